Background: an optimization exercise with open tools, aiming at small area. Do not read the settings as production practice.
RTL that was checked went through simulation tests only; none was proved equivalent to the original.
The runs stand in the order in which they began. Some may have run side by side, so a run need not build on the results above it, and the first need not be the original design.
Some runs may be left out. An edit can pass the tests and still lose a function that they never use.
No functional check of the RTL was part of runs 3 to 5.
In run 17 the design's own scripts or RTL, not TritonCTS, make the clock network.
The flow treats the clock pin as an ideal source. Dropping or thinning the clock tree relies on that and would not hold on a real chip.
Power is estimated from default activity; no workload was simulated.

==> design/flow/run.sh <==
#!/bin/bash
# synth_recipe.tcl (not shown) runs the flow's synth.tcl, then flattens the netlist and writes it again
# the make line also repeats each setting of config.mk as NAME=value (left out here)
make -C /OpenROAD-flow-scripts/flow DESIGN_CONFIG=/design/flow/config.mk WORK_HOME=/design/flow/orfs CLKGATE_MAP_FILE= SYNTH_SCRIPT=/design/flow/synth_recipe.tcl finish
==> design/flow/design.v <==
module rlc_decoder (
    input  wire        clk,
    input  wire        rst,           
    input  wire        arm,
    input  wire [5:0]  cfg_dw,        
    input  wire [4:0]  cfg_c,         
    input  wire [15:0] cfg_limit,     
    input  wire [6:0]  cfg_ratio,     
    output wire        idle,
    input  wire        rx_valid,
    input  wire [7:0]  rx_data,
    output wire        rx_ready,
    output wire        out_valid,
    input  wire        out_ready,
    output wire [31:0] out_data,
    output wire        out_pre,
    output wire        done,
    output wire        done_err,
    output wire [31:0] total_samples,
    output wire [31:0] delay_value
);
    localparam S_IDLE = 3'd0;
    localparam S_DIV  = 3'd1;
    localparam S_ACC  = 3'd2;
    localparam S_EXP  = 3'd3;
    localparam S_DONE = 3'd4;
    reg  [2:0]  state;
    reg  [5:0]  dw;
    reg  [4:0]  c;
    reg  [15:0] limit;
    reg         err;
    reg  [22:0] div_num;
    reg  [6:0]  div_rem;
    reg  [15:0] delay_raw;
    reg  [4:0]  div_cnt;
    reg  [47:0] raw;
    reg  [2:0]  bcnt;
    reg  [15:0] sidx;
    reg  [16:0] rcnt;
    reg  [31:0] total_r;
    reg  [31:0] delay_r;
    wire cfg_ok = (cfg_dw >= 6'd1) && (cfg_dw <= 6'd32) && (cfg_c <= 5'd16) &&
                  (cfg_limit != 16'd0) && (cfg_ratio <= 7'd100);
    wire [6:0]  sum_w     = {1'b0, dw} + {2'b00, c} + 7'd7;
    wire [2:0]  raw_bytes = sum_w[5:3];                   
    wire [6:0]  dsum_w    = {1'b0, dw} + 7'd7;
    wire [2:0]  data_bytes = dsum_w[5:3];                 
    wire [7:0]  rem_shift = {div_rem, div_num[22]};
    wire        rem_ge    = rem_shift >= 8'd100;
    wire [16:0] code_mask = (17'd1 << c) - 17'd1;
    wire [16:0] code      = {1'b0, raw[15:0]} & code_mask;
    wire [47:0] shifted   = raw >> c;
    wire [31:0] data_mask = (data_bytes == 3'd4) ? 32'hFFFFFFFF
                                                 : ((32'd1 << {data_bytes, 3'b000}) - 32'd1);
    wire last_byte   = (bcnt == raw_bytes - 3'd1);
    wire last_rep    = (rcnt == code);
    wire last_sample = (sidx == limit - 16'd1);
    assign idle          = (state == S_IDLE);
    assign rx_ready      = (state == S_ACC);
    assign out_valid     = (state == S_EXP);
    assign out_data      = shifted[31:0] & data_mask;
    assign out_pre       = (sidx < delay_raw);
    assign done          = (state == S_DONE);
    assign done_err      = err;
    assign total_samples = total_r;
    assign delay_value   = delay_r;
    always @(posedge clk) begin
        if (rst) begin
            state     <= S_IDLE;
            dw        <= 6'd0;
            c         <= 5'd0;
            limit     <= 16'd0;
            err       <= 1'b0;
            div_num   <= 23'd0;
            div_rem   <= 7'd0;
            delay_raw <= 16'd0;
            div_cnt   <= 5'd0;
            raw       <= 48'd0;
            bcnt      <= 3'd0;
            sidx      <= 16'd0;
            rcnt      <= 17'd0;
            total_r   <= 32'd0;
            delay_r   <= 32'd0;
        end else begin
            case (state)
                S_IDLE: begin
                    if (arm) begin
                        dw        <= cfg_dw;
                        c         <= cfg_c;
                        limit     <= cfg_limit;
                        err       <= !cfg_ok;
                        div_num   <= (cfg_limit - 16'd1) * cfg_ratio;
                        div_rem   <= 7'd0;
                        delay_raw <= 16'd0;
                        div_cnt   <= 5'd0;
                        bcnt      <= 3'd0;
                        sidx      <= 16'd0;
                        rcnt      <= 17'd0;
                        total_r   <= 32'd0;
                        delay_r   <= 32'd0;
                        state     <= cfg_ok ? S_DIV : S_DONE;
                    end
                end
                S_DIV: begin
                    div_num   <= {div_num[21:0], 1'b0};
                    div_rem   <= rem_ge ? (rem_shift - 8'd100) : rem_shift[6:0];
                    delay_raw <= {delay_raw[14:0], rem_ge};
                    div_cnt   <= div_cnt + 5'd1;
                    if (div_cnt == 5'd22)
                        state <= S_ACC;
                end
                S_ACC: begin
                    if (rx_valid) begin
                        if (bcnt == 3'd0)
                            raw <= {40'd0, rx_data};
                        else
                            raw[bcnt*8 +: 8] <= rx_data;
                        if (last_byte) begin
                            bcnt  <= 3'd0;
                            rcnt  <= 17'd0;
                            state <= S_EXP;
                        end else begin
                            bcnt <= bcnt + 3'd1;
                        end
                    end
                end
                S_EXP: begin
                    if (out_ready) begin
                        total_r <= total_r + 32'd1;
                        if (out_pre)
                            delay_r <= delay_r + 32'd1;
                        if (last_rep) begin
                            if (last_sample) begin
                                state <= S_DONE;
                            end else begin
                                sidx  <= sidx + 16'd1;
                                state <= S_ACC;
                            end
                        end else begin
                            rcnt <= rcnt + 17'd1;
                        end
                    end
                end
                default: begin   
                    state <= S_IDLE;
                end
            endcase
        end
    end
endmodule
==> design/flow/config.mk <==
export PLATFORM = sky130hd
export DESIGN_NAME = rlc_decoder
export DESIGN_NICKNAME = rlc_decoder
export VERILOG_FILES = /design/flow/design.v
export SDC_FILE = /design/flow/constraint.sdc
export NUM_CORES = 4
export LEC_CHECK = 0
export CAP_MARGIN = 20
export CORE_MARGIN = 2
export CORE_UTILIZATION = 40
export SLEW_MARGIN = 20
==> design/flow/constraint.sdc <==
create_clock -name core_clock -period 8.0 [get_ports {clk}]
set_input_delay 1.6000 -clock core_clock [delete_from_list [all_inputs] [get_ports {clk}]]
set_output_delay 1.6000 -clock core_clock [all_outputs]
set_load 0.01 [all_outputs]
==> reports/results.ini, run 1 <==
[status]
outcome=timing/DRC/antenna clean

[critical_path]
r2r-start=c[1]$_SDFFE_PP0P_
worst-r2r-setup-slack_ns=2.58
worst-path-max-fanout=8
critPathCaptureType=register
startpoint=cfg_limit[0]
cp_data_required_time_ns=8.38
critPathCapture=div_num[15]$_SDFFE_PP0P_
reg2reg_depth=19
critPathArrivalTime_ns=7.83
r2r-end=rcnt[10]$_SDFFE_PP0P_
path_class=input pin to register
start_kind=input pin

[flow_run]
cap_violations=0

[detailed_routing]
vias=16762
via_per_inst=5.59
drc=0
ant_nets=0
wirelength_um=51000
dr.pass1.iters=6
wl_per_cell_um=17.0
drt_iter0_drc=1197

[synth]
synth_compound_gate_area_share_pct=17.7
synthTopCellsByArea=dfxtp_1 (25%), fa_1 (9.2%), nand2_1 (5.5%)
ys_seq_area_share_pct=25.0
yosysTopAreaCellShare_pct=25.0
syn_nets=2507
yosysMostFrequentCell=nand2_1
synth_edf_count=0
ys_types=85
synthMuxAreaShare_pct=6.85
synth_top_cell_by_area=dfxtp_1
yosys_most_used_dff=dfxtp_1
synth-simple-area-share_pct=25.4
synth_xor_area_share_pct=5.12
synthTopCellsByCount=nand2_1 (269), nor2_1 (231), dfxtp_1 (230), a21oi_1 (163), inv_1 (150)
synth_area_mm2=0.0184
async_flop_share_pct=0
synth-seq-cells=230
syn_inst=2305
synth_comb_area_leader=simple AND/OR/NAND/NOR gates
yosys_warnings=1
syn_area_per_cell_um2=7.99
synthAdderAreaFrac_pct=14.0

[final_layout]
drive_above_1_share_pct=6.88
fin_nets=2580
synthToLayoutAreaGrowth_pct=15.4
fillCellCount=4491

[sta]
setup-violations-final=0
report.final.slew_viol_count=0
hold_violations=0
fin_crit_sh_pct=93.1
period_needed_ns=7.45
fin_setup_tns_ns=0
rsz0062_at_grt=no
max_slew.worst_pin.slew_ns=0.985
maxSlewHeadroom_pct=33.9
clock_skew_ns=0.0167
timing.fmax_mhz=134

[floorplan]
pin_count=149
placementRows=78
die_w_um=219
die_h_um=219
core_area_mm2=0.0454
die_area_mm2=0.0478
start_util_pct=40.6

[global_routing]
grt_max_degree=96
antenna_found_initial=1
grtUsageTotal_pct=21.1
grt_overflow_total=0
grt_pass1_wl_um=83600
grt_pass1_vias=16090

[power]
p_total_w=0.00418
ir_drop_v=0.000135
power_leakage_nw=7.81
powerDensity_mw_per_mm2=197

[clock_tree]
post_cts_buffers=0
htreeDepth=1
clock_path_buffers=3
cts_resized=0
cts_tree=built
cts_root_buf=clkbuf_16
clkLatencyLatePin_ns=0.55
cts.sinks=230
clk_pin_slew_ns=0.06
cts_buffers=28
ctsHoldBuffers=0

[placed_design]
io_buffers=148
gp_congestion=0.909
dpl.hpwl_um=38000

[min_path]
min_path_type=register to register

state kept, by name, indices dropped and copies added (netlist names), 5 cells and up:
register	cells
limit	16
c	5
sidx	16
div_num	23
rcnt	17
delay_r	32
dw	6
div_cnt	5
div_rem	7
delay_raw	16
total_r	32
raw	48
routing by layer:
metal	global-route usage, %	wire (um)
met4	6.85	1570
met5	0	13
met2	36.1	24500
met3	2.98	2200
met1	27.3	22800
cell type report:
cell class / count / area, um2 / share of cell area [%]
sequential: 230 / 4610 / 21.7
multi-input combinational: 1794 / 12700 / 60.0
clock inverter: 9 / 57.6 / 0.271
clock buffer: 41 / 851 / 4.01
timing repair buffer: 171 / 1660 / 7.79
tap: 600 / 751 / 3.53
antenna: 1 / 2.50 / 0.0118
inverter: 153 / 574 / 2.70
placed cells by master, fill, tap and decap left out, types with 9 or more instances in the layout:
cell type	count
nor3_1	29
buf_4	23
dfxtp_1	226
o211ai_1	21
and3_1	22
mux4_2	37
xnor2_1	57
fa_1	85
clkbuf_16	29
o21a_1	18
a22oi_1	64
nand2b_1	29
inv_1	150
nor2b_1	104
or3_1	51
o2111ai_1	9
a21oi_1	163
xor2_1	48
o21ai_0	88
or4_1	18
or2_2	15
nand2_1	267
nor4_1	11
nand4_1	33
o31ai_1	16
and2_1	21
nand3_1	74
a31oi_1	13
clkdlybuf4s50_1	147
ha_1	70
a211oi_1	22
a21o_1	15
mux2i_1	36
nor2_1	231
logic make-up (layout without fill, tap and decap cells):
| family | Yosys count | after routing |
|---|---|---|
| other | 0 | 1 |
| XOR/XNOR | 106 | 106 |
| flip-flops | 230 | 230 |
| buffers and inverters | 281 | 374 |
| multiplexers | 79 | 79 |
| AO/OA/AOI/OAI | 507 | 507 |
| AND/OR/NAND/NOR | 947 | 947 |
| adder cells (fa/ha/maj) | 155 | 155 |
critical path, cell delays in order:
cell             delay [ns]
clkdlybuf4s50_1        0.67
inv_1                  0.17
ha_1                   0.28
nand2_1                0.11
nor3_1                 0.07
xnor2_1                0.52
nor2b_1                0.16
fa_1                   0.58
fa_1                   0.43
fa_1                   0.54
inv_1                  0.05
fa_1                   0.53
inv_1                  0.04
ha_1                   0.20
nor4_1                 0.47
inv_1                  0.08
o311a_1                0.39
a211o_1                0.32
a21oi_1                0.17
nor2b_1                0.06
o311ai_0               0.29
a21oi_1                0.10
where the power goes:
group / internal, W / leakage [nW] / total (W) / switching, W
Clock: 0.000733 / 0.448 / 0.00124 / 0.000512
Sequential: 0.00121 / 1.86 / 0.00127 / 0.0000608
Combinational: 0.000679 / 5.51 / 0.00167 / 0.000988
how the worst min path moves through the flow:
stage / startpoint / to / slack, ns / cells past startpoint
final: div_num[1]$_SDFFE_PP0P_ / div_num[1]$_SDFFE_PP0P_ / 0.47 / 2
after global routing: delay_raw[3]$_SDFFE_PP0P_ / delay_raw[4]$_SDFFE_PP0P_ / 0.49 / 2
after CTS: div_num[1]$_SDFFE_PP0P_ / div_num[1]$_SDFFE_PP0P_ / 0.47 / 2
after detailed placement: div_num[1]$_SDFFE_PP0P_ / div_num[1]$_SDFFE_PP0P_ / 0.46 / 2
after global placement: div_num[4]$_SDFFE_PP0P_ / div_num[4]$_SDFFE_PP0P_ / 0.45 / 2
after floorplan: div_num[4]$_SDFFE_PP0P_ / div_num[4]$_SDFFE_PP0P_ / 0.44 / 2
per-stage QoR:
stage	instances	cell area [um2]	util (%)	hold slack [ns]	setup WS, ns
after global routing	2998	21200	46.8	0.488	0.0479
after CTS	2997	21200	46.8	0.466	0.585
after detailed placement	2947	20300	44.8	0.458	0.0238
after global placement	2947	20300	44.8	0.448	0.291
final	2999	21200	46.8	0.466	0.552
after floorplan	2305	18400	-	0.436	1.18
==> inputs of run 2 (changes only) <==
==> design/flow/design.v (replaced) <==
module rlc_decoder (
    input  wire        clk,
    input  wire        rst,           
    input  wire        arm,
    input  wire [5:0]  cfg_dw,        
    input  wire [4:0]  cfg_c,         
    input  wire [15:0] cfg_limit,     
    input  wire [6:0]  cfg_ratio,     
    output wire        idle,
    input  wire        rx_valid,
    input  wire [7:0]  rx_data,
    output wire        rx_ready,
    output wire        out_valid,
    input  wire        out_ready,
    output wire [31:0] out_data,
    output wire        out_pre,
    output wire        done,
    output wire        done_err,
    output wire [31:0] total_samples,
    output wire [31:0] delay_value
);
    localparam S_IDLE  = 3'd0;
    localparam S_MUL   = 3'd1;
    localparam S_SHIFT = 3'd2;
    localparam S_DROP  = 3'd3;
    localparam S_OUT   = 3'd4;
    localparam S_DONE  = 3'd6;
    localparam S_ERR   = 3'd7;
    reg  [2:0]  state;
    reg  [2:0]  k;           
    reg  [4:0]  c;           
    reg  [1:0]  d1;          
    reg         drop;        
    reg  [15:0] a;           
    reg  [22:0] e;           
    reg  [47:0] x;           
    reg  [31:0] total_r;
    reg  [31:0] delay_r;
    wire cfg_ok = (cfg_dw != 6'd0) && (cfg_dw <= 6'd32) && (cfg_c <= 5'd16) &&
                  (cfg_limit != 16'd0) && (cfg_ratio <= 7'd100);
    wire [5:0] dwm1 = cfg_dw - 6'd1;
    wire [3:0] drop_sum = {1'b0, dwm1[2:0]} + {1'b0, cfg_c[2:0]};
    wire [2:0]  clo = c[2:0];
    wire [15:0] rr  = {rx_data, rx_data} >> clo;
    wire [7:0]  r   = rr[7:0];                           
    wire [7:0]  lm  = 8'hFF >> clo;                      
    wire        k_neg     = k[2];
    wire        is_byte   = k_neg | (k[1:0] <= d1);
    wire        last_byte = !k_neg && (k[1:0] == d1);
    wire        last_step = (k == 3'd3);
    wire [7:0]  hm  = ~lm & {8{rx_ready}};
    wire [7:0]  m   = (r & hm) | (x[47:40] & ~hm);
    wire [15:0] th;
    genvar gi;
    generate
        for (gi = 0; gi < 16; gi = gi + 1) begin : g_th
            assign th[gi] = ({1'b0, c} + 6'd1 + gi) > 6'd16;    
        end
    endgenerate
    wire [15:0] code   = x[15:0] & th;
    wire [15:0] below;   
    assign below[0] = 1'b1;
    generate
        for (gi = 1; gi < 16; gi = gi + 1) begin : g_bl
            assign below[gi] = below[gi-1] & !code[gi-1];
        end
    endgenerate
    wire        last_rep = !(|code);
    wire [15:0] code_dec = code ^ (th & below);
    wire        pre   = (e >= 23'd100);
    wire [15:0] a_dec = a - 16'd1;
    wire        mul   = (state == S_MUL);
    wire [22:0] add_a = mul ? {e[21:0], 1'b0} : e;
    wire [22:0] add_b = mul ? (e[22] ? {7'd0, a_dec} : 23'd0) : 23'h7FFF9C;
    wire [22:0] add_s = add_a + add_b;
    wire take  = rx_valid && rx_ready;
    wire fire  = out_valid && out_ready;
    wire [31:0] tot_inc = total_r + 32'd1;
    assign idle          = (state == S_IDLE);
    assign rx_ready      = (state == S_DROP) || ((state == S_SHIFT) && is_byte);
    assign out_valid     = (state == S_OUT);
    assign out_data      = x[47:16];
    assign out_pre       = pre;
    assign done          = (state == S_DONE) || (state == S_ERR);
    assign done_err      = (state == S_ERR);
    assign total_samples = total_r;
    assign delay_value   = delay_r;
    always @(posedge clk) begin
        if (rst) begin
            state <= S_IDLE;
        end else begin
            case (state)
                S_IDLE: if (arm) state <= cfg_ok ? S_MUL : S_ERR;
                S_MUL:  if (k == 3'd6) state <= S_SHIFT;
                S_SHIFT: begin
                    if (!is_byte || rx_valid) begin
                        if (last_byte && drop)
                            state <= S_DROP;
                        else if (last_step)
                            state <= S_OUT;
                    end
                end
                S_DROP: if (rx_valid) state <= (d1 == 2'd3) ? S_OUT : S_SHIFT;
                S_OUT: begin
                    if (out_ready && last_rep)
                        state <= (a == 16'd1) ? S_DONE : S_SHIFT;
                end
                default: state <= S_IDLE;
            endcase
        end
    end
    always @(posedge clk) begin
        case (state)
            S_IDLE: begin
                if (arm) begin
                    c       <= cfg_c;
                    d1      <= dwm1[4:3];
                    drop    <= drop_sum[3];
                    a       <= cfg_limit;
                    e       <= {cfg_ratio, 16'd0};
                    k       <= 3'd0;
                    total_r <= 32'd0;
                    delay_r <= 32'd0;
                end
            end
            S_MUL: begin
                e <= add_s;
                k <= (k == 3'd6) ? {1'b0, 2'd0} - {1'b0, c[4:3]} : k + 3'd1;
            end
            S_SHIFT: begin
                if (!is_byte || rx_valid) begin
                    x <= {r & lm & {8{is_byte}}, m, x[39:8]};
                    k <= k + 3'd1;
                end
            end
            S_DROP: begin
                if (rx_valid)
                    x[47:40] <= m;
            end
            S_OUT: begin
                if (out_ready) begin
                    total_r <= tot_inc;
                    if (pre)
                        delay_r <= tot_inc;
                    if (last_rep) begin
                        a <= a_dec;
                        if (pre)
                            e <= add_s;
                        k <= {1'b0, 2'd0} - {1'b0, c[4:3]};
                    end else begin
                        x[15:0] <= code_dec;
                    end
                end
            end
            default: ;
        endcase
    end
endmodule
==> run 2 against run 1 <==
Against the previous run: total power is 27% higher; clock power is 31% lower; combinational power up 58%; fmax up 39%.
==> reports/results.ini, run 2 <==
[clock_tree]
post_cts_buffers=0  ; unchanged
cts.sinks=165  ; -28%
htreeDepth=4  ; +3
cts_tree=built
cts_resized=0  ; unchanged
cts_buffers=17  ; -39%
ctsHoldBuffers=0  ; unchanged
clkLatencyLatePin_ns=0.43  ; -0.12 ns
clk_pin_slew_ns=0.08  ; +0.02 ns
clock_path_buffers=2  ; -1
cts_root_buf=clkbuf_16

[power]
clock_power_share_pct=16.1  ; -14 points
powerDensity_mw_per_mm2=420  ; +110%
power_leakage_nw=4.60  ; -41%
ir_drop_v=0.000170  ; +26%
p_int_w=0.00306  ; +17%
p_switching_w=0.00226  ; +45%
p_seq_share_pct=34.1  ; +3.8 points
sw_frac_of_total_pct=42.5  ; +5.1 points
combPwrFrac_pct=49.7  ; +9.8 points
p_total_w=0.00532  ; +27%

[synth]
yosysMostFrequentCell=edfxtp_1
synth_compound_gate_area_share_pct=13.8  ; -3.9 points
synthTopCellsByArea=edfxtp_1 (47%), nand2_1 (5.5%), ha_1 (4.3%)
syn_area_per_cell_um2=9.90  ; +24%
syn_inst=1056  ; -54%
syn_nets=1140  ; -55%
synthMuxAreaShare_pct=2.92  ; -3.9 points
async_flop_share_pct=0  ; unchanged
yosys_warnings=1  ; unchanged
yosys_most_used_dff=edfxtp_1
synth_comb_area_leader=simple AND/OR/NAND/NOR gates
synthAdderAreaFrac_pct=4.50  ; -9.5 points
synth_xor_area_share_pct=7.09  ; +2.0 points
synth-seq-cells=165  ; -28%
ys_types=82  ; -3.5%
ys_seq_area_share_pct=47.1  ; +22 points
synth_area_mm2=0.0105  ; -43%
synthTopCellsByCount=edfxtp_1 (162), nand2_1 (154), nor2_1 (102), o21ai_0 (61), a21oi_1 (46)
yosysTopAreaCellShare_pct=46.5  ; +22 points
synth-simple-area-share_pct=18.9  ; -6.5 points
synth_edf_count=162  ; +162
synth_top_cell_by_area=edfxtp_1

[placed_design]
pre_cts_slack_ns=2.67  ; +2.64 ns
io_buffers=148  ; unchanged
dp_cells=1471  ; -50%
gp_congestion=0.873  ; -4.0%
dpl.hpwl_um=19700  ; -48%

[critical_path]
start_kind=register
cp_data_required_time_ns=8.14  ; -0.24 ns
worst-path-max-fanout=27  ; +19
startpoint=c[0]$_DFFE_PP_
critPathArrivalTime_ns=5.49  ; -2.34 ns
worst-r2r-setup-slack_ns=2.65  ; +0.07 ns
path_class=register to register
reg2reg_depth=12  ; -7
critPathCaptureType=register
r2r-end=e[6]$_SDFFCE_PP0P_
r2r-start=c[0]$_DFFE_PP_

[sta]
fin_setup_tns_ns=0  ; unchanged
period_needed_ns=5.35  ; -2.09 ns
hold_violations=0  ; unchanged
maxSlewHeadroom_pct=31.8  ; -2.1 points
timing.fmax_mhz=187  ; +39%
fin_crit_sh_pct=66.9  ; -26 points
max_slew.worst_pin.slew_ns=1.02  ; +0.0390 ns
clock_skew_ns=0.0145  ; -0.00222 ns
setup-violations-final=0  ; unchanged
report.final.slew_viol_count=0  ; unchanged
setup_ws_ns=2.65  ; +2.09 ns
rsz0062_at_grt=no

[final_layout]
layout_common_cells=edfxtp_1 (162), nand2_1 (153), clkdlybuf4s50_1 (148), nor2_1 (102), o21ai_0 (61)
synthToLayoutAreaGrowth_pct=21.1
reg.largest.list=x: 48 flops, delay_r: 32 flops, total_r: 32 flops
largest_reg_flops=48  ; unchanged
final_util_pct=49.0  ; +2.2 points
fin_nets=1240  ; -52%
drive_above_1_share_pct=6.42  ; -0.46 points
antenna_cells=0  ; -1
top_register=x
finalNonFillerCells=1504  ; -50%
final_common_cell=edfxtp_1

[global_routing]
grt_pass1_vias=7979  ; -50%
grtUsageTotal_pct=19.6  ; -1.5 points
grt_max_degree=85  ; -11%
grt_overflow_total=0  ; unchanged
antenna_found_initial=0  ; -1
grt_pass1_wl_um=43400  ; -48%

[detailed_routing]
wl_met3_um=1220  ; -45%
vias=8192  ; -51%
ant_nets=0  ; unchanged
via_per_inst=5.45  ; -2.5%
wl_met2_um=12400  ; -49%
highest_layer=met4
drc=0  ; unchanged
dr.pass1.iters=5  ; -1
wl_met1_um=12700  ; -44%
wl_per_cell_um=17.8  ; +4.5%
drt_iter0_drc=559  ; -53%
wirelength_um=26800  ; -48%

[floorplan]
die_w_um=166  ; -24%
die_area_mm2=0.0274  ; -43%
core_area_mm2=0.0258  ; -43%
start_util_pct=40.5  ; -0.11 points
pin_count=149  ; unchanged
die_h_um=166  ; -24%
placementRows=59  ; -24%

[min_path]
hold_end=x[28]$_DFFE_PP_
min_path_cells=0  ; -2
min_path_type=register to register
hp-start=x[36]$_DFFE_PP_

[status]
outcome=timing/DRC/antenna clean

[flow_run]
cap_violations=0  ; unchanged

## run 2: cell types whose count changed after synthesis, moves of 57 or more
cell / previous run / this run
a21oi_1: 163 / 46
a22oi_1: 64 / 7
clkbuf_1: 92 / 28
dfxtp_1: 230 / 3
edfxtp_1: 0 / 162
fa_1: 85 / 1
inv_1: 150 / 36
nand2_1: 269 / 154
nor2_1: 231 / 102
nor2b_1: 104 / 13
## run 2: cell type report
type	count	area, um2
fillers	2466	13200
multi-input cells	775	4970
repair buffers	158	1560
inverters	39	146
flip-flops and latches	165	4920
clock inverters	15	208
clock buffers	17	425
well taps	335	419
## run 2: power groups by stage
| stage | clock network [W] | logic [W] | registers [W] |
|---|---|---|---|
| after floorplan | 0 | 0.00180 | 0.00175 |
| after global placement | 0 | 0.00262 | 0.00182 |
| after detailed placement | 0 | 0.00263 | 0.00183 |
| after CTS | 0.000878 | 0.00264 | 0.00182 |
| after global routing | 0.000914 | 0.00293 | 0.00187 |
| final | 0.000858 | 0.00264 | 0.00182 |
## run 2: metal layers
metal / up-vias / track usage [%]
met5: - / 0
met4: 0 / 5.22
met3: 26 / 3.46
met2: 222 / 31.2
met1: 3908 / 27.7
li1: 4036 / -
## run 2: worst max path at each step
| stage | end | slack, ns | cells past startpoint |
|---|---|---|---|
| finish | e[6]$_SDFFCE_PP0P_ | 2.65 | 12 |
| global route | e[5]$_SDFFCE_PP0P_ | 2.28 | 12 |
| CTS | e[4]$_SDFFCE_PP0P_ | 2.64 | 11 |
| detailed placement | e[10]$_SDFFCE_PP0P_ | 2.67 | 11 |
| global placement | e[0]$_SDFFCE_PP0P_ | 2.77 | 11 |
| floorplan | e[0]$_SDFFCE_PP0P_ | 3.01 | 13 |
## run 2: logic make-up after synthesis
group,count (synthesis)
AND/OR/NAND/NOR,419
other,1
AO/OA/AOI/OAI,218
adder cells (fa/ha/maj),37
buffers and inverters,116
flip-flops,165
multiplexers,20
XOR/XNOR,80
## run 2: worst max-delay path, stage by stage (launching register included)
cell and delay [ns]:
edfxtp_1 1.03, ha_1 0.42, inv_1 0.07, ha_1 0.48, or3_1 0.41, a211o_1 0.33
a31oi_1 0.17, o211ai_1 0.16, a221o_2 0.51, nor4_4 0.56, nand2_2 0.20, o32ai_4 0.45
buf_6 0.24
## run 2: stage by stage
stage / hold WS (ns) / instance area, um2
CTS: 0.453 / 12600
global placement: 0.431 / 12000
finish: 0.448 / 12700
floorplan: 0.428 / 10500
global route: 0.457 / 12700
detailed placement: 0.431 / 12000
==> inputs of run 3 (changes only) <==
--- a/design/flow/design.v
+++ b/design/flow/design.v
@@ -70,10 +70,13 @@
     wire        pre   = (e >= 23'd100);
-    wire [15:0] a_dec = a - 16'd1;
     wire        mul   = (state == S_MUL);
+    wire        take  = rx_valid && rx_ready;
+    wire        fire  = out_valid && out_ready;
+    wire        s_end = fire && last_rep;                
+    wire        a_dn  = (mul && (k == 3'd0)) || s_end;
+    wire [15:0] a_nx  = a - {15'd0, a_dn};
     wire [22:0] add_a = mul ? {e[21:0], 1'b0} : e;
-    wire [22:0] add_b = mul ? (e[22] ? {7'd0, a_dec} : 23'd0) : 23'h7FFF9C;
+    wire [22:0] add_b = mul ? (e[22] ? {7'd0, a} : 23'd0)
+                            : ((s_end && pre) ? 23'h7FFF9C : 23'd0);
     wire [22:0] add_s = add_a + add_b;
-    wire take  = rx_valid && rx_ready;
-    wire fire  = out_valid && out_ready;
-    wire [31:0] tot_inc = total_r + 32'd1;
+    wire [31:0] tot_nx = idle ? 32'd0 : (total_r + {31'd0, fire});
     assign idle          = (state == S_IDLE);
@@ -93,3 +96,3 @@
                 S_IDLE: if (arm) state <= cfg_ok ? S_MUL : S_ERR;
-                S_MUL:  if (k == 3'd6) state <= S_SHIFT;
+                S_MUL:  if (k == 3'd7) state <= S_SHIFT;
                 S_SHIFT: begin
@@ -105,3 +108,3 @@
                     if (out_ready && last_rep)
-                        state <= (a == 16'd1) ? S_DONE : S_SHIFT;
+                        state <= (a == 16'd0) ? S_DONE : S_SHIFT;
                 end
@@ -112,19 +115,15 @@
     always @(posedge clk) begin
+        a       <= idle ? cfg_limit : a_nx;
+        e       <= idle ? {1'b0, cfg_ratio, 15'd0} : add_s;
+        total_r <= tot_nx;
+        if (idle || (fire && pre))
+            delay_r <= tot_nx;
+        if (idle) begin
+            c    <= cfg_c;
+            d1   <= dwm1[4:3];
+            drop <= drop_sum[3];
+        end
         case (state)
-            S_IDLE: begin
-                if (arm) begin
-                    c       <= cfg_c;
-                    d1      <= dwm1[4:3];
-                    drop    <= drop_sum[3];
-                    a       <= cfg_limit;
-                    e       <= {cfg_ratio, 16'd0};
-                    k       <= 3'd0;
-                    total_r <= 32'd0;
-                    delay_r <= 32'd0;
-                end
-            end
-            S_MUL: begin
-                e <= add_s;
-                k <= (k == 3'd6) ? {1'b0, 2'd0} - {1'b0, c[4:3]} : k + 3'd1;
-            end
+            S_IDLE: k <= 3'd0;
+            S_MUL:  k <= (k == 3'd7) ? {1'b0, 2'd0} - {1'b0, c[4:3]} : k + 3'd1;
             S_SHIFT: begin
@@ -141,13 +140,6 @@
                 if (out_ready) begin
-                    total_r <= tot_inc;
-                    if (pre)
-                        delay_r <= tot_inc;
-                    if (last_rep) begin
-                        a <= a_dec;
-                        if (pre)
-                            e <= add_s;
+                    if (last_rep)
                         k <= {1'b0, 2'd0} - {1'b0, c[4:3]};
-                    end else begin
+                    else
                         x[15:0] <= code_dec;
-                    end
                 end
==> run 3 against run 2 <==
Against the previous run: still clean; critical path depth rose by 9; worst setup slack got worse by 1.3 ns; sequential power fell by about 20%; non-clock buffer count fell by 2; total power fell by 19%; largest cell class unchanged; largest power group unchanged.
==> reports/results.ini, run 3 <==
[detailed_routing]
via_per_inst=5.26  ; -3.3%
drc=0  ; unchanged
vias=7744  ; -5.5%
ant_nets=0  ; unchanged
drt_iter0_drc=454  ; -19%
wirelength_um=25500  ; -4.8%
wl_per_cell_um=17.3  ; -2.7%
dr.pass1.iters=5  ; unchanged

[critical_path]
critical_path.cell_chain=ha_1 -> inv_1 -> ha_1 -> nand3b_1 -> a211o_1 -> o211ai_1 -> o221ai_1 -> a221oi_2 -> nor4b_4 -> nand4_2 -> nand2_1 -> ha_1 -> a211o_1 -> a21oi_1 -> o21ai_1 -> a41o_1 -> a41oi_1 -> o21ai_1 -> or4_1 -> and3_1 -> mux2_4
crit_top_cell=ha_1
start_kind=register
path_buf_inv=1  ; -1
slowest_delay_ns=0.64  ; -0.39 ns
critPathCaptureType=register
critPathTopFamily=compound AO/OA/AOI/OAI gates
worst-path-max-fanout=16  ; -41%
path_class=register to register
crit_slowest_cell=edfxtp_1
cp_data_required_time_ns=8.32  ; +0.18 ns
critPathArrivalTime_ns=6.99  ; +1.50 ns
worst-r2r-setup-slack_ns=1.33  ; -1.31 ns

[sta]
report.final.slew_viol_count=0  ; unchanged
fin_crit_sh_pct=83.3  ; +16 points
hold_violations=0  ; unchanged
clock_skew_ns=0.0160  ; +0.00152 ns
setup-violations-final=0  ; unchanged
fin_setup_tns_ns=0  ; unchanged
rsz0062_at_grt=no
timing.fmax_mhz=150  ; -20%
hold_ws_ns=0.456  ; +0.00796 ns
max_slew.worst_pin.slew_ns=0.966  ; -0.0580 ns
period_needed_ns=6.67  ; +1.31 ns
maxSlewHeadroom_pct=35.6  ; +3.9 points

[placed_design]
gp_congestion=0.905  ; +3.7%
io_buffers=148  ; unchanged
dpl.hpwl_um=18800  ; -4.6%

[final_layout]
synthToLayoutAreaGrowth_pct=22.5
final_util_pct=49.5  ; +0.52 points
largest_reg_flops=48  ; unchanged
final_common_cell=clkdlybuf4s50_1
antenna_cells=0  ; unchanged
multi_input_area_mm2=0.00498  ; +0.23%
top_register=x
drive_above_1_share_pct=8.46  ; +2.0 points
reg.largest.list=x: 48 flops, delay_r: 32 flops, total_r: 32 flops
seq_area_mm2=0.00421  ; -14%
fin_nets=1225  ; -1.2%
fillCellCount=2320  ; -5.9%
layout_common_cells=clkdlybuf4s50_1 (148), nand2_1 (137), nor2_1 (95), edfxtp_1 (91), dfxtp_1 (74)

[power]
power_leakage_nw=4.62  ; +0.57%
p_total_w=0.00431  ; -19%
ir_drop_v=0.000165  ; -2.9%
powerDensity_mw_per_mm2=362  ; -14%

[synth]
synthTopCellsByArea=edfxtp_1 (28%), dfxtp_1 (15%), ha_1 (5.5%)
synth_edf_count=91  ; -44%
syn_inst=1027  ; -2.7%
synth_area_mm2=0.00974  ; -6.8%
syn_nets=1118  ; -1.9%
synthTopCellsByCount=nand2_1 (137), nor2_1 (96), edfxtp_1 (91), dfxtp_1 (74), a21oi_1 (53)
ys_seq_area_share_pct=43.3  ; -3.8 points
yosys_warnings=1  ; unchanged
synth_top_cell_by_area=edfxtp_1
yosysTopAreaCellShare_pct=28.1  ; -18 points
syn_area_per_cell_um2=9.48  ; -4.2%
synth-seq-cells=165  ; unchanged
yosysMostFrequentCell=nand2_1
async_flop_share_pct=0  ; unchanged
yosys_most_used_dff=edfxtp_1
ys_types=81  ; -1.2%

[floorplan]
start_util_pct=40.4  ; -0.053 points
die_area_mm2=0.0256  ; -6.7%
die_w_um=160  ; -3.4%
placementRows=57  ; -3.4%
core_area_mm2=0.0241  ; -6.7%
pin_count=149  ; unchanged
die_h_um=160  ; -3.4%

[clock_tree]
cts_root_buf=clkbuf_16
clk_pin_slew_ns=0.08  ; about the same
clock_path_buffers=2  ; unchanged
ctsHoldBuffers=0  ; unchanged
cts_resized=0  ; unchanged
post_cts_buffers=0  ; unchanged
cts_tree=built
cts_buffers=17  ; unchanged
htreeDepth=4  ; unchanged
cts.sinks=165  ; unchanged
clkLatencyLatePin_ns=0.44  ; about the same

[status]
outcome=timing/DRC/antenna clean

[global_routing]
antenna_found_initial=0  ; unchanged
grt_max_degree=88  ; +3.5%
grtUsageTotal_pct=19.9  ; +0.32 points
grt_pass1_wl_um=40400  ; -6.9%
grt_overflow_total=0  ; unchanged
grt_pass1_vias=7567  ; -5.2%

[min_path]
min_path_type=register to register

[flow_run]
cap_violations=0  ; unchanged

==> run 3: cell types whose count changed in the layout (fill, tap and decap cells not counted), moves of 11 or more <==
| cell | delta |
|---|---|
| o21ai_0 | -13 |
| or3_1 | -13 |
| edfxtp_1 | -71 |
| dfxtp_1 | +71 |
| nand3_1 | +11 |
| nand2_1 | -16 |
| mux2_2 | +20 |
==> run 3: stage by stage <==
step	cell area, um2	setup WS, ns	instances
6_report	11900	1.33	1471
5_1_grt	11900	0.760	1471
4_1_cts	11900	1.36	1471
3_5_place_dp	11300	1.36	1439
3_3_place_gp	11300	1.50	1439
2_1_floorplan	9740	2.42	1027
==> run 3: final timing paths <==
check / startpoint / end / cells past startpoint
worst min register to register: x[30]$_DFFE_PP_ / x[22]$_DFFE_PP_ / 0
worst min-delay path: x[30]$_DFFE_PP_ / x[22]$_DFFE_PP_ / 0
worst max-delay path: c[1]$_DFFE_PP_ / e[22]$_SDFF_PP0_ / 21
worst max register to register: c[1]$_DFFE_PP_ / e[22]$_SDFF_PP0_ / 21
==> run 3: cell type report <==
| type | instances | area share [%] |
|---|---|---|
| sequential | 165 | 35.3 |
| clock inverter | 15 | 1.78 |
| multi-input combinational | 754 | 41.8 |
| clock buffer | 17 | 3.57 |
| timing repair buffer | 156 | 12.9 |
| inverter | 40 | 1.26 |
| tap | 324 | 3.40 |
==> run 3: power by group <==
| group | total (W) | switching, W | internal [W] | leakage (nW) |
|---|---|---|---|---|
| sequential | 0.00146 | 0.000229 | 0.00123 | 1.50 |
| clock | 0.000874 | 0.000436 | 0.000438 | 0.307 |
| combinational | 0.00198 | 0.00115 | 0.000832 | 2.82 |
| total | 0.00431 | 0.00182 | 0.00250 | 4.62 |
==> run 3: cell families (layout without fill, tap and decap cells) <==
group	after synthesis	count (layout)	synth area share, %
buffers and inverters	108	228	5.59
adders and majority gates	44	44	5.73
DFF	165	165	43.3
other	1	1	0.0385
xor gates and xnor gates	83	83	7.62
AOI/OAI and AO/OA	199	199	13.5
muxes	39	39	5.40
and+or+nand+nor	388	388	18.9
==> run 3: metal layers <==
metal  up-vias  part of all wire [%]  GRT usage, %
met4         0                   1.8          5.98
met2       185                    48          32.9
met5         -                     0             0
met3        30                   5.0          4.65
met1      3660                    45          26.1
li1       3869                     -             -
==> run 3: worst reg2reg max path, stage by stage, from the launching register on <==
cell      delay (ns)
edfxtp_1        0.64
ha_1            0.47
inv_1           0.11
ha_1            0.62
nand3b_1        0.17
a211o_1         0.33
o211ai_1        0.12
o221ai_1        0.22
a221oi_2        0.40
nor4b_4         0.52
nand4_2         0.40
nand2_1         0.18
ha_1            0.29
a211o_1         0.31
a21oi_1         0.15
o21ai_1         0.12
a41o_1          0.28
a41oi_1         0.24
o21ai_1         0.12
or4_1           0.42
and3_1          0.18
mux2_4          0.26
==> inputs of run 4 (changes only) <==
==> design/flow/flow/run.sh (new file) <==
#!/bin/bash
# The standard layout, with the port buffers made from the smallest buffer cell.
set -euo pipefail
export BUFFER_PORTS_ARGS="-buffer_cell sky130_fd_sc_hd__buf_1"
bash standard.sh > standard.log 2>&1
==> design/flow/standard.sh (new file) <==
#!/bin/bash
# synth_recipe.tcl (not shown) runs the flow's synth.tcl, then flattens the netlist and writes it again
# the make line also repeats each setting of config.mk as NAME=value (left out here)
make -C /OpenROAD-flow-scripts/flow DESIGN_CONFIG=/design/flow/config.mk WORK_HOME=/design/flow/orfs CLKGATE_MAP_FILE= SYNTH_SCRIPT=/design/flow/synth_recipe.tcl "${@:-finish}"
removed: design/flow/run.sh
==> run 4 against run 3 <==
Against the previous run: critical path depth stayed put; synthesized cell count stayed put; still clean; hold slack got worse by 0.012 ns; die area unchanged; routed wire length shrank 4.1%; highest routed layer unchanged; core utilization shrank 3.8 points.
==> reports/results.ini, run 4 <==
[sta]
setup-violations-final=0  ; unchanged
timing.fmax_mhz=149  ; -0.53%
clock_skew_ns=0.0154  ; -0.000575 ns
maxSlewHeadroom_pct=35.1  ; -0.54 points
hold_violations=0  ; unchanged
fin_crit_sh_pct=83.8  ; +0.45 points
max_slew.worst_pin.slew_ns=0.963  ; -0.00214 ns
report.final.slew_viol_count=0  ; unchanged
fin_setup_tns_ns=0  ; unchanged
period_needed_ns=6.70  ; +0.0358 ns
rsz0062_at_grt=no

[placed_design]
placed_area_mm2=0.0104  ; -8.1%
io_buffers=148  ; unchanged
gp_congestion=0.856  ; -5.4%
dpl.hpwl_um=18000  ; -4.2%

[global_routing]
grt_overflow_total=0  ; unchanged
antenna_found_initial=0  ; unchanged
grt_max_degree=88  ; unchanged
grt_pass1_wl_um=38600  ; -4.6%
grtUsageTotal_pct=18.9  ; -1.0 points
grt_pass1_vias=7292  ; -3.6%

[critical_path]
start_kind=register
path_class=register to register
critPathArrivalTime_ns=7.03  ; +0.04 ns
cp_data_required_time_ns=8.33  ; about the same
reg2reg_depth=21  ; unchanged
worst-r2r-setup-slack_ns=1.30  ; -0.04 ns
r2r-start=c[1]$_DFFE_PP_
r2r-end=e[22]$_SDFF_PP0_
critPathCaptureType=register
worst-path-max-fanout=16  ; unchanged
critPathCapture=e[22]$_SDFF_PP0_
startpoint=c[1]$_DFFE_PP_

[synth]
yosys_most_used_dff=edfxtp_1
ys_types=81  ; unchanged
ys_seq_area_share_pct=43.3  ; unchanged
synthTopCellsByArea=edfxtp_1 (28%), dfxtp_1 (15%), ha_1 (5.5%)
syn_area_per_cell_um2=9.48  ; unchanged
synthTopCellsByCount=nand2_1 (137), nor2_1 (96), edfxtp_1 (91), dfxtp_1 (74), a21oi_1 (53)
yosysTopAreaCellShare_pct=28.1  ; unchanged
syn_inst=1027  ; unchanged
synth_area_mm2=0.00974  ; unchanged
syn_nets=1118  ; unchanged
async_flop_share_pct=0  ; unchanged
synth_top_cell_by_area=edfxtp_1
yosysMostFrequentCell=nand2_1
yosys_warnings=1  ; unchanged
synth-seq-cells=165  ; unchanged
synth_edf_count=91  ; unchanged

[power]
power_leakage_nw=4.25  ; -8.0%
ir_drop_v=0.000168  ; +1.9%
powerDensity_mw_per_mm2=376  ; +4.0%

[floorplan]
pin_count=149  ; unchanged
die_w_um=160  ; unchanged
placementRows=57  ; unchanged
start_util_pct=40.4  ; unchanged
core_area_mm2=0.0241  ; unchanged
die_h_um=160  ; unchanged
die_area_mm2=0.0256  ; unchanged

[final_layout]
synthToLayoutAreaGrowth_pct=13.2
antenna_cells=0  ; unchanged
top_register=x
final_common_cell=buf_1
fin_area_mm2=0.0110  ; -7.6%
final_util_pct=45.7  ; -3.8 points
fin_nets=1227  ; +0.16%
reg.largest.list=x: 48 flops, delay_r: 32 flops, total_r: 32 flops
layout_common_cells=buf_1 (148), nand2_1 (137), nor2_1 (95), edfxtp_1 (91), dfxtp_1 (74)
drive_above_1_share_pct=8.62  ; +0.16 points
fillCellCount=2412  ; +4.0%
largest_reg_flops=48  ; unchanged

[detailed_routing]
vias=7756  ; +0.15%
drc=0  ; unchanged
wl_per_cell_um=16.6  ; -4.2%
via_per_inst=5.27  ; about the same
wirelength_um=24400  ; -4.1%
ant_nets=0  ; unchanged
drt_iter0_drc=476  ; +4.8%
dr.pass1.iters=5  ; unchanged

[min_path]
min_path_type=register to register

[flow_run]
cap_violations=0  ; unchanged

[clock_tree]
cts_resized=0  ; unchanged
htreeDepth=4  ; unchanged
cts_buffers=17  ; unchanged
clk_pin_slew_ns=0.08  ; about the same
post_cts_buffers=0  ; unchanged
cts_root_buf=clkbuf_16
cts.sinks=165  ; unchanged
ctsHoldBuffers=0  ; unchanged
cts_tree=built
clock_path_buffers=2  ; unchanged
clkLatencyLatePin_ns=0.43  ; about the same

[status]
outcome=timing/DRC/antenna clean

[run 4: cell counts after synthesis]
No cell type changed its count.
[run 4: through the flow]
step                      setup slack, ns  total power [W]  std cells  hold slack (ns)
after detailed placement             1.36          0.00328       1441            0.435
after floorplan                      2.42          0.00282       1027            0.428
final                                1.30          0.00414       1473            0.444
after global routing                0.714          0.00443       1473            0.458
after CTS                            1.33          0.00416       1473            0.448
after global placement               1.49          0.00327       1441            0.429
[run 4: area by class of cell]
cell class              instances  area (um2)  area share [%]
repair buffers                158         631            5.72
multi-input cells             754        4980            45.2
inverters                      40         150            1.36
flip-flops and latches        165        4210            38.2
clock inverters                15         211            1.92
well taps                     324         405            3.68
clock buffers                  17         425            3.86
[run 4: worst min path at each step]
stage                          startpoint  cells past startpoint               to
after floorplan           x[24]$_DFFE_PP_                      0  x[16]$_DFFE_PP_
after global placement    x[32]$_DFFE_PP_                      0  x[24]$_DFFE_PP_
after detailed placement  x[35]$_DFFE_PP_                      0  x[27]$_DFFE_PP_
after CTS                 x[30]$_DFFE_PP_                      0  x[22]$_DFFE_PP_
after global routing      x[38]$_DFFE_PP_                      0  x[30]$_DFFE_PP_
final                     x[35]$_DFFE_PP_                      0  x[27]$_DFFE_PP_
[run 4: cells by family after synthesis]
group                      synth area share [%]
DFF                                        43.3
and+or+nand+nor                            18.9
buffers and inverters                      5.59
muxes                                      5.40
adders and majority gates                  5.73
AOI/OAI and AO/OA                          13.5
xor gates and xnor gates                   7.62
other                                    0.0385
[run 4: report_power, final]
group	total (W)	internal, W	switching (W)
clock	0.000870	0.000436	0.000433
sequential	0.00146	0.00123	0.000229
combinational	0.00182	0.000679	0.00114
total	0.00414	0.00234	0.00180
[run 4: metal layers]
metal | vias up | track usage (%) | routed length, um
met5 | - | 0 | 0
met4 | 0 | 6.76 | 560
met3 | 31 | 4.49 | 1430
met2 | 246 | 29.7 | 11200
met1 | 3592 | 25.6 | 11300
li1 | 3887 | - | -
[run 4: critical path: stages, from the launching register on]
cell	delay [ns]
edfxtp_1	0.64
ha_1	0.46
inv_1	0.11
ha_1	0.49
nor2b_1	0.27
o211ai_1	0.19
a22oi_1	0.28
o221ai_1	0.22
a221oi_2	0.39
nor4b_4	0.49
nand4_2	0.41
nand2_1	0.19
ha_1	0.29
a211o_1	0.32
a21oi_1	0.16
o21ai_1	0.13
a41o_1	0.28
a41oi_1	0.28
o21ai_1	0.13
or4_1	0.43
and3_1	0.18
mux2_4	0.26
==> inputs of run 5 (changes only) <==
--- a/design/flow/design.v
+++ b/design/flow/design.v
@@ -38,6 +38,20 @@
     reg  [31:0] delay_r;
-    wire cfg_ok = (cfg_dw != 6'd0) && (cfg_dw <= 6'd32) && (cfg_c <= 5'd16) &&
-                  (cfg_limit != 16'd0) && (cfg_ratio <= 7'd100);
-    wire [5:0] dwm1 = cfg_dw - 6'd1;
-    wire [3:0] drop_sum = {1'b0, dwm1[2:0]} + {1'b0, cfg_c[2:0]};
+    wire dw_ok  = (|cfg_dw) && (!cfg_dw[5] || (cfg_dw[4:0] == 5'd0));           
+    wire c_ok   = !cfg_c[4] || (cfg_c[3:0] == 4'd0);                            
+    wire r_ok   = !(cfg_ratio[6] && cfg_ratio[5] &&
+                    (cfg_ratio[4] || cfg_ratio[3] || (cfg_ratio[2] && (cfg_ratio[1] || cfg_ratio[0]))));
+    wire cfg_ok = dw_ok && c_ok && r_ok && (|cfg_limit);
+    wire [4:0] dwm1;
+    wire [5:0] dwb;
+    assign dwb[0] = 1'b1;
+    genvar gi;
+    generate
+        for (gi = 0; gi < 5; gi = gi + 1) begin : g_dw
+            assign dwm1[gi]  = cfg_dw[gi] ^ dwb[gi];
+            assign dwb[gi+1] = dwb[gi] & !cfg_dw[gi];
+        end
+    endgenerate
+    wire dc1 = dwm1[0] & cfg_c[0];
+    wire dc2 = (dwm1[1] & cfg_c[1]) | (dc1 & (dwm1[1] ^ cfg_c[1]));
+    wire drop_in = (dwm1[2] & cfg_c[2]) | (dc2 & (dwm1[2] ^ cfg_c[2]));
     wire [2:0]  clo = c[2:0];
@@ -46,4 +60,5 @@
     wire [7:0]  lm  = 8'hFF >> clo;                      
+    wire [2:0]  k_start   = {c[4] | c[3], c[4] | c[3], c[3]};    
     wire        k_neg     = k[2];
-    wire        is_byte   = k_neg | (k[1:0] <= d1);
+    wire        is_byte   = k_neg | (!k[1] & d1[1]) | ((k[1] == d1[1]) & (!k[0] | d1[0]));
     wire        last_byte = !k_neg && (k[1:0] == d1);
@@ -52,31 +67,57 @@
     wire [7:0]  m   = (r & hm) | (x[47:40] & ~hm);
-    wire [15:0] th;
-    genvar gi;
+    wire [15:0] th = ~(16'hFFFF >> c);                   
+    wire [15:0] code   = x[15:0] & th;
+    wire        last_rep = !(|code);
+    wire [15:0] code_dec;                        
+    wire [16:0] cb;
+    assign cb[0] = 1'b1;
     generate
-        for (gi = 0; gi < 16; gi = gi + 1) begin : g_th
-            assign th[gi] = ({1'b0, c} + 6'd1 + gi) > 6'd16;    
+        for (gi = 0; gi < 16; gi = gi + 1) begin : g_cd
+            assign code_dec[gi] = code[gi] ^ cb[gi];
+            assign cb[gi+1]     = cb[gi] & !code[gi];
         end
     endgenerate
-    wire [15:0] code   = x[15:0] & th;
-    wire [15:0] below;   
-    assign below[0] = 1'b1;
+    wire        pre   = (|e[22:7]) || (e[6] && e[5] && (e[4] || e[3] || e[2]));    
+    wire        mul   = (state == S_MUL);
+    wire        mul_x = &total_r[6:0];                   
+    wire        fire  = out_valid && out_ready;
+    wire        s_end = fire && last_rep;                
+    wire        e_sub = !mul && s_end && pre;
+    wire [15:0] a_nx;
+    wire [16:0] ab;
+    assign ab[0] = s_end;
     generate
-        for (gi = 1; gi < 16; gi = gi + 1) begin : g_bl
-            assign below[gi] = below[gi-1] & !code[gi-1];
+        for (gi = 0; gi < 16; gi = gi + 1) begin : g_a
+            assign a_nx[gi]  = a[gi] ^ ab[gi];
+            assign ab[gi+1]  = ab[gi] & !a[gi];
         end
     endgenerate
-    wire        last_rep = !(|code);
-    wire [15:0] code_dec = code ^ (th & below);
-    wire        pre   = (e >= 23'd100);
-    wire        mul   = (state == S_MUL);
-    wire        take  = rx_valid && rx_ready;
-    wire        fire  = out_valid && out_ready;
-    wire        s_end = fire && last_rep;                
-    wire        a_dn  = (mul && (k == 3'd0)) || s_end;
-    wire [15:0] a_nx  = a - {15'd0, a_dn};
-    wire [22:0] add_a = mul ? {e[21:0], 1'b0} : e;
-    wire [22:0] add_b = mul ? (e[22] ? {7'd0, a} : 23'd0)
-                            : ((s_end && pre) ? 23'h7FFF9C : 23'd0);
-    wire [22:0] add_s = add_a + add_b;
-    wire [31:0] tot_nx = idle ? 32'd0 : (total_r + {31'd0, fire});
+    wire a_one = (a[15:1] == 15'd0) && a[0];
+    localparam [22:0] M100 = 23'h7FFF9C;
+    wire [22:0] add_b;
+    wire [22:0] add_s;
+    wire [23:0] ec;
+    assign ec[0] = 1'b0;
+    generate
+        for (gi = 0; gi < 23; gi = gi + 1) begin : g_e
+            if (gi == 0)
+                assign add_b[gi] = mul ? (mul_x || a[gi]) : (e_sub && M100[gi]);
+            else if (gi < 16)
+                assign add_b[gi] = mul ? (!mul_x && a[gi]) : (e_sub && M100[gi]);
+            else
+                assign add_b[gi] = e_sub;
+            assign add_s[gi]   = e[gi] ^ add_b[gi] ^ ec[gi];
+            assign ec[gi+1]    = (e[gi] & add_b[gi]) | (ec[gi] & (e[gi] ^ add_b[gi]));
+        end
+    endgenerate
+    wire [31:0] t_inc;
+    wire [32:0] tc;
+    assign tc[0] = fire || mul;
+    generate
+        for (gi = 0; gi < 32; gi = gi + 1) begin : g_t
+            assign t_inc[gi] = total_r[gi] ^ tc[gi];
+            assign tc[gi+1]  = tc[gi] & total_r[gi];
+        end
+    endgenerate
+    wire [31:0] tot_nx = idle ? ({32{cfg_ok}} & {25'h1FFFFFF, ~cfg_ratio}) : t_inc;
     assign idle          = (state == S_IDLE);
@@ -96,3 +137,3 @@
                 S_IDLE: if (arm) state <= cfg_ok ? S_MUL : S_ERR;
-                S_MUL:  if (k == 3'd7) state <= S_SHIFT;
+                S_MUL:  if (mul_x) state <= S_SHIFT;
                 S_SHIFT: begin
@@ -108,3 +149,3 @@
                     if (out_ready && last_rep)
-                        state <= (a == 16'd0) ? S_DONE : S_SHIFT;
+                        state <= a_one ? S_DONE : S_SHIFT;
                 end
@@ -116,5 +157,5 @@
         a       <= idle ? cfg_limit : a_nx;
-        e       <= idle ? {1'b0, cfg_ratio, 15'd0} : add_s;
+        e       <= idle ? {16'hFFFF, ~cfg_ratio} : add_s;
         total_r <= tot_nx;
-        if (idle || (fire && pre))
+        if ((mul && mul_x) || (fire && pre) || (idle && !cfg_ok))
             delay_r <= tot_nx;
@@ -123,7 +164,6 @@
             d1   <= dwm1[4:3];
-            drop <= drop_sum[3];
+            drop <= drop_in;
         end
         case (state)
-            S_IDLE: k <= 3'd0;
-            S_MUL:  k <= (k == 3'd7) ? {1'b0, 2'd0} - {1'b0, c[4:3]} : k + 3'd1;
+            S_MUL:  k <= k_start;
             S_SHIFT: begin
@@ -131,3 +171,3 @@
                     x <= {r & lm & {8{is_byte}}, m, x[39:8]};
-                    k <= k + 3'd1;
+                    k <= {k[2] ^ (k[1] & k[0]), k[1] ^ k[0], !k[0]};
                 end
@@ -141,3 +181,3 @@
                     if (last_rep)
-                        k <= {1'b0, 2'd0} - {1'b0, c[4:3]};
+                        k <= k_start;
                     else
--- a/design/flow/config.mk
+++ b/design/flow/config.mk
@@ -10,2 +10,4 @@
 export CORE_UTILIZATION = 40
+export CTS_BUF_LIST = sky130_fd_sc_hd__clkbuf_8
+export CTS_CLUSTER_SIZE = 40
 export SLEW_MARGIN = 20
==> run 5 against run 4 <==
Against the previous run: highest routed layer unchanged; sequential power increased by 5%; die area decreased by 13%; critical path depth increased by 10; synthesized cell count decreased by 27%; combinational power increased by 7%; clock skew increased by 0.0053 ns; hold slack improved by 0.017 ns; now fails the layout checks on negative setup slack; critical endpoint is now e[22]$_SDFF_PP1_.
==> reports/results.ini, run 5 <==
[power]
power_leakage_nw=4.24  ; -0.42%
powerDensity_mw_per_mm2=410  ; +9.2%
ir_drop_v=0.000186  ; +11%

[detailed_routing]
wl_per_cell_um=15.8  ; -4.8%
wirelength_um=19300  ; -21%
via_per_inst=4.92  ; -6.5%
vias=6013  ; -22%
ant_nets=0  ; unchanged
drc=0  ; unchanged
drt_iter0_drc=378  ; -21%
dr.pass1.iters=5  ; unchanged

[floorplan]
die_area_mm2=0.0222  ; -13%
die_h_um=149  ; -6.9%
start_util_pct=40.4  ; about the same
pin_count=149  ; unchanged
core_area_mm2=0.0208  ; -14%
placementRows=53  ; -7.0%
die_w_um=149  ; -6.9%

[sta]
report.final.slew_viol_count=0  ; unchanged
maxSlewHeadroom_pct=50.0  ; +15 points
setup-violations-final=4  ; +4
setup_ws_ns=-1.08  ; -2.38 ns
max_slew.worst_pin.slew_ns=0.740  ; -0.224 ns
hold_violations=0  ; unchanged
clock_skew_ns=0.0208  ; +0.00533 ns
period_needed_ns=9.08  ; +2.38 ns
timing.fmax_mhz=110  ; -26%
fin_crit_sh_pct=113  ; +30 points
rsz0062_at_grt=yes
hold_ws_ns=0.461  ; +0.0171 ns

[synth]
async_flop_share_pct=0  ; unchanged
syn_inst=752  ; -27%
yosysMostFrequentCell=nor2_1
synth_area_mm2=0.00841  ; -14%
yosysTopAreaCellShare_pct=32.5  ; +4.4 points
synth_edf_count=91  ; unchanged
synth-seq-cells=165  ; unchanged
synth_top_cell_by_area=edfxtp_1
syn_nets=890  ; -20%
yosys_most_used_dff=edfxtp_1
ys_types=66  ; -19%
ys_seq_area_share_pct=50.1  ; +6.8 points
syn_area_per_cell_um2=11.2  ; +18%
synthTopCellsByArea=edfxtp_1 (33%), dfxtp_1 (18%), ha_1 (10%)
synthTopCellsByCount=nor2_1 (119), edfxtp_1 (91), dfxtp_1 (74), ha_1 (70), a21oi_1 (52)
yosys_warnings=1  ; unchanged

[critical_path]
path_buf_inv=4  ; +3
cp_data_required_time_ns=8.41  ; +0.08 ns
start_kind=input pin
critPathArrivalTime_ns=9.49  ; +2.46 ns
critPathTopFamily=adder cells
crit_top_cell=fa_2
worst-r2r-setup-slack_ns=-1.03  ; -2.33 ns
slowest_delay_ns=0.38  ; -0.26 ns
worst-path-max-fanout=2  ; -14
path_class=input pin to register
critPathCaptureType=register
crit_slowest_cell=fa_2

[final_layout]
reg.largest.list=x: 48 flops, delay_r: 32 flops, total_r: 32 flops
final_common_cell=buf_1
final_util_pct=48.3  ; +2.6 points
largest_reg_flops=48  ; unchanged
layout_common_cells=buf_1 (147), nor2_1 (118), edfxtp_1 (91), buf_4 (78), dfxtp_1 (74)
fillCellCount=1999  ; -17%
drive_above_1_share_pct=19.6  ; +11 points
antenna_cells=0  ; unchanged
fin_area_mm2=0.0101  ; -8.8%
fin_nets=1071  ; -13%
synthToLayoutAreaGrowth_pct=19.6
top_register=x

[clock_tree]
cts.sinks=165  ; unchanged
cts_tree=built
clk_pin_slew_ns=0.11  ; +0.03 ns
cts_root_buf=clkbuf_8
htreeDepth=4  ; unchanged
clock_path_buffers=2  ; unchanged
ctsHoldBuffers=0  ; unchanged
cts_buffers=17  ; unchanged
clkLatencyLatePin_ns=0.47  ; +0.04 ns

[placed_design]
gp_congestion=0.843  ; -1.6%
placed_area_mm2=0.00956  ; -7.9%
io_buffers=148  ; unchanged
dpl.hpwl_um=14400  ; -20%

[global_routing]
grt_max_degree=71  ; -19%
grt_pass1_vias=5896  ; -19%
grt_pass1_wl_um=30700  ; -20%
antenna_found_initial=0  ; unchanged
grt_overflow_total=0  ; unchanged
grtUsageTotal_pct=17.9  ; -1.0 points

[status]
outcome=failed layout checks
violations=negative setup slack

[flow_run]
cap_violations=0  ; unchanged

[min_path]
min_path_type=register to register

==> run 5: where the power goes <==
part           total [W]  switching [W]  internal (W)  leakage, nW
Clock           0.000629       0.000379      0.000251        0.206
Sequential       0.00154       0.000180       0.00136         1.48
Combinational    0.00195        0.00117      0.000785         2.55
==> run 5: layout make-up <==
cell class / instances / area (um2) / share of cell area [%]
clock buffer: 18 / 248 / 2.46
clock inverter: 14 / 178 / 1.77
inverter: 52 / 195 / 1.94
multi-input combinational: 469 / 3700 / 36.8
sequential: 165 / 4210 / 41.9
tap: 275 / 344 / 3.42
timing repair buffer: 228 / 1170 / 11.7
==> run 5: metal layers <==
layer / global-route usage [%] / up-vias / part of all wire, %
met4: 5.81 / 0 / 2.1
met5: 0 / - / 0
met2: 30.0 / 149 / 48
met1: 23.4 / 2852 / 45
li1: - / 2983 / -
met3: 3.61 / 29 / 4.5
==> run 5: cells by family (layout without fill, tap and decap cells) <==
| family | count (synthesis) | count (layout) | synth area share, % |
|---|---|---|---|
| flops | 165 | 165 | 50.1 |
| mux | 25 | 25 | 4.40 |
| simple gates | 214 | 214 | 11.7 |
| compound gates | 131 | 131 | 10.3 |
| xor+xnor | 6 | 6 | 0.625 |
| fa+ha+maj | 93 | 93 | 15.7 |
| buf+inv | 118 | 312 | 7.13 |
==> run 5: path summary, 6_finish.rpt <==
path / startpoint / to / cells after the start
max: out_ready / e[22]$_SDFF_PP1_ / 31
min: x[34]$_DFFE_PP_ / x[26]$_DFFE_PP_ / 0
max reg2reg: c[1]$_DFFE_PP_ / e[22]$_SDFF_PP1_ / 32
min reg2reg: x[34]$_DFFE_PP_ / x[26]$_DFFE_PP_ / 0
==> run 5: per-stage QoR <==
stage,power (W),std cells,setup slack [ns],setup TNS (ns)
after floorplan,0.00283,752,-1.49,-4.59
after global placement,0.00347,1186,-1.76,-6.98
after detailed placement,0.00351,1186,-1.88,-7.63
after CTS,0.00417,1220,-1.10,-2.73
after global routing,0.00448,1221,-1.40,-3.92
final,0.00413,1221,-1.08,-2.69
==> run 5: repair_timing <==
action | 4_1_cts | 5_1_grt
pin swaps | 1 | 7
gates resized for setup | 10 | 5
hold endpoints to repair | 0 | 0
setup buffers | 2 | 1
setup endpoints to repair | 5 | 7
==> inputs of run 6 (changes only) <==
--- a/design/flow/design.v
+++ b/design/flow/design.v
@@ -26,2 +26,3 @@
     localparam S_OUT   = 3'd4;
+    localparam S_MULE  = 3'd5;      
     localparam S_DONE  = 3'd6;
@@ -35,2 +36,3 @@
     reg  [22:0] e;           
+    reg         ec12;        
     reg  [47:0] x;           
@@ -80,3 +82,3 @@
     wire        pre   = (|e[22:7]) || (e[6] && e[5] && (e[4] || e[3] || e[2]));    
-    wire        mul   = (state == S_MUL);
+    wire        mul   = (state[1:0] == 2'b01);            
     wire        mul_x = &total_r[6:0];                   
@@ -99,3 +101,3 @@
     wire [23:0] ec;
-    assign ec[0] = 1'b0;
+    assign ec[0]  = 1'b0;
     generate
@@ -108,4 +110,9 @@
                 assign add_b[gi] = e_sub;
-            assign add_s[gi]   = e[gi] ^ add_b[gi] ^ ec[gi];
-            assign ec[gi+1]    = (e[gi] & add_b[gi]) | (ec[gi] & (e[gi] ^ add_b[gi]));
+            if (gi == 12) begin : g_c
+                assign add_s[gi] = e[gi] ^ add_b[gi] ^ ec12;
+                assign ec[gi+1]  = (e[gi] & add_b[gi]) | (ec12 & (e[gi] ^ add_b[gi]));
+            end else begin : g_s
+                assign add_s[gi] = e[gi] ^ add_b[gi] ^ ec[gi];
+                assign ec[gi+1]  = (e[gi] & add_b[gi]) | (ec[gi] & (e[gi] ^ add_b[gi]));
+            end
         end
@@ -121,3 +128,3 @@
     endgenerate
-    wire [31:0] tot_nx = idle ? ({32{cfg_ok}} & {25'h1FFFFFF, ~cfg_ratio}) : t_inc;
+    wire [31:0] tot_nx = idle ? {25'h1FFFFFF, ~cfg_ratio} : t_inc;
     assign idle          = (state == S_IDLE);
@@ -136,4 +143,5 @@
             case (state)
-                S_IDLE: if (arm) state <= cfg_ok ? S_MUL : S_ERR;
+                S_IDLE: if (arm) state <= cfg_ok ? S_MUL : S_MULE;
                 S_MUL:  if (mul_x) state <= S_SHIFT;
+                S_MULE: if (mul_x) state <= S_ERR;
                 S_SHIFT: begin
@@ -158,4 +166,5 @@
         e       <= idle ? {16'hFFFF, ~cfg_ratio} : add_s;
+        ec12    <= !idle && ec[12];
         total_r <= tot_nx;
-        if ((mul && mul_x) || (fire && pre) || (idle && !cfg_ok))
+        if ((mul && mul_x) || (fire && pre))
             delay_r <= tot_nx;
@@ -167,3 +176,3 @@
         case (state)
-            S_MUL:  k <= k_start;
+            S_MUL, S_MULE: k <= k_start;
             S_SHIFT: begin
==> design/flow/run.sh (new file) <==
#!/bin/bash
# synth_recipe.tcl (not shown) runs the flow's synth.tcl, then flattens the netlist and writes it again
# the make line also repeats each setting of config.mk as NAME=value (left out here)
make -C /OpenROAD-flow-scripts/flow DESIGN_CONFIG=/design/flow/config.mk WORK_HOME=/design/flow/orfs CLKGATE_MAP_FILE= SYNTH_SCRIPT=/design/flow/synth_recipe.tcl finish
--- a/design/flow/config.mk
+++ b/design/flow/config.mk
@@ -10,4 +10,2 @@
 export CORE_UTILIZATION = 40
-export CTS_BUF_LIST = sky130_fd_sc_hd__clkbuf_8
-export CTS_CLUSTER_SIZE = 40
 export SLEW_MARGIN = 20
removed: design/flow/flow/run.sh
removed: design/flow/standard.sh
==> run 6 against run 5 <==
Against the previous run: the run now finishes clean; final area increased by 4.4%; clock skew down 0.0099 ns; fmax is 19% higher; core utilization is 3.6 points higher; synthesized cell count is 2.3% lower; largest cell class unchanged.
==> reports/results.ini, run 6 <==
[synth]
synthAdderAreaFrac_pct=15.7  ; about the same
yosys_most_used_dff=edfxtp_1
syn_area_per_cell_um2=11.3  ; +0.62%
synth_compound_gate_area_share_pct=9.77  ; -0.54 points
synth_xor_area_share_pct=0.741  ; +0.12 points
synthTopCellsByArea=edfxtp_1 (33%), dfxtp_1 (18%), ha_1 (11%)
synthTopCellsByCount=edfxtp_1 (91), dfxtp_1 (75), ha_1 (70), nand2_1 (69), inv_1 (55)
yosys_warnings=1  ; unchanged
ys_types=65  ; -1.5%
synth_area_mm2=0.00827  ; -1.7%
ys_seq_area_share_pct=51.2  ; +1.1 points
synthMuxAreaShare_pct=3.63  ; -0.77 points
async_flop_share_pct=0  ; unchanged
synth_edf_count=91  ; unchanged
syn_inst=735  ; -2.3%
yosysMostFrequentCell=edfxtp_1
synth_comb_area_leader=adder cells
synth-simple-area-share_pct=11.8  ; +0.016 points
synth-seq-cells=166  ; +0.61%
synth_top_cell_by_area=edfxtp_1
syn_nets=873  ; -1.9%
yosysTopAreaCellShare_pct=33.0  ; +0.55 points

[final_layout]
final_common_cell=clkdlybuf4s50_1
antenna_cells=0  ; unchanged
fin_nets=991  ; -7.5%
synthToLayoutAreaGrowth_pct=27.0
finalNonFillerCells=1136  ; -7.0%
fin_area_mm2=0.0105  ; +4.4%
layout_common_cells=clkdlybuf4s50_1 (147), edfxtp_1 (91), dfxtp_1 (75), nand2_1 (68), ha_1 (67)
drive_above_1_share_pct=8.78  ; -11 points
largest_reg_flops=48  ; unchanged
reg.largest.list=x: 48 flops, delay_r: 32 flops, total_r: 32 flops
top_register=x

[clock_tree]
post_cts_buffers=0  ; -2
clock_path_buffers=2  ; unchanged
cts.sinks=166  ; +0.61%
cts_tree=built
clk_pin_slew_ns=0.07  ; -0.04 ns
htreeDepth=4  ; unchanged
clkLatencyLatePin_ns=0.43  ; -0.04 ns
cts_root_buf=clkbuf_16
ctsHoldBuffers=0  ; unchanged
cts_buffers=17  ; unchanged

[global_routing]
grtUsageTotal_pct=17.7  ; -0.22 points
grt_pass1_vias=5865  ; -0.53%
grt_max_degree=98  ; +38%
antenna_found_initial=0  ; unchanged
grt_overflow_total=0  ; unchanged
grt_pass1_wl_um=30300  ; -1.4%

[power]
ir_drop_v=0.000170  ; -8.8%
power_leakage_nw=4.18  ; -1.3%
p_int_w=0.00215  ; -10%
p_total_w=0.00345  ; -16%
p_seq_share_pct=38.9  ; +1.5 points
combPwrFrac_pct=36.4  ; -11 points
powerDensity_mw_per_mm2=329  ; -20%
p_switching_w=0.00130  ; -25%
sw_frac_of_total_pct=37.6  ; -4.2 points
clock_power_share_pct=24.7  ; +9.4 points

[flow_run]
cap_violations=0  ; unchanged

[placed_design]
placed_area_mm2=0.00982  ; +2.8%
dp_cells=1103  ; -7.0%
io_buffers=148  ; unchanged
gp_congestion=0.819  ; -2.8%
dpl.hpwl_um=13900  ; -3.7%

[sta]
fin_setup_tns_ns=0  ; +2.69 ns
report.final.slew_viol_count=0  ; unchanged
fin_crit_sh_pct=95.5  ; -18 points
hold_violations=0  ; unchanged
max_slew.worst_pin.slew_ns=1.02  ; +0.279 ns
timing.fmax_mhz=131  ; +19%
period_needed_ns=7.64  ; -1.43 ns
maxSlewHeadroom_pct=31.2  ; -19 points
setup-violations-final=0  ; -4
clock_skew_ns=0.0108  ; -0.00992 ns

[floorplan]
die_area_mm2=0.0218  ; -1.6%
die_w_um=148  ; -0.81%
core_area_mm2=0.0202  ; -2.8%
die_h_um=148  ; -0.81%
start_util_pct=40.9  ; +0.49 points
placementRows=52  ; -1.9%
pin_count=149  ; unchanged

[detailed_routing]
ant_nets=0  ; unchanged
wirelength_um=18400  ; -4.3%
vias=5727  ; -4.8%
via_per_inst=5.04  ; +2.4%
drc=0  ; unchanged
drt_iter0_drc=336  ; -11%
wl_per_cell_um=16.2  ; +2.8%
dr.pass1.iters=4  ; -1

[critical_path]
slowest_delay_ns=0.27  ; -0.11 ns
critPathCaptureType=register
cp_data_required_time_ns=8.13  ; -0.28 ns
crit_slowest_cell=dlygate4sd2_1
critPathArrivalTime_ns=7.78  ; -1.71 ns
path_class=input pin to register
crit_top_cell=ha_1
start_kind=input pin
worst-path-max-fanout=2  ; unchanged

[status]
outcome=timing/DRC/antenna clean

[min_path]
min_path_type=register to register

## run 6: cell count changes after synthesis, moves of 3 or more
cell      change
nor2_1       -70
nand2_1      +33
nand2b_1     +22
o21ai_0      +14
a21oi_2      -10
a21o_1        -7
mux2i_1       +5
o21a_1        +5
a31oi_1       +4
inv_1         +4
mux2_2        -4
o31ai_1       -4
o21bai_1      -3
## run 6: power groups by stage
stage               registers (W)  clock network [W]  logic, W
finish                    0.00134           0.000853   0.00126
CTS                       0.00134           0.000874   0.00127
global route              0.00137           0.000903   0.00144
global placement          0.00136                  0   0.00121
detailed placement        0.00136                  0   0.00126
floorplan                 0.00130                  0  0.000918
## run 6: path summary, 6_finish.rpt
path / start / endpoint / slack [ns] / cells past startpoint
worst max-delay path: out_ready / delay_r[31]$_DFFE_PP_ / 0.36 / 36
worst min register to register: x[35]$_DFFE_PP_ / x[27]$_DFFE_PP_ / 0.45 / 0
worst max register to register: state[1]$_SDFFE_PP0P_ / delay_r[31]$_DFFE_PP_ / 0.91 / 37
worst min-delay path: x[35]$_DFFE_PP_ / x[27]$_DFFE_PP_ / 0.45 / 0
## run 6: cell type report
type,instances,area [um2]
timing repair buffer,161,1600
inverter,58,225
clock inverter,15,206
sequential,166,4230
multi-input combinational,449,3470
tap,270,338
fill,1756,9740
clock buffer,17,425
## run 6: cell families after synthesis
family	count (synthesis)
flops	166
simple gates	199
xor+xnor	7
compound gates	129
mux	23
buf+inv	120
fa+ha+maj	91
## run 6: metrics by stage
step | hold slack, ns | utilization, % | setup WS [ns]
floorplan | 0.428 | - | 0.495
global placement | 0.429 | 48.5 | -0.360
detailed placement | 0.433 | 48.5 | -0.467
CTS | 0.450 | 51.7 | 0.201
global route | 0.471 | 51.9 | -0.00959
finish | 0.448 | 51.9 | 0.358
## run 6: timing repair
action                                  in CTS  in global routing
pin swaps                                    0                  1
endpoints found under the hold margin        0                  0
endpoints found under the setup margin       1                  2
gates resized for setup                      1                  5
## run 6: worst max-delay path: cells and delay by family
family / cells / cell delay, ns
simple gates: 3 / 0.23
fa+ha+maj: 31 / 5.51
buf+inv: 1 / 0.27
xor+xnor: 1 / 0.14
## run 6: layer usage
layer | share of wire (%) | vias up | GRT usage [%]
met2 | 49 | 163 | 29.0
met4 | 0.91 | 0 | 5.10
li1 | - | 2793 | -
met3 | 4.7 | 13 | 3.55
met1 | 45 | 2758 | 23.9
met5 | 0 | - | 0
==> inputs of run 7 (changes only) <==
==> design/flow/flow/run.sh (new file) <==
#!/bin/bash
# The standard layout, with the port buffers made from the smallest buffer cell.
set -euo pipefail
export BUFFER_PORTS_ARGS="-buffer_cell sky130_fd_sc_hd__buf_1"
bash standard.sh > standard.log 2>&1
==> design/flow/standard.sh (new file) <==
#!/bin/bash
# synth_recipe.tcl (not shown) runs the flow's synth.tcl, then flattens the netlist and writes it again
# the make line also repeats each setting of config.mk as NAME=value (left out here)
make -C /OpenROAD-flow-scripts/flow DESIGN_CONFIG=/design/flow/config.mk WORK_HOME=/design/flow/orfs CLKGATE_MAP_FILE= SYNTH_SCRIPT=/design/flow/synth_recipe.tcl "${@:-finish}"
--- a/design/flow/config.mk
+++ b/design/flow/config.mk
@@ -10,2 +10,4 @@
 export CORE_UTILIZATION = 40
+export CTS_BUF_LIST = sky130_fd_sc_hd__clkbuf_8
+export CTS_CLUSTER_SIZE = 40
 export SLEW_MARGIN = 20
removed: design/flow/run.sh
==> run 7 against run 6 <==
Against the previous run: sequential cell count unchanged; final area down 11%; still clean; fmax up 1.8%.
==> reports/results.ini, run 7 <==
[clock_tree]
clkLatencyLatePin_ns=0.47  ; +0.04 ns
cts_resized=0  ; -1
cts_buffers=17  ; unchanged
clock_path_buffers=2  ; unchanged
cts.sinks=166  ; unchanged
post_cts_buffers=0  ; unchanged
cts_tree=built
htreeDepth=4  ; unchanged
cts_root_buf=clkbuf_8
clk_pin_slew_ns=0.11  ; +0.04 ns
ctsHoldBuffers=0  ; unchanged

[detailed_routing]
via_per_inst=4.93  ; -2.1%
wirelength_um=17600  ; -4.8%
wl_per_cell_um=15.4  ; -5.0%
dr.pass1.iters=6  ; +2
ant_nets=0  ; unchanged
drc=0  ; unchanged
vias=5614  ; -2.0%
drt_iter0_drc=317  ; -5.7%

[final_layout]
synthToLayoutAreaGrowth_pct=12.8
seq_area_mm2=0.00423  ; unchanged
antenna_cells=0  ; unchanged
final_util_pct=46.1  ; -5.8 points
fin_nets=993  ; +0.20%
drive_above_1_share_pct=8.29  ; -0.48 points
finalNonFillerCells=1138  ; +0.18%
fin_area_mm2=0.00933  ; -11%
layout_common_cells=buf_1 (148), edfxtp_1 (91), dfxtp_1 (75), ha_1 (70), nand2_1 (69)
multi_input_area_mm2=0.00345  ; -0.50%
reg.largest.list=x: 48 flops, delay_r: 32 flops, total_r: 32 flops
top_register=x
largest_reg_flops=48  ; unchanged
final_common_cell=buf_1
fillCellCount=1912  ; +8.9%

[synth]
ys_types=65  ; unchanged
synth-seq-cells=166  ; unchanged
syn_area_per_cell_um2=11.3  ; unchanged
yosys_most_used_dff=edfxtp_1
ys_seq_area_share_pct=51.2  ; unchanged
synth_edf_count=91  ; unchanged
yosys_warnings=1  ; unchanged
synthTopCellsByCount=edfxtp_1 (91), dfxtp_1 (75), ha_1 (70), nand2_1 (69), inv_1 (55)
syn_inst=735  ; unchanged
synth_area_mm2=0.00827  ; unchanged
synthTopCellsByArea=edfxtp_1 (33%), dfxtp_1 (18%), ha_1 (11%)
syn_nets=873  ; unchanged
yosysTopAreaCellShare_pct=33.0  ; unchanged
yosysMostFrequentCell=edfxtp_1
async_flop_share_pct=0  ; unchanged
synth_top_cell_by_area=edfxtp_1

[sta]
hold_violations=0  ; unchanged
setup-violations-final=0  ; unchanged
maxSlewHeadroom_pct=34.0  ; +2.8 points
timing.fmax_mhz=133  ; +1.8%
rsz0062_at_grt=no
fin_setup_tns_ns=0  ; unchanged
max_slew.worst_pin.slew_ns=0.978  ; -0.0409 ns
period_needed_ns=7.51  ; -0.136 ns
report.final.slew_viol_count=0  ; unchanged
clock_skew_ns=0.0185  ; +0.00770 ns
fin_crit_sh_pct=93.8  ; -1.7 points

[global_routing]
grt_max_degree=98  ; unchanged
grt_overflow_total=0  ; unchanged
antenna_found_initial=0  ; unchanged
grtUsageTotal_pct=16.6  ; -1.1 points
grt_pass1_vias=5559  ; -5.2%
grt_pass1_wl_um=28500  ; -5.9%

[power]
powerDensity_mw_per_mm2=332  ; +0.87%
combPwrFrac_pct=37.7  ; +1.3 points
ir_drop_v=0.000170  ; +0.45%
p_seq_share_pct=43.2  ; +4.3 points
p_int_w=0.00186  ; -14%
p_switching_w=0.00124  ; -4.7%
clock_power_share_pct=19.1  ; -5.6 points
sw_frac_of_total_pct=40.0  ; +2.4 points
power_leakage_nw=3.65  ; -13%

[critical_path]
crit_top_cell=ha_1
slowest_delay_ns=0.19  ; -0.08 ns
worst-path-max-fanout=2  ; unchanged
path_class=input pin to register
critPathArrivalTime_ns=7.69  ; -0.09 ns
crit_slowest_cell=ha_1
start_kind=input pin
cp_data_required_time_ns=8.19  ; +0.06 ns
critPathCaptureType=register

[floorplan]
pin_count=149  ; unchanged
core_area_mm2=0.0202  ; unchanged
placementRows=52  ; unchanged
die_w_um=148  ; unchanged
die_h_um=148  ; unchanged
start_util_pct=40.9  ; unchanged
die_area_mm2=0.0218  ; unchanged

[placed_design]
dpl.hpwl_um=13300  ; -4.6%
io_buffers=148  ; unchanged
placed_area_mm2=0.00891  ; -9.3%
dp_cells=1105  ; +0.18%
gp_congestion=0.836  ; +2.1%

[flow_run]
cap_violations=0  ; unchanged

[status]
outcome=timing/DRC/antenna clean

[min_path]
min_path_type=register to register

[run 7: power by group through the flow]
stage / Clock (W) / Sequential (W) / Combinational, W
floorplan: 0 / 0.00130 / 0.000918
finish: 0.000592 / 0.00134 / 0.00117
CTS: 0.000610 / 0.00134 / 0.00118
detailed placement: 0 / 0.00136 / 0.00118
global route: 0.000640 / 0.00137 / 0.00136
global placement: 0 / 0.00135 / 0.00115
[run 7: path summary, 6_finish.rpt]
check                        start               endpoint  slack (ns)  cells after the start
max                      out_ready  delay_r[31]$_DFFE_PP_        0.49                     36
min                x[27]$_DFFE_PP_        x[19]$_DFFE_PP_        0.46                      0
max reg2reg  state[2]$_SDFFE_PP0P_  delay_r[31]$_DFFE_PP_        1.00                     38
min reg2reg        x[27]$_DFFE_PP_        x[19]$_DFFE_PP_        0.46                      0
[run 7: critical path: cells and delay by family]
family	cells	cell delay [ns]
xor gates and xnor gates	1	0.16
adders and majority gates	31	5.59
buffers and inverters	1	0.12
and+or+nand+nor	3	0.25
[run 7: layout make-up]
cell class / instances / area share [%]
Sequential cell: 166 / 45.4
Timing Repair Buffer: 163 / 7.37
Clock buffer: 18 / 2.65
Multi-Input combinational cell: 449 / 37.0
Inverter: 58 / 2.41
Tap cell: 270 / 3.62
Clock inverter: 14 / 1.54
[run 7: cells by family after synthesis]
| family | synth area share (%) |
|---|---|
| and+or+nand+nor | 11.8 |
| DFF | 51.2 |
| AOI/OAI and AO/OA | 9.77 |
| buffers and inverters | 7.22 |
| adders and majority gates | 15.7 |
| muxes | 3.63 |
| xor gates and xnor gates | 0.741 |
[run 7: routing by layer]
metal  track usage [%]  vias up  routed length (um)
li1                  -     2790                   -
met1              23.2     2662                8240
met2              25.9      146                8250
met3              3.55       16                 822
met4              5.48        0                 239
met5                 0        -                   0
[run 7: through the flow]
stage,total power (W),setup WS (ns),hold slack (ns)
finish,0.00310,0.494,0.457
global route,0.00337,0.159,0.474
CTS,0.00313,0.471,0.457
detailed placement,0.00253,-0.0463,0.434
global placement,0.00251,0.00750,0.427
floorplan,0.00222,0.495,0.428
==> inputs of run 8 (changes only) <==
--- a/design/flow/design.v
+++ b/design/flow/design.v
@@ -39,3 +39,4 @@
     reg  [31:0] total_r;
-    reg  [31:0] delay_r;
+    reg  [8:0]  dhi;         
+    reg         postf;       
     wire dw_ok  = (|cfg_dw) && (!cfg_dw[5] || (cfg_dw[4:0] == 5'd0));           
@@ -81,4 +82,5 @@
     endgenerate
-    wire        pre   = (|e[22:7]) || (e[6] && e[5] && (e[4] || e[3] || e[2]));    
+    wire        pre   = !postf && ((|e[22:7]) || (e[6] && e[5] && (e[4] || e[3] || e[2])));    
     wire        mul   = (state[1:0] == 2'b01);            
+    wire        mul_ok = (state == S_MUL);
     wire        mul_x = &total_r[6:0];                   
@@ -87,2 +89,3 @@
     wire        e_sub = !mul && s_end && pre;
+    wire        cap   = fire && !pre && !postf;           
     wire [15:0] a_nx;
@@ -105,5 +108,5 @@
             if (gi == 0)
-                assign add_b[gi] = mul ? (mul_x || a[gi]) : (e_sub && M100[gi]);
+                assign add_b[gi] = mul ? (mul_ok && (mul_x || a[gi])) : (e_sub && M100[gi]);
             else if (gi < 16)
-                assign add_b[gi] = mul ? (!mul_x && a[gi]) : (e_sub && M100[gi]);
+                assign add_b[gi] = mul ? (mul_ok && !mul_x && a[gi]) : (e_sub && M100[gi]);
             else
@@ -137,3 +140,3 @@
     assign total_samples = total_r;
-    assign delay_value   = delay_r;
+    assign delay_value   = {dhi, e};
     always @(posedge clk) begin
@@ -165,7 +168,9 @@
         a       <= idle ? cfg_limit : a_nx;
-        e       <= idle ? {16'hFFFF, ~cfg_ratio} : add_s;
+        e       <= idle ? {{16{cfg_ok}}, ~cfg_ratio & {7{cfg_ok}}} :
+                   cap  ? total_r[22:0] : add_s;
         ec12    <= !idle && ec[12];
         total_r <= tot_nx;
-        if ((mul && mul_x) || (fire && pre))
-            delay_r <= tot_nx;
+        if (idle || cap)
+            dhi <= idle ? 9'd0 : total_r[31:23];
+        postf   <= !idle && (postf || cap);
         if (idle) begin
==> design/flow/flow/run.sh (replaced) <==
#!/bin/bash
# The standard layout, with the port buffers made from the smallest buffer
# cell and a clock tree of clkbuf_8 without dummy loads.
set -euo pipefail
export BUFFER_PORTS_ARGS="-buffer_cell sky130_fd_sc_hd__buf_1"
export CTS_ARGS="-sink_clustering_enable -repair_clock_nets -buf_list sky130_fd_sc_hd__clkbuf_8 -dont_use_dummy_load"
bash standard.sh > standard.log 2>&1
--- a/design/flow/config.mk
+++ b/design/flow/config.mk
@@ -10,4 +10,2 @@
 export CORE_UTILIZATION = 40
-export CTS_BUF_LIST = sky130_fd_sc_hd__clkbuf_8
-export CTS_CLUSTER_SIZE = 40
 export SLEW_MARGIN = 20
==> run 8 against run 7 <==
Against the previous run: via count is 7.2% higher; critical path depth did not move; critical path type unchanged; sequential cell count fell by 22; critical endpoint is now total_r[31]$_SDFF_PP1_; fmax is 0.11% lower; global-route usage increased by 2.1 points.
==> reports/results.ini, run 8 <==
[power]
clock_power_share_pct=13.8  ; -5.3 points
power_leakage_nw=3.42  ; -6.4%
sw_frac_of_total_pct=43.1  ; +3.1 points
p_int_w=0.00177  ; -4.9%
powerDensity_mw_per_mm2=354  ; +6.8%
p_seq_share_pct=40.3  ; -2.9 points
combPwrFrac_pct=46.0  ; +8.3 points
ir_drop_v=0.000136  ; -20%
p_total_w=0.00310  ; +0.27%
p_switching_w=0.00134  ; +8.0%

[critical_path]
slowest_delay_ns=0.22  ; +0.03 ns
critPathArrivalTime_ns=7.81  ; +0.12 ns
crit_top_cell=ha_1
worst-path-max-fanout=2  ; unchanged
start_kind=input pin
cp_data_required_time_ns=8.30  ; +0.11 ns
critPathCaptureType=register
worst-r2r-setup-slack_ns=1.04  ; +0.04 ns
crit_slowest_cell=ha_1
reg2reg_depth=26  ; -32%
path_class=input pin to register

[sta]
fin_setup_tns_ns=0  ; unchanged
hold_violations=0  ; unchanged
period_needed_ns=7.51  ; +0.00801 ns
clock_skew_ns=0.0416  ; +0.0231 ns
maxSlewHeadroom_pct=41.2  ; +7.2 points
timing.fmax_mhz=133  ; -0.11%
setup-violations-final=0  ; unchanged
report.final.slew_viol_count=0  ; unchanged
fin_crit_sh_pct=93.9  ; +0.10 points
rsz0062_at_grt=no
max_slew.worst_pin.slew_ns=0.879  ; -0.0984 ns

[clock_tree]
cts_root_buf=clkbuf_8
clkLatencyLatePin_ns=0.46  ; about the same
clock_path_buffers=2  ; unchanged
post_cts_buffers=0  ; unchanged
htreeDepth=4  ; unchanged
cts.sinks=144  ; -13%
cts_tree=built
ctsHoldBuffers=0  ; unchanged
clk_pin_slew_ns=0.09  ; -0.02 ns
cts_resized=0  ; unchanged
cts_buffers=17  ; unchanged

[placed_design]
io_buffers=148  ; unchanged
gp_congestion=0.815  ; -2.5%
placed_area_mm2=0.00852  ; -4.4%
dpl.hpwl_um=14800  ; +11%
dp_cells=1143  ; +3.4%

[detailed_routing]
drt_iter0_drc=393  ; +24%
wirelength_um=19600  ; +12%
ant_nets=0  ; unchanged
wl_met1_um=8820  ; +7.0%
vias=6019  ; +7.2%
wl_met2_um=9630  ; +17%
drc=0  ; unchanged
wl_met3_um=913  ; +11%
highest_layer=met4
dr.pass1.iters=6  ; unchanged
via_per_inst=5.19  ; +5.2%
wl_per_cell_um=16.9  ; +9.7%

[floorplan]
pin_count=149  ; unchanged
die_w_um=145  ; -1.8%
placementRows=51  ; -1.9%
die_h_um=145  ; -1.8%
die_area_mm2=0.0211  ; -3.5%
start_util_pct=40.8  ; -0.056 points
core_area_mm2=0.0195  ; -3.5%

[final_layout]
layout_common_cells=buf_1 (148), dfxtp_1 (76), ha_1 (70), edfxtp_1 (68), nand2_1 (62)
fin_area_mm2=0.00876  ; -6.2%
finalNonFillerCells=1160  ; +1.9%
reg.largest.list=x: 48 flops, total_r: 32 flops, e: 23 flops
drive_above_1_share_pct=7.15  ; -1.1 points
top_register=x
final_common_cell=buf_1
largest_reg_flops=48  ; unchanged
fillCellCount=1966  ; +2.8%
final_util_pct=44.8  ; -1.3 points
synthToLayoutAreaGrowth_pct=9.89
fin_nets=1035  ; +4.2%
antenna_cells=0  ; unchanged

[synth]
yosysTopAreaCellShare_pct=25.6  ; -7.4 points
async_flop_share_pct=0  ; unchanged
yosys_warnings=1  ; unchanged
synth_top_cell_by_area=edfxtp_1
synth_edf_count=68  ; -25%
ys_seq_area_share_pct=44.7  ; -6.5 points
syn_inst=789  ; +7.3%
synthTopCellsByArea=edfxtp_1 (26%), dfxtp_1 (19%), ha_1 (11%)
synth_area_mm2=0.00797  ; -3.6%
synth-seq-cells=144  ; -13%
synthTopCellsByCount=dfxtp_1 (76), ha_1 (70), edfxtp_1 (68), nand2_1 (62), nor2_1 (61)
yosysMostFrequentCell=dfxtp_1
syn_nets=927  ; +6.2%
yosys_most_used_dff=dfxtp_1
syn_area_per_cell_um2=10.1  ; -10%
ys_types=61  ; -6.2%

[global_routing]
grt_pass1_vias=5908  ; +6.3%
antenna_found_initial=0  ; unchanged
grt_overflow_total=0  ; unchanged
grt_max_degree=85  ; -13%
grtUsageTotal_pct=18.7  ; +2.1 points
grt_pass1_wl_um=31400  ; +10%

[min_path]
min_path_type=register to register
min_path_cells=0  ; unchanged

[flow_run]
cap_violations=0  ; unchanged

[status]
outcome=timing/DRC/antenna clean

[run 8: cell types whose count changed after synthesis, moves of 7 or more]
cell / before / now
nor2_1: 49 / 61
nand2_1: 69 / 62
and2_1: 5 / 12
edfxtp_1: 91 / 68
o21ai_0: 30 / 38
o21ai_1: 1 / 30
a31o_2: 1 / 9
[run 8: cell type report]
class	instances	area (um2)	share of cell area (%)
Clock buffer	17	234	2.67
Inverter	57	214	2.44
Multi-Input combinational cell	515	3750	42.9
Sequential cell	144	3560	40.7
Tap cell	265	332	3.79
Timing Repair Buffer	162	661	7.54
[run 8: metal layers]
| layer | GRT usage (%) | vias to the layer above |
|---|---|---|
| li1 | - | 2926 |
| met1 | 24.9 | 2923 |
| met2 | 30.9 | 150 |
| met3 | 3.84 | 20 |
| met4 | 5.69 | 0 |
| met5 | 0 | - |
[run 8: power by group through the flow]
stage | combinational [W] | clock, W | sequential (W)
floorplan | 0.00104 | 0 | 0.00124
global placement | 0.00141 | 0 | 0.00127
detailed placement | 0.00143 | 0 | 0.00127
CTS | 0.00144 | 0.000439 | 0.00125
global route | 0.00162 | 0.000469 | 0.00128
finish | 0.00143 | 0.000427 | 0.00125
[run 8: worst paths after layout]
path | from | endpoint
max | out_ready | total_r[31]$_SDFF_PP1_
min | x[29]$_DFFE_PP_ | x[21]$_DFFE_PP_
max reg2reg | c[3]$_DFFE_PP_ | e[22]$_DFF_P_
min reg2reg | x[29]$_DFFE_PP_ | x[21]$_DFFE_PP_
[run 8: logic make-up after synthesis]
group / synth area share (%)
flops: 44.7
xor+xnor: 0.660
buf+inv: 8.34
simple gates: 14.1
fa+ha+maj: 16.3
compound gates: 13.0
mux: 2.87
[run 8: through the flow]
stage | hold slack [ns] | setup slack (ns)
finish | 0.436 | 0.486
global route | 0.449 | 0.120
CTS | 0.440 | 0.454
detailed placement | 0.436 | 0.0206
global placement | 0.426 | 0.0175
floorplan | 0.428 | 0.577
[run 8: critical path, delay by kind of cell]
kind,cells,cell delay [ns]
XOR/XNOR,1,0.15
AND/OR/NAND/NOR,2,0.12
AO/OA/AOI/OAI,1,0.14
adder cells (fa/ha/maj),31,5.69
buffers and inverters,1,0.10
==> inputs of run 9 (changes only) <==
--- a/design/flow/config.mk
+++ b/design/flow/config.mk
@@ -9,3 +9,3 @@
 export CORE_MARGIN = 2
-export CORE_UTILIZATION = 40
+export CORE_UTILIZATION = 60
 export SLEW_MARGIN = 20
==> run 9 against run 8 <==
Against the previous run: still clean; worst setup slack got worse by 0.0015 ns; combinational power barely moved; core utilization rose by 21 points; first-iteration DRC count rose by 27%; sequential power barely moved; cell count fell by 7.7%; hold slack improved by 0.0096 ns; clock skew fell by 0.016 ns; global-route usage rose by 7.6 points; synthesized cell count did not move; area after synthesis did not move; register-to-register slack barely moved; critical path type unchanged; largest power group unchanged.
==> reports/results.ini, run 9 <==
[placed_design]
dp_cells=1054  ; -7.8%
pre_cts_slack_ns=-0.0105  ; -0.0311 ns
dpl.hpwl_um=13600  ; -8.2%
gp_congestion=0.893  ; +9.6%
placed_area_mm2=0.00841  ; -1.3%
io_buffers=148  ; unchanged

[synth]
synth_area_mm2=0.00797  ; unchanged
synth_top_cell_by_area=edfxtp_1
synth-seq-cells=144  ; unchanged
ys_seq_area_share_pct=44.7  ; unchanged
async_flop_share_pct=0  ; unchanged
yosys_warnings=1  ; unchanged
synthTopCellsByArea=edfxtp_1 (26%), dfxtp_1 (19%), ha_1 (11%)
yosysMostFrequentCell=dfxtp_1
yosys_most_used_dff=dfxtp_1
syn_nets=927  ; unchanged
ys_types=61  ; unchanged
syn_inst=789  ; unchanged
synthTopCellsByCount=dfxtp_1 (76), ha_1 (70), edfxtp_1 (68), nand2_1 (62), nor2_1 (61)
synth_edf_count=68  ; unchanged
yosysTopAreaCellShare_pct=25.6  ; unchanged
syn_area_per_cell_um2=10.1  ; unchanged

[floorplan]
start_util_pct=60.9  ; +20 points
die_area_mm2=0.0142  ; -33%
placementRows=42  ; -18%
die_w_um=119  ; -18%
core_area_mm2=0.0131  ; -33%
pin_count=149  ; unchanged
die_h_um=119  ; -18%

[clock_tree]
post_cts_buffers=0  ; unchanged
cts_root_buf=clkbuf_8
cts_buffers=17  ; unchanged
htreeDepth=4  ; unchanged
ctsHoldBuffers=0  ; unchanged
cts_resized=0  ; unchanged
clock_path_buffers=2  ; unchanged
clkLatencyLatePin_ns=0.44  ; -0.02 ns
cts.sinks=144  ; unchanged
clk_pin_slew_ns=0.08  ; about the same
cts_tree=built

[final_layout]
fillCellCount=1117  ; -43%
largest_reg_flops=48  ; unchanged
synthToLayoutAreaGrowth_pct=8.49
fin_nets=1035  ; unchanged
reg.largest.list=x: 48 flops, total_r: 32 flops, e: 23 flops
drive_above_1_share_pct=7.15  ; unchanged
final_common_cell=buf_1
layout_common_cells=buf_1 (148), dfxtp_1 (76), ha_1 (70), edfxtp_1 (68), nand2_1 (62)
finalNonFillerCells=1071  ; -7.7%
fin_area_mm2=0.00865  ; -1.3%
top_register=x
antenna_cells=0  ; unchanged

[global_routing]
antenna_found_initial=0  ; unchanged
grt_overflow_total=0  ; unchanged
grt_pass1_wl_um=29600  ; -5.8%
grt_max_degree=85  ; unchanged
grt_pass1_vias=6035  ; +2.1%
grtUsageTotal_pct=26.4  ; +7.6 points

[detailed_routing]
vias=6085  ; +1.1%
wl_per_cell_um=16.8  ; -0.57%
wirelength_um=18000  ; -8.2%
ant_nets=0  ; unchanged
dr.pass1.iters=7  ; +1
drt_iter0_drc=499  ; +27%
via_per_inst=5.68  ; +9.5%
drc=0  ; unchanged

[sta]
fin_setup_tns_ns=0  ; unchanged
clock_skew_ns=0.0255  ; -0.0161 ns
report.final.slew_viol_count=0  ; unchanged
period_needed_ns=7.52  ; +0.00148 ns
fin_crit_sh_pct=93.9  ; about the same
setup_ws_ns=0.485  ; -0.00148 ns
rsz0062_at_grt=no
setup-violations-final=0  ; unchanged
hold_violations=0  ; unchanged
maxSlewHeadroom_pct=39.0  ; -2.2 points
timing.fmax_mhz=133  ; about the same
max_slew.worst_pin.slew_ns=0.912  ; +0.0330 ns

[power]
powerDensity_mw_per_mm2=356  ; +0.43%
p_total_w=0.00308  ; -0.84%
ir_drop_v=0.000170  ; +25%
power_leakage_nw=3.42  ; unchanged

[min_path]
min_path_type=register to register
hp-start=x[27]$_DFFE_PP_
hold_end=x[19]$_DFFE_PP_
min_path_cells=0  ; unchanged

[critical_path]
worst-path-max-fanout=2  ; unchanged
r2r-end=e[22]$_DFF_P_
reg2reg_depth=27  ; +3.8%
critPathCaptureType=register
start_kind=input pin
cp_data_required_time_ns=8.31  ; about the same
r2r-start=c[0]$_DFFE_PP_
crit_top_cell=ha_1
slowest_delay_ns=0.22  ; about the same
path_class=input pin to register
worst-r2r-setup-slack_ns=1.03  ; about the same
crit_slowest_cell=ha_1
critPathArrivalTime_ns=7.82  ; about the same

[status]
outcome=timing/DRC/antenna clean

[flow_run]
cap_violations=0  ; unchanged

==> run 9: cell counts after synthesis <==
Identical to the previous run, type by type.
==> run 9: stage by stage <==
| stage | hold slack, ns | util [%] |
|---|---|---|
| 2_1_floorplan | 0.428 | - |
| 3_3_place_gp | 0.426 | 64.3 |
| 3_5_place_dp | 0.430 | 64.3 |
| 4_1_cts | 0.447 | 66.1 |
| 5_1_grt | 0.456 | 66.1 |
| 6_report | 0.446 | 66.1 |
==> run 9: worst max path at each step <==
stage	start	to	slack, ns
3_3_place_gp	out_ready	total_r[31]$_SDFF_PP1_	0.05
3_5_place_dp	out_ready	total_r[31]$_SDFF_PP1_	-0.01
4_1_cts	out_ready	total_r[31]$_SDFF_PP1_	0.44
2_1_floorplan	out_ready	total_r[31]$_SDFF_PP1_	0.58
5_1_grt	out_ready	total_r[31]$_SDFF_PP1_	0.13
6_report	out_ready	total_r[31]$_SDFF_PP1_	0.48
==> run 9: routing by layer <==
metal / global-route usage [%] / part of all wire (%) / up-vias
met5: 0 / 0 / -
met4: 10.2 / 2.6 / 0
met3: 6.85 / 6.0 / 35
met2: 45.4 / 50 / 217
met1: 31.6 / 41 / 2902
li1: - / - / 2931
==> run 9: power by group <==
group,switching [W],internal (W)
logic,0.000904,0.000511
registers,0.000174,0.00107
clock network,0.000233,0.000187
==> run 9: cell families (layout without fill, tap and decap cells) <==
logic type      count (synthesis)  in the layout  share of synthesized area (%)
xor+xnor                        6              6                          0.660
compound gates                171            171                           13.0
flops                         144            144                           44.7
fa+ha+maj                      91             91                           16.3
mux                            22             22                           2.87
buf+inv                       130            236                           8.34
simple gates                  225            225                           14.1
==> run 9: critical path, delay by kind of cell <==
kind            cells  cell delay, ns
xor+xnor            1            0.14
fa+ha+maj          31            5.76
buf+inv             1            0.09
compound gates      1            0.14
simple gates        2            0.12
==> run 9: final cells by class <==
| type | instances | area (um2) | share of cell area, % |
|---|---|---|---|
| clock buffer | 17 | 234 | 2.71 |
| inverter | 57 | 214 | 2.47 |
| multi-input combinational | 515 | 3750 | 43.4 |
| sequential | 144 | 3560 | 41.2 |
| tap | 176 | 220 | 2.55 |
| timing repair buffer | 162 | 661 | 7.64 |
==> inputs of run 10 (changes only) <==
--- a/design/flow/config.mk
+++ b/design/flow/config.mk
@@ -9,3 +9,3 @@
 export CORE_MARGIN = 2
-export CORE_UTILIZATION = 60
+export CORE_UTILIZATION = 75
 export SLEW_MARGIN = 20
==> run 10 against run 9 <==
Against the previous run: still clean on timing, DRC and antenna; total power rose by 0.29%; fmax barely moved; sequential cell count did not move; die area fell by 19%; critical path type unchanged; critical endpoint unchanged.
==> reports/results.ini, run 10 <==
[sta]
timing.fmax_mhz=133  ; about the same
maxSlewHeadroom_pct=42.2  ; +3.1 points
fin_crit_sh_pct=93.9  ; about the same
rsz0062_at_grt=no
fin_setup_tns_ns=0  ; unchanged
clock_skew_ns=0.0202  ; -0.00527 ns
period_needed_ns=7.52  ; +0.000267 ns
setup-violations-final=0  ; unchanged
report.final.slew_viol_count=0  ; unchanged
hold_violations=0  ; unchanged
setup_ws_ns=0.484  ; -0.000267 ns
max_slew.worst_pin.slew_ns=0.865  ; -0.0468 ns

[power]
ir_drop_v=0.000232  ; +36%
power_leakage_nw=3.41  ; -0.29%
p_total_w=0.00309  ; +0.29%
powerDensity_mw_per_mm2=360  ; +1.1%

[detailed_routing]
wirelength_um=17800  ; -1.3%
wl_per_cell_um=17.3  ; +2.8%
vias=6102  ; +0.28%
ant_nets=0  ; unchanged
dr.pass1.iters=5  ; -2
drc=0  ; unchanged
via_per_inst=5.93  ; +4.4%
drt_iter0_drc=395  ; -21%

[clock_tree]
cts_tree=built
clock_path_buffers=2  ; unchanged
ctsHoldBuffers=0  ; unchanged
cts_buffers=17  ; unchanged
clkLatencyLatePin_ns=0.46  ; +0.02 ns
cts_root_buf=clkbuf_8
cts_resized=0  ; unchanged
post_cts_buffers=0  ; unchanged
cts.sinks=144  ; unchanged
htreeDepth=4  ; unchanged
clk_pin_slew_ns=0.07  ; about the same

[final_layout]
antenna_cells=0  ; unchanged
largest_reg_flops=48  ; unchanged
synthToLayoutAreaGrowth_pct=7.68
drive_above_1_share_pct=6.94  ; -0.21 points
reg.largest.list=x: 48 flops, total_r: 32 flops, e: 23 flops
fin_nets=1033  ; -0.19%
top_register=x
final_common_cell=buf_1
layout_common_cells=buf_1 (148), dfxtp_1 (76), ha_1 (70), edfxtp_1 (68), nand2_1 (62)

[critical_path]
critPathCaptureType=register
slowest_delay_ns=0.21  ; about the same
cp_data_required_time_ns=8.31  ; about the same
crit_top_cell=ha_1
reg2reg_depth=26  ; -3.7%
critPathArrivalTime_ns=7.83  ; about the same
path_buf_inv=1  ; unchanged
critPathTopFamily=adder cells
start_kind=input pin
r2r-start=c[0]$_DFFE_PP_
r2r-end=e[22]$_DFF_P_
critPathCapture=total_r[31]$_SDFF_PP1_
path_class=input pin to register
worst-r2r-setup-slack_ns=0.74  ; -0.29 ns
cp.depth=36  ; unchanged
worst-path-max-fanout=2  ; unchanged
crit_slowest_cell=ha_1
startpoint=out_ready

[floorplan]
start_util_pct=77.2  ; +16 points
placementRows=37  ; -12%
die_w_um=107  ; -10%
core_area_mm2=0.0103  ; -21%
die_area_mm2=0.0115  ; -19%
pin_count=149  ; unchanged
die_h_um=107  ; -10%

[synth]
ys_types=61  ; unchanged
syn_area_per_cell_um2=10.1  ; unchanged
syn_inst=789  ; unchanged
yosysTopAreaCellShare_pct=25.6  ; unchanged
synth-seq-cells=144  ; unchanged
yosys_most_used_dff=dfxtp_1
synthTopCellsByCount=dfxtp_1 (76), ha_1 (70), edfxtp_1 (68), nand2_1 (62), nor2_1 (61)
synth_area_mm2=0.00797  ; unchanged
async_flop_share_pct=0  ; unchanged
yosysMostFrequentCell=dfxtp_1
synth_edf_count=68  ; unchanged
ys_seq_area_share_pct=44.7  ; unchanged
yosys_warnings=1  ; unchanged
synthTopCellsByArea=edfxtp_1 (26%), dfxtp_1 (19%), ha_1 (11%)
syn_nets=927  ; unchanged
synth_top_cell_by_area=edfxtp_1

[global_routing]
antenna_found_initial=0  ; unchanged
grt_overflow_total=0  ; unchanged
grtUsageTotal_pct=32.7  ; +6.3 points
grt_max_degree=85  ; unchanged
grt_pass1_wl_um=28700  ; -2.9%
grt_pass1_vias=6041  ; +0.099%

[placed_design]
gp_congestion=0.933  ; +4.4%
io_buffers=148  ; unchanged
pre_cts_slack_ns=0.0166  ; +0.0272 ns
dpl.hpwl_um=13300  ; -2.2%

[status]
outcome=timing/DRC/antenna clean

[min_path]
min_path_cells=0  ; unchanged
min_path_type=register to register

[flow_run]
cap_violations=0  ; unchanged

[run 10: cell types whose count changed in the layout (fill, tap and decap cells not counted), sizes merged]
cell / previous run / this run
buf: 162 / 160
[run 10: worst min-delay path by stage]
stage	start	end
finish	x[39]$_DFFE_PP_	x[31]$_DFFE_PP_
global placement	x[31]$_DFFE_PP_	x[23]$_DFFE_PP_
floorplan	x[24]$_DFFE_PP_	x[16]$_DFFE_PP_
CTS	x[39]$_DFFE_PP_	x[31]$_DFFE_PP_
detailed placement	x[31]$_DFFE_PP_	x[23]$_DFFE_PP_
global route	x[39]$_DFFE_PP_	x[31]$_DFFE_PP_
[run 10: area by class of cell]
cell class | count | area (um2)
multi-input cells | 515 | 3750
repair buffers | 160 | 646
inverters | 57 | 214
flip-flops and latches | 144 | 3560
fillers | 628 | 1740
clock buffers | 17 | 234
well taps | 136 | 170
[run 10: logic make-up after synthesis]
| kind of cell | after synthesis | synth area share [%] |
|---|---|---|
| XOR/XNOR | 6 | 0.660 |
| buffers and inverters | 130 | 8.34 |
| flip-flops | 144 | 44.7 |
| multiplexers | 22 | 2.87 |
| AO/OA/AOI/OAI | 171 | 13.0 |
| adder cells (fa/ha/maj) | 91 | 16.3 |
| AND/OR/NAND/NOR | 225 | 14.1 |
[run 10: power breakdown]
group	internal, W	leakage [nW]	switching, W	total [W]
registers	0.00107	1.26	0.000198	0.00127
clock network	0.000187	0.122	0.000234	0.000420
logic	0.000512	2.03	0.000889	0.00140
[run 10: per-stage QoR]
stage          instance area (um2)  util [%]  instances  hold slack (ns)
2_1_floorplan                 7970         -        789            0.428
3_3_place_gp                  8350      80.9       1012            0.427
3_5_place_dp                  8350      80.9       1012            0.433
4_1_cts                       8580      83.1       1029            0.440
5_1_grt                       8580      83.1       1029            0.453
6_report                      8580      83.1       1029            0.443
[run 10: routing by layer]
layer	share of wire [%]	vias to the layer above	global-route usage (%)
met4	3.3	0	15.4
met3	6.7	46	8.27
met1	39	2871	38.3
met5	0	-	0
li1	-	2927	-
met2	51	258	56.1
==> inputs of run 11 (changes only) <==
--- a/design/flow/design.v
+++ b/design/flow/design.v
@@ -70,3 +70,3 @@
     wire [7:0]  m   = (r & hm) | (x[47:40] & ~hm);
-    wire [15:0] th = ~(16'hFFFF >> c);                   
+    wire [15:0] th = {{8{c[4] | c[3]}} | ~lm, {8{c[4]}} | ({8{c[3]}} & ~lm)};
     wire [15:0] code   = x[15:0] & th;
==> design/flow/flow/run.sh (replaced) <==
#!/bin/bash
# The standard layout, with the port buffers made from the smallest buffer
# cell and a clock tree of clkbuf_4 without dummy loads.
set -euo pipefail
export BUFFER_PORTS_ARGS="-buffer_cell sky130_fd_sc_hd__buf_1"
export CTS_ARGS="-sink_clustering_enable -repair_clock_nets -buf_list sky130_fd_sc_hd__clkbuf_4 -dont_use_dummy_load"
bash standard.sh > standard.log 2>&1
==> run 11 against run 10 <==
Against the previous run: non-clock buffer count rose by 1; sequential cell count unchanged; area after synthesis down 1.5%; critical path type unchanged; highest routed layer unchanged; hold slack better by 0.014 ns; sequential share of layout area rose by 0.90 points; synthesized cell count is 3.2% lower; still clean on timing, DRC and antenna; via count grew 0.75%; final area fell by 2.1%.
==> reports/results.ini, run 11 <==
[status]
outcome=timing/DRC/antenna clean

[final_layout]
top_register=x
fillCellCount=654  ; +4.1%
synthToLayoutAreaGrowth_pct=6.98
largest_reg_flops=48  ; unchanged
final_util_pct=82.1  ; -1.0 points
antenna_cells=0  ; unchanged
fin_area_mm2=0.00840  ; -2.1%
fin_nets=1010  ; -2.2%
drive_above_1_share_pct=5.75  ; -1.2 points
final_common_cell=buf_1
layout_common_cells=buf_1 (148), dfxtp_1 (76), nor2_1 (73), ha_1 (70), edfxtp_1 (68)
reg.largest.list=x: 48 flops, total_r: 32 flops, e: 23 flops

[synth]
synth_compound_gate_area_share_pct=12.4  ; -0.62 points
synthAdderAreaFrac_pct=16.5  ; +0.24 points
synth_top_cell_by_area=edfxtp_1
yosys_most_used_dff=dfxtp_1
yosys_warnings=1  ; unchanged
synth_area_mm2=0.00785  ; -1.5%
yosysMostFrequentCell=dfxtp_1
synthTopCellsByArea=edfxtp_1 (26%), dfxtp_1 (19%), ha_1 (11%)
ys_types=67  ; +9.8%
synth-simple-area-share_pct=13.1  ; -1.0 points
synth-seq-cells=144  ; unchanged
async_flop_share_pct=0  ; unchanged
yosysTopAreaCellShare_pct=26.0  ; +0.38 points
synthMuxAreaShare_pct=3.98  ; +1.1 points
syn_nets=902  ; -2.7%
synth_comb_area_leader=adder cells
syn_area_per_cell_um2=10.3  ; +1.7%
syn_inst=764  ; -3.2%
synth_xor_area_share_pct=0.669  ; +0.0099 points
synthTopCellsByCount=dfxtp_1 (76), nor2_1 (74), ha_1 (70), edfxtp_1 (68), a21oi_1 (67)
synth_edf_count=68  ; unchanged
ys_seq_area_share_pct=45.4  ; +0.67 points

[sta]
hold_ws_ns=0.457  ; +0.0136 ns
setup-violations-final=0  ; unchanged
timing.fmax_mhz=134  ; +0.39%
report.final.slew_viol_count=0  ; unchanged
rsz0062_at_grt=no
clock_skew_ns=0.0441  ; +0.0239 ns
setup_ws_ns=0.513  ; +0.0290 ns
hold_violations=0  ; unchanged
period_needed_ns=7.49  ; -0.0290 ns
maxSlewHeadroom_pct=47.7  ; +5.5 points
fin_crit_sh_pct=93.6  ; -0.36 points
max_slew.worst_pin.slew_ns=0.785  ; -0.0803 ns

[clock_tree]
cts_tree=built
htreeDepth=4  ; unchanged
cts_buffers=17  ; unchanged
cts.sinks=144  ; unchanged
clk_pin_slew_ns=0.11  ; +0.04 ns
cts_root_buf=clkbuf_4
post_cts_buffers=0  ; unchanged
cts_resized=0  ; unchanged
ctsHoldBuffers=0  ; unchanged
clkLatencyLatePin_ns=0.56  ; +0.10 ns
clock_path_buffers=2  ; unchanged

[power]
p_total_w=0.00285  ; -7.5%
clock_power_share_pct=11.1  ; -2.5 points
p_switching_w=0.00122  ; -7.9%
p_int_w=0.00164  ; -7.3%
ir_drop_v=0.000285  ; +23%
powerDensity_mw_per_mm2=340  ; -5.5%
sw_frac_of_total_pct=42.6  ; -0.16 points
p_seq_share_pct=44.7  ; +3.7 points
combPwrFrac_pct=44.3  ; -1.1 points
power_leakage_nw=3.28  ; -3.7%

[critical_path]
path_class=input pin to register
path_buf_inv=1  ; unchanged
cp_data_required_time_ns=8.43  ; +0.12 ns
start_kind=input pin
critPathCaptureType=register
worst-r2r-setup-slack_ns=0.79  ; +0.05 ns
worst-path-max-fanout=2  ; unchanged
critPathTopFamily=adder cells
critPathArrivalTime_ns=7.91  ; +0.08 ns
crit_top_cell=ha_1
crit_slowest_cell=ha_1
slowest_delay_ns=0.22  ; about the same

[floorplan]
die_area_mm2=0.0113  ; -1.4%
pin_count=149  ; unchanged
placementRows=37  ; unchanged
start_util_pct=76.7  ; -0.45 points
core_area_mm2=0.0102  ; -0.90%
die_h_um=106  ; -0.71%
die_w_um=106  ; -0.71%

[global_routing]
grt_pass1_vias=5914  ; -2.1%
grtUsageTotal_pct=32.9  ; +0.24 points
grt_pass1_wl_um=28700  ; about the same
grt_max_degree=84  ; -1.2%
grt_overflow_total=0  ; unchanged
antenna_found_initial=0  ; unchanged

[flow_run]
cap_violations=0  ; unchanged

[detailed_routing]
wl_met2_um=9300  ; +2.8%
drt_iter0_drc=641  ; +62%
wl_per_cell_um=18.1  ; +4.8%
highest_layer=met4
drc=0  ; unchanged
wl_met3_um=1330  ; +11%
wl_met1_um=7200  ; +3.6%
dr.pass1.iters=6  ; +1
wirelength_um=18200  ; +2.5%
via_per_inst=6.11  ; +3.1%
vias=6148  ; +0.75%
ant_nets=0  ; unchanged

[placed_design]
placed_area_mm2=0.00827  ; -0.90%
dpl.hpwl_um=13700  ; +2.9%
gp_congestion=0.911  ; -2.3%
io_buffers=148  ; unchanged
pre_cts_slack_ns=-0.0225  ; -0.0392 ns

[min_path]
min_path_type=register to register

[run 11: worst paths after layout]
path / start / endpoint / depth (start not counted)
worst max register to register: state[1]$_SDFFE_PP0P_ / total_r[31]$_SDFF_PP1_ / 36
worst min-delay path: x[29]$_DFFE_PP_ / x[21]$_DFFE_PP_ / 0
worst min register to register: x[29]$_DFFE_PP_ / x[21]$_DFFE_PP_ / 0
worst max-delay path: out_ready / total_r[31]$_SDFF_PP1_ / 36
[run 11: power by group through the flow]
stage | clock network, W | registers, W | logic (W)
2_1_floorplan | 0 | 0.00123 | 0.000928
3_3_place_gp | 0 | 0.00127 | 0.00117
3_5_place_dp | 0 | 0.00128 | 0.00125
4_1_cts | 0.000319 | 0.00127 | 0.00126
5_1_grt | 0.000348 | 0.00130 | 0.00141
6_report | 0.000316 | 0.00128 | 0.00126
[run 11: cell families after synthesis]
logic type	count (synthesis)
AOI/OAI and AO/OA	162
xor gates and xnor gates	6
adders and majority gates	91
buffers and inverters	129
DFF	144
muxes	26
and+or+nand+nor	206
[run 11: layout make-up]
cell class	count	area (um2)	share of cell area, %
Tap cell	136	170	2.03
Sequential cell	144	3560	42.4
Multi-Input combinational cell	491	3670	43.7
Clock buffer	17	128	1.52
Timing Repair Buffer	161	653	7.78
Inverter	57	214	2.55
[run 11: layer usage]
metal / vias to the layer above / track usage [%]
met5: - / 0
met4: 0 / 10.2
met3: 46 / 7.79
met2: 296 / 56.1
met1: 2937 / 41.8
li1: 2869 / -
[run 11: per-stage QoR]
| stage | cells | TNS (ns) |
|---|---|---|
| after floorplan | 764 | 0 |
| final | 1006 | 0 |
| after global routing | 1006 | 0 |
| after global placement | 989 | 0 |
| after CTS | 1006 | 0 |
| after detailed placement | 989 | -0.0310 |
==> inputs of run 12 (changes only) <==
==> design/flow/flow/run.sh (replaced) <==
#!/bin/bash
# The standard layout, with the port buffers made from the smallest buffer
# cell and a clock tree of clkbuf_8 without dummy loads.
set -euo pipefail
export BUFFER_PORTS_ARGS="-buffer_cell sky130_fd_sc_hd__buf_1"
export CTS_ARGS="-sink_clustering_enable -repair_clock_nets -buf_list sky130_fd_sc_hd__clkbuf_8 -dont_use_dummy_load"
bash standard.sh > standard.log 2>&1
==> run 12 against run 11 <==
Against the previous run: still clean on timing, DRC and antenna; final area grew 1.3%; register-to-register slack lost 0.02 ns; sequential share of layout area decreased by 0.53 points; combinational power barely moved; area after synthesis unchanged; total power rose by 3.7%; via count rose by 0.62%; die area stayed put; sequential cell count unchanged; synthesized cell count stayed put; highest routed layer unchanged.
==> reports/results.ini, run 12 <==
[synth]
ys_types=67  ; unchanged
ys_seq_area_share_pct=45.4  ; unchanged
yosysTopAreaCellShare_pct=26.0  ; unchanged
yosysMostFrequentCell=dfxtp_1
synthTopCellsByArea=edfxtp_1 (26%), dfxtp_1 (19%), ha_1 (11%)
yosys_most_used_dff=dfxtp_1
synth_area_mm2=0.00785  ; unchanged
syn_inst=764  ; unchanged
synthTopCellsByCount=dfxtp_1 (76), nor2_1 (74), ha_1 (70), edfxtp_1 (68), a21oi_1 (67)
synth-seq-cells=144  ; unchanged
synth_top_cell_by_area=edfxtp_1
syn_area_per_cell_um2=10.3  ; unchanged
synth_edf_count=68  ; unchanged
syn_nets=902  ; unchanged
async_flop_share_pct=0  ; unchanged
yosys_warnings=1  ; unchanged

[min_path]
min_path_type=register to register
hp-start=x[32]$_DFFE_PP_

[final_layout]
fillCellCount=631  ; -3.5%
drive_above_1_share_pct=5.75  ; unchanged
reg.largest.list=x: 48 flops, total_r: 32 flops, e: 23 flops
final_common_cell=buf_1
layout_common_cells=buf_1 (148), dfxtp_1 (76), nor2_1 (73), ha_1 (70), edfxtp_1 (68)
fin_nets=1010  ; unchanged
top_register=x
fin_area_mm2=0.00851  ; +1.3%
largest_reg_flops=48  ; unchanged
antenna_cells=0  ; unchanged
synthToLayoutAreaGrowth_pct=8.33

[clock_tree]
cts_root_buf=clkbuf_8
clkLatencyLatePin_ns=0.46  ; -0.10 ns
htreeDepth=4  ; unchanged
cts_resized=0  ; unchanged
clock_path_buffers=2  ; unchanged
clk_pin_slew_ns=0.07  ; -0.04 ns
post_cts_buffers=0  ; unchanged
cts.sinks=144  ; unchanged
ctsHoldBuffers=0  ; unchanged
cts_tree=built
cts_buffers=17  ; unchanged

[detailed_routing]
highest_layer=met4
wl_met2_um=9390  ; +0.98%
wirelength_um=18400  ; +1.0%
drc=0  ; unchanged
wl_per_cell_um=18.3  ; +1.0%
ant_nets=0  ; unchanged
via_per_inst=6.15  ; +0.62%
dr.pass1.iters=5  ; -1
drt_iter0_drc=565  ; -12%
vias=6186  ; +0.62%
wl_met3_um=1430  ; +7.7%
wl_met1_um=7230  ; +0.39%

[floorplan]
start_util_pct=76.7  ; unchanged
core_area_mm2=0.0102  ; unchanged
placementRows=37  ; unchanged
die_h_um=106  ; unchanged
die_area_mm2=0.0113  ; unchanged
die_w_um=106  ; unchanged
pin_count=149  ; unchanged

[critical_path]
critPathArrivalTime_ns=7.89  ; -0.02 ns
startpoint=out_ready
path_class=input pin to register
critPathCaptureType=register
crit_top_cell=ha_1
slowest_delay_ns=0.22  ; about the same
cp_data_required_time_ns=8.31  ; -0.12 ns
worst-path-max-fanout=2  ; unchanged
start_kind=input pin
crit_slowest_cell=ha_1
r2r-start=state[1]$_SDFFE_PP0P_

[sta]
hold_ws_ns=0.453  ; -0.00428 ns
hold_violations=0  ; unchanged
setup_ws_ns=0.421  ; -0.0919 ns
clock_skew_ns=0.0236  ; -0.0205 ns
period_needed_ns=7.58  ; +0.0919 ns
max_slew.worst_pin.slew_ns=0.809  ; +0.0240 ns
fin_crit_sh_pct=94.7  ; +1.1 points
setup-violations-final=0  ; unchanged
timing.fmax_mhz=132  ; -1.2%
maxSlewHeadroom_pct=46.1  ; -1.6 points
rsz0062_at_grt=no
report.final.slew_viol_count=0  ; unchanged

[global_routing]
antenna_found_initial=0  ; unchanged
grtUsageTotal_pct=33.1  ; +0.19 points
grt_overflow_total=0  ; unchanged
grt_pass1_wl_um=28800  ; +0.34%
grt_pass1_vias=6014  ; +1.7%
grt_max_degree=84  ; unchanged

[placed_design]
gp_congestion=0.911  ; unchanged
placed_area_mm2=0.00827  ; unchanged
pre_cts_slack_ns=-0.0225  ; unchanged
io_buffers=148  ; unchanged
dpl.hpwl_um=13700  ; unchanged

[flow_run]
cap_violations=0  ; unchanged

[power]
ir_drop_v=0.000284  ; -0.54%
powerDensity_mw_per_mm2=348  ; +2.4%
power_leakage_nw=3.33  ; +1.3%
p_total_w=0.00296  ; +3.7%

[status]
outcome=timing/DRC/antenna clean

==> run 12: power by group <==
group | switching, W | leakage, nW | internal [W]
clock network | 0.000233 | 0.122 | 0.000187
registers | 0.000212 | 1.26 | 0.00107
logic | 0.000787 | 1.94 | 0.000477
==> run 12: cell families (layout without fill, tap and decap cells) <==
family | after synthesis | count (layout) | synth area share, %
and+or+nand+nor | 206 | 206 | 13.1
muxes | 26 | 26 | 3.98
xor gates and xnor gates | 6 | 6 | 0.669
buffers and inverters | 129 | 235 | 7.97
adders and majority gates | 91 | 91 | 16.5
AOI/OAI and AO/OA | 162 | 162 | 12.4
DFF | 144 | 144 | 45.4
==> run 12: final cells by class <==
cell class	count	area, um2	share of cell area (%)
tap	136	170	2.00
multi-input combinational	491	3670	43.2
clock buffer	17	234	2.75
inverter	57	214	2.52
timing repair buffer	161	653	7.68
sequential	144	3560	41.9
==> run 12: path summary, 6_finish.rpt <==
path	endpoint	slack (ns)	cells past startpoint
worst max-delay path	total_r[31]$_SDFF_PP1_	0.42	36
worst min-delay path	x[24]$_DFFE_PP_	0.45	0
worst max register to register	total_r[31]$_SDFF_PP1_	0.77	36
worst min register to register	x[24]$_DFFE_PP_	0.45	0
==> run 12: metal layers <==
layer	vias up	track usage (%)
met4	0	12.0
met5	-	0
li1	2868	-
met3	36	7.48
met1	3005	41.2
met2	277	56.7
==> run 12: critical path, delay by kind of cell <==
kind,cells,cell delay [ns]
xor gates and xnor gates,1,0.16
adders and majority gates,31,5.84
buffers and inverters,1,0.08
and+or+nand+nor,3,0.22
==> run 12: metrics by stage <==
step	util [%]	instances	setup TNS (ns)
2_1_floorplan	-	764	0
3_3_place_gp	80.8	989	0
3_5_place_dp	80.8	989	-0.0310
4_1_cts	83.1	1006	0
5_1_grt	83.1	1006	0
6_report	83.1	1006	0
==> inputs of run 13 (changes only) <==
==> design/flow/flow/run.sh (replaced) <==
#!/bin/bash
# The standard layout, with the port buffers made from the smallest buffer
# cell and a clock tree of clkbuf_4 leaves under a clkbuf_16 root, without
# dummy loads; after CTS, post_cts.tcl upsizes the leaves whose flip-flops
# would see a slow clock edge.
set -euo pipefail
export BUFFER_PORTS_ARGS="-buffer_cell sky130_fd_sc_hd__buf_1"
export CTS_ARGS="-sink_clustering_enable -repair_clock_nets -buf_list sky130_fd_sc_hd__clkbuf_4 -root_buf sky130_fd_sc_hd__clkbuf_16 -dont_use_dummy_load"
export POST_CTS_TCL="$PWD/flow/post_cts.tcl"
bash standard.sh > standard.log 2>&1
==> design/flow/flow/post_cts.tcl (new file) <==
# After CTS: upsize each clock buffer whose flip-flops see a slow clock edge
# (placement estimate), so the clock tree uses small buffers where they suffice.
set limit 0.100
for {set pass 0} {$pass < 3} {incr pass} {
  estimate_parasitics -placement
  set changed 0
  foreach inst [get_cells -hierarchical *] {
    set ref [get_property $inst ref_name]
    if {![string match "sky130_fd_sc_hd__clkbuf_*" $ref]} { continue }
    set worst 0
    foreach pin [get_pins -of_objects [get_nets -of_objects [get_pins -of_objects $inst -filter "direction == output"]] -filter "direction == input"] {
      set sl [get_property $pin slew_max]
      if {$sl > $worst} { set worst $sl }
    }
    if {$worst > $limit} {
      set next ""
      if {$ref eq "sky130_fd_sc_hd__clkbuf_4"} { set next sky130_fd_sc_hd__clkbuf_8 }
      if {$ref eq "sky130_fd_sc_hd__clkbuf_8"} { set next sky130_fd_sc_hd__clkbuf_16 }
      if {$next ne ""} {
        puts "upsizing [get_full_name $inst] $ref -> $next (worst load slew $worst)"
        replace_cell $inst $next
        incr changed
      }
    }
  }
  if {$changed == 0} { break }
  detailed_placement
}
estimate_parasitics -placement
==> run 13 against run 12 <==
Against the previous run: still clean on timing, DRC and antenna; synthesized cell count stayed put; via count is 0.29% lower; routed wire length is 0.59% lower; die area stayed put; register-to-register slack worse by 0.03 ns; critical path type unchanged; highest routed layer unchanged.
==> reports/results.ini, run 13 <==
[placed_design]
io_buffers=148  ; unchanged
pre_cts_slack_ns=-0.0225  ; unchanged
dp_cells=989  ; unchanged
dpl.hpwl_um=13700  ; unchanged
gp_congestion=0.911  ; unchanged

[critical_path]
path_class=input pin to register
critPathArrivalTime_ns=7.88  ; about the same
crit_top_cell=ha_1
critPathCaptureType=register
r2r-start=c[1]$_DFFE_PP_
cp_data_required_time_ns=8.22  ; -0.09 ns
crit_slowest_cell=ha_1
startpoint=out_ready
slowest_delay_ns=0.22  ; about the same
critPathTopFamily=adder cells
path_buf_inv=1  ; unchanged
worst-path-max-fanout=2  ; unchanged
start_kind=input pin

[floorplan]
die_h_um=106  ; unchanged
start_util_pct=76.7  ; unchanged
pin_count=149  ; unchanged
placementRows=37  ; unchanged
core_area_mm2=0.0102  ; unchanged
die_w_um=106  ; unchanged
die_area_mm2=0.0113  ; unchanged

[final_layout]
drive_above_1_share_pct=5.75  ; unchanged
reg.largest.list=x: 48 flops, total_r: 32 flops, e: 23 flops
fillCellCount=646  ; +2.4%
fin_nets=1010  ; unchanged
top_register=x
final_util_pct=82.6  ; -0.50 points
layout_common_cells=buf_1 (148), dfxtp_1 (76), nor2_1 (73), ha_1 (70), edfxtp_1 (68)
final_common_cell=buf_1
largest_reg_flops=48  ; unchanged
synthToLayoutAreaGrowth_pct=7.68
finalNonFillerCells=1006  ; unchanged
antenna_cells=0  ; unchanged

[sta]
rsz0062_at_grt=no
fin_setup_tns_ns=0  ; unchanged
clock_skew_ns=0.0299  ; +0.00624 ns
period_needed_ns=7.66  ; +0.0846 ns
hold_ws_ns=0.428  ; -0.0245 ns
timing.fmax_mhz=130  ; -1.1%
hold_violations=0  ; unchanged
setup-violations-final=0  ; unchanged
setup_ws_ns=0.337  ; -0.0846 ns
maxSlewHeadroom_pct=47.2  ; +1.1 points
report.final.slew_viol_count=0  ; unchanged
fin_crit_sh_pct=95.8  ; +1.1 points
max_slew.worst_pin.slew_ns=0.772  ; -0.0367 ns

[synth]
synth_edf_count=68  ; unchanged
async_flop_share_pct=0  ; unchanged
syn_nets=902  ; unchanged
synth_top_cell_by_area=edfxtp_1
syn_inst=764  ; unchanged
synthTopCellsByArea=edfxtp_1 (26%), dfxtp_1 (19%), ha_1 (11%)
ys_seq_area_share_pct=45.4  ; unchanged
syn_area_per_cell_um2=10.3  ; unchanged
synth_area_mm2=0.00785  ; unchanged
yosysTopAreaCellShare_pct=26.0  ; unchanged
yosysMostFrequentCell=dfxtp_1
ys_types=67  ; unchanged
synth-seq-cells=144  ; unchanged
synthTopCellsByCount=dfxtp_1 (76), nor2_1 (74), ha_1 (70), edfxtp_1 (68), a21oi_1 (67)
yosys_most_used_dff=dfxtp_1
yosys_warnings=1  ; unchanged

[detailed_routing]
drt_iter0_drc=692  ; +22%
drc=0  ; unchanged
wl_per_cell_um=18.2  ; -0.59%
vias=6168  ; -0.29%
wirelength_um=18300  ; -0.59%
ant_nets=0  ; unchanged
dr.pass1.iters=6  ; +1
via_per_inst=6.13  ; -0.29%

[global_routing]
antenna_found_initial=0  ; unchanged
grt_max_degree=84  ; unchanged
grt_overflow_total=0  ; unchanged
grt_pass1_wl_um=28700  ; -0.19%
grt_pass1_vias=5930  ; -1.4%
grtUsageTotal_pct=33.1  ; about the same

[power]
power_leakage_nw=3.30  ; -0.62%
sw_frac_of_total_pct=42.0  ; +0.40 points
p_int_w=0.00169  ; -2.3%
p_switching_w=0.00122  ; -0.67%
powerDensity_mw_per_mm2=345  ; -1.0%
ir_drop_v=0.000283  ; about the same
clock_power_share_pct=12.8  ; -1.4 points
p_seq_share_pct=43.8  ; +0.7 points
combPwrFrac_pct=43.4  ; +0.7 points

[clock_tree]
cts_tree=built
cts.sinks=144  ; unchanged
clkLatencyLatePin_ns=0.38  ; -0.08 ns
clk_pin_slew_ns=0.09  ; +0.02 ns

[flow_run]
cap_violations=0  ; unchanged

[min_path]
min_path_type=register to register
hp-start=x[31]$_DFFE_PP_

[status]
outcome=timing/DRC/antenna clean

[run 13: changes by cell type in the layout (fill, tap and decap cells not counted)]
| cell | before | now |
|---|---|---|
| clkbuf_8 | 17 | 6 |
| clkbuf_4 | 0 | 10 |
| clkbuf_16 | 0 | 1 |
[run 13: final cells by class]
class / count / area, um2 / area share [%]
Inverter: 57 / 214 / 2.53
Clock buffer: 17 / 183 / 2.16
Tap cell: 136 / 170 / 2.01
Sequential cell: 144 / 3560 / 42.1
Timing Repair Buffer: 161 / 653 / 7.73
Multi-Input combinational cell: 491 / 3670 / 43.4
[run 13: path summary, 6_finish.rpt]
check / endpoint / slack, ns / cells past startpoint
worst max-delay path: total_r[31]$_SDFF_PP1_ / 0.34 / 36
worst min-delay path: x[23]$_DFFE_PP_ / 0.43 / 0
worst max register to register: e[11]$_DFF_P_ / 0.74 / 26
worst min register to register: x[23]$_DFFE_PP_ / 0.43 / 0
[run 13: per-stage QoR]
| stage | instance area [um2] | total power, W |
|---|---|---|
| floorplan | 7850 | 0.00216 |
| global placement | 8270 | 0.00244 |
| detailed placement | 8270 | 0.00253 |
| global route | 8450 | 0.00311 |
| finish | 8450 | 0.00291 |
[run 13: power by group through the flow]
| stage | Clock [W] | Sequential [W] | Combinational, W |
|---|---|---|---|
| 3_5_place_dp | 0 | 0.00128 | 0.00125 |
| 2_1_floorplan | 0 | 0.00123 | 0.000928 |
| 6_report | 0.000374 | 0.00128 | 0.00126 |
| 3_3_place_gp | 0 | 0.00127 | 0.00117 |
| 5_1_grt | 0.000403 | 0.00130 | 0.00141 |
[run 13: kinds of logic (layout without fill, tap and decap cells)]
logic type                 count (synthesis)  in the layout  share of synthesized area (%)
and+or+nand+nor                          206            206                           13.1
DFF                                      144            144                           45.4
buffers and inverters                    129            235                           7.97
xor gates and xnor gates                   6              6                          0.669
AOI/OAI and AO/OA                        162            162                           12.4
muxes                                     26             26                           3.98
adders and majority gates                 91             91                           16.5
[run 13: layer usage]
| layer | track usage [%] | vias to the layer above | part of all wire [%] |
|---|---|---|---|
| met5 | 0 | - | 0 |
| met2 | 56.3 | 290 | 51 |
| li1 | - | 2867 | - |
| met4 | 13.2 | 0 | 2.7 |
| met1 | 41.8 | 2958 | 39 |
| met3 | 6.38 | 53 | 7.6 |
==> inputs of run 14 (changes only) <==
--- a/design/flow/flow/run.sh
+++ b/design/flow/flow/run.sh
@@ -4,3 +4,4 @@
 # dummy loads; after CTS, post_cts.tcl upsizes the leaves whose flip-flops
-# would see a slow clock edge.
+# would see a slow clock edge. Global placement is not timing-driven, so
+# pre_place.tcl removes synthesis's buffers first.
 set -euo pipefail
@@ -9,2 +10,3 @@
 export POST_CTS_TCL="$PWD/flow/post_cts.tcl"
+export PRE_GLOBAL_PLACE_TCL="$PWD/flow/pre_place.tcl"
 bash standard.sh > standard.log 2>&1
==> design/flow/flow/pre_place.tcl (new file) <==
# Global placement runs without its timing-driven mode; remove the buffers
# synthesis left (as the timing-driven mode would) before the ports are buffered.
remove_buffers
--- a/design/flow/config.mk
+++ b/design/flow/config.mk
@@ -10,2 +10,3 @@
 export CORE_UTILIZATION = 75
+export GPL_TIMING_DRIVEN = 0
 export SLEW_MARGIN = 20
==> run 14 against run 13 <==
Against the previous run: worst setup slack lost 0.10 ns; highest routed layer unchanged; routed wire length fell by 0.74%; clock power hardly changed; still clean on timing, DRC and antenna; sequential share of layout area increased by 0.062 points; area after synthesis did not move; global-route usage rose by 0.12 points.
==> reports/results.ini, run 14 <==
[critical_path]
crit_slowest_cell=ha_1
critPathCaptureType=register
crit_top_cell=ha_1
r2r-start=c[1]$_DFFE_PP_
start_kind=input pin
slowest_delay_ns=0.26  ; +0.04 ns
cp_data_required_time_ns=8.23  ; about the same
path_buf_inv=1  ; unchanged
worst-path-max-fanout=4  ; +2
worst-r2r-setup-slack_ns=0.48  ; -0.26 ns
r2r-end=e[22]$_DFF_P_
path_class=input pin to register
critPathArrivalTime_ns=8.00  ; +0.12 ns
critPathTopFamily=adder cells
reg2reg_depth=25  ; -3.8%

[sta]
hold_violations=0  ; unchanged
fin_crit_sh_pct=97.1  ; +1.3 points
timing.fmax_mhz=129  ; -1.3%
rsz0062_at_grt=no
max_slew.worst_pin.slew_ns=0.983  ; +0.211 ns
maxSlewHeadroom_pct=32.8  ; -14 points
clock_skew_ns=0.0334  ; +0.00357 ns
setup-violations-final=0  ; unchanged
period_needed_ns=7.77  ; +0.103 ns
report.final.slew_viol_count=0  ; unchanged
fin_setup_tns_ns=0  ; unchanged

[placed_design]
dpl.hpwl_um=13600  ; -0.53%
io_buffers=148  ; unchanged
dp_cells=982  ; -0.71%
gp_congestion=0.911  ; about the same

[synth]
synthTopCellsByArea=edfxtp_1 (26%), dfxtp_1 (19%), ha_1 (11%)
synth-seq-cells=144  ; unchanged
synth_top_cell_by_area=edfxtp_1
ys_types=67  ; unchanged
syn_area_per_cell_um2=10.3  ; unchanged
yosys_most_used_dff=dfxtp_1
ys_seq_area_share_pct=45.4  ; unchanged
syn_inst=764  ; unchanged
yosys_warnings=1  ; unchanged
synth_edf_count=68  ; unchanged
async_flop_share_pct=0  ; unchanged
yosysMostFrequentCell=dfxtp_1
yosysTopAreaCellShare_pct=26.0  ; unchanged
synthTopCellsByCount=dfxtp_1 (76), nor2_1 (74), ha_1 (70), edfxtp_1 (68), a21oi_1 (67)
synth_area_mm2=0.00785  ; unchanged
syn_nets=902  ; unchanged

[floorplan]
die_h_um=106  ; unchanged
start_util_pct=76.7  ; unchanged
placementRows=37  ; unchanged
pin_count=149  ; unchanged
core_area_mm2=0.0102  ; unchanged
die_area_mm2=0.0113  ; unchanged
die_w_um=106  ; unchanged

[power]
ir_drop_v=0.000211  ; -26%
p_total_w=0.00290  ; -0.48%
powerDensity_mw_per_mm2=344  ; -0.33%
power_leakage_nw=3.28  ; -0.81%

[clock_tree]
clkLatencyLatePin_ns=0.38  ; about the same
clk_pin_slew_ns=0.08  ; about the same
cts_tree=built
cts.sinks=144  ; unchanged

[detailed_routing]
vias=6115  ; -0.86%
wl_per_cell_um=18.2  ; about the same
ant_nets=0  ; unchanged
wirelength_um=18200  ; -0.74%
dr.pass1.iters=6  ; unchanged
drt_iter0_drc=565  ; -18%
via_per_inst=6.12  ; -0.16%
drc=0  ; unchanged

[global_routing]
grt_pass1_wl_um=29000  ; +1.2%
antenna_found_initial=0  ; unchanged
grt_max_degree=84  ; unchanged
grt_overflow_total=0  ; unchanged
grt_pass1_vias=6005  ; +1.3%
grtUsageTotal_pct=33.2  ; +0.12 points

[status]
outcome=timing/DRC/antenna clean

[final_layout]
antenna_cells=0  ; unchanged
largest_reg_flops=48  ; unchanged
reg.largest.list=x: 48 flops, total_r: 32 flops, e: 23 flops
layout_common_cells=buf_1 (148), dfxtp_1 (76), nor2_1 (73), ha_1 (70), edfxtp_1 (68)
final_common_cell=buf_1
fin_nets=1003  ; -0.69%
drive_above_1_share_pct=5.56  ; -0.19 points
synthToLayoutAreaGrowth_pct=7.52
finalNonFillerCells=999  ; -0.70%
top_register=x

[min_path]
hp-start=x[30]$_DFFE_PP_
hold_end=x[22]$_DFFE_PP_
min_path_cells=0  ; unchanged
min_path_type=register to register

[flow_run]
cap_violations=0  ; unchanged

run 14: cell counts after synthesis:
Identical to the previous run, type by type.
run 14: power by group:
part / total (W) / internal, W / leakage (nW) / switching (W)
clock: 0.000376 / 0.000148 / 0.101 / 0.000228
combinational: 0.00122 / 0.000465 / 1.91 / 0.000758
sequential: 0.00130 / 0.00106 / 1.26 / 0.000236
run 14: logic make-up (layout without fill, tap and decap cells):
group	Yosys count	after routing	share of synthesized area, %
simple gates	206	206	13.1
fa+ha+maj	91	91	16.5
flops	144	144	45.4
compound gates	162	162	12.4
mux	26	26	3.98
xor+xnor	6	6	0.669
buf+inv	129	228	7.97
run 14: worst reg2reg max path: stages (launching register included):
cell and delay (ns):
edfxtp_1 0.75, and3_1 0.41, a21o_1 0.20, nand2_1 0.07, ha_1 0.17, o2111ai_1 0.12
and4b_1 0.30, nand3_2 0.17, nor2_4 0.34, a21oi_1 0.11, fa_1 0.43, fa_1 0.42
fa_1 0.44, fa_1 0.44, fa_1 0.44, fa_1 0.43, fa_1 0.41, inv_1 0.09
fa_1 0.16, inv_1 0.05, fa_1 0.41, fa_1 0.41, xnor2_1 0.23, nor3_1 0.08
mux2i_1 0.18, nand3_1 0.09
run 14: metrics by stage:
step	cell area (um2)	util [%]	hold slack (ns)	worst slack, ns
after global placement	8170	79.8	0.428	-1.65
after detailed placement	8260	80.7	0.433	-0.172
after global routing	8440	82.5	0.457	0.0180
after floorplan	7850	-	0.428	0.573
final	8440	82.5	0.449	0.234
run 14: layout make-up:
cell class,count,area [um2]
well taps,136,170
repair buffers,154,616
clock buffers,17,183
multi-input cells,491,3700
fillers,633,1790
inverters,57,214
flip-flops and latches,144,3560
run 14: worst max-delay path by stage:
stage	startpoint	end	slack [ns]	depth (start not counted)
after floorplan	out_ready	total_r[31]$_SDFF_PP1_	0.57	35
after global placement	state[2]$_SDFFE_PP0P_	e[22]$_DFF_P_	-1.65	21
after detailed placement	out_ready	total_r[31]$_SDFF_PP1_	-0.17	36
after global routing	out_ready	total_r[31]$_SDFF_PP1_	0.02	36
final	out_ready	total_r[30]$_SDFF_PP1_	0.23	35
run 14: routing by layer:
layer  part of all wire, %  vias to the layer above  GRT usage, %
li1                      -                     2852             -
met2                    51                      290          56.3
met5                     0                        -             0
met1                    37                     2917          41.0
met4                   2.4                        0          13.3
met3                   8.8                       56          8.09
==> inputs of run 15 (changes only) <==
--- a/design/flow/flow/run.sh
+++ b/design/flow/flow/run.sh
@@ -4,4 +4,3 @@
 # dummy loads; after CTS, post_cts.tcl upsizes the leaves whose flip-flops
-# would see a slow clock edge. Global placement is not timing-driven, so
-# pre_place.tcl removes synthesis's buffers first.
+# would see a slow clock edge.
 set -euo pipefail
@@ -10,3 +9,2 @@
 export POST_CTS_TCL="$PWD/flow/post_cts.tcl"
-export PRE_GLOBAL_PLACE_TCL="$PWD/flow/pre_place.tcl"
 bash standard.sh > standard.log 2>&1
--- a/design/flow/config.mk
+++ b/design/flow/config.mk
@@ -9,4 +9,3 @@
 export CORE_MARGIN = 2
-export CORE_UTILIZATION = 75
-export GPL_TIMING_DRIVEN = 0
+export CORE_UTILIZATION = 85
 export SLEW_MARGIN = 20
removed: design/flow/flow/pre_place.tcl
==> run 15 against run 14 <==
Against the previous run: combinational power up 11%; total power up 4.2%; final area down 0.27%; still clean on timing, DRC and antenna; critical endpoint is now total_r[31]$_SDFF_PP1_; first-iteration DRC count up 26%.
==> reports/results.ini, run 15 <==
[sta]
setup-violations-final=0  ; unchanged
timing.fmax_mhz=131  ; +1.6%
rsz0062_at_grt=no
fin_setup_tns_ns=0  ; unchanged
fin_crit_sh_pct=95.5  ; -1.5 points
maxSlewHeadroom_pct=45.1  ; +12 points
period_needed_ns=7.64  ; -0.123 ns
hold_violations=0  ; unchanged
report.final.slew_viol_count=0  ; unchanged
clock_skew_ns=0.0333  ; -0.000161 ns
max_slew.worst_pin.slew_ns=0.822  ; -0.161 ns
setup_ws_ns=0.357  ; +0.123 ns

[global_routing]
grt_pass1_vias=6313  ; +5.1%
grt_max_degree=84  ; unchanged
grt_overflow_total=0  ; unchanged
antenna_found_initial=0  ; unchanged
grtUsageTotal_pct=41.0  ; +7.8 points
grt_pass1_wl_um=31400  ; +7.9%

[critical_path]
slowest_delay_ns=0.21  ; -0.05 ns
crit_slowest_cell=ha_1
critPathCaptureType=register
crit_top_cell=ha_1
start_kind=input pin
startpoint=out_ready
worst-path-max-fanout=4  ; unchanged
cp_data_required_time_ns=8.22  ; about the same
path_class=input pin to register
r2r-start=c[2]$_DFFE_PP_
critPathArrivalTime_ns=7.86  ; -0.14 ns

[final_layout]
largest_reg_flops=48  ; unchanged
layout_common_cells=buf_1 (148), dfxtp_1 (76), nor2_1 (73), ha_1 (70), edfxtp_1 (68)
fin_nets=1008  ; +0.50%
synthToLayoutAreaGrowth_pct=7.23
antenna_cells=0  ; unchanged
top_register=x
drive_above_1_share_pct=5.53  ; -0.032 points
final_util_pct=92.4  ; +9.9 points
final_common_cell=buf_1
fin_area_mm2=0.00842  ; -0.27%
reg.largest.list=x: 48 flops, total_r: 32 flops, e: 23 flops

[detailed_routing]
drc=0  ; unchanged
wirelength_um=20500  ; +13%
drt_iter0_drc=714  ; +26%
ant_nets=0  ; unchanged
wl_per_cell_um=20.9  ; +15%
via_per_inst=6.70  ; +9.4%
vias=6557  ; +7.2%
dr.pass1.iters=9  ; +3

[power]
powerDensity_mw_per_mm2=359  ; +4.5%
p_total_w=0.00302  ; +4.2%
p_switching_w=0.00132  ; +7.7%
p_seq_share_pct=42.2  ; -2.6 points
combPwrFrac_pct=45.1  ; +2.9 points
ir_drop_v=0.000256  ; +21%
power_leakage_nw=3.30  ; +0.56%
clock_power_share_pct=12.8  ; -0.2 points
p_int_w=0.00171  ; +1.7%
sw_frac_of_total_pct=43.6  ; +1.4 points

[synth]
syn_inst=764  ; unchanged
synth_top_cell_by_area=edfxtp_1
synth_area_mm2=0.00785  ; unchanged
ys_seq_area_share_pct=45.4  ; unchanged
yosysTopAreaCellShare_pct=26.0  ; unchanged
synthTopCellsByArea=edfxtp_1 (26%), dfxtp_1 (19%), ha_1 (11%)
yosys_warnings=1  ; unchanged
yosysMostFrequentCell=dfxtp_1
syn_area_per_cell_um2=10.3  ; unchanged
synth_edf_count=68  ; unchanged
async_flop_share_pct=0  ; unchanged
synth-seq-cells=144  ; unchanged
syn_nets=902  ; unchanged
yosys_most_used_dff=dfxtp_1
ys_types=67  ; unchanged
synthTopCellsByCount=dfxtp_1 (76), nor2_1 (74), ha_1 (70), edfxtp_1 (68), a21oi_1 (67)

[floorplan]
placementRows=35  ; -5.4%
die_h_um=100  ; -5.8%
pin_count=149  ; unchanged
die_w_um=100  ; -5.8%
die_area_mm2=0.0100  ; -11%
core_area_mm2=0.00911  ; -11%
start_util_pct=86.2  ; +9.5 points

[min_path]
min_path_type=register to register
hp-start=x[27]$_DFFE_PP_

[status]
outcome=timing/DRC/antenna clean

[placed_design]
dpl.hpwl_um=14400  ; +6.0%
gp_congestion=0.921  ; +1.1%
pre_cts_slack_ns=-0.00209  ; +0.170 ns
placed_area_mm2=0.00823  ; -0.38%
io_buffers=148  ; unchanged

[clock_tree]
clk_pin_slew_ns=0.09  ; about the same
cts_tree=built
clkLatencyLatePin_ns=0.38  ; about the same
cts.sinks=144  ; unchanged

[flow_run]
cap_violations=0  ; unchanged

==> run 15: cell types whose count changed in the layout (fill, tap and decap cells not counted), sizes merged <==
cell / delta
buf: +5
==> run 15: power groups by stage <==
stage / Sequential, W / Clock (W) / Combinational [W]
finish: 0.00127 / 0.000386 / 0.00136
global route: 0.00129 / 0.000404 / 0.00149
detailed placement: 0.00127 / 0 / 0.00129
global placement: 0.00125 / 0 / 0.00117
floorplan: 0.00123 / 0 / 0.000928
==> run 15: metrics by stage <==
| step | hold slack (ns) | std cells |
|---|---|---|
| final | 0.436 | 979 |
| after global routing | 0.449 | 979 |
| after detailed placement | 0.433 | 962 |
| after global placement | 0.426 | 962 |
| after floorplan | 0.428 | 764 |
==> run 15: metal layers <==
| metal | routed length [um] | part of all wire [%] | track usage (%) |
|---|---|---|---|
| met1 | 7000 | 34 | 49.1 |
| met2 | 10200 | 50 | 70.4 |
| met3 | 2140 | 10 | 9.47 |
| met4 | 1120 | 5.4 | 19.5 |
| met5 | 0 | 0 | 0 |
==> run 15: worst paths after layout <==
check	endpoint	slack [ns]	depth (start not counted)
worst max register to register	e[22]$_DFF_P_	0.40	23
worst max-delay path	total_r[31]$_SDFF_PP1_	0.36	36
worst min register to register	x[19]$_DFFE_PP_	0.44	0
worst min-delay path	x[19]$_DFFE_PP_	0.44	0
==> run 15: kinds of logic (layout without fill, tap and decap cells) <==
kind of cell / Yosys count / after routing / synth area share [%]
AOI/OAI and AO/OA: 162 / 162 / 12.4
DFF: 144 / 144 / 45.4
adders and majority gates: 91 / 91 / 16.5
and+or+nand+nor: 206 / 206 / 13.1
xor gates and xnor gates: 6 / 6 / 0.669
muxes: 26 / 26 / 3.98
buffers and inverters: 129 / 233 / 7.97
==> run 15: cell type report <==
cell class | count | area (um2)
clock buffers | 17 | 189
repair buffers | 159 | 638
flip-flops and latches | 144 | 3560
well taps | 111 | 139
multi-input cells | 491 | 3680
inverters | 57 | 214
fillers | 348 | 689
==> run 15: worst max-delay path: cells and delay by family <==
kind / cells / cell delay (ns)
xor+xnor: 1 / 0.16
fa+ha+maj: 31 / 5.74
buf+inv: 1 / 0.12
simple gates: 3 / 0.23
==> inputs of run 16 (changes only) <==
--- a/design/flow/config.mk
+++ b/design/flow/config.mk
@@ -7,5 +7,5 @@
 export LEC_CHECK = 0
-export CAP_MARGIN = 20
+export CAP_MARGIN = 0
 export CORE_MARGIN = 2
-export CORE_UTILIZATION = 85
-export SLEW_MARGIN = 20
+export CORE_UTILIZATION = 75
+export SLEW_MARGIN = 0
==> run 16 against run 15 <==
Against the previous run: register-to-register slack improved by 0.34 ns; count of clock-buffer cells in the layout unchanged; critical path depth unchanged; hold slack got worse by 0.0074 ns; final area grew 0.42%; die area grew 13%; core utilization down 9.8 points; sequential share of layout area fell by 0.18 points; global-route usage down 7.9 points; largest power group is now sequential cells; first-iteration DRC count down 3.1%; non-clock buffer count grew 2.
==> reports/results.ini, run 16 <==
[final_layout]
synthToLayoutAreaGrowth_pct=7.68
fin_area_mm2=0.00845  ; +0.42%
largest_reg_flops=48  ; unchanged
layout_common_cells=buf_1 (148), dfxtp_1 (76), nor2_1 (73), ha_1 (70), edfxtp_1 (68)
final_common_cell=buf_1
top_register=x
antenna_cells=0  ; unchanged
fillCellCount=646  ; +86%
reg.largest.list=x: 48 flops, total_r: 32 flops, e: 23 flops
drive_above_1_share_pct=5.75  ; +0.22 points
fin_nets=1010  ; +0.20%

[synth]
ys_types=67  ; unchanged
yosys_most_used_dff=dfxtp_1
yosysMostFrequentCell=dfxtp_1
yosysTopAreaCellShare_pct=26.0  ; unchanged
ys_seq_area_share_pct=45.4  ; unchanged
synthTopCellsByArea=edfxtp_1 (26%), dfxtp_1 (19%), ha_1 (11%)
async_flop_share_pct=0  ; unchanged
yosys_warnings=1  ; unchanged
synth_area_mm2=0.00785  ; unchanged
syn_nets=902  ; unchanged
synth_top_cell_by_area=edfxtp_1
synthTopCellsByCount=dfxtp_1 (76), nor2_1 (74), ha_1 (70), edfxtp_1 (68), a21oi_1 (67)
synth_edf_count=68  ; unchanged
syn_inst=764  ; unchanged
synth-seq-cells=144  ; unchanged
syn_area_per_cell_um2=10.3  ; unchanged

[sta]
fin_crit_sh_pct=95.8  ; +0.25 points
timing.fmax_mhz=130  ; -0.26%
clock_skew_ns=0.0299  ; -0.00341 ns
hold_violations=0  ; unchanged
hold_ws_ns=0.428  ; -0.00739 ns
setup_ws_ns=0.337  ; -0.0203 ns
period_needed_ns=7.66  ; +0.0203 ns
max_slew.worst_pin.slew_ns=0.772  ; -0.0497 ns
report.final.slew_viol_count=0  ; unchanged
rsz0062_at_grt=no
maxSlewHeadroom_pct=47.2  ; +2.1 points
setup-violations-final=0  ; unchanged
fin_setup_tns_ns=0  ; unchanged

[critical_path]
worst-path-max-fanout=2  ; -2
start_kind=input pin
crit_slowest_cell=ha_1
slowest_delay_ns=0.22  ; about the same
critPathCaptureType=register
cp_data_required_time_ns=8.22  ; about the same
path_class=input pin to register
critPathArrivalTime_ns=7.88  ; +0.02 ns
crit_top_cell=ha_1

[clock_tree]
cts.sinks=144  ; unchanged
cts_tree=built
clkLatencyLatePin_ns=0.38  ; about the same
clk_pin_slew_ns=0.09  ; about the same

[power]
power_leakage_nw=3.30  ; +0.25%
p_total_w=0.00291  ; -3.6%
powerDensity_mw_per_mm2=345  ; -4.0%
ir_drop_v=0.000283  ; +11%

[global_routing]
grt_max_degree=84  ; unchanged
grt_pass1_vias=5930  ; -6.1%
antenna_found_initial=0  ; unchanged
grt_pass1_wl_um=28700  ; -8.4%
grtUsageTotal_pct=33.1  ; -7.9 points
grt_overflow_total=0  ; unchanged

[detailed_routing]
wl_per_cell_um=18.2  ; -13%
vias=6168  ; -5.9%
dr.pass1.iters=6  ; -3
drt_iter0_drc=692  ; -3.1%
drc=0  ; unchanged
via_per_inst=6.13  ; -8.5%
ant_nets=0  ; unchanged
wirelength_um=18300  ; -11%

[placed_design]
dpl.hpwl_um=13700  ; -5.2%
placed_area_mm2=0.00827  ; +0.56%
io_buffers=148  ; unchanged
pre_cts_slack_ns=-0.0225  ; -0.0204 ns
gp_congestion=0.911  ; -1.1%

[floorplan]
pin_count=149  ; unchanged
core_area_mm2=0.0102  ; +12%
die_w_um=106  ; +6.2%
placementRows=37  ; +5.7%
start_util_pct=76.7  ; -9.5 points
die_h_um=106  ; +6.2%
die_area_mm2=0.0113  ; +13%

[status]
outcome=timing/DRC/antenna clean

[flow_run]
cap_violations=0  ; unchanged

[min_path]
min_path_type=register to register

-- run 16: changes by cell type in the layout (fill, tap and decap cells not counted) --
cell	delta
buf_4	+2
clkbuf_4	+1
clkbuf_8	-1
nor2_2	+1
nor2_4	-1
-- run 16: layout make-up --
type / count / area, um2 / area share (%)
clock buffers: 17 / 183 / 2.16
inverters: 57 / 214 / 2.53
multi-input cells: 491 / 3670 / 43.4
flip-flops and latches: 144 / 3560 / 42.1
well taps: 136 / 170 / 2.01
repair buffers: 161 / 653 / 7.73
-- run 16: critical path, delay by kind of cell --
family	cells	cell delay, ns
XOR/XNOR	1	0.16
buffers and inverters	1	0.08
adder cells (fa/ha/maj)	31	5.81
AND/OR/NAND/NOR	3	0.22
-- run 16: logic make-up after synthesis --
family	Yosys count	synth area share, %
flip-flops	144	45.4
multiplexers	26	3.98
buffers and inverters	129	7.97
AND/OR/NAND/NOR	206	13.1
adder cells (fa/ha/maj)	91	16.5
AO/OA/AOI/OAI	162	12.4
XOR/XNOR	6	0.669
-- run 16: per-layer routing --
| metal | part of all wire, % | track usage [%] |
|---|---|---|
| met4 | 2.7 | 13.2 |
| met5 | 0 | 0 |
| met1 | 39 | 41.8 |
| met2 | 51 | 56.3 |
| met3 | 7.6 | 6.38 |
-- run 16: path summary, 6_finish.rpt --
kind         slack [ns]                     end  depth (start not counted)            start
max                0.34  total_r[31]$_SDFF_PP1_                         36        out_ready
min                0.43         x[23]$_DFFE_PP_                          0  x[31]$_DFFE_PP_
max reg2reg        0.74           e[11]$_DFF_P_                         26   c[1]$_DFFE_PP_
min reg2reg        0.43         x[23]$_DFFE_PP_                          0  x[31]$_DFFE_PP_
-- run 16: where the power goes --
group / switching [W] / internal, W / leakage, nW
clock network: 0.000226 / 0.000148 / 0.101
registers: 0.000212 / 0.00106 / 1.26
logic: 0.000787 / 0.000478 / 1.94
-- run 16: per-stage QoR --
| step | utilization (%) | instances |
|---|---|---|
| final | 82.6 | 1006 |
| after global routing | 82.6 | 1006 |
| after detailed placement | 80.8 | 989 |
| after global placement | 80.8 | 989 |
| after floorplan | - | 764 |
==> inputs of run 17 (changes only) <==
==> design/flow/flow/run.sh (replaced) <==
#!/bin/bash
# The standard layout with two changes: the port buffers are made from the
# smallest buffer cell, and the clock tree is built by flow/cts.tcl (a root
# clkbuf_16 and 16 clkbuf_4 leaves over balanced groups of flip-flops) in place
# of ORFS's CTS step. Each tool's output goes to a log of its own.
set -euo pipefail
export BUFFER_PORTS_ARGS="-buffer_cell sky130_fd_sc_hd__buf_1"
bash standard.sh place > standard_place.log 2>&1
PLATFORM_DIR="$FLOW_HOME/platforms/$FLOW_PLATFORM" \
RESULTS_DIR="$PWD/orfs/results/$FLOW_PLATFORM/rlc_decoder/base" \
CTS_NLEAF=16 CTS_LEAF_CELL=sky130_fd_sc_hd__clkbuf_4 \
CTS_ROOT_CELL=sky130_fd_sc_hd__clkbuf_16 CTS_SLEW_TARGET=0.100 \
CLOCK_PORT=clk CELL_PAD_IN_SITES_DETAIL_PLACEMENT=0 \
  openroad -no_init -exit flow/cts.tcl > cts.log 2>&1
bash standard.sh > standard.log 2>&1
==> design/flow/flow/cts.tcl (new file) <==
# Clock tree in place of ORFS's CTS step: the clock port drives one root
# buffer, which drives NLEAF leaf buffers; each leaf drives one group of
# flip-flops (balanced recursive bisection of their positions) and sits at the
# group's centre. Leaves whose flip-flops would see a slow clock edge are
# upsized. Then the design is legalised, hold is checked, and the result is
# written as the CTS step's results (4_1_cts.odb, 4_cts.sdc).
set plat $::env(PLATFORM_DIR)
set res  $::env(RESULTS_DIR)
set nleaf $::env(CTS_NLEAF)
set leafcell $::env(CTS_LEAF_CELL)

read_liberty $plat/lib/sky130_fd_sc_hd__tt_025C_1v80.lib
read_db $res/3_place.odb
read_sdc $res/3_place.sdc
source $plat/setRC.tcl

set db [ord::get_db]
set block [ord::get_db_block]
set clknet [$block findNet $::env(CLOCK_PORT)]

# the clock sinks and their positions
set sinks {}
foreach it [$clknet getITerms] {
  set inst [$it getInst]
  set bb [$inst getBBox]
  set x [expr {([$bb xMin] + [$bb xMax]) / 2.0}]
  set y [expr {([$bb yMin] + [$bb yMax]) / 2.0}]
  lappend sinks [list $it $x $y]
}
set n [llength $sinks]
puts "clock sinks: $n"

# balanced recursive bisection into nleaf groups (split along the longer side)
proc bisect {pts n} {
  if {$n <= 1} { return [list $pts] }
  set xs [lsort -real [lmap p $pts {lindex $p 1}]]
  set ys [lsort -real [lmap p $pts {lindex $p 2}]]
  set dx [expr {[lindex $xs end] - [lindex $xs 0]}]
  set dy [expr {[lindex $ys end] - [lindex $ys 0]}]
  set idx [expr {$dx >= $dy ? 1 : 2}]
  set sorted [lsort -real -index $idx $pts]
  set n1 [expr {$n / 2}]
  set cut [expr {int(round([llength $pts] * double($n1) / $n))}]
  return [concat [bisect [lrange $sorted 0 [expr {$cut - 1}]] $n1] [bisect [lrange $sorted $cut end] [expr {$n - $n1}]]]
}
set groups [bisect $sinks $nleaf]
set cent {}
set assign {}
set k 0
array set gidx {}
foreach g $groups {
  set sx 0.0; set sy 0.0
  foreach p $g { set sx [expr {$sx + [lindex $p 1]}]; set sy [expr {$sy + [lindex $p 2]}]; set gidx([lindex $p 0]) $k }
  set sc($k) [llength $g]
  lappend cent [list [expr {$sx / [llength $g]}] [expr {$sy / [llength $g]}]]
  incr k
}
foreach s $sinks { lappend assign $gidx([lindex $s 0]) }
set master [$db findMaster $leafcell]
set leafin $clknet
if {[info exists ::env(CTS_ROOT_CELL)] && $::env(CTS_ROOT_CELL) ne ""} {
  set rinst [odb::dbInst_create $block [$db findMaster $::env(CTS_ROOT_CELL)] "clkbuf_root"]
  set leafin [odb::dbNet_create $block "clknet_root"]
  $leafin setSigType CLOCK
  [$rinst findITerm A] connect $clknet
  [$rinst findITerm X] connect $leafin
  set rx 0.0; set ry 0.0; set rn 0
  foreach c $cent { set rx [expr {$rx + [lindex $c 0]}]; set ry [expr {$ry + [lindex $c 1]}]; incr rn }
  $rinst setLocation [expr {int($rx / $rn)}] [expr {int($ry / $rn)}]
  $rinst setPlacementStatus PLACED
}
for {set k 0} {$k < $nleaf} {incr k} {
  if {$sc($k) == 0} { continue }
  set inst [odb::dbInst_create $block $master "clkbuf_leaf_$k"]
  set net [odb::dbNet_create $block "clknet_leaf_$k"]
  $net setSigType CLOCK
  [$inst findITerm A] connect $leafin
  [$inst findITerm X] connect $net
  set c [lindex $cent $k]
  $inst setLocation [expr {int([lindex $c 0])}] [expr {int([lindex $c 1])}]
  $inst setPlacementStatus PLACED
  set leafnet($k) $net
  puts "leaf $k: $sc($k) sinks at $c"
}
set i 0
foreach s $sinks {
  set k [lindex $assign $i]
  set it [lindex $s 0]
  $it disconnect
  $it connect $leafnet($k)
  incr i
}

# upsize the leaves whose loads see a slow edge (placement estimate)
set_propagated_clock [all_clocks]
for {set pass 0} {$pass < 3} {incr pass} {
  estimate_parasitics -placement
  set changed 0
  for {set k 0} {$k < $nleaf} {incr k} {
    set inst [get_cells "clkbuf_leaf_$k"]
    set ref [get_property $inst ref_name]
    set worst 0
    foreach pin [get_pins -of_objects [get_nets "clknet_leaf_$k"] -filter "direction == input"] {
      set sl [get_property $pin slew_max]
      if {$sl > $worst} { set worst $sl }
    }
    set next ""
    if {$worst > $::env(CTS_SLEW_TARGET)} {
      if {$ref eq "sky130_fd_sc_hd__clkbuf_4"} { set next sky130_fd_sc_hd__clkbuf_8 }
      if {$ref eq "sky130_fd_sc_hd__clkbuf_8"} { set next sky130_fd_sc_hd__clkbuf_16 }
    }
    if {$next ne ""} {
      puts "upsizing clkbuf_leaf_$k $ref -> $next (worst load slew $worst)"
      replace_cell $inst $next
      incr changed
    }
  }
  if {$changed == 0} { break }
}

set_placement_padding -global -left $::env(CELL_PAD_IN_SITES_DETAIL_PLACEMENT) \
  -right $::env(CELL_PAD_IN_SITES_DETAIL_PLACEMENT)
detailed_placement
set_propagated_clock [all_clocks]
estimate_parasitics -placement
repair_timing -hold -verbose
detailed_placement
check_placement -verbose

set worst 0
foreach pin [get_pins -hierarchical */CLK] {
  set sl [get_property $pin slew_max]
  if {$sl > $worst} { set worst $sl }
}
puts "worst flip-flop clock slew (placement estimate): $worst"
foreach pin [get_pins clkbuf_*/X] { puts "[get_full_name $pin] slew [get_property $pin slew_max]" }
report_worst_slack -max
report_worst_slack -min
report_design_area

write_db $res/4_1_cts.odb
write_sdc -no_timestamp $res/4_cts.sdc
--- a/design/flow/config.mk
+++ b/design/flow/config.mk
@@ -7,5 +7,5 @@
 export LEC_CHECK = 0
-export CAP_MARGIN = 0
+export CAP_MARGIN = 20
 export CORE_MARGIN = 2
 export CORE_UTILIZATION = 75
-export SLEW_MARGIN = 0
+export SLEW_MARGIN = 20
removed: design/flow/flow/post_cts.tcl
==> run 17 against run 16 <==
Against the previous run: register-to-register slack gained 0.06 ns; sequential power is essentially flat; via count shrank 0.39%; critical endpoint unchanged.
==> reports/results.ini, run 17 <==
[synth]
ys_types=67  ; unchanged
yosysMostFrequentCell=dfxtp_1
syn_inst=764  ; unchanged
synthTopCellsByArea=edfxtp_1 (26%), dfxtp_1 (19%), ha_1 (11%)
yosys_most_used_dff=dfxtp_1
async_flop_share_pct=0  ; unchanged
syn_nets=902  ; unchanged
synth-seq-cells=144  ; unchanged
synth_area_mm2=0.00785  ; unchanged
yosys_warnings=1  ; unchanged
yosysTopAreaCellShare_pct=26.0  ; unchanged
ys_seq_area_share_pct=45.4  ; unchanged
synth_edf_count=68  ; unchanged
syn_area_per_cell_um2=10.3  ; unchanged
synth_top_cell_by_area=edfxtp_1
synthTopCellsByCount=dfxtp_1 (76), nor2_1 (74), ha_1 (70), edfxtp_1 (68), a21oi_1 (67)

[min_path]
min_path_cells=0  ; unchanged
hold_end=x[22]$_DFFE_PP_
min_path_type=register to register
hp-start=x[30]$_DFFE_PP_

[sta]
fin_setup_tns_ns=0  ; unchanged
timing.fmax_mhz=131  ; +0.27%
hold_ws_ns=0.457  ; +0.0288 ns
clock_skew_ns=0.0304  ; +0.000555 ns
fin_crit_sh_pct=95.5  ; -0.26 points
rsz0062_at_grt=no
max_slew.worst_pin.slew_ns=0.789  ; +0.0170 ns
setup-violations-final=0  ; unchanged
setup_ws_ns=0.357  ; +0.0206 ns
period_needed_ns=7.64  ; -0.0206 ns
hold_violations=0  ; unchanged
maxSlewHeadroom_pct=47.4  ; +0.20 points
report.final.slew_viol_count=0  ; unchanged

[critical_path]
critPathCaptureType=register
cp_data_required_time_ns=8.26  ; +0.04 ns
worst-path-max-fanout=2  ; unchanged
start_kind=input pin
path_class=input pin to register
worst-r2r-setup-slack_ns=0.80  ; +0.06 ns
crit_slowest_cell=ha_1
slowest_delay_ns=0.22  ; about the same
reg2reg_depth=36  ; +38%
r2r-start=state[1]$_SDFFE_PP0P_
r2r-end=total_r[31]$_SDFF_PP1_
critPathArrivalTime_ns=7.90  ; +0.02 ns
crit_top_cell=ha_1

[final_layout]
reg.largest.list=x: 48 flops, total_r: 32 flops, e: 23 flops
antenna_cells=0  ; unchanged
fillCellCount=648  ; +0.31%
largest_reg_flops=48  ; unchanged
final_common_cell=buf_1
drive_above_1_share_pct=5.75  ; unchanged
fin_nets=1010  ; unchanged
layout_common_cells=buf_1 (148), dfxtp_1 (76), nor2_1 (73), ha_1 (70), edfxtp_1 (68)
fin_area_mm2=0.00845  ; about the same
top_register=x
synthToLayoutAreaGrowth_pct=7.60  ; about the same

[detailed_routing]
via_per_inst=6.11  ; -0.39%
drc=0  ; unchanged
vias=6144  ; -0.39%
wirelength_um=18300  ; about the same
ant_nets=0  ; unchanged
dr.pass1.iters=5  ; -1
wl_per_cell_um=18.2  ; about the same
drt_iter0_drc=563  ; -19%

[placed_design]
placed_area_mm2=0.00827  ; unchanged
gp_congestion=0.911  ; unchanged
pre_cts_slack_ns=-0.0225  ; unchanged
dpl.hpwl_um=13700  ; unchanged
io_buffers=148  ; unchanged

[power]
p_switching_w=0.00123  ; +0.39%
sw_frac_of_total_pct=42.2  ; +0.16 points
ir_drop_v=0.000285  ; +0.70%
powerDensity_mw_per_mm2=345  ; about the same
combPwrFrac_pct=43.4  ; about the same
p_int_w=0.00169  ; -0.27%
power_leakage_nw=3.30  ; about the same
clock_power_share_pct=12.8  ; about the same
p_seq_share_pct=43.8  ; about the same
p_total_w=0.00291  ; about the same

[global_routing]
grt_max_degree=84  ; unchanged
grt_pass1_vias=6018  ; +1.5%
grtUsageTotal_pct=31.5  ; -1.6 points
antenna_found_initial=0  ; unchanged
grt_pass1_wl_um=28900  ; +0.57%
grt_overflow_total=0  ; unchanged

[clock_tree]
clk_pin_slew_ns=0.10  ; about the same
clkLatencyLatePin_ns=0.39  ; about the same

[floorplan]
start_util_pct=76.7  ; unchanged
die_w_um=106  ; unchanged
placementRows=37  ; unchanged
die_area_mm2=0.0113  ; unchanged
pin_count=149  ; unchanged
core_area_mm2=0.0102  ; unchanged
die_h_um=106  ; unchanged

[status]
outcome=timing/DRC/antenna clean

[flow_run]
cap_violations=0  ; unchanged

run 17: changes by cell type in the layout (fill, tap and decap cells not counted):
| cell | before | now |
|---|---|---|
| clkbuf_4 | 10 | 11 |
| clkbuf_8 | 6 | 5 |
run 17: worst max-delay path: cells and delay by family:
family | cells | cell delay, ns
xor gates and xnor gates | 1 | 0.16
adders and majority gates | 31 | 5.83
buffers and inverters | 1 | 0.08
and+or+nand+nor | 3 | 0.22
run 17: layer usage:
metal | GRT usage (%) | up-vias | routed length, um
met3 | 3.80 | 50 | 1420
met4 | 8.55 | 0 | 525
met5 | 0 | - | 0
li1 | - | 2866 | -
met2 | 55.5 | 275 | 9250
met1 | 41.5 | 2953 | 7080
run 17: worst max-delay path by stage:
stage / start / endpoint / slack [ns]
6_report: out_ready / total_r[31]$_SDFF_PP1_ / 0.36
3_5_place_dp: out_ready / total_r[31]$_SDFF_PP1_ / -0.02
2_1_floorplan: out_ready / total_r[31]$_SDFF_PP1_ / 0.57
3_3_place_gp: out_ready / total_r[31]$_SDFF_PP1_ / 0.17
5_1_grt: out_ready / total_r[30]$_SDFF_PP1_ / 0.08
run 17: cells by family after synthesis:
family	synth area share (%)
xor gates and xnor gates	0.669
AOI/OAI and AO/OA	12.4
and+or+nand+nor	13.1
adders and majority gates	16.5
muxes	3.98
buffers and inverters	7.97
DFF	45.4
run 17: final cells by class:
| type | instances | area [um2] | share of cell area [%] |
|---|---|---|---|
| buffer | 17 | 176 | 2.09 |
| timing repair buffer | 161 | 653 | 7.73 |
| inverter | 57 | 214 | 2.53 |
| sequential | 144 | 3560 | 42.2 |
| tap | 136 | 170 | 2.01 |
| multi-input combinational | 491 | 3670 | 43.5 |
run 17: power groups by stage:
stage	registers, W	clock network (W)	logic (W)
final	0.00128	0.000374	0.00126
after global placement	0.00127	0	0.00117
after floorplan	0.00123	0	0.000928
after global routing	0.00130	0.000406	0.00141
after detailed placement	0.00128	0	0.00125
run 17: stage by stage:
stage                     utilization [%]  cells
after floorplan                         -    764
after global placement               80.8    989
after detailed placement             80.8    989
after global routing                 82.6   1006
final                                82.6   1006

## re-timing with driven ports
In the flow no input, the clock included, has a driving cell. The finished layouts below were timed again as built, in two steps. Step 1: set_driving_cell puts a clkbuf_16 on clk and a buf_2 on each other input, an assumption about the parent block. Step 2 moves the port delays by t, midway between the first and last clock arrival at a register: inputs arrive t later, outputs are due t later. That takes back most of the time a late clock gives input paths. a / b / c = ideal / step 1 / step 2; a / b = the first two.
| run | t, ns | setup WS [ns] | cell pins on the clock port's net |
|---|---|---|---|
| run 1 | 0.601 | 0.552 / 0.579 / -0.022 | 1 |
| run 2 | 0.470 | 2.646 / 2.646 / 2.646 | 1 |
| run 3 | 0.482 | 1.335 / 1.335 / 1.335 | 1 |
| run 4 | 0.476 | 1.299 / 1.299 / 1.299 | 1 |
| run 5 | 0.499 | -1.076 / -1.088 / -1.588 | 1 |
| run 6 | 0.475 | 0.358 / 0.383 / -0.092 | 1 |
| run 7 | 0.502 | 0.494 / 0.507 / 0.005 | 1 |
| run 8 | 0.475 | 0.486 / 0.479 / 0.004 | 1 |
| run 9 | 0.468 | 0.485 / 0.492 / 0.024 | 1 |
| run 10 | 0.488 | 0.484 / 0.499 / 0.011 | 1 |
| run 11 | 0.576 | 0.513 / 0.525 / -0.051 | 1 |
| run 12 | 0.484 | 0.421 / 0.437 / -0.047 | 1 |
| run 13 | 0.411 | 0.337 / 0.357 / -0.055 | 1 |
| run 14 | 0.405 | 0.234 / 0.247 / -0.158 | 1 |
| run 15 | 0.404 | 0.357 / 0.373 / -0.032 | 1 |
| run 16 | 0.411 | 0.337 / 0.357 / -0.055 | 1 |
| run 17 | 0.417 | 0.357 / 0.377 / -0.040 | 1 |
With both steps, setup timing fails in 9 of these runs, where it was met with ideal ports. The setup slack of run 1, which loses most, moves by +0.027 ns with the drivers and by -0.574 ns with both steps.
